Source: an optimization exercise on an open RTL-to-GDS flow (aim: small area). Production flows keep margins and buffers that such runs may drop.
At most, simulation tests tie the RTL to the original design; equivalence was not proved.
The runs stand in the order in which they began. Some may have run side by side, so a run need not build on the results above it, and the first need not be the original design.
Not every run is shown, and edits may drop behaviour that the tests do not exercise.
Function not checked in runs 2, 5 and 6: the RTL went through the layout flow alone.

`design.v`:
```
module b62_core (
    input  wire         clk,
    input  wire         rst,       
    input  wire         start,     
    input  wire         dec,       
    input  wire [1:0]   sel,       
    input  wire [5:0]   len,       
    input  wire [343:0] din,
    output wire         ready,
    output reg          done,
    output reg  [1:0]   err,       
    output reg  [5:0]   err_idx,   
    output reg  [5:0]   out_len,
    output reg  [343:0] dout
);
    localparam ERR_NONE  = 2'd0;
    localparam ERR_ALPHA = 2'd1;
    localparam ERR_FRAME = 2'd2;
    localparam ERR_OVF   = 2'd3;
    localparam S_IDLE = 3'd0;
    localparam S_LOAD = 3'd1;    
    localparam S_DBL  = 3'd2;    
    localparam S_SYM  = 3'd3;    
    localparam S_HALF = 3'd4;    
    localparam S_FIN  = 3'd5;
    function [5:0] digits_of;
        input [5:0] n;
        case (n)
            6'd1:  digits_of = 6'd2;   6'd2:  digits_of = 6'd3;
            6'd3:  digits_of = 6'd5;   6'd4:  digits_of = 6'd6;
            6'd5:  digits_of = 6'd7;   6'd6:  digits_of = 6'd9;
            6'd7:  digits_of = 6'd10;  6'd8:  digits_of = 6'd11;
            6'd9:  digits_of = 6'd13;  6'd10: digits_of = 6'd14;
            6'd11: digits_of = 6'd15;  6'd12: digits_of = 6'd17;
            6'd13: digits_of = 6'd18;  6'd14: digits_of = 6'd19;
            6'd15: digits_of = 6'd21;  6'd16: digits_of = 6'd22;
            6'd17: digits_of = 6'd23;  6'd18: digits_of = 6'd25;
            6'd19: digits_of = 6'd26;  6'd20: digits_of = 6'd27;
            6'd21: digits_of = 6'd29;  6'd22: digits_of = 6'd30;
            6'd23: digits_of = 6'd31;  6'd24: digits_of = 6'd33;
            6'd25: digits_of = 6'd34;  6'd26: digits_of = 6'd35;
            6'd27: digits_of = 6'd37;  6'd28: digits_of = 6'd38;
            6'd29: digits_of = 6'd39;  6'd30: digits_of = 6'd41;
            6'd31: digits_of = 6'd42;  6'd32: digits_of = 6'd43;
            default: digits_of = 6'd0;
        endcase
    endfunction
    function [5:0] bytes_of;
        input [5:0] k;
        case (k)
            6'd2:  bytes_of = 6'd1;   6'd3:  bytes_of = 6'd2;
            6'd5:  bytes_of = 6'd3;   6'd6:  bytes_of = 6'd4;
            6'd7:  bytes_of = 6'd5;   6'd9:  bytes_of = 6'd6;
            6'd10: bytes_of = 6'd7;   6'd11: bytes_of = 6'd8;
            6'd13: bytes_of = 6'd9;   6'd14: bytes_of = 6'd10;
            6'd15: bytes_of = 6'd11;  6'd17: bytes_of = 6'd12;
            6'd18: bytes_of = 6'd13;  6'd19: bytes_of = 6'd14;
            6'd21: bytes_of = 6'd15;  6'd22: bytes_of = 6'd16;
            6'd23: bytes_of = 6'd17;  6'd25: bytes_of = 6'd18;
            6'd26: bytes_of = 6'd19;  6'd27: bytes_of = 6'd20;
            6'd29: bytes_of = 6'd21;  6'd30: bytes_of = 6'd22;
            6'd31: bytes_of = 6'd23;  6'd33: bytes_of = 6'd24;
            6'd34: bytes_of = 6'd25;  6'd35: bytes_of = 6'd26;
            6'd37: bytes_of = 6'd27;  6'd38: bytes_of = 6'd28;
            6'd39: bytes_of = 6'd29;  6'd41: bytes_of = 6'd30;
            6'd42: bytes_of = 6'd31;  6'd43: bytes_of = 6'd32;
            default: bytes_of = 6'd0;
        endcase
    endfunction
    function [7:0] alpha;
        input [1:0] s;
        input [5:0] d;
        case (s)
            2'd1:    alpha = (d < 6'd26) ? 8'h41 + {2'b00, d} :
                             (d < 6'd52) ? 8'h61 + {2'b00, d} - 8'd26 :
                                           8'h30 + {2'b00, d} - 8'd52;
            2'd2:    alpha = (d < 6'd10) ? 8'h30 + {2'b00, d} :
                             (d < 6'd36) ? 8'h61 + {2'b00, d} - 8'd10 :
                                           8'h41 + {2'b00, d} - 8'd36;
            default: alpha = (d < 6'd10) ? 8'h30 + {2'b00, d} :
                             (d < 6'd36) ? 8'h41 + {2'b00, d} - 8'd10 :
                                           8'h61 + {2'b00, d} - 8'd36;
        endcase
    endfunction
    function [6:0] sym;
        input [1:0] s;
        input [7:0] c;
        reg [7:0] num, up, lo;
        begin
            num = c - 8'h30;
            up  = c - 8'h41;
            lo  = c - 8'h61;
            if (c >= 8'h30 && c <= 8'h39)
                sym = {1'b1, (s == 2'd1) ? num[5:0] + 6'd52 : num[5:0]};
            else if (c >= 8'h41 && c <= 8'h5A)
                sym = {1'b1, (s == 2'd1) ? up[5:0] : (s == 2'd2) ? up[5:0] + 6'd36 : up[5:0] + 6'd10};
            else if (c >= 8'h61 && c <= 8'h7A)
                sym = {1'b1, (s == 2'd1) ? lo[5:0] + 6'd26 : (s == 2'd2) ? lo[5:0] + 6'd10 : lo[5:0] + 6'd36};
            else
                sym = 7'd0;
        end
    endfunction
    function [255:0] byte_mask;
        input [5:0] nb;
        integer j;
        begin
            byte_mask = 256'd0;
            for (j = 0; j < 32; j = j + 1)
                if (j < nb) byte_mask[8*j +: 8] = 8'hFF;
        end
    endfunction
    reg  [2:0]   state;
    reg          dec_r;
    reg  [1:0]   sel_r;
    reg  [5:0]   len_r;       
    reg  [343:0] din_r;
    reg  [5:0]   ndig;        
    reg  [5:0]   nbyt;        
    reg  [7:0]   cnt;
    reg  [257:0] dig;         
    reg  [255:0] bits;        
    reg          bad;         
    reg  [5:0]   bad_idx;
    assign ready = (state == S_IDLE);
    reg  [257:0] dig_dbl;
    reg          cy;
    integer i;
    always @* begin
        cy = din_r[cnt];
        for (i = 0; i < 43; i = i + 1) begin
            if (dig[6*i +: 6] >= 6'd31) begin
                dig_dbl[6*i +: 6] = {dig[6*i +: 5], cy} - 6'd62;
                cy = 1'b1;
            end else begin
                dig_dbl[6*i +: 6] = {dig[6*i +: 5], cy};
                cy = 1'b0;
            end
        end
    end
    reg  [257:0] dig_half;
    always @* begin
        for (i = 0; i < 43; i = i + 1)
            dig_half[6*i +: 6] = {1'b0, dig[6*i+1 +: 5]} +
                                 (((i < 42) && dig[6*(i+1)]) ? 6'd31 : 6'd0);
    end
    wire [6:0] cur_sym  = sym(sel_r, din_r[8*cnt[5:0] +: 8]);
    wire [7:0] cur_char = alpha(sel_r, dig[6*cnt[5:0] +: 6]);
    always @(posedge clk) begin
        if (rst) begin
            state <= S_IDLE;
            done  <= 1'b0;
        end else begin
            done <= 1'b0;
            case (state)
                S_IDLE: if (start) begin
                    dec_r   <= dec;
                    sel_r   <= sel;
                    len_r   <= len;
                    din_r   <= din;
                    ndig    <= dec ? len : digits_of(len);
                    nbyt    <= dec ? bytes_of(len) : len;
                    dig     <= 258'd0;
                    bad     <= 1'b0;
                    bad_idx <= 6'd0;
                    if (dec) begin
                        cnt   <= {2'b00, len - 6'd1};
                        state <= S_LOAD;
                    end else begin
                        cnt   <= {len[4:0], 3'b000} - 8'd1;
                        state <= S_DBL;
                    end
                end
                S_LOAD: begin
                    dig <= {dig[251:0], cur_sym[5:0]};
                    if (!cur_sym[6] && !bad) begin
                        bad     <= 1'b1;
                        bad_idx <= ndig - 6'd1 - cnt[5:0];
                    end
                    cnt <= cnt - 8'd1;
                    if (cnt == 8'd0) begin
                        cnt <= 8'd0;
                        if (bad || !cur_sym[6] || nbyt == 6'd0)
                            state <= S_FIN;
                        else
                            state <= S_HALF;
                    end
                end
                S_DBL: begin
                    dig <= dig_dbl;
                    cnt <= cnt - 8'd1;
                    if (cnt == 8'd0) begin
                        cnt   <= {2'b00, ndig - 6'd1};
                        dout  <= 344'd0;
                        state <= S_SYM;
                    end
                end
                S_SYM: begin
                    dout <= {dout[335:0], cur_char};
                    cnt  <= cnt - 8'd1;
                    if (cnt == 8'd0)
                        state <= S_FIN;
                end
                S_HALF: begin
                    dig <= dig_half;
                    bits[cnt] <= dig[0];
                    cnt <= cnt + 8'd1;
                    if (cnt == {nbyt[4:0], 3'b000} - 8'd1)
                        state <= S_FIN;
                end
                S_FIN: begin
                    state   <= S_IDLE;
                    done    <= 1'b1;
                    err_idx <= 6'd0;
                    if (!dec_r) begin
                        err     <= ERR_NONE;
                        out_len <= ndig;
                    end else if (bad) begin
                        err     <= ERR_ALPHA;
                        err_idx <= bad_idx;
                        out_len <= 6'd0;
                        dout    <= 344'd0;
                    end else if (nbyt == 6'd0) begin
                        err     <= ERR_FRAME;
                        out_len <= 6'd0;
                        dout    <= 344'd0;
                    end else if (|dig) begin
                        err     <= ERR_OVF;
                        out_len <= 6'd0;
                        dout    <= 344'd0;
                    end else begin
                        err     <= ERR_NONE;
                        out_len <= nbyt;
                        dout    <= {88'd0, bits & byte_mask(nbyt)};
                    end
                end
                default: state <= S_IDLE;
            endcase
        end
    end
endmodule
```
`run.sh`:
```
#!/bin/bash
# synth_recipe.tcl (not shown) runs the flow's synth.tcl, then flattens the netlist and writes it again
# the make line also repeats each setting of config.mk as NAME=value (left out here)
make -C /OpenROAD-flow-scripts/flow DESIGN_CONFIG=/design/flow/config.mk WORK_HOME=/design/flow/orfs CLKGATE_MAP_FILE= SYNTH_SCRIPT=/design/flow/synth_recipe.tcl finish
```
`config.mk`:
```
export PLATFORM = sky130hd
export DESIGN_NAME = b62_core
export DESIGN_NICKNAME = b62_core
export VERILOG_FILES = /design/flow/design.v
export SDC_FILE = /design/flow/constraint.sdc
export NUM_CORES = 4
export LEC_CHECK = 0
export CAP_MARGIN = 20
export CORE_MARGIN = 2
export CORE_UTILIZATION = 40
export SLEW_MARGIN = 20
```
`constraint.sdc`:
```
create_clock -name core_clock -period 5.5 [get_ports {clk}]
set_input_delay 1.1000 -clock core_clock [delete_from_list [all_inputs] [get_ports {clk}]]
set_output_delay 1.1000 -clock core_clock [all_outputs]
set_load 0.01 [all_outputs]
```
==> tab_implementation.tex, run 1 <==
\begin{tabular}{lr}
\hline
Metric & Value \\
\hline
\multicolumn{2}{l}{\textbf{Run status}} \\
\quad Outcome & finished clean \\
\multicolumn{2}{l}{\textbf{Synth}} \\
\quad Leading cell types by total area after synthesis & sky130\_fd\_sc\_hd\_\_edfxtp\_1 (52\%), sky130\_fd\_sc\_hd\_\_mux4\_2 (6.6\%), sky130\_fd\_sc\_hd\_\_ha\_1 (6.0\%), sky130\_fd\_sc\_hd\_\_o21ai\_0 (4.4\%), sky130\_fd\_sc\_hd\_\_a22o\_1 (2.9\%) \\
\quad Portion of the post-synthesis area used by sequential elements & 52.1\% \\
\quad Post-Syn Area & 71900 sq um \\
\quad Area share of the largest cell type after synthesis & between 50\% and 60\% \\
\quad Synth async-reset ratio & 0\% \\
\quad Main combinational cell family by area after synthesis & compound AO/OA/AOI/OAI gates \\
\quad Share of synthesized cell area in full adder, half adder and majority cells & between 7 and 8\% \\
\quad Primary flip-flop cell chosen by synthesis mapping & sky130\_fd\_sc\_hd\_\_edfxtp\_1 \\
\quad Number of flops mapped to enable cells by yosys & around 1200 \\
\quad Gate count after technology mapping & $\sim$6000 \\
\quad Synthesized area divided by synthesized cell count & 12.1 sq um \\
\quad Most area-hungry cell type in the Yosys netlist & sky130\_fd\_sc\_hd\_\_edfxtp\_1 \\
\quad Flop and latch count out of synthesis & 1250 \\
\quad Mux cell area share after synthesis & 7.75\% \\
\quad Syn nets & 6702 \\
\quad Dominant cell by count in the synthesized netlist & sky130\_fd\_sc\_hd\_\_edfxtp\_1 \\
\quad Xor and xnor fraction of the mapped netlist area & 3.26\% \\
\quad Most common library cells after synthesis & sky130\_fd\_sc\_hd\_\_edfxtp\_1 (1246), sky130\_fd\_sc\_hd\_\_o21ai\_0 (635), sky130\_fd\_sc\_hd\_\_clkbuf\_1 (346), sky130\_fd\_sc\_hd\_\_ha\_1 (346), sky130\_fd\_sc\_hd\_\_nand2\_1 (307) \\
\quad Number of warning messages in the yosys log & 2 \\
\quad Share of the synthesized area in compound gates (AO/OA/AOI/OAI) & 18.6\% \\
\quad Fraction of the mapped netlist area in simple logic gates & under 10\% \\
\quad Distinct cell type count of the synthesized netlist & 86 \\
\multicolumn{2}{l}{\textbf{Worst setup path}} \\
\quad Category of the critical setup timing path & reg -> reg \\
\quad CP max FO & 82 \\
\quad Sort of element at the start of the critical path & register \\
\quad Data required time at the worst endpoint & 6.02 ns \\
\quad Kind of end point of the critical path & register \\
\quad CP Data Arrival Time & 5.73 ns \\
\multicolumn{2}{l}{\textbf{Clock tree}} \\
\quad Count of buffers added by post-CTS timing repair for setup & 0 \\
\quad H-tree levels & 4 \\
\quad TritonCTS clock tree & done \\
\quad Deepest clock path buffer count & 3 \\
\quad Cts bufs inserted & 147 \\
\quad Hold bufs inserted after CTS & 0 \\
\quad Master cell of the clock root buffer & sky130\_fd\_sc\_hd\_\_clkbuf\_16 \\
\quad Clock latency at the later pin of the worst-skew pair & slightly above 0.8 ns \\
\quad Clock edge transition at the registers on the reported setup and hold paths & around 0.06 ns \\
\quad CTS Sinks & 1250 \\
\quad Post-CTS resize count & 0 \\
\multicolumn{2}{l}{\textbf{Timing}} \\
\quad Final max-slew violation count & 0 \\
\quad Worst Tran Pin Value & 1.15 ns \\
\quad Worst-case headroom to the max-slew limit & 23.3\% \\
\quad Fmax achieved & 192 MHz \\
\quad Hold Vio Cnt, Final & 0 \\
\quad Worst clock skew & just under 0.07 ns \\
\quad RSZ-0062 raised after global routing & no \\
\quad Setup-violating endpoint count in the final report & 0 \\
\quad Crit share post-route & 94.7\% \\
\quad Period minus WS final & 5.21 ns \\
\multicolumn{2}{l}{\textbf{Die}} \\
\quad Die width & between 400 and 500 um \\
\quad DIE HEIGHT & 428 um \\
\quad Total Die Area & 183000 sq um \\
\quad Effective utilization at floorplan & roughly two fifths \\
\quad Number of placed I/O pins & about 720 \\
\quad Standard cell core area & 179000 sq um \\
\quad FP Rows & approximately 160 \\
\multicolumn{2}{l}{\textbf{Global routing}} \\
\quad Gr usage total & 27.9\% \\
\quad Antenna violations before repair & 13 \\
\quad Global-route wire length before repair & 382 mm \\
\quad Overflow left after global routing & 0 \\
\quad Via count of the first global-routing pass & 54135 \\
\quad Maximum number of pins on one net before global-route repair & 169 \\
\multicolumn{2}{l}{\textbf{Layout}} \\
\quad Final Util & between 40\% and 50\% \\
\quad Number of nets in the layout & around 7400 \\
\quad \# fillers & 15820 \\
\quad Area Overhead vs Synth & 21.3\% \\
\quad Combined flip-flop and latch cell area & 37500 sq um \\
\quad Share of cells above drive strength 1 & between 10\% and 20\% \\
\quad Multi-input gate area in the final layout & about 32000 sq um \\
\multicolumn{2}{l}{\textbf{Detailed routing}} \\
\quad Wire length per cell after detailed routing & a little under 30 um \\
\quad Total Routed Length & 264 mm \\
\quad Residual DRC & 0 \\
\quad Via-to-Cell Ratio & 6.28 \\
\quad Count of routing violations after the opening detailed-route iteration & 7411 \\
\quad Vias post-DR & 57084 \\
\quad Final antenna-violating net count & 0 \\
\quad First drt pass iteration count & 6 \\
\multicolumn{2}{l}{\textbf{Placed design}} \\
\quad DP Wirelength & between 150 and 200 mm \\
\quad Count of buffers inserted at the top-level ports & 715 \\
\quad Final Wtd Congestion & 0.939 \\
\multicolumn{2}{l}{\textbf{Min path}} \\
\quad Worst min-delay path category & reg -> reg \\
\multicolumn{2}{l}{\textbf{Flow run}} \\
\quad Max-cap violation count & 0 \\
\hline
\end{tabular}
## flip-flops by register name (all words and copies together) (netlist names)
signal   count
din_r      344
dout       344
ndig         6
err_idx      6
cnt          8
state        3
dec_r        1
bits       256
out_len      6
dig        258
bad_idx      6
err          2
nbyt         6
bad          1
sel_r        2
done         1
## critical path, cell delays in order (launching register included)
cell	delay, ns
sky130_fd_sc_hd__edfxtp_1	0.44
sky130_fd_sc_hd__buf_12	0.24
sky130_fd_sc_hd__buf_12	0.37
sky130_fd_sc_hd__mux4_2	0.42
sky130_fd_sc_hd__mux2i_1	0.34
sky130_fd_sc_hd__a2111oi_0	0.22
sky130_fd_sc_hd__buf_4	0.18
sky130_fd_sc_hd__a221o_1	0.33
sky130_fd_sc_hd__inv_1	0.12
sky130_fd_sc_hd__ha_1	0.24
sky130_fd_sc_hd__inv_1	0.09
sky130_fd_sc_hd__o21ai_0	0.18
sky130_fd_sc_hd__nand2_1	0.12
sky130_fd_sc_hd__nand2_1	0.09
sky130_fd_sc_hd__a21oi_1	0.08
sky130_fd_sc_hd__nand2_1	0.11
sky130_fd_sc_hd__a21oi_1	0.04
sky130_fd_sc_hd__buf_4	0.18
sky130_fd_sc_hd__a21o_1	0.19
sky130_fd_sc_hd__nor2_1	0.09
sky130_fd_sc_hd__buf_4	0.18
sky130_fd_sc_hd__a31oi_1	0.09
sky130_fd_sc_hd__nor4_1	0.20
sky130_fd_sc_hd__buf_4	0.22
## kinds of logic (layout without fill, tap and decap cells)
| kind of cell | Yosys count | count (layout) |
|---|---|---|
| AOI/OAI and AO/OA | 2033 | 2033 |
| xor gates and xnor gates | 268 | 268 |
| adders and majority gates | 390 | 390 |
| buffers and inverters | 726 | 1503 |
| DFF | 1250 | 1250 |
| muxes | 290 | 290 |
| other | 0 | 8 |
| and+or+nand+nor | 1000 | 1000 |
## path summary, 6_finish.rpt
check / start / end / slack [ns] / cells past startpoint
worst min register to register: bits[243] / dout[243] / 0.55 / 1
worst max register to register: cnt[1] / bad_idx[1] / 0.29 / 23
worst min-delay path: bits[243] / dout[243] / 0.55 / 1
worst max-delay path: cnt[1] / bad_idx[1] / 0.29 / 23
## cell type report
cell class,count,share of cell area (%)
Inverter,296,1.27
Tap cell,2355,3.38
Antenna cell,8,0.0230
Multi-Input combinational cell,3981,36.2
Sequential cell,1250,43.0
Clock buffer,185,4.40
Timing Repair Buffer,941,10.7
Clock inverter,81,0.963
## per-layer routing
| metal | share of wire, % | track usage, % | wire (um) | vias to the layer above |
|---|---|---|---|---|
| li1 | - | - | - | 24777 |
| met1 | 40 | 37.9 | 107000 | 28476 |
| met2 | 46 | 44.3 | 122000 | 3334 |
| met3 | 9.2 | 5.33 | 24300 | 489 |
| met4 | 3.9 | 10.4 | 10400 | 8 |
| met5 | 0.020 | 0 | 53 | - |
## layout by cell type, fill, tap and decap left out, drive strengths merged, types with 16 or more instances in the layout
master / n
a211oi: 16
a21boi: 24
a21o: 133
a21oi: 269
a22o: 241
a22oi: 240
a31oi: 55
a41o: 44
and2: 21
and3: 106
buf: 226
clkbuf: 185
clkdlybuf4s50: 715
clkinv: 62
edfxtp: 1246
fa: 43
ha: 346
inv: 301
mux2: 21
mux2i: 58
mux4: 211
nand2: 307
nand2b: 52
nand3: 80
nand4: 89
nor2: 162
nor2b: 21
nor3: 24
nor4: 92
o211ai: 18
o21ai: 639
o21bai: 26
o221ai: 46
o22ai: 156
o31ai: 56
xnor2: 212
xor2: 56
## metrics by stage
| step | setup TNS, ns | worst slack [ns] | area, sq um | instances | hold slack, ns |
|---|---|---|---|---|---|
| 6_report | 0 | 0.293 | 87200 | 9097 | 0.549 |
| 5_1_grt | 0 | 0.0677 | 87200 | 9091 | 0.565 |
| 4_1_cts | 0 | 0.349 | 87200 | 9088 | 0.553 |
| 3_5_place_dp | 0 | 0.368 | 82500 | 8822 | 0.539 |
| 3_3_place_gp | 0 | 0.401 | 82500 | 8822 | 0.537 |
| 2_1_floorplan | -4135.45 | -5.22 | 72000 | 5957 | 0.515 |
Power of run 1 is not shown: the default activity estimate is doubtful for this run.
==> inputs of run 2 (changes only) <==
==> design.v (replaced) <==
module b62_core (
    input  wire         clk,
    input  wire         rst,       
    input  wire         start,     
    input  wire         dec,       
    input  wire [1:0]   sel,       
    input  wire [5:0]   len,       
    input  wire [343:0] din,
    output wire         ready,
    output reg          done,
    output reg  [1:0]   err,       
    output reg  [5:0]   err_idx,   
    output wire [5:0]   out_len,
    output wire [343:0] dout
);
    localparam ERR_NONE  = 2'd0;
    localparam ERR_ALPHA = 2'd1;
    localparam ERR_FRAME = 2'd2;
    localparam ERR_OVF   = 2'd3;
    function [5:0] digits_of;
        input [5:0] n;
        case (n)
            6'd1:  digits_of = 6'd2;   6'd2:  digits_of = 6'd3;
            6'd3:  digits_of = 6'd5;   6'd4:  digits_of = 6'd6;
            6'd5:  digits_of = 6'd7;   6'd6:  digits_of = 6'd9;
            6'd7:  digits_of = 6'd10;  6'd8:  digits_of = 6'd11;
            6'd9:  digits_of = 6'd13;  6'd10: digits_of = 6'd14;
            6'd11: digits_of = 6'd15;  6'd12: digits_of = 6'd17;
            6'd13: digits_of = 6'd18;  6'd14: digits_of = 6'd19;
            6'd15: digits_of = 6'd21;  6'd16: digits_of = 6'd22;
            6'd17: digits_of = 6'd23;  6'd18: digits_of = 6'd25;
            6'd19: digits_of = 6'd26;  6'd20: digits_of = 6'd27;
            6'd21: digits_of = 6'd29;  6'd22: digits_of = 6'd30;
            6'd23: digits_of = 6'd31;  6'd24: digits_of = 6'd33;
            6'd25: digits_of = 6'd34;  6'd26: digits_of = 6'd35;
            6'd27: digits_of = 6'd37;  6'd28: digits_of = 6'd38;
            6'd29: digits_of = 6'd39;  6'd30: digits_of = 6'd41;
            6'd31: digits_of = 6'd42;  6'd32: digits_of = 6'd43;
            default: digits_of = 6'd0;
        endcase
    endfunction
    function [5:0] bytes_of;
        input [5:0] k;
        case (k)
            6'd2:  bytes_of = 6'd1;   6'd3:  bytes_of = 6'd2;
            6'd5:  bytes_of = 6'd3;   6'd6:  bytes_of = 6'd4;
            6'd7:  bytes_of = 6'd5;   6'd9:  bytes_of = 6'd6;
            6'd10: bytes_of = 6'd7;   6'd11: bytes_of = 6'd8;
            6'd13: bytes_of = 6'd9;   6'd14: bytes_of = 6'd10;
            6'd15: bytes_of = 6'd11;  6'd17: bytes_of = 6'd12;
            6'd18: bytes_of = 6'd13;  6'd19: bytes_of = 6'd14;
            6'd21: bytes_of = 6'd15;  6'd22: bytes_of = 6'd16;
            6'd23: bytes_of = 6'd17;  6'd25: bytes_of = 6'd18;
            6'd26: bytes_of = 6'd19;  6'd27: bytes_of = 6'd20;
            6'd29: bytes_of = 6'd21;  6'd30: bytes_of = 6'd22;
            6'd31: bytes_of = 6'd23;  6'd33: bytes_of = 6'd24;
            6'd34: bytes_of = 6'd25;  6'd35: bytes_of = 6'd26;
            6'd37: bytes_of = 6'd27;  6'd38: bytes_of = 6'd28;
            6'd39: bytes_of = 6'd29;  6'd41: bytes_of = 6'd30;
            6'd42: bytes_of = 6'd31;  6'd43: bytes_of = 6'd32;
            default: bytes_of = 6'd0;
        endcase
    endfunction
    function [7:0] alpha;
        input [1:0] s;
        input [5:0] d;
        case (s)
            2'd1:    alpha = (d < 6'd26) ? 8'h41 + {2'b00, d} :
                             (d < 6'd52) ? 8'h61 + {2'b00, d} - 8'd26 :
                                           8'h30 + {2'b00, d} - 8'd52;
            2'd2:    alpha = (d < 6'd10) ? 8'h30 + {2'b00, d} :
                             (d < 6'd36) ? 8'h61 + {2'b00, d} - 8'd10 :
                                           8'h41 + {2'b00, d} - 8'd36;
            default: alpha = (d < 6'd10) ? 8'h30 + {2'b00, d} :
                             (d < 6'd36) ? 8'h41 + {2'b00, d} - 8'd10 :
                                           8'h61 + {2'b00, d} - 8'd36;
        endcase
    endfunction
    function [6:0] sym;
        input [1:0] s;
        input [7:0] c;
        reg [7:0] num, up, lo;
        begin
            num = c - 8'h30;
            up  = c - 8'h41;
            lo  = c - 8'h61;
            if (c >= 8'h30 && c <= 8'h39)
                sym = {1'b1, (s == 2'd1) ? num[5:0] + 6'd52 : num[5:0]};
            else if (c >= 8'h41 && c <= 8'h5A)
                sym = {1'b1, (s == 2'd1) ? up[5:0] : (s == 2'd2) ? up[5:0] + 6'd36 : up[5:0] + 6'd10};
            else if (c >= 8'h61 && c <= 8'h7A)
                sym = {1'b1, (s == 2'd1) ? lo[5:0] + 6'd26 : (s == 2'd2) ? lo[5:0] + 6'd10 : lo[5:0] + 6'd36};
            else
                sym = 7'd0;
        end
    endfunction
    reg  [343:0] ring;        
    reg  [7:0]   x;           
    reg  [7:0]   r;           
    reg          busy;
    reg          dec_r;
    reg  [1:0]   sel_r;
    reg  [5:0]   len_r;
    reg  [5:0]   c;           
    reg  [5:0]   j;           
    reg          pre;         
    reg          clr;         
    reg          was_dir;     
    reg          nz;          
    assign ready = !busy;
    assign dout  = ring;
    wire [5:0] npass = dec_r ? bytes_of(len_r) : digits_of(len_r);
    assign out_len = (err == ERR_NONE) ? npass : 6'd0;
    wire [7:0] top   = ring[343:336];
    wire [6:0] s     = c + j;                     
    wire       m_dir = (s <= 7'd42);
    wire       m_ins = (s == 7'd43);
    wire       inchk = (c + len_r >= 7'd43);      
    wire [6:0] cs    = sym(sel_r, top);
    wire       hit   = pre && dec_r && inchk && !cs[6];    
    wire       ovf   = nz || (was_dir && ring[7:0] != 8'd0);
    wire [9:0]  u  = {r[5:0], 3'b000} + {2'b00, top};    
    wire [3:0]  q2 = u / 10'd62;
    wire [5:0]  re = u % 10'd62;
    wire [7:0]  qe = {r[5:0], 2'b00} + {4'd0, q2};
    wire [13:0] td = {r, 6'd0} - {r, 1'b0} + {8'd0, top[5:0]};
    wire [7:0]  qd = {2'b00, td[13:8]};
    wire [7:0]  rd = td[7:0];
    wire [7:0] q   = dec_r ? qd : qe;
    wire [7:0] ins = dec_r ? r : alpha(sel_r, r[5:0]);
    wire [7:0] pv  = !inchk ? 8'd0 : dec_r ? {2'b00, cs[5:0]} : top;
    wire [7:0] y = clr   ? 8'd0 :
                   pre   ? pv :
                   m_dir ? q :
                   m_ins ? ins : x;
    wire pend = (pre || clr) ? (c == 6'd42) : (c == 6'd43);
    wire last = (j == npass - 6'd1);
    always @(posedge clk) begin
        if (!busy)
            ring <= din;
        else
            ring <= {ring[335:0], y};
        x <= top;
        if (rst) begin
            busy <= 1'b0;
            done <= 1'b0;
        end else begin
            done <= 1'b0;
            if (!busy) begin
                if (start) begin
                    busy    <= 1'b1;
                    dec_r   <= dec;
                    sel_r   <= sel;
                    len_r   <= len;
                    c       <= 6'd0;
                    j       <= 6'd0;
                    pre     <= 1'b1;
                    clr     <= 1'b0;
                    r       <= 8'd0;
                    err     <= ERR_NONE;
                    err_idx <= 6'd0;
                end
            end else begin
                c       <= c + 6'd1;
                was_dir <= !pre && !clr && m_dir;
                if (was_dir && ring[7:0] != 8'd0) nz <= 1'b1;
                if (m_dir) r <= dec_r ? rd : {2'b00, re};
                if (m_ins || pre) r <= 8'd0;
                if (hit && err == ERR_NONE) begin
                    err     <= ERR_ALPHA;
                    err_idx <= c + len_r - 6'd43;
                end
                if (pend) begin
                    c   <= 6'd0;
                    nz  <= 1'b0;
                    pre <= 1'b0;
                    if (!pre && !clr) j <= j + 6'd1;
                    if (clr) begin
                        busy <= 1'b0;
                        done <= 1'b1;
                    end else if (pre) begin
                        if (err != ERR_NONE || hit) begin
                            clr <= 1'b1;
                        end else if (dec_r && npass == 6'd0) begin
                            err <= ERR_FRAME;
                            clr <= 1'b1;
                        end
                    end else if (last) begin
                        if (dec_r && ovf) begin
                            err <= ERR_OVF;
                            clr <= 1'b1;
                        end else begin
                            busy <= 1'b0;
                            done <= 1'b1;
                        end
                    end
                end
            end
        end
    end
endmodule
==> flow/run.sh (new file) <==
#!/bin/bash
# The standard layout (standard.sh), with two changes to how it is made:
# ports are buffered with the smallest buffer instead of a delay buffer, and
# clock tree synthesis uses small clock buffers and no dummy loads.
set -euo pipefail
export BUFFER_PORTS_ARGS="-buffer_cell sky130_fd_sc_hd__buf_1"
export CTS_ARGS="-sink_clustering_enable -repair_clock_nets -dont_use_dummy_load -buf_list {sky130_fd_sc_hd__clkbuf_4 sky130_fd_sc_hd__clkbuf_8}"
bash standard.sh finish > standard.log 2>&1
==> standard.sh (new file) <==
#!/bin/bash
# synth_recipe.tcl (not shown) runs the flow's synth.tcl, then flattens the netlist and writes it again
# the make line also repeats each setting of config.mk as NAME=value (left out here)
make -C /OpenROAD-flow-scripts/flow DESIGN_CONFIG=/design/flow/config.mk WORK_HOME=/design/flow/orfs CLKGATE_MAP_FILE= SYNTH_SCRIPT=/design/flow/synth_recipe.tcl "${@:-finish}"
removed: run.sh
==> run 2 against run 1 <==
- design area down 74%
- clock skew up 0.0043 ns
- still clean on timing, DRC and antenna
- critical path depth fell by 7
- sequential share of layout area down 4.9 points
- setup slack improved by 0.59 ns
- core utilization up 0.94 points
==> tab_implementation.tex, run 2 <==
\begin{tabular}{lr}
\hline
Metric & Value \\
\hline
\multicolumn{2}{l}{\textbf{Die}} \\
\quad Total Die Area & 47300 sq um (-74\%) \\
\quad Effective utilization at floorplan & 40.3\% (+0.048 points) \\
\quad FP Rows & 78 (-50\%) \\
\quad Die width & 217 um (-49\%) \\
\quad Number of placed I/O pins & 716 (unchanged) \\
\quad Standard cell core area & 45200 sq um (-75\%) \\
\quad DIE HEIGHT & 217 um (-49\%) \\
\multicolumn{2}{l}{\textbf{Timing}} \\
\quad Worst-case headroom to the max-slew limit & 30.7\% (+7.4 points) \\
\quad Worst clock skew & 0.0719 ns (+0.00434 ns) \\
\quad Hold Vio Cnt, Final & 0 (unchanged) \\
\quad Worst Tran Pin Value & 1.04 ns (-0.110 ns) \\
\quad Final max-slew violation count & 0 (unchanged) \\
\quad RSZ-0062 raised after global routing & no \\
\quad Post-Route Setup TNS & 0 ns (unchanged) \\
\quad Setup-violating endpoint count in the final report & 0 (unchanged) \\
\quad Fmax achieved & 217 MHz (+13\%) \\
\quad Setup slack of the critical path after layout & 0.886 ns (+0.593 ns) \\
\quad Period minus WS final & 4.61 ns (-0.593 ns) \\
\quad Crit share post-route & 83.9\% (-11 points) \\
\multicolumn{2}{l}{\textbf{Synth}} \\
\quad Leading cell types by total area after synthesis & sky130\_fd\_sc\_hd\_\_dfxtp\_1 (40\%), sky130\_fd\_sc\_hd\_\_mux2\_2 (21\%), sky130\_fd\_sc\_hd\_\_edfxtp\_1 (6.8\%), sky130\_fd\_sc\_hd\_\_ha\_1 (5.0\%), sky130\_fd\_sc\_hd\_\_xnor2\_1 (2.5\%) \\
\quad Flop and latch count out of synthesis & 407 (-67\%) \\
\quad Gate count after technology mapping & 1656 (-72\%) \\
\quad Number of flops mapped to enable cells by yosys & 41 (-97\%) \\
\quad Most area-hungry cell type in the Yosys netlist & sky130\_fd\_sc\_hd\_\_dfxtp\_1 \\
\quad Post-Syn Area & 18200 sq um (-75\%) \\
\quad Primary flip-flop cell chosen by synthesis mapping & sky130\_fd\_sc\_hd\_\_dfxtp\_1 \\
\quad Portion of the post-synthesis area used by sequential elements & 47.0\% (-5.2 points) \\
\quad Syn nets & 2092 (-69\%) \\
\quad Area share of the largest cell type after synthesis & 40.2\% (-12 points) \\
\quad Most common library cells after synthesis & sky130\_fd\_sc\_hd\_\_dfxtp\_1 (366), sky130\_fd\_sc\_hd\_\_mux2\_2 (339), sky130\_fd\_sc\_hd\_\_nor2\_1 (114) \\
\quad Dominant cell by count in the synthesized netlist & sky130\_fd\_sc\_hd\_\_dfxtp\_1 \\
\quad Synthesized area divided by synthesized cell count & 11.0 sq um (-8.9\%) \\
\quad Distinct cell type count of the synthesized netlist & 85 (-1.2\%) \\
\quad Number of warning messages in the yosys log & 1 (-1) \\
\quad Synth async-reset ratio & 0\% (unchanged) \\
\multicolumn{2}{l}{\textbf{Layout}} \\
\quad Commonest non-fill, non-tap cell in the layout & sky130\_fd\_sc\_hd\_\_buf\_1 \\
\quad Area Overhead vs Synth & 23.4\% \\
\quad Flip-flop count of the largest register, all copies and words added & 344 \\
\quad Largest register by flop count & ring \\
\quad Largest registers & ring x344, r x8, x x8 \\
\quad Multi-input gate area in the final layout & 9130 sq um (-71\%) \\
\quad Number of nets in the layout & 2820 (-62\%) \\
\quad Most used cells in the layout excluding fill and tap cells & sky130\_fd\_sc\_hd\_\_buf\_1 (715), sky130\_fd\_sc\_hd\_\_dfxtp\_1 (365), sky130\_fd\_sc\_hd\_\_mux2\_2 (339), sky130\_fd\_sc\_hd\_\_nor2\_1 (114), sky130\_fd\_sc\_hd\_\_nand2\_1 (79) \\
\quad \# fillers & 4313 (-73\%) \\
\quad Combined flip-flop and latch cell area & 8560 sq um (-77\%) \\
\quad Share of cells above drive strength 1 & 18.8\% (+8.3 points) \\
\quad Post-route non-filler standard cell count & 2988 (-67\%) \\
\multicolumn{2}{l}{\textbf{Worst setup path}} \\
\quad Kind of end point of the critical path & register \\
\quad Standard cell with the maximum stage delay on the critical path & sky130\_fd\_sc\_hd\_\_fa\_1 \\
\quad CP bufs+invs & 2 (-6) \\
\quad CP Data Arrival Time & 5.00 ns (-0.73 ns) \\
\quad CP max FO & 10 (-88\%) \\
\quad Data required time at the worst endpoint & 5.89 ns (-0.13 ns) \\
\quad Critical path's top delay family & compound AO/OA/AOI/OAI gates \\
\quad Sort of element at the start of the critical path & register \\
\quad Highest cell delay on the worst timing path & 0.62 ns (+0.18 ns) \\
\quad Category of the critical setup timing path & reg -> reg \\
\quad Ordered cell list for the critical path & ha\_1 > fa\_1 > inv\_1 > a2111oi\_2 > o221ai\_2 > mux2i\_4 > o21ai\_2 > nand2\_1 > nand3\_1 > nand2\_1 > o21ai\_0 > ha\_1 > inv\_1 > nor4b\_2 > xnor2\_1 > o21a\_1 \\
\multicolumn{2}{l}{\textbf{Global routing}} \\
\quad Global-route wire length before repair & 111 mm (-71\%) \\
\quad Antenna violations before repair & 9 (-4) \\
\quad Via count of the first global-routing pass & 15351 (-72\%) \\
\quad Global-route track usage on met1 & 45.3\% (+7.4 points) \\
\quad Global routing's busiest layer & met2 \\
\quad Met2 usage & 51.4\% (+7.1 points) \\
\quad Met3 GRT Util & 9.93\% (+4.6 points) \\
\quad Overflow left after global routing & 0 (unchanged) \\
\quad Gr usage total & 33.2\% (+5.4 points) \\
\quad Maximum number of pins on one net before global-route repair & 179 (+5.9\%) \\
\multicolumn{2}{l}{\textbf{Placed design}} \\
\quad Final Wtd Congestion & 0.994 (+5.9\%) \\
\quad Count of buffers inserted at the top-level ports & 715 (unchanged) \\
\quad Cell count after placement & 2908 (-67\%) \\
\quad Worst slack after detailed placement & 0.988 ns (+0.620 ns) \\
\quad DP Wirelength & 67.0 mm (-65\%) \\
\multicolumn{2}{l}{\textbf{Run status}} \\
\quad Outcome & finished clean \\
\multicolumn{2}{l}{\textbf{Clock tree}} \\
\quad H-tree levels & 3 (-1) \\
\quad Clock latency at the later pin of the worst-skew pair & 0.65 ns (-0.18 ns) \\
\quad Cts bufs inserted & 74 (-50\%) \\
\quad Clock edge transition at the registers on the reported setup and hold paths & 0.06 ns (about the same) \\
\quad Deepest clock path buffer count & 3 (unchanged) \\
\quad CTS Sinks & 407 (-67\%) \\
\quad Post-CTS resize count & 0 (unchanged) \\
\quad Hold bufs inserted after CTS & 0 (unchanged) \\
\quad Count of buffers added by post-CTS timing repair for setup & 0 (unchanged) \\
\quad Master cell of the clock root buffer & sky130\_fd\_sc\_hd\_\_clkbuf\_8 \\
\quad TritonCTS clock tree & done \\
\multicolumn{2}{l}{\textbf{Detailed routing}} \\
\quad Count of routing violations after the opening detailed-route iteration & 1500 (-80\%) \\
\quad Via-to-Cell Ratio & 5.39 (-14\%) \\
\quad Total Routed Length & 81.8 mm (-69\%) \\
\quad Vias post-DR & 16104 (-72\%) \\
\quad Wire length per cell after detailed routing & 27.4 um (-5.5\%) \\
\quad Final antenna-violating net count & 0 (unchanged) \\
\quad First drt pass iteration count & 6 (unchanged) \\
\quad Residual DRC & 0 (unchanged) \\
\multicolumn{2}{l}{\textbf{Flow run}} \\
\quad Max-cap violation count & 0 (unchanged) \\
\multicolumn{2}{l}{\textbf{Min path}} \\
\quad Worst min-delay path category & reg -> reg \\
\hline
\end{tabular}
==> run 2: cell types whose count changed in the layout (fill, tap and decap cells not counted), moves of 273 or more <==
cell                              change
sky130_fd_sc_hd__mux2_2             +318
sky130_fd_sc_hd__buf_1              +715
sky130_fd_sc_hd__o21ai_0            -579
sky130_fd_sc_hd__edfxtp_1          -1205
sky130_fd_sc_hd__clkdlybuf4s50_1    -715
sky130_fd_sc_hd__ha_1               -273
sky130_fd_sc_hd__dfxtp_1            +363
==> run 2: per-layer routing <==
metal | up-vias | share of wire, %
li1 | 7348 | -
met1 | 7786 | 43
met2 | 866 | 45
met3 | 98 | 9.7
met4 | 6 | 2.2
met5 | - | 0.046
==> run 2: cells by family after synthesis <==
| kind of cell | synth area share (%) |
|---|---|
| mux | 22.2 |
| compound gates | 10.3 |
| simple gates | 8.30 |
| flops | 47.0 |
| fa+ha+maj | 5.89 |
| buf+inv | 2.92 |
| xor+xnor | 3.45 |
==> run 2: worst paths after layout <==
kind	from	endpoint	slack, ns	cells after the start
setup / recovery	r[0]	r[5]	0.89	16
hold / removal	ring[53]	ring[61]	0.45	1
setup reg to reg	r[0]	r[5]	0.89	16
hold reg to reg	ring[53]	ring[61]	0.45	1
==> run 2: cell type report <==
cell class,count,area share (%)
Sequential cell,407,38.1
Tap cell,600,3.34
Timing Repair Buffer,727,12.4
Clock buffer,74,4.53
Multi-Input combinational cell,1113,40.6
Inverter,61,1.02
Antenna cell,6,0.0668
==> run 2: per-stage QoR <==
step	hold WS [ns]	cell area, sq um	utilization (%)
after detailed placement	0.465	21500	47.5
after CTS	0.450	22500	49.7
final	0.447	22500	49.8
after floorplan	0.423	18200	-
after global placement	0.463	21500	47.5
after global routing	0.483	22500	49.7
Power of run 2 is not shown: the default activity estimate is doubtful for this run.
==> inputs of run 3 (changes only) <==
==> design.v (replaced) <==
module b62_core (
    input  wire         clk,
    input  wire         rst,       
    input  wire         start,     
    input  wire         dec,       
    input  wire [1:0]   sel,       
    input  wire [5:0]   len,       
    input  wire [343:0] din,
    output wire         ready,
    output reg          done,
    output wire [1:0]   err,       
    output wire [5:0]   err_idx,   
    output wire [5:0]   out_len,
    output wire [343:0] dout
);
    localparam ERR_NONE  = 2'd0;
    localparam ERR_ALPHA = 2'd1;
    localparam ERR_FRAME = 2'd2;
    localparam ERR_OVF   = 2'd3;
    function [7:0] alpha;
        input [1:0] s;
        input [5:0] d;
        reg       s1, t1, t2;
        reg [6:0] k;
        begin
            s1 = (s == 2'd1);
            t1 = s1 ? (d < 6'd26) : (d < 6'd10);
            t2 = s1 ? (d < 6'd52) : (d < 6'd36);
            case (s)
                2'd1:    k = t1 ? 7'h41 : t2 ? 7'h47 : 7'h7C;    
                2'd2:    k = t1 ? 7'h30 : t2 ? 7'h57 : 7'h1D;    
                default: k = t1 ? 7'h30 : t2 ? 7'h37 : 7'h3D;    
            endcase
            alpha = {1'b0, {1'b0, d} + k};
        end
    endfunction
    function [6:0] sym;
        input [1:0] s;
        input [7:0] c;
        reg       isdig, inlet, ok;
        reg [5:0] k;
        begin
            isdig = (c[7:4] == 4'b0011) && !(c[3] && (c[2] || c[1]));
            inlet = (c[4:0] != 5'd0) && !(c[4] && c[3] && (c[2] || (c[1] && c[0])));
            ok    = isdig || (c[7:6] == 2'b01 && inlet);
            if (!c[6])      k = (s == 2'd1) ? 6'd36 : 6'd48;                         
            else if (!c[5]) k = (s == 2'd0) ? 6'd9 : (s == 2'd1) ? 6'd63 : 6'd35;    
            else            k = (s == 2'd0) ? 6'd35 : (s == 2'd1) ? 6'd25 : 6'd9;    
            sym = {ok, {1'b0, c[4:0]} + k};
        end
    endfunction
    reg  [343:0] ring;        
    reg  [7:0]   x;           
    reg  [7:0]   r;           
    reg          busy;
    reg          dec_r;
    reg  [1:0]   sel_r;
    reg  [5:0]   len_r;
    reg  [5:0]   c;           
    reg  [5:0]   j;           
    reg          pre;         
    reg          clr;         
    reg          after;       
    reg          was_dir;     
    reg          nz;          
    reg  [1:0]   err_r;
    assign ready   = !busy;
    assign dout    = ring;
    assign err     = err_r;
    assign err_idx = (err_r == ERR_ALPHA) ? j : 6'd0;
    assign out_len = (err_r == ERR_NONE) ? j : 6'd0;
    wire [7:0] top   = ring[343:336];
    wire       div   = !pre && !clr;
    wire       m_ins = div && !after && (c == j);    
    wire       m_dir = div && !after && (c != j);
    wire       inchk = (c < len_r);                  
    wire [6:0] cs    = sym(sel_r, top);
    wire       hit   = pre && dec_r && inchk && !cs[6];    
    wire       ovf   = nz || (was_dir && ring[7:0] != 8'd0);
    wire       frame = (len_r == 6'd1) || (len_r[1:0] == 2'd0);
    wire [5:0] jn    = j + 6'd1;
    wire [5:0] fa    = dec_r ? len_r : jn;
    wire [5:0] fb    = dec_r ? jn : len_r;
    wire       last  = (fa - {2'b00, fa[5:2]} == fb + 6'd1);
    wire [9:0]  u  = {r[5:0], 3'b000} + {2'b00, top};    
    wire [3:0]  q2 = u / 10'd62;
    wire [5:0]  re = u % 10'd62;
    wire [7:0]  qe = {r[5:0], 2'b00} + {4'd0, q2};
    wire [13:0] td = {r, 6'd0} - {r, 1'b0} + {8'd0, top[5:0]};
    wire [7:0]  qd = {2'b00, td[13:8]};
    wire [7:0]  rd = td[7:0];
    wire [7:0] q   = dec_r ? qd : qe;
    wire [7:0] ins = dec_r ? r : alpha(sel_r, r[5:0]);
    wire [7:0] pv  = !inchk ? 8'd0 : dec_r ? {2'b00, cs[5:0]} : top;
    wire [7:0] y = clr   ? 8'd0 :
                   pre   ? pv :
                   m_dir ? q :
                   m_ins ? ins : x;
    always @(posedge clk) begin
        if (!busy)
            ring <= din;
        else
            ring <= {ring[335:0], y};
        x <= top;
        if (rst) begin
            busy <= 1'b0;
            done <= 1'b0;
        end else begin
            done <= 1'b0;
            if (!busy) begin
                if (start) begin
                    busy    <= 1'b1;
                    dec_r   <= dec;
                    sel_r   <= sel;
                    len_r   <= len;
                    c       <= 6'd42;
                    j       <= 6'd0;
                    pre     <= 1'b1;
                    clr     <= 1'b0;
                    err_r   <= ERR_NONE;
                end
            end else begin
                c       <= c - 6'd1;
                was_dir <= m_dir;
                if (was_dir && ring[7:0] != 8'd0) nz <= 1'b1;
                if (m_dir) r <= dec_r ? rd : {2'b00, re};
                if (m_ins || pre) r <= 8'd0;
                if (m_ins) after <= 1'b1;
                if (hit && err_r == ERR_NONE) err_r <= ERR_ALPHA;
                if (pre && dec_r && inchk && cs[6] && err_r == ERR_NONE) j <= jn;
                if (c == 6'd0) begin
                    c     <= 6'd43;
                    nz    <= 1'b0;
                    after <= 1'b0;
                    pre   <= 1'b0;
                    if (div) j <= jn;
                    if (clr) begin
                        busy <= 1'b0;
                        done <= 1'b1;
                    end else if (pre) begin
                        if (err_r != ERR_NONE || hit) begin
                            clr <= 1'b1;
                            c   <= 6'd42;
                        end else if (dec_r && frame) begin
                            err_r <= ERR_FRAME;
                            clr   <= 1'b1;
                            c     <= 6'd42;
                        end else begin
                            j <= 6'd0;
                        end
                    end else if (last) begin
                        if (dec_r && ovf) begin
                            err_r <= ERR_OVF;
                            clr   <= 1'b1;
                            c     <= 6'd42;
                        end else begin
                            busy <= 1'b0;
                            done <= 1'b1;
                        end
                    end
                end
            end
        end
    end
endmodule
--- a/config.mk
+++ b/config.mk
@@ -7,5 +7,5 @@
 export LEC_CHECK = 0
 export CAP_MARGIN = 20
 export CORE_MARGIN = 2
-export CORE_UTILIZATION = 40
+export CORE_UTILIZATION = 60
 export SLEW_MARGIN = 20
==> run 3 against run 2 <==
- the flow now stops in I/O pin placement (3_2_place_iop)
- synthesized area is 10% lower
- synthesized cell count is 17% lower
==> tab_implementation.tex, run 3 <==
\begin{tabular}{lr}
\hline
Metric & Value \\
\hline
\multicolumn{2}{l}{\textbf{Run status}} \\
\quad Outcome & did not finish \\
\quad Stage at which the flow ended & I/O pin placement (3\_2\_place\_iop) \\
\quad Error that halted the flow & [ERROR PPL-0024] Number of IO pins (716) exceeds maximum number of available positions (604). Increase the die perimeter from 676.26um to 973.76um. \\
\multicolumn{2}{l}{\textbf{Synth}} \\
\quad Most common library cells after synthesis & sky130\_fd\_sc\_hd\_\_dfxtp\_1 (354), sky130\_fd\_sc\_hd\_\_mux2\_2 (343), sky130\_fd\_sc\_hd\_\_nand2\_1 (57) \\
\quad Flop and latch count out of synthesis & 390 (-4.2\%) \\
\quad Synth async-reset ratio & 0\% (unchanged) \\
\quad Area share of the largest cell type after synthesis & 43.3\% (+3.1 points) \\
\quad Synthesized area divided by synthesized cell count & 11.8 sq um (+7.5\%) \\
\quad Number of warning messages in the yosys log & 1 (unchanged) \\
\quad Distinct cell type count of the synthesized netlist & 97 (+14\%) \\
\quad Dominant cell by count in the synthesized netlist & sky130\_fd\_sc\_hd\_\_dfxtp\_1 \\
\quad Leading cell types by total area after synthesis & sky130\_fd\_sc\_hd\_\_dfxtp\_1 (43\%), sky130\_fd\_sc\_hd\_\_mux2\_2 (24\%), sky130\_fd\_sc\_hd\_\_edfxtp\_1 (6.6\%), sky130\_fd\_sc\_hd\_\_ha\_1 (3.4\%), sky130\_fd\_sc\_hd\_\_xnor2\_1 (1.5\%) \\
\quad Number of flops mapped to enable cells by yosys & 36 (-12\%) \\
\quad Post-Syn Area & 16300 sq um (-10\%) \\
\quad Syn nets & 1788 (-15\%) \\
\quad Most area-hungry cell type in the Yosys netlist & sky130\_fd\_sc\_hd\_\_dfxtp\_1 \\
\quad Gate count after technology mapping & 1382 (-17\%) \\
\quad Portion of the post-synthesis area used by sequential elements & 50.0\% (+3.0 points) \\
\quad Primary flip-flop cell chosen by synthesis mapping & sky130\_fd\_sc\_hd\_\_dfxtp\_1 \\
\multicolumn{2}{l}{\textbf{Die}} \\
\quad FP Rows & 60 (-23\%) \\
\quad Effective utilization at floorplan & 60.8\% (+21 points) \\
\quad Die width & 169 um (-22\%) \\
\quad DIE HEIGHT & 169 um (-22\%) \\
\hline
\end{tabular}
## run 3: changes by cell type after synthesis, sizes merged, moves of 9 or more
cell and change:
a21oi -37, and2 +13, clkbuf -10, dfxtp -12, ha -28, inv -19, mux2i -9, nand2 -22
nand3 -12, nor2 -61, o21ai -21, xnor2 -25
## run 3: cell families after synthesis
| family | Yosys count | share of synthesized area (%) |
|---|---|---|
| AND/OR/NAND/NOR | 235 | 7.51 |
| multiplexers | 355 | 24.5 |
| buffers and inverters | 106 | 2.66 |
| adder cells (fa/ha/maj) | 51 | 4.12 |
| AO/OA/AOI/OAI | 202 | 8.89 |
| flip-flops | 390 | 50.0 |
| XOR/XNOR | 43 | 2.40 |
==> inputs of run 4 (changes only) <==
==> flow/run.sh (replaced) <==
#!/bin/bash
# The standard layout (standard.sh), with two changes to how it is made:
# ports are buffered with the smallest buffer instead of a delay buffer, and
# clock tree synthesis uses small clock buffers and no dummy loads.
set -euo pipefail
export BUFFER_PORTS_ARGS="-buffer_cell sky130_fd_sc_hd__buf_1"
export CTS_ARGS="-sink_clustering_enable -repair_clock_nets -dont_use_dummy_load -buf_list {sky130_fd_sc_hd__clkbuf_4} -sink_clustering_size 24 -sink_clustering_max_diameter 80"
bash standard.sh finish > standard.log 2>&1
==> run 4 against run 3 <==
- the flow again stops in I/O pin placement (3_2_place_iop)
- synthesized cell count unchanged
- synthesized area unchanged
==> tab_implementation.tex, run 4 <==
\begin{tabular}{lr}
\hline
Metric & Value \\
\hline
\multicolumn{2}{l}{\textbf{Die}} \\
\quad DIE HEIGHT & 169 um (unchanged) \\
\quad Effective utilization at floorplan & 60.8\% (unchanged) \\
\quad Die width & 169 um (unchanged) \\
\quad FP Rows & 60 (unchanged) \\
\multicolumn{2}{l}{\textbf{Synth}} \\
\quad Synth async-reset ratio & 0\% (unchanged) \\
\quad Number of flops mapped to enable cells by yosys & 36 (unchanged) \\
\quad Number of warning messages in the yosys log & 1 (unchanged) \\
\quad Syn nets & 1788 (unchanged) \\
\quad Xor and xnor fraction of the mapped netlist area & 2.40\% (unchanged) \\
\quad Share of synthesized cell area in full adder, half adder and majority cells & 4.12\% (unchanged) \\
\quad Primary flip-flop cell chosen by synthesis mapping & sky130\_fd\_sc\_hd\_\_dfxtp\_1 \\
\quad Fraction of the mapped netlist area in simple logic gates & 7.51\% (unchanged) \\
\quad Most common library cells after synthesis & sky130\_fd\_sc\_hd\_\_dfxtp\_1 (354), sky130\_fd\_sc\_hd\_\_mux2\_2 (343), sky130\_fd\_sc\_hd\_\_nand2\_1 (57) \\
\quad Most area-hungry cell type in the Yosys netlist & sky130\_fd\_sc\_hd\_\_dfxtp\_1 \\
\quad Main combinational cell family by area after synthesis & multiplexers \\
\quad Flop and latch count out of synthesis & 390 (unchanged) \\
\quad Dominant cell by count in the synthesized netlist & sky130\_fd\_sc\_hd\_\_dfxtp\_1 \\
\quad Leading cell types by total area after synthesis & sky130\_fd\_sc\_hd\_\_dfxtp\_1 (43\%), sky130\_fd\_sc\_hd\_\_mux2\_2 (24\%), sky130\_fd\_sc\_hd\_\_edfxtp\_1 (6.6\%), sky130\_fd\_sc\_hd\_\_ha\_1 (3.4\%), sky130\_fd\_sc\_hd\_\_xnor2\_1 (1.5\%) \\
\quad Area share of the largest cell type after synthesis & 43.3\% (unchanged) \\
\quad Synthesized area divided by synthesized cell count & 11.8 sq um (unchanged) \\
\quad Gate count after technology mapping & 1382 (unchanged) \\
\quad Mux cell area share after synthesis & 24.5\% (unchanged) \\
\quad Portion of the post-synthesis area used by sequential elements & 50.0\% (unchanged) \\
\quad Distinct cell type count of the synthesized netlist & 97 (unchanged) \\
\quad Post-Syn Area & 16300 sq um (unchanged) \\
\quad Share of the synthesized area in compound gates (AO/OA/AOI/OAI) & 8.89\% (unchanged) \\
\multicolumn{2}{l}{\textbf{Run status}} \\
\quad Outcome & did not finish \\
\quad Error that halted the flow & [ERROR PPL-0024] Number of IO pins (716) exceeds maximum number of available positions (604). Increase the die perimeter from 676.26um to 973.76um. \\
\quad Stage at which the flow ended & I/O pin placement (3\_2\_place\_iop) \\
\hline
\end{tabular}
## run 4: cell counts after synthesis
No cell type changed its count.
## run 4: kinds of logic after synthesis
| group | count (synthesis) |
|---|---|
| flops | 390 |
| mux | 355 |
| simple gates | 235 |
| compound gates | 202 |
| buf+inv | 106 |
| fa+ha+maj | 51 |
| xor+xnor | 43 |
==> inputs of run 5 (changes only) <==
--- a/design.v
+++ b/design.v
@@ -79,9 +79,9 @@
     wire       ovf   = nz || (was_dir && ring[7:0] != 8'd0);
     wire       frame = (len_r == 6'd1) || (len_r[1:0] == 2'd0);
     wire [5:0] jn    = j + 6'd1;
-    wire [5:0] fa    = dec_r ? len_r : jn;
-    wire [5:0] fb    = dec_r ? jn : len_r;
-    wire       last  = (fa - {2'b00, fa[5:2]} == fb + 6'd1);
+    wire [5:0] lnx   = len_r - (dec_r ? ((len_r[1:0] == 2'd1) ? 6'd2 : 6'd1)
+                                      : {5'd0, j[1:0] != 2'd0});
+    wire       last  = dec_r ? (len_r == 6'd2) : (lnx == 6'd0 && jn[1:0] != 2'd0);
     wire [9:0]  u  = {r[5:0], 3'b000} + {2'b00, top};    
     wire [3:0]  q2 = u / 10'd62;
     wire [5:0]  re = u % 10'd62;
@@ -133,7 +133,10 @@
                     nz    <= 1'b0;
                     after <= 1'b0;
                     pre   <= 1'b0;
-                    if (div) j <= jn;
+                    if (div) begin
+                        j     <= jn;
+                        len_r <= lnx;
+                    end
                     if (clr) begin
                         busy <= 1'b0;
                         done <= 1'b1;
==> flow/run.sh (replaced) <==
#!/bin/bash
# The standard layout (standard.sh), with two changes to how it is made:
# ports are buffered with the smallest buffer instead of a delay buffer, and
# clock tree synthesis uses small clock buffers and no dummy loads.
set -euo pipefail
export BUFFER_PORTS_ARGS="-buffer_cell sky130_fd_sc_hd__buf_1"
export CTS_ARGS="-sink_clustering_enable -repair_clock_nets -dont_use_dummy_load -buf_list {sky130_fd_sc_hd__clkbuf_4 sky130_fd_sc_hd__clkbuf_8} -sink_clustering_size 12 -sink_clustering_max_diameter 60"
bash standard.sh finish > standard.log 2>&1
--- a/config.mk
+++ b/config.mk
@@ -7,5 +7,5 @@
 export LEC_CHECK = 0
 export CAP_MARGIN = 20
 export CORE_MARGIN = 2
-export CORE_UTILIZATION = 60
+export CORE_UTILIZATION = 40
 export SLEW_MARGIN = 20
==> run 5 against run 4 <==
- now clean on timing, DRC and antenna
- synthesized cell count is 2.7% lower
- synthesized area shrank 2.6%
==> tab_implementation.tex, run 5 <==
\begin{tabular}{lr}
\hline
Metric & Value \\
\hline
\multicolumn{2}{l}{\textbf{Timing}} \\
\quad Fmax achieved & just over 200 MHz \\
\quad Crit share post-route & between 80 and 90\% \\
\quad Hold Vio Cnt, Final & 0 \\
\quad Post-Route Setup TNS & 0 ns \\
\quad RSZ-0062 raised after global routing & no \\
\quad Setup-violating endpoint count in the final report & 0 \\
\quad Final max-slew violation count & 0 \\
\quad Worst Tran Pin Value & 1.08 ns \\
\quad Worst-case hold slack & 0.438 ns \\
\quad Worst-case headroom to the max-slew limit & 27.5\% \\
\quad Setup slack of the critical path after layout & 0.558 ns \\
\quad Worst clock skew & 0.0559 ns \\
\quad Period minus WS final & 4.94 ns \\
\multicolumn{2}{l}{\textbf{Placed design}} \\
\quad Final Wtd Congestion & 0.988 \\
\quad Cell count after placement & around 2500 \\
\quad Worst slack after detailed placement & 0.641 ns \\
\quad DP Wirelength & 62.9 mm \\
\quad Count of buffers inserted at the top-level ports & 715 \\
\multicolumn{2}{l}{\textbf{Clock tree}} \\
\quad Clock edge transition at the registers on the reported setup and hold paths & approximately 0.080 ns \\
\quad Cts bufs inserted & 42 \\
\quad Clock latency at the later pin of the worst-skew pair & 0.62 ns \\
\quad TritonCTS clock tree & done \\
\quad Hold bufs inserted after CTS & 0 \\
\quad Post-CTS resize count & 0 \\
\quad Master cell of the clock root buffer & sky130\_fd\_sc\_hd\_\_clkbuf\_8 \\
\quad CTS Sinks & 390 \\
\quad Count of buffers added by post-CTS timing repair for setup & 0 \\
\quad Deepest clock path buffer count & 3 \\
\quad H-tree levels & 2 \\
\multicolumn{2}{l}{\textbf{Min path}} \\
\quad Worst min-delay path category & reg -> reg \\
\multicolumn{2}{l}{\textbf{Synth}} \\
\quad Synthesized area divided by synthesized cell count & 11.9 sq um (+0.19\%) \\
\quad Portion of the post-synthesis area used by sequential elements & 51.3\% (+1.3 points) \\
\quad Primary flip-flop cell chosen by synthesis mapping & sky130\_fd\_sc\_hd\_\_dfxtp\_1 \\
\quad Gate count after technology mapping & 1344 (-2.7\%) \\
\quad Flop and latch count out of synthesis & 390 (unchanged) \\
\quad Synth async-reset ratio & 0\% (unchanged) \\
\quad Leading cell types by total area after synthesis & sky130\_fd\_sc\_hd\_\_dfxtp\_1 (44\%), sky130\_fd\_sc\_hd\_\_mux2\_2 (24\%), sky130\_fd\_sc\_hd\_\_edfxtp\_1 (6.8\%), sky130\_fd\_sc\_hd\_\_ha\_1 (3.4\%), sky130\_fd\_sc\_hd\_\_xnor2\_1 (1.9\%) \\
\quad Most area-hungry cell type in the Yosys netlist & sky130\_fd\_sc\_hd\_\_dfxtp\_1 \\
\quad Post-Syn Area & 15900 sq um (-2.6\%) \\
\quad Dominant cell by count in the synthesized netlist & sky130\_fd\_sc\_hd\_\_dfxtp\_1 \\
\quad Area share of the largest cell type after synthesis & 44.5\% (+1.1 points) \\
\quad Number of flops mapped to enable cells by yosys & 36 (unchanged) \\
\quad Syn nets & 1748 (-2.2\%) \\
\quad Most common library cells after synthesis & sky130\_fd\_sc\_hd\_\_dfxtp\_1 (354), sky130\_fd\_sc\_hd\_\_mux2\_2 (341), sky130\_fd\_sc\_hd\_\_nor2\_1 (65) \\
\quad Distinct cell type count of the synthesized netlist & 76 (-22\%) \\
\quad Number of warning messages in the yosys log & 1 (unchanged) \\
\multicolumn{2}{l}{\textbf{Detailed routing}} \\
\quad Count of routing violations after the opening detailed-route iteration & 1018 \\
\quad Total Routed Length & around 74 mm \\
\quad First drt pass iteration count & 6 \\
\quad Vias post-DR & approximately 14000 \\
\quad Residual DRC & 0 \\
\quad Wire length per cell after detailed routing & 28.9 um \\
\quad Final antenna-violating net count & 0 \\
\quad Via-to-Cell Ratio & 5.30 \\
\multicolumn{2}{l}{\textbf{Worst setup path}} \\
\quad Data required time at the worst endpoint & 5.82 ns \\
\quad Worst reg2reg path endpoint & r[5] \\
\quad CP max FO & 11 \\
\quad CP Data Arrival Time & 5.26 ns \\
\quad Critical path endpoint & r[5] \\
\quad Sort of element at the start of the critical path & register \\
\quad Launching instance or port of the critical path & r[0] \\
\quad Category of the critical setup timing path & reg -> reg \\
\quad Ordered cell list for the critical path & ha\_1 > fa\_1 > o211ai\_4 > or4\_1 > a221o\_2 > a2111oi\_4 > o21bai\_2 > a211o\_1 > a211oi\_2 > a211oi\_1 > xnor2\_1 > o32ai\_1 \\
\quad Highest cell delay on the worst timing path & 0.84 ns \\
\quad Worst R2R Setup Slack & $\sim$0.56 ns \\
\quad Start of the worst register-to-register path & r[0] \\
\quad Length in cells of the worst reg-to-reg path & 12 \\
\quad Kind of end point of the critical path & register \\
\quad Standard cell with the maximum stage delay on the critical path & sky130\_fd\_sc\_hd\_\_fa\_1 \\
\multicolumn{2}{l}{\textbf{Die}} \\
\quad Effective utilization at floorplan & 40.3\% (-21 points) \\
\quad Die width & 204 um (+20\%) \\
\quad Standard cell core area & 39500 sq um \\
\quad DIE HEIGHT & 204 um (+20\%) \\
\quad Total Die Area & 41400 sq um \\
\quad Number of placed I/O pins & around 720 \\
\quad FP Rows & 73 (+22\%) \\
\multicolumn{2}{l}{\textbf{Layout}} \\
\quad Flip-flop count of the largest register, all copies and words added & roughly 340 \\
\quad Number of nets in the layout & 2455 \\
\quad Most used cells in the layout excluding fill and tap cells & sky130\_fd\_sc\_hd\_\_buf\_1 (715), sky130\_fd\_sc\_hd\_\_dfxtp\_1 (353), sky130\_fd\_sc\_hd\_\_mux2\_2 (341), sky130\_fd\_sc\_hd\_\_nor2\_1 (65), sky130\_fd\_sc\_hd\_\_inv\_1 (53) \\
\quad Area Overhead vs Synth & 23.7\% \\
\quad Largest registers & ring x344, r x8, x x8 \\
\quad Share of cells above drive strength 1 & about a fifth \\
\quad Post-route non-filler standard cell count & 2577 \\
\quad Largest register by flop count & ring \\
\quad Commonest non-fill, non-tap cell in the layout & sky130\_fd\_sc\_hd\_\_buf\_1 \\
\multicolumn{2}{l}{\textbf{Global routing}} \\
\quad Via count of the first global-routing pass & between 10000 and 15000 \\
\quad Global-route wire length before repair & 98.7 mm \\
\quad Antenna violations before repair & 17 \\
\quad Overflow left after global routing & 0 \\
\quad Gr usage total & 34.4\% \\
\quad Maximum number of pins on one net before global-route repair & 165 \\
\multicolumn{2}{l}{\textbf{Run status}} \\
\quad Outcome & finished clean \\
\multicolumn{2}{l}{\textbf{Flow run}} \\
\quad Max-cap violation count & 0 \\
\hline
\end{tabular}
## run 5: how the worst min path moves through the flow
stage	from	end	cells past startpoint	slack, ns
floorplan	ring[336]	x[0]	0	0.40
global placement	ring[104]	ring[112]	1	0.46
detailed placement	ring[221]	ring[229]	1	0.47
CTS	ring[166]	ring[174]	1	0.45
global route	ring[166]	ring[174]	1	0.47
finish	ring[166]	ring[174]	1	0.44
## run 5: metal layers
| layer | up-vias | wire (um) | global-route usage (%) |
|---|---|---|---|
| met2 | 668 | 32600 | 51.9 |
| met1 | 6655 | 30700 | 45.2 |
| met3 | 108 | 8660 | 13.9 |
| li1 | 6218 | - | - |
| met5 | - | 109 | 0 |
| met4 | 16 | 2290 | 10.3 |
## run 5: layout make-up
| type | count | area, sq um |
|---|---|---|
| fillers | 3866 | 19800 |
| well taps | 525 | 657 |
| flip-flops and latches | 390 | 8170 |
| repair buffers | 725 | 2770 |
| inverters | 55 | 206 |
| multi-input cells | 837 | 7320 |
| clock buffers | 42 | 578 |
| diodes | 3 | 7.51 |
## run 5: logic make-up after synthesis
group	synth area share, %
compound gates	8.59
xor+xnor	2.41
fa+ha+maj	4.07
buf+inv	2.80
flops	51.3
mux	24.5
simple gates	6.32
## run 5: worst max-delay path, delay by kind of cell (launching register included)
| kind | cells | cell delay (ns) |
|---|---|---|
| compound gates | 8 | 2.21 |
| xor+xnor | 1 | 0.21 |
| fa+ha+maj | 2 | 1.12 |
| flops | 1 | 0.51 |
| simple gates | 1 | 0.61 |
## run 5: metrics by stage
| stage | util [%] | instance area [sq um] |
|---|---|---|
| global route | 49.8 | 19700 |
| finish | 49.8 | 19700 |
| global placement | 48.4 | 19100 |
| floorplan | - | 15900 |
| detailed placement | 48.4 | 19100 |
| CTS | 49.8 | 19700 |
Power of run 5 is not shown: the default activity estimate is doubtful for this run.
==> inputs of run 6 (changes only) <==
==> flow/run.sh (replaced) <==
#!/bin/bash
# The standard layout (standard.sh), with two changes to how it is made:
# ports are buffered with the smallest buffer instead of a delay buffer, and
# clock tree synthesis uses small clock buffers and no dummy loads.
set -euo pipefail
export BUFFER_PORTS_ARGS="-buffer_cell sky130_fd_sc_hd__buf_1"
export CTS_ARGS="-sink_clustering_enable -repair_clock_nets -dont_use_dummy_load -buf_list {sky130_fd_sc_hd__clkbuf_8} -sink_clustering_size 16 -sink_clustering_max_diameter 80"
bash standard.sh finish > standard.log 2>&1
==> run 6 against run 5 <==
- still clean on timing, DRC and antenna
- cell count down 0.50%
- first-iteration DRC count rose by 14%
- non-clock buffer count did not move
- clock-buffer cell count shrank 13
- core utilization is 0.45 points lower
- design area down 0.91%
- die area unchanged
- critical path depth did not move
- routed wire length decreased by 0.31%
- clock skew shrank 0.011 ns
- synthesized area stayed put
- critical endpoint unchanged
==> tab_implementation.tex, run 6 <==
\begin{tabular}{lr}
\hline
Metric & Value \\
\hline
\multicolumn{2}{l}{\textbf{Worst setup path}} \\
\quad Worst R2R Setup Slack & 0.62 ns (+0.06 ns) \\
\quad Sort of element at the start of the critical path & register \\
\quad Category of the critical setup timing path & reg -> reg \\
\quad Worst reg2reg path endpoint & r[5] \\
\quad Data required time at the worst endpoint & 5.87 ns (+0.05 ns) \\
\quad Kind of end point of the critical path & register \\
\quad CP max FO & 11 (unchanged) \\
\quad Start of the worst register-to-register path & r[0] \\
\quad CP Data Arrival Time & 5.25 ns (about the same) \\
\quad Length in cells of the worst reg-to-reg path & 12 (unchanged) \\
\multicolumn{2}{l}{\textbf{Synth}} \\
\quad Flop and latch count out of synthesis & 390 (unchanged) \\
\quad Portion of the post-synthesis area used by sequential elements & 51.3\% (unchanged) \\
\quad Most common library cells after synthesis & sky130\_fd\_sc\_hd\_\_dfxtp\_1 (354), sky130\_fd\_sc\_hd\_\_mux2\_2 (341), sky130\_fd\_sc\_hd\_\_nor2\_1 (65) \\
\quad Leading cell types by total area after synthesis & sky130\_fd\_sc\_hd\_\_dfxtp\_1 (44\%), sky130\_fd\_sc\_hd\_\_mux2\_2 (24\%), sky130\_fd\_sc\_hd\_\_edfxtp\_1 (6.8\%), sky130\_fd\_sc\_hd\_\_ha\_1 (3.4\%), sky130\_fd\_sc\_hd\_\_xnor2\_1 (1.9\%) \\
\quad Distinct cell type count of the synthesized netlist & 76 (unchanged) \\
\quad Synthesized area divided by synthesized cell count & 11.9 sq um (unchanged) \\
\quad Number of flops mapped to enable cells by yosys & 36 (unchanged) \\
\quad Dominant cell by count in the synthesized netlist & sky130\_fd\_sc\_hd\_\_dfxtp\_1 \\
\quad Number of warning messages in the yosys log & 1 (unchanged) \\
\quad Primary flip-flop cell chosen by synthesis mapping & sky130\_fd\_sc\_hd\_\_dfxtp\_1 \\
\quad Post-Syn Area & 15900 sq um (unchanged) \\
\quad Syn nets & 1748 (unchanged) \\
\quad Most area-hungry cell type in the Yosys netlist & sky130\_fd\_sc\_hd\_\_dfxtp\_1 \\
\quad Gate count after technology mapping & 1344 (unchanged) \\
\quad Area share of the largest cell type after synthesis & 44.5\% (unchanged) \\
\quad Synth async-reset ratio & 0\% (unchanged) \\
\multicolumn{2}{l}{\textbf{Layout}} \\
\quad Largest register by flop count & ring \\
\quad Most used cells in the layout excluding fill and tap cells & sky130\_fd\_sc\_hd\_\_buf\_1 (715), sky130\_fd\_sc\_hd\_\_dfxtp\_1 (353), sky130\_fd\_sc\_hd\_\_mux2\_2 (341), sky130\_fd\_sc\_hd\_\_nor2\_1 (65), sky130\_fd\_sc\_hd\_\_inv\_1 (53) \\
\quad Commonest non-fill, non-tap cell in the layout & sky130\_fd\_sc\_hd\_\_buf\_1 \\
\quad \# fillers & 3907 (+1.1\%) \\
\quad Share of cells above drive strength 1 & 19.7\% (-0.51 points) \\
\quad Number of nets in the layout & 2442 (-0.53\%) \\
\quad Final Util & 49.4\% (-0.45 points) \\
\quad Flip-flop count of the largest register, all copies and words added & 344 (unchanged) \\
\quad Largest registers & ring x344, r x8, x x8 \\
\quad Final design instance area without fill & 19500 sq um (-0.91\%) \\
\quad Area Overhead vs Synth & 22.6\% \\
\multicolumn{2}{l}{\textbf{Global routing}} \\
\quad Via count of the first global-routing pass & 12885 (-0.82\%) \\
\quad Gr usage total & 34.1\% (-0.31 points) \\
\quad Antenna violations before repair & 17 (unchanged) \\
\quad Maximum number of pins on one net before global-route repair & 165 (unchanged) \\
\quad Global-route wire length before repair & 98.4 mm (-0.30\%) \\
\quad Overflow left after global routing & 0 (unchanged) \\
\multicolumn{2}{l}{\textbf{Clock tree}} \\
\quad TritonCTS clock tree & done \\
\quad Deepest clock path buffer count & 3 (unchanged) \\
\quad Clock latency at the later pin of the worst-skew pair & 0.65 ns (+0.03 ns) \\
\quad Count of buffers added by post-CTS timing repair for setup & 0 (unchanged) \\
\quad Cts bufs inserted & 29 (-31\%) \\
\quad Master cell of the clock root buffer & sky130\_fd\_sc\_hd\_\_clkbuf\_8 \\
\quad Clock edge transition at the registers on the reported setup and hold paths & 0.10 ns (+0.02 ns) \\
\quad Hold bufs inserted after CTS & 0 (unchanged) \\
\quad CTS Sinks & 390 (unchanged) \\
\quad Post-CTS resize count & 0 (unchanged) \\
\quad H-tree levels & 1 (-1) \\
\multicolumn{2}{l}{\textbf{Placed design}} \\
\quad DP Wirelength & 62.9 mm (unchanged) \\
\quad Final Wtd Congestion & 0.988 (unchanged) \\
\quad Cell Area, Placed & 19100 sq um (unchanged) \\
\quad Count of buffers inserted at the top-level ports & 715 (unchanged) \\
\multicolumn{2}{l}{\textbf{Timing}} \\
\quad Setup-violating endpoint count in the final report & 0 (unchanged) \\
\quad Hold Vio Cnt, Final & 0 (unchanged) \\
\quad Worst Tran Pin Value & 1.12 ns (+0.0390 ns) \\
\quad Period minus WS final & 4.88 ns (-0.0594 ns) \\
\quad Final max-slew violation count & 0 (unchanged) \\
\quad Worst-case headroom to the max-slew limit & 24.9\% (-2.6 points) \\
\quad Worst-case hold slack & 0.468 ns (+0.0291 ns) \\
\quad Post-Route Setup TNS & 0 ns (unchanged) \\
\quad Fmax achieved & 205 MHz (+1.2\%) \\
\quad Worst clock skew & 0.0444 ns (-0.0115 ns) \\
\quad RSZ-0062 raised after global routing & no \\
\quad Crit share post-route & 88.8\% (-1.1 points) \\
\multicolumn{2}{l}{\textbf{Detailed routing}} \\
\quad Via-to-Cell Ratio & 5.35 (+0.86\%) \\
\quad Wire length per cell after detailed routing & 28.9 um (+0.19\%) \\
\quad Final antenna-violating net count & 0 (unchanged) \\
\quad Total Routed Length & 74.2 mm (-0.31\%) \\
\quad Residual DRC & 0 (unchanged) \\
\quad First drt pass iteration count & 5 (-1) \\
\quad Count of routing violations after the opening detailed-route iteration & 1165 (+14\%) \\
\quad Vias post-DR & 13713 (+0.35\%) \\
\multicolumn{2}{l}{\textbf{Die}} \\
\quad Effective utilization at floorplan & 40.3\% (unchanged) \\
\quad FP Rows & 73 (unchanged) \\
\quad Die width & 204 um (unchanged) \\
\quad DIE HEIGHT & 204 um (unchanged) \\
\quad Total Die Area & 41400 sq um (unchanged) \\
\quad Standard cell core area & 39500 sq um (unchanged) \\
\quad Number of placed I/O pins & 716 (unchanged) \\
\multicolumn{2}{l}{\textbf{Min path}} \\
\quad Worst min-delay path category & reg -> reg \\
\quad Hold path cells & 1 (unchanged) \\
\quad Hold path startpoint & ring[178] \\
\quad Worst-case hold path end point & ring[186] \\
\multicolumn{2}{l}{\textbf{Flow run}} \\
\quad Max-cap violation count & 0 (unchanged) \\
\multicolumn{2}{l}{\textbf{Run status}} \\
\quad Outcome & finished clean \\
\hline
\end{tabular}
-- run 6: changes by cell type in the layout (fill, tap and decap cells not counted), sizes merged --
cell	before	now
clkbuf	42	29
-- run 6: worst max-delay path, stage by stage (launching register included) --
cell and delay [ns]:
sky130_fd_sc_hd__edfxtp_1 0.52, sky130_fd_sc_hd__ha_1 0.29, sky130_fd_sc_hd__fa_1 0.83, sky130_fd_sc_hd__o211ai_4 0.17
sky130_fd_sc_hd__or4_1 0.60, sky130_fd_sc_hd__a221o_2 0.51, sky130_fd_sc_hd__a2111oi_4 0.36, sky130_fd_sc_hd__o21bai_2 0.15
sky130_fd_sc_hd__a211o_1 0.34, sky130_fd_sc_hd__a211oi_2 0.44, sky130_fd_sc_hd__a211oi_1 0.11, sky130_fd_sc_hd__xnor2_1 0.21
sky130_fd_sc_hd__o32ai_1 0.11
-- run 6: worst max-delay path by stage --
stage / from / slack, ns / to
floorplan: r[0] / 1.16 / r[5]
detailed placement: r[0] / 0.64 / r[5]
global route: r[0] / 0.38 / r[5]
global placement: r[0] / 0.56 / r[5]
finish: r[0] / 0.62 / r[5]
CTS: r[0] / 0.64 / r[5]
-- run 6: area by class of cell --
cell class | instances | area, sq um | share of cell area [%]
Clock buffer | 29 | 399 | 2.04
Timing Repair Buffer | 725 | 2770 | 14.2
Tap cell | 525 | 657 | 3.36
Antenna cell | 3 | 7.51 | 0.0384
Sequential cell | 390 | 8170 | 41.8
Multi-Input combinational cell | 837 | 7320 | 37.5
Inverter | 55 | 206 | 1.06
-- run 6: per-stage QoR --
stage               cells  setup WS (ns)
global route         2564          0.381
global placement     2532          0.562
CTS                  2561          0.640
finish               2564          0.617
detailed placement   2532          0.641
floorplan            1344           1.16
-- run 6: cells by family after synthesis --
family,Yosys count,share of synthesized area [%]
muxes,348,24.5
DFF,390,51.3
buffers and inverters,117,2.80
adders and majority gates,49,4.07
xor gates and xnor gates,43,2.41
and+or+nand+nor,205,6.32
AOI/OAI and AO/OA,192,8.59
-- run 6: routing by layer --
metal  track usage [%]  vias up  part of all wire [%]
li1                  -     6188                     -
met1              45.8     6706                    42
met2              51.6      690                    44
met3              12.0      109                    11
met4              10.0       20                   3.2
met5                 0        -                  0.17
Power of run 6 is not shown: the default activity estimate is doubtful for this run.
==> inputs of run 7 (changes only) <==
--- a/design.v
+++ b/design.v
@@ -74,7 +74,26 @@
     wire       m_ins = div && !after && (c == j);    
     wire       m_dir = div && !after && (c != j);
     wire       inchk = (c < len_r);                  
-    wire [6:0] cs    = sym(sel_r, top);
+    reg        s_ok;
+    reg  [6:0] s_k;
+    always @* begin
+        s_ok = ((top[7:4] == 4'b0011) && !(top[3] && (top[2] || top[1]))) ||
+               (top[7:6] == 2'b01 && (top[4:0] != 5'd0) &&
+                !(top[4] && top[3] && (top[2] || (top[1] && top[0]))));
+        if (dec_r) begin
+            if (!top[6])      s_k = (sel_r == 2'd1) ? 7'd36 : 7'd48;
+            else if (!top[5]) s_k = (sel_r == 2'd0) ? 7'd9 : (sel_r == 2'd1) ? 7'd63 : 7'd35;
+            else              s_k = (sel_r == 2'd0) ? 7'd35 : (sel_r == 2'd1) ? 7'd25 : 7'd9;
+        end else begin
+            case (sel_r)
+                2'd1:    s_k = (r[5:0] < 6'd26) ? 7'h41 : (r[5:0] < 6'd52) ? 7'h47 : 7'h7C;
+                2'd2:    s_k = (r[5:0] < 6'd10) ? 7'h30 : (r[5:0] < 6'd36) ? 7'h57 : 7'h1D;
+                default: s_k = (r[5:0] < 6'd10) ? 7'h30 : (r[5:0] < 6'd36) ? 7'h37 : 7'h3D;
+            endcase
+        end
+    end
+    wire [6:0] s_sum = (dec_r ? {2'b00, top[4:0]} : {1'b0, r[5:0]}) + s_k;
+    wire [6:0] cs    = {s_ok, s_sum[5:0]};
     wire       hit   = pre && dec_r && inchk && !cs[6];    
     wire       ovf   = nz || (was_dir && ring[7:0] != 8'd0);
     wire       frame = (len_r == 6'd1) || (len_r[1:0] == 2'd0);
@@ -90,7 +109,7 @@
     wire [7:0]  qd = {2'b00, td[13:8]};
     wire [7:0]  rd = td[7:0];
     wire [7:0] q   = dec_r ? qd : qe;
-    wire [7:0] ins = dec_r ? r : alpha(sel_r, r[5:0]);
+    wire [7:0] ins = dec_r ? r : {1'b0, s_sum};
     wire [7:0] pv  = !inchk ? 8'd0 : dec_r ? {2'b00, cs[5:0]} : top;
     wire [7:0] y = clr   ? 8'd0 :
                    pre   ? pv :
==> flow/run.sh (replaced) <==
#!/bin/bash
# The standard layout (standard.sh), with two changes to how it is made:
# ports are buffered with the smallest buffer instead of a delay buffer, and
# clock tree synthesis uses small clock buffers and no dummy loads.
set -euo pipefail
export BUFFER_PORTS_ARGS="-buffer_cell sky130_fd_sc_hd__buf_1"
export CTS_ARGS="-sink_clustering_enable -repair_clock_nets -dont_use_dummy_load -buf_list {sky130_fd_sc_hd__clkbuf_4 sky130_fd_sc_hd__clkbuf_8} -sink_clustering_size 12 -sink_clustering_max_diameter 60"
bash standard.sh finish > standard.log 2>&1
==> run 7 against run 6 <==
- setup slack improved by 0.024 ns
- non-clock buffer count rose by 2
- die area fell by 0.48%
- critical path type unchanged
- critical endpoint is now ring[6]
- largest cell class unchanged
==> tab_implementation.tex, run 7 <==
\begin{tabular}{lr}
\hline
Metric & Value \\
\hline
\multicolumn{2}{l}{\textbf{Placed design}} \\
\quad Count of buffers inserted at the top-level ports & 715 (unchanged) \\
\quad Final Wtd Congestion & 0.984 (-0.39\%) \\
\quad DP Wirelength & 54.5 mm (-13\%) \\
\multicolumn{2}{l}{\textbf{Global routing}} \\
\quad Gr usage total & 31.0\% (-3.1 points) \\
\quad Antenna violations before repair & 6 (-11) \\
\quad Via count of the first global-routing pass & 13468 (+4.5\%) \\
\quad Global-route wire length before repair & 92.2 mm (-6.3\%) \\
\quad Maximum number of pins on one net before global-route repair & 204 (+24\%) \\
\quad Overflow left after global routing & 0 (unchanged) \\
\multicolumn{2}{l}{\textbf{Clock tree}} \\
\quad Hold bufs inserted after CTS & 0 (unchanged) \\
\quad TritonCTS clock tree & done \\
\quad H-tree levels & 2 (+1) \\
\quad Clock edge transition at the registers on the reported setup and hold paths & 0.08 ns (-0.02 ns) \\
\quad Post-CTS resize count & 0 (unchanged) \\
\quad Clock latency at the later pin of the worst-skew pair & 0.61 ns (-0.04 ns) \\
\quad Deepest clock path buffer count & 3 (unchanged) \\
\quad Count of buffers added by post-CTS timing repair for setup & 0 (unchanged) \\
\quad CTS Sinks & 390 (unchanged) \\
\quad Cts bufs inserted & 42 (+45\%) \\
\quad Master cell of the clock root buffer & sky130\_fd\_sc\_hd\_\_clkbuf\_8 \\
\multicolumn{2}{l}{\textbf{Layout}} \\
\quad Share of cells above drive strength 1 & 20.3\% (+0.56 points) \\
\quad Commonest non-fill, non-tap cell in the layout & sky130\_fd\_sc\_hd\_\_buf\_1 \\
\quad Most used cells in the layout excluding fill and tap cells & sky130\_fd\_sc\_hd\_\_buf\_1 (715), sky130\_fd\_sc\_hd\_\_dfxtp\_1 (353), sky130\_fd\_sc\_hd\_\_mux2\_2 (339), sky130\_fd\_sc\_hd\_\_nand2\_1 (67), sky130\_fd\_sc\_hd\_\_nor2\_1 (60) \\
\quad Largest registers & ring x344, r x8, x x8 \\
\quad Largest register by flop count & ring \\
\quad Number of nets in the layout & 2459 (+0.70\%) \\
\quad Area Overhead vs Synth & 24.0\% \\
\quad Flip-flop count of the largest register, all copies and words added & 344 (unchanged) \\
\multicolumn{2}{l}{\textbf{Synth}} \\
\quad Synth async-reset ratio & 0\% (unchanged) \\
\quad Share of the synthesized area in compound gates (AO/OA/AOI/OAI) & 7.52\% (-1.1 points) \\
\quad Flop and latch count out of synthesis & 390 (unchanged) \\
\quad Mux cell area share after synthesis & 24.7\% (+0.17 points) \\
\quad Leading cell types by total area after synthesis & sky130\_fd\_sc\_hd\_\_dfxtp\_1 (45\%), sky130\_fd\_sc\_hd\_\_mux2\_2 (24\%), sky130\_fd\_sc\_hd\_\_edfxtp\_1 (6.8\%), sky130\_fd\_sc\_hd\_\_ha\_1 (3.0\%), sky130\_fd\_sc\_hd\_\_nand2\_1 (1.6\%) \\
\quad Number of warning messages in the yosys log & 1 (unchanged) \\
\quad Post-Syn Area & 15900 sq um (-0.49\%) \\
\quad Area share of the largest cell type after synthesis & 44.7\% (+0.22 points) \\
\quad Portion of the post-synthesis area used by sequential elements & 51.5\% (+0.25 points) \\
\quad Share of synthesized cell area in full adder, half adder and majority cells & 3.64\% (-0.43 points) \\
\quad Fraction of the mapped netlist area in simple logic gates & 7.53\% (+1.2 points) \\
\quad Number of flops mapped to enable cells by yosys & 36 (unchanged) \\
\quad Most area-hungry cell type in the Yosys netlist & sky130\_fd\_sc\_hd\_\_dfxtp\_1 \\
\quad Distinct cell type count of the synthesized netlist & 82 (+7.9\%) \\
\quad Dominant cell by count in the synthesized netlist & sky130\_fd\_sc\_hd\_\_dfxtp\_1 \\
\quad Xor and xnor fraction of the mapped netlist area & 2.30\% (-0.11 points) \\
\quad Syn nets & 1750 (+0.11\%) \\
\quad Most common library cells after synthesis & sky130\_fd\_sc\_hd\_\_dfxtp\_1 (354), sky130\_fd\_sc\_hd\_\_mux2\_2 (339), sky130\_fd\_sc\_hd\_\_nand2\_1 (67) \\
\quad Main combinational cell family by area after synthesis & multiplexers \\
\quad Gate count after technology mapping & 1352 (+0.60\%) \\
\quad Synthesized area divided by synthesized cell count & 11.7 sq um (-1.1\%) \\
\quad Primary flip-flop cell chosen by synthesis mapping & sky130\_fd\_sc\_hd\_\_dfxtp\_1 \\
\multicolumn{2}{l}{\textbf{Die}} \\
\quad Number of placed I/O pins & 716 (unchanged) \\
\quad Die width & 203 um (-0.24\%) \\
\quad FP Rows & 72 (-1.4\%) \\
\quad Total Die Area & 41200 sq um (-0.48\%) \\
\quad Effective utilization at floorplan & 40.7\% (+0.45 points) \\
\quad DIE HEIGHT & 203 um (-0.24\%) \\
\quad Standard cell core area & 38900 sq um (-1.6\%) \\
\multicolumn{2}{l}{\textbf{Worst setup path}} \\
\quad Sort of element at the start of the critical path & register \\
\quad Kind of end point of the critical path & register \\
\quad CP max FO & 8 (-3) \\
\quad Data required time at the worst endpoint & 5.97 ns (+0.10 ns) \\
\quad CP Data Arrival Time & 5.33 ns (+0.08 ns) \\
\quad Category of the critical setup timing path & reg -> reg \\
\multicolumn{2}{l}{\textbf{Flow run}} \\
\quad Max-cap violation count & 0 (unchanged) \\
\multicolumn{2}{l}{\textbf{Detailed routing}} \\
\quad Vias post-DR & 13397 (-2.3\%) \\
\quad Wire length per cell after detailed routing & 25.8 um (-11\%) \\
\quad Count of routing violations after the opening detailed-route iteration & 976 (-16\%) \\
\quad Residual DRC & 0 (unchanged) \\
\quad Total Routed Length & 66.6 mm (-10\%) \\
\quad Via-to-Cell Ratio & 5.20 (-2.8\%) \\
\quad Final antenna-violating net count & 0 (unchanged) \\
\quad First drt pass iteration count & 6 (+1) \\
\multicolumn{2}{l}{\textbf{Timing}} \\
\quad Setup-violating endpoint count in the final report & 0 (unchanged) \\
\quad Hold Vio Cnt, Final & 0 (unchanged) \\
\quad RSZ-0062 raised after global routing & no \\
\quad Worst clock skew & 0.0509 ns (+0.00645 ns) \\
\quad Crit share post-route & 88.3\% (-0.44 points) \\
\quad Period minus WS final & 4.86 ns (-0.0242 ns) \\
\quad Post-Route Setup TNS & 0 ns (unchanged) \\
\quad Fmax achieved & 206 MHz (+0.50\%) \\
\quad Worst Tran Pin Value & 0.982 ns (-0.137 ns) \\
\quad Final max-slew violation count & 0 (unchanged) \\
\quad Worst-case headroom to the max-slew limit & 34.6\% (+9.7 points) \\
\multicolumn{2}{l}{\textbf{Run status}} \\
\quad Outcome & finished clean \\
\multicolumn{2}{l}{\textbf{Min path}} \\
\quad Worst min-delay path category & reg -> reg \\
\hline
\end{tabular}
[run 7: path summary, 6_finish.rpt]
check            start      end  slack, ns  depth (start not counted)
max               r[0]  ring[6]       0.64                         19
min          ring[339]     x[3]       0.44                          0
max reg2reg       r[0]  ring[6]       0.64                         19
min reg2reg  ring[339]     x[3]       0.44                          0
[run 7: per-stage QoR]
step           hold WS (ns)  worst slack, ns  area (sq um)  utilization [%]  cells
6_report              0.442            0.642         19700             50.5   2578
5_1_grt               0.472            0.376         19600             50.5   2577
4_1_cts               0.451            0.658         19600             50.4   2576
3_5_place_dp          0.452            0.733         19000             48.9   2534
3_3_place_gp          0.440            0.780         19000             48.9   2534
2_1_floorplan         0.393             1.15         15900                -   1352
[run 7: kinds of logic (layout without fill, tap and decap cells)]
| logic type | count (synthesis) | in the layout |
|---|---|---|
| AO/OA/AOI/OAI | 174 | 174 |
| buffers and inverters | 114 | 821 |
| multiplexers | 349 | 349 |
| other | 0 | 1 |
| AND/OR/NAND/NOR | 241 | 241 |
| flip-flops | 390 | 390 |
| adder cells (fa/ha/maj) | 44 | 44 |
| XOR/XNOR | 40 | 40 |
[run 7: final cells by class]
class                      count  area (sq um)
tap                          518           648
inverter                      52           195
clock buffer                  42           578
fill                        3810         19300
sequential                   390          8170
antenna                        1          2.50
timing repair buffer         727          2810
multi-input combinational    848          7250
[run 7: metal layers]
| layer | vias up | GRT usage, % | wire length (um) |
|---|---|---|---|
| met4 | 8 | 10.6 | 2080 |
| met3 | 92 | 7.16 | 5540 |
| met2 | 651 | 50.4 | 31000 |
| met5 | - | 0 | 56 |
| met1 | 6450 | 40.6 | 27900 |
| li1 | 6196 | - | - |
[run 7: worst max-delay path, stage by stage (launching register included)]
cell	delay [ns]
sky130_fd_sc_hd__edfxtp_1	0.49
sky130_fd_sc_hd__ha_1	0.28
sky130_fd_sc_hd__fa_1	0.48
sky130_fd_sc_hd__a211oi_2	0.34
sky130_fd_sc_hd__o21bai_1	0.20
sky130_fd_sc_hd__a21boi_1	0.17
sky130_fd_sc_hd__a31o_2	0.31
sky130_fd_sc_hd__or3_1	0.41
sky130_fd_sc_hd__nand2b_1	0.13
sky130_fd_sc_hd__ha_1	0.18
sky130_fd_sc_hd__inv_1	0.06
sky130_fd_sc_hd__fa_1	0.39
sky130_fd_sc_hd__or3_1	0.33
sky130_fd_sc_hd__xnor2_1	0.13
sky130_fd_sc_hd__nor2_1	0.11
sky130_fd_sc_hd__a211oi_1	0.06
sky130_fd_sc_hd__a311o_1	0.34
sky130_fd_sc_hd__o21ai_0	0.07
sky130_fd_sc_hd__o32a_1	0.17
sky130_fd_sc_hd__o2bb2ai_1	0.05
Power of run 7 is not shown: the default activity estimate is doubtful for this run.
==> inputs of run 8 (changes only) <==
==> flow/run.sh (replaced) <==
#!/bin/bash
# The standard layout (standard.sh), with two changes to how it is made:
# ports are buffered with the smallest buffer instead of a delay buffer, and
# clock tree synthesis uses small clock buffers and no dummy loads.
set -euo pipefail
export BUFFER_PORTS_ARGS="-buffer_cell sky130_fd_sc_hd__buf_1"
export CTS_ARGS="-sink_clustering_enable -repair_clock_nets -dont_use_dummy_load -buf_list {sky130_fd_sc_hd__clkbuf_8} -sink_clustering_size 14 -sink_clustering_max_diameter 70"
bash standard.sh finish > standard.log 2>&1
==> run 8 against run 7 <==
- design area shrank 0.36%
- synthesized area unchanged
- global-route usage about the same
- clock skew up 0.031 ns
- still clean
==> tab_implementation.tex, run 8 <==
\begin{tabular}{lr}
\hline
Metric & Value \\
\hline
\multicolumn{2}{l}{\textbf{Synth}} \\
\quad Syn nets & 1750 (unchanged) \\
\quad Leading cell types by total area after synthesis & sky130\_fd\_sc\_hd\_\_dfxtp\_1 (45\%), sky130\_fd\_sc\_hd\_\_mux2\_2 (24\%), sky130\_fd\_sc\_hd\_\_edfxtp\_1 (6.8\%), sky130\_fd\_sc\_hd\_\_ha\_1 (3.0\%), sky130\_fd\_sc\_hd\_\_nand2\_1 (1.6\%) \\
\quad Distinct cell type count of the synthesized netlist & 82 (unchanged) \\
\quad Synthesized area divided by synthesized cell count & 11.7 sq um (unchanged) \\
\quad Dominant cell by count in the synthesized netlist & sky130\_fd\_sc\_hd\_\_dfxtp\_1 \\
\quad Flop and latch count out of synthesis & 390 (unchanged) \\
\quad Most area-hungry cell type in the Yosys netlist & sky130\_fd\_sc\_hd\_\_dfxtp\_1 \\
\quad Number of flops mapped to enable cells by yosys & 36 (unchanged) \\
\quad Portion of the post-synthesis area used by sequential elements & 51.5\% (unchanged) \\
\quad Most common library cells after synthesis & sky130\_fd\_sc\_hd\_\_dfxtp\_1 (354), sky130\_fd\_sc\_hd\_\_mux2\_2 (339), sky130\_fd\_sc\_hd\_\_nand2\_1 (67) \\
\quad Gate count after technology mapping & 1352 (unchanged) \\
\quad Post-Syn Area & 15900 sq um (unchanged) \\
\quad Synth async-reset ratio & 0\% (unchanged) \\
\quad Number of warning messages in the yosys log & 1 (unchanged) \\
\quad Area share of the largest cell type after synthesis & 44.7\% (unchanged) \\
\quad Primary flip-flop cell chosen by synthesis mapping & sky130\_fd\_sc\_hd\_\_dfxtp\_1 \\
\multicolumn{2}{l}{\textbf{Min path}} \\
\quad Hold path cells & 0 (unchanged) \\
\quad Worst min-delay path category & reg -> reg \\
\multicolumn{2}{l}{\textbf{Layout}} \\
\quad Largest register by flop count & ring \\
\quad Most used cells in the layout excluding fill and tap cells & sky130\_fd\_sc\_hd\_\_buf\_1 (715), sky130\_fd\_sc\_hd\_\_dfxtp\_1 (353), sky130\_fd\_sc\_hd\_\_mux2\_2 (339), sky130\_fd\_sc\_hd\_\_nand2\_1 (67), sky130\_fd\_sc\_hd\_\_nor2\_1 (60) \\
\quad Commonest non-fill, non-tap cell in the layout & sky130\_fd\_sc\_hd\_\_buf\_1 \\
\quad Number of nets in the layout & 2454 (-0.20\%) \\
\quad Antenna diode count & 0 (-1) \\
\quad Area Overhead vs Synth & 23.5\% \\
\quad Final Util & 50.3\% (-0.18 points) \\
\quad \# fillers & 3816 (+0.16\%) \\
\quad Share of cells above drive strength 1 & 20.1\% (-0.19 points) \\
\quad Largest registers & ring x344, r x8, x x8 \\
\quad Flip-flop count of the largest register, all copies and words added & 344 (unchanged) \\
\multicolumn{2}{l}{\textbf{Clock tree}} \\
\quad Deepest clock path buffer count & 3 (unchanged) \\
\quad Clock edge transition at the registers on the reported setup and hold paths & 0.08 ns (about the same) \\
\quad Hold bufs inserted after CTS & 0 (unchanged) \\
\quad H-tree levels & 2 (unchanged) \\
\quad Master cell of the clock root buffer & sky130\_fd\_sc\_hd\_\_clkbuf\_8 \\
\quad Count of buffers added by post-CTS timing repair for setup & 0 (unchanged) \\
\quad CTS Sinks & 390 (unchanged) \\
\quad TritonCTS clock tree & done \\
\quad Post-CTS resize count & 0 (unchanged) \\
\quad Clock latency at the later pin of the worst-skew pair & 0.62 ns (about the same) \\
\quad Cts bufs inserted & 37 (-12\%) \\
\multicolumn{2}{l}{\textbf{Global routing}} \\
\quad Maximum number of pins on one net before global-route repair & 204 (unchanged) \\
\quad Via count of the first global-routing pass & 13438 (-0.22\%) \\
\quad Overflow left after global routing & 0 (unchanged) \\
\quad Gr usage total & 31.1\% (+0.044 points) \\
\quad Antenna violations before repair & 4 (-2) \\
\quad Global-route wire length before repair & 92.3 mm (+0.15\%) \\
\multicolumn{2}{l}{\textbf{Detailed routing}} \\
\quad Total Routed Length & 66.6 mm (about the same) \\
\quad Count of routing violations after the opening detailed-route iteration & 946 (-3.1\%) \\
\quad First drt pass iteration count & 7 (+1) \\
\quad Wire length per cell after detailed routing & 25.9 um (+0.19\%) \\
\quad Via-to-Cell Ratio & 5.18 (-0.25\%) \\
\quad Residual DRC & 0 (unchanged) \\
\quad Uppermost layer routed & met5 \\
\quad Vias post-DR & 13333 (-0.48\%) \\
\quad Detailed-routed wire length on met2 & 30.9 mm (-0.47\%) \\
\quad M1 wire length & 28.4 mm (+1.6\%) \\
\quad Routed met3 length & 5.05 mm (-8.7\%) \\
\quad Final antenna-violating net count & 0 (unchanged) \\
\multicolumn{2}{l}{\textbf{Worst setup path}} \\
\quad Worst R2R Setup Slack & 0.65 ns (about the same) \\
\quad Sort of element at the start of the critical path & register \\
\quad Standard cell with the maximum stage delay on the critical path & sky130\_fd\_sc\_hd\_\_edfxtp\_1 \\
\quad Kind of end point of the critical path & register \\
\quad CP bufs+invs & 1 (unchanged) \\
\quad Data required time at the worst endpoint & 5.96 ns (about the same) \\
\quad Path length in cells of the critical path & 19 (unchanged) \\
\quad Category of the critical setup timing path & reg -> reg \\
\quad Ordered cell list for the critical path & ha\_1 > fa\_1 > a211oi\_2 > o21bai\_1 > a21boi\_1 > a31o\_2 > or3\_1 > nand2b\_1 > ha\_1 > inv\_1 > fa\_1 > or3\_1 > xnor2\_1 > nor2\_1 > a211oi\_1 > a311o\_1 > o21ai\_0 > o32a\_1 > o2bb2ai\_1 \\
\quad CP max FO & 8 (unchanged) \\
\quad Length in cells of the worst reg-to-reg path & 19 (unchanged) \\
\quad CP Data Arrival Time & 5.31 ns (-0.02 ns) \\
\quad Highest cell delay on the worst timing path & 0.50 ns (about the same) \\
\quad Critical path's top delay family & compound AO/OA/AOI/OAI gates \\
\multicolumn{2}{l}{\textbf{Die}} \\
\quad Die width & 203 um (unchanged) \\
\quad FP Rows & 72 (unchanged) \\
\quad Effective utilization at floorplan & 40.7\% (unchanged) \\
\quad Number of placed I/O pins & 716 (unchanged) \\
\quad DIE HEIGHT & 203 um (unchanged) \\
\quad Total Die Area & 41200 sq um (unchanged) \\
\quad Standard cell core area & 38900 sq um (unchanged) \\
\multicolumn{2}{l}{\textbf{Flow run}} \\
\quad Max-cap violation count & 0 (unchanged) \\
\multicolumn{2}{l}{\textbf{Timing}} \\
\quad Post-Route Setup TNS & 0 ns (unchanged) \\
\quad Final max-slew violation count & 0 (unchanged) \\
\quad RSZ-0062 raised after global routing & no \\
\quad Crit share post-route & 88.2\% (-0.10 points) \\
\quad Fmax achieved & 206 MHz (+0.11\%) \\
\quad Worst-case headroom to the max-slew limit & 32.5\% (-2.0 points) \\
\quad Period minus WS final & 4.85 ns (-0.00548 ns) \\
\quad Setup-violating endpoint count in the final report & 0 (unchanged) \\
\quad Hold Vio Cnt, Final & 0 (unchanged) \\
\quad Worst Tran Pin Value & 1.01 ns (+0.0305 ns) \\
\quad Worst clock skew & 0.0818 ns (+0.0309 ns) \\
\multicolumn{2}{l}{\textbf{Placed design}} \\
\quad DP Wirelength & 54.5 mm (unchanged) \\
\quad Count of buffers inserted at the top-level ports & 715 (unchanged) \\
\quad Final Wtd Congestion & 0.984 (unchanged) \\
\multicolumn{2}{l}{\textbf{Run status}} \\
\quad Outcome & finished clean \\
\hline
\end{tabular}
## run 8: changes by cell type in the layout (fill, tap and decap cells not counted), sizes merged
| cell | previous run | this run |
|---|---|---|
| clkbuf | 42 | 37 |
| diode | 1 | 0 |
## run 8: layout make-up
cell class | instances | area (sq um) | area share, %
Inverter | 52 | 195 | 0.997
Clock buffer | 37 | 509 | 2.60
Multi-Input combinational cell | 848 | 7250 | 37.0
Timing Repair Buffer | 727 | 2810 | 14.4
Tap cell | 518 | 648 | 3.31
Sequential cell | 390 | 8170 | 41.7
## run 8: kinds of logic after synthesis
kind of cell | count (synthesis) | share of synthesized area (%)
simple gates | 241 | 7.53
fa+ha+maj | 44 | 3.64
compound gates | 174 | 7.52
buf+inv | 114 | 2.76
mux | 349 | 24.7
flops | 390 | 51.5
xor+xnor | 40 | 2.30
## run 8: stage by stage
stage               instance area [sq um]  std cells  hold slack, ns  worst slack [ns]
global route                        19600       2572           0.479             0.360
global placement                    19000       2534           0.440             0.780
finish                              19600       2572           0.458             0.647
CTS                                 19500       2571           0.446             0.640
detailed placement                  19000       2534           0.452             0.733
floorplan                           15900       1352           0.393              1.15
## run 8: per-layer routing
metal  vias up  track usage [%]
met2       604             50.3
met5         -                0
li1       6189                -
met3       107             6.98
met4         8             11.0
met1      6425             40.8
## run 8: final timing paths
check	from	end
worst max-delay path	r[0]	ring[6]
worst max register to register	r[0]	ring[6]
worst min-delay path	ring[339]	x[3]
worst min register to register	ring[339]	x[3]
## run 8: worst register-to-register path, stage by stage, from the launching register on
cell,delay (ns)
sky130_fd_sc_hd__edfxtp_1,0.50
sky130_fd_sc_hd__ha_1,0.28
sky130_fd_sc_hd__fa_1,0.49
sky130_fd_sc_hd__a211oi_2,0.35
sky130_fd_sc_hd__o21bai_1,0.19
sky130_fd_sc_hd__a21boi_1,0.16
sky130_fd_sc_hd__a31o_2,0.31
sky130_fd_sc_hd__or3_1,0.42
sky130_fd_sc_hd__nand2b_1,0.12
sky130_fd_sc_hd__ha_1,0.18
sky130_fd_sc_hd__inv_1,0.06
sky130_fd_sc_hd__fa_1,0.39
sky130_fd_sc_hd__or3_1,0.33
sky130_fd_sc_hd__xnor2_1,0.13
sky130_fd_sc_hd__nor2_1,0.11
sky130_fd_sc_hd__a211oi_1,0.06
sky130_fd_sc_hd__a311o_1,0.33
sky130_fd_sc_hd__o21ai_0,0.07
sky130_fd_sc_hd__o32a_1,0.17
sky130_fd_sc_hd__o2bb2ai_1,0.05
Power of run 8 is not shown: the default activity estimate is doubtful for this run.
==> inputs of run 9 (changes only) <==
--- a/design.v
+++ b/design.v
@@ -60,8 +60,8 @@
     reg  [5:0]   j;           
     reg          pre;         
     reg          clr;         
+    reg          fin;         
     reg          after;       
-    reg          was_dir;     
     reg          nz;          
     reg  [1:0]   err_r;
     assign ready   = !busy;
@@ -95,7 +95,6 @@
     wire [6:0] s_sum = (dec_r ? {2'b00, top[4:0]} : {1'b0, r[5:0]}) + s_k;
     wire [6:0] cs    = {s_ok, s_sum[5:0]};
     wire       hit   = pre && dec_r && inchk && !cs[6];    
-    wire       ovf   = nz || (was_dir && ring[7:0] != 8'd0);
     wire       frame = (len_r == 6'd1) || (len_r[1:0] == 2'd0);
     wire [5:0] jn    = j + 6'd1;
     wire [5:0] lnx   = len_r - (dec_r ? ((len_r[1:0] == 2'd1) ? 6'd2 : 6'd1)
@@ -115,14 +114,16 @@
                    pre   ? pv :
                    m_dir ? q :
                    m_ins ? ins : x;
+    wire load = start && !busy;
     always @(posedge clk) begin
-        if (!busy)
-            ring <= din;
-        else
-            ring <= {ring[335:0], y};
-        x <= top;
+        ring <= {ring[335:0], y} | (din & {344{load}});
+        x    <= top;
         if (rst) begin
-            busy <= 1'b0;
+            busy <= 1'b1;
+            clr  <= 1'b1;
+            pre  <= 1'b0;
+            fin  <= 1'b0;
+            c    <= 6'd42;
             done <= 1'b0;
         end else begin
             done <= 1'b0;
@@ -140,8 +141,7 @@
                 end
             end else begin
                 c       <= c - 6'd1;
-                was_dir <= m_dir;
-                if (was_dir && ring[7:0] != 8'd0) nz <= 1'b1;
+                if (m_dir && qd != 8'd0) nz <= 1'b1;
                 if (m_dir) r <= dec_r ? rd : {2'b00, re};
                 if (m_ins || pre) r <= 8'd0;
                 if (m_ins) after <= 1'b1;
@@ -158,25 +158,28 @@
                     end
                     if (clr) begin
                         busy <= 1'b0;
-                        done <= 1'b1;
+                        done <= fin;
                     end else if (pre) begin
                         if (err_r != ERR_NONE || hit) begin
                             clr <= 1'b1;
+                            fin <= 1'b1;
                             c   <= 6'd42;
                         end else if (dec_r && frame) begin
                             err_r <= ERR_FRAME;
                             clr   <= 1'b1;
+                            fin   <= 1'b1;
                             c     <= 6'd42;
                         end else begin
                             j <= 6'd0;
                         end
                     end else if (last) begin
-                        if (dec_r && ovf) begin
+                        clr <= 1'b1;
+                        c   <= 6'd42;
+                        if (dec_r && nz) begin
                             err_r <= ERR_OVF;
-                            clr   <= 1'b1;
-                            c     <= 6'd42;
+                            fin   <= 1'b1;
                         end else begin
-                            busy <= 1'b0;
+                            fin  <= 1'b0;
                             done <= 1'b1;
                         end
                     end
==> run 9 against run 8 <==
- the flow now stops in I/O pin placement (3_2_place_iop)
- synthesized area shrank 8.0%
- synthesized cell count is 0.81% higher
==> tab_implementation.tex, run 9 <==
\begin{tabular}{lr}
\hline
Metric & Value \\
\hline
\multicolumn{2}{l}{\textbf{Run status}} \\
\quad Outcome & did not finish \\
\quad Stage at which the flow ended & I/O pin placement (3\_2\_place\_iop) \\
\quad Error that halted the flow & [ERROR PPL-0024] Number of IO pins (716) exceeds maximum number of available positions (700). Increase the die perimeter from 779.88um to 973.76um. \\
\multicolumn{2}{l}{\textbf{Synth}} \\
\quad Syn nets & 1761 (+0.63\%) \\
\quad Share of synthesized cell area in full adder, half adder and majority cells & 3.89\% (+0.25 points) \\
\quad Dominant cell by count in the synthesized netlist & sky130\_fd\_sc\_hd\_\_dfxtp\_1 \\
\quad Share of the synthesized area in compound gates (AO/OA/AOI/OAI) & 27.5\% (+20 points) \\
\quad Flop and latch count out of synthesis & 390 (unchanged) \\
\quad Main combinational cell family by area after synthesis & compound AO/OA/AOI/OAI gates \\
\quad Area share of the largest cell type after synthesis & 49.8\% (+5.1 points) \\
\quad Gate count after technology mapping & 1363 (+0.81\%) \\
\quad Most common library cells after synthesis & sky130\_fd\_sc\_hd\_\_dfxtp\_1 (363), sky130\_fd\_sc\_hd\_\_a21o\_1 (350), sky130\_fd\_sc\_hd\_\_nor2\_1 (61) \\
\quad Distinct cell type count of the synthesized netlist & 81 (-1.2\%) \\
\quad Synthesized area divided by synthesized cell count & 10.7 sq um (-8.7\%) \\
\quad Mux cell area share after synthesis & 0.643\% (-24 points) \\
\quad Fraction of the mapped netlist area in simple logic gates & 7.47\% (-0.060 points) \\
\quad Number of flops mapped to enable cells by yosys & 27 (-25\%) \\
\quad Post-Syn Area & 14600 sq um (-8.0\%) \\
\quad Portion of the post-synthesis area used by sequential elements & 55.4\% (+3.8 points) \\
\quad Most area-hungry cell type in the Yosys netlist & sky130\_fd\_sc\_hd\_\_dfxtp\_1 \\
\quad Xor and xnor fraction of the mapped netlist area & 2.14\% (-0.16 points) \\
\quad Leading cell types by total area after synthesis & sky130\_fd\_sc\_hd\_\_dfxtp\_1 (50\%), sky130\_fd\_sc\_hd\_\_a21o\_1 (18\%), sky130\_fd\_sc\_hd\_\_edfxtp\_1 (5.6\%), sky130\_fd\_sc\_hd\_\_ha\_1 (3.3\%), sky130\_fd\_sc\_hd\_\_a21oi\_1 (1.9\%) \\
\quad Number of warning messages in the yosys log & 1 (unchanged) \\
\quad Synth async-reset ratio & 0\% (unchanged) \\
\quad Primary flip-flop cell chosen by synthesis mapping & sky130\_fd\_sc\_hd\_\_dfxtp\_1 \\
\multicolumn{2}{l}{\textbf{Die}} \\
\quad Effective utilization at floorplan & 40.8\% (+0.083 points) \\
\quad Die width & 195 um (-4.0\%) \\
\quad DIE HEIGHT & 195 um (-4.0\%) \\
\quad FP Rows & 69 (-4.2\%) \\
\hline
\end{tabular}
-- run 9: cell types whose count changed after synthesis, moves of 7 or more --
| cell | change |
|---|---|
| sky130_fd_sc_hd__nand2_1 | -12 |
| sky130_fd_sc_hd__mux2_2 | -339 |
| sky130_fd_sc_hd__edfxtp_1 | -9 |
| sky130_fd_sc_hd__a21oi_1 | +15 |
| sky130_fd_sc_hd__o21ai_0 | +8 |
| sky130_fd_sc_hd__a21o_1 | +336 |
| sky130_fd_sc_hd__dfxtp_1 | +9 |
| sky130_fd_sc_hd__xnor2_1 | -7 |
-- run 9: kinds of logic after synthesis --
kind of cell	Yosys count
AO/OA/AOI/OAI	550
flip-flops	390
AND/OR/NAND/NOR	225
buffers and inverters	113
adder cells (fa/ha/maj)	43
XOR/XNOR	34
multiplexers	8
==> inputs of run 10 (changes only) <==
==> flow/run.sh (replaced) <==
#!/bin/bash
# The standard layout (standard.sh), with two changes to how it is made:
# ports are buffered with the smallest buffer instead of a delay buffer, and
# clock tree synthesis uses small clock buffers and no dummy loads.
set -euo pipefail
export BUFFER_PORTS_ARGS="-buffer_cell sky130_fd_sc_hd__buf_1"
export CTS_ARGS="-sink_clustering_enable -repair_clock_nets -dont_use_dummy_load -buf_list {sky130_fd_sc_hd__clkbuf_16} -sink_clustering_size 28 -sink_clustering_max_diameter 100"
bash standard.sh finish > standard.log 2>&1
==> run 10 against run 9 <==
- the flow again stops in I/O pin placement (3_2_place_iop)
- synthesized area did not move
- synthesized cell count did not move
==> tab_implementation.tex, run 10 <==
\begin{tabular}{lr}
\hline
Metric & Value \\
\hline
\multicolumn{2}{l}{\textbf{Synth}} \\
\quad Share of the synthesized area in compound gates (AO/OA/AOI/OAI) & 27.5\% (unchanged) \\
\quad Gate count after technology mapping & 1363 (unchanged) \\
\quad Primary flip-flop cell chosen by synthesis mapping & sky130\_fd\_sc\_hd\_\_dfxtp\_1 \\
\quad Number of flops mapped to enable cells by yosys & 27 (unchanged) \\
\quad Number of warning messages in the yosys log & 1 (unchanged) \\
\quad Flop and latch count out of synthesis & 390 (unchanged) \\
\quad Syn nets & 1761 (unchanged) \\
\quad Leading cell types by total area after synthesis & sky130\_fd\_sc\_hd\_\_dfxtp\_1 (50\%), sky130\_fd\_sc\_hd\_\_a21o\_1 (18\%), sky130\_fd\_sc\_hd\_\_edfxtp\_1 (5.6\%), sky130\_fd\_sc\_hd\_\_ha\_1 (3.3\%), sky130\_fd\_sc\_hd\_\_a21oi\_1 (1.9\%) \\
\quad Area share of the largest cell type after synthesis & 49.8\% (unchanged) \\
\quad Xor and xnor fraction of the mapped netlist area & 2.14\% (unchanged) \\
\quad Most area-hungry cell type in the Yosys netlist & sky130\_fd\_sc\_hd\_\_dfxtp\_1 \\
\quad Distinct cell type count of the synthesized netlist & 81 (unchanged) \\
\quad Share of synthesized cell area in full adder, half adder and majority cells & 3.89\% (unchanged) \\
\quad Most common library cells after synthesis & sky130\_fd\_sc\_hd\_\_dfxtp\_1 (363), sky130\_fd\_sc\_hd\_\_a21o\_1 (350), sky130\_fd\_sc\_hd\_\_nor2\_1 (61) \\
\quad Synthesized area divided by synthesized cell count & 10.7 sq um (unchanged) \\
\quad Mux cell area share after synthesis & 0.643\% (unchanged) \\
\quad Dominant cell by count in the synthesized netlist & sky130\_fd\_sc\_hd\_\_dfxtp\_1 \\
\quad Fraction of the mapped netlist area in simple logic gates & 7.47\% (unchanged) \\
\quad Portion of the post-synthesis area used by sequential elements & 55.4\% (unchanged) \\
\quad Main combinational cell family by area after synthesis & compound AO/OA/AOI/OAI gates \\
\quad Post-Syn Area & 14600 sq um (unchanged) \\
\quad Synth async-reset ratio & 0\% (unchanged) \\
\multicolumn{2}{l}{\textbf{Run status}} \\
\quad Error that halted the flow & [ERROR PPL-0024] Number of IO pins (716) exceeds maximum number of available positions (700). Increase the die perimeter from 779.88um to 973.76um. \\
\quad Stage at which the flow ended & I/O pin placement (3\_2\_place\_iop) \\
\quad Outcome & did not finish \\
\multicolumn{2}{l}{\textbf{Die}} \\
\quad DIE HEIGHT & 195 um (unchanged) \\
\quad Effective utilization at floorplan & 40.8\% (unchanged) \\
\quad FP Rows & 69 (unchanged) \\
\quad Die width & 195 um (unchanged) \\
\hline
\end{tabular}
==> run 10: cells by family after synthesis <==
logic type                 Yosys count
AOI/OAI and AO/OA                  550
DFF                                390
and+or+nand+nor                    225
buffers and inverters              113
adders and majority gates           43
xor gates and xnor gates            34
muxes                                8
==> inputs of run 11 (changes only) <==
==> flow/run.sh (replaced) <==
#!/bin/bash
# The standard layout (standard.sh), with two changes to how it is made:
# ports are buffered with the smallest buffer instead of a delay buffer, and
# clock tree synthesis uses small clock buffers and no dummy loads.
set -euo pipefail
export BUFFER_PORTS_ARGS="-buffer_cell sky130_fd_sc_hd__buf_1"
export CTS_ARGS="-sink_clustering_enable -repair_clock_nets -dont_use_dummy_load -buf_list {sky130_fd_sc_hd__clkbuf_8} -sink_clustering_size 14 -sink_clustering_max_diameter 70"
bash standard.sh finish > standard.log 2>&1
--- a/config.mk
+++ b/config.mk
@@ -6,6 +6,6 @@
 export NUM_CORES = 4
 export LEC_CHECK = 0
 export CAP_MARGIN = 20
-export CORE_MARGIN = 2
-export CORE_UTILIZATION = 40
+export CORE_AREA = 4 4 211 211
+export DIE_AREA = 0 0 215 215
 export SLEW_MARGIN = 20
==> run 11 against run 10 <==
- the run now finishes clean
- synthesized cell count is the same
- synthesized area is the same
==> tab_implementation.tex, run 11 <==
\begin{tabular}{lr}
\hline
Metric & Value \\
\hline
\multicolumn{2}{l}{\textbf{Run status}} \\
\quad Outcome & finished clean \\
\multicolumn{2}{l}{\textbf{Worst setup path}} \\
\quad CP max FO & 8 \\
\quad CP bufs+invs & 1 \\
\quad Category of the critical setup timing path & reg -> reg \\
\quad Length in cells of the worst reg-to-reg path & 20 \\
\quad Sort of element at the start of the critical path & register \\
\quad Highest cell delay on the worst timing path & roughly 0.61 ns \\
\quad Worst reg2reg path endpoint & ring[6] \\
\quad Kind of end point of the critical path & register \\
\quad Worst R2R Setup Slack & 0.72 ns \\
\quad Critical path's top delay family & adder cells \\
\quad Start of the worst register-to-register path & ring[339] \\
\quad Most common cell type on the critical path & sky130\_fd\_sc\_hd\_\_o21ai\_0 \\
\quad Ordered cell list for the critical path & ha\_1 > fa\_1 > xnor2\_1 > a211oi\_2 > nand2\_1 > a31oi\_1 > nor2\_1 > a211oi\_1 > o21ai\_0 > ha\_1 > inv\_1 > fa\_1 > nor3\_1 > xnor2\_1 > nand2\_1 > o21ai\_0 > o221ai\_1 > o21ai\_0 > o22a\_1 > o21ai\_0 \\
\quad Data required time at the worst endpoint & 6.01 ns \\
\quad Launching instance or port of the critical path & ring[339] \\
\quad Standard cell with the maximum stage delay on the critical path & sky130\_fd\_sc\_hd\_\_xnor2\_1 \\
\quad CP Data Arrival Time & 5.29 ns \\
\multicolumn{2}{l}{\textbf{Synth}} \\
\quad Number of warning messages in the yosys log & 1 (unchanged) \\
\quad Leading cell types by total area after synthesis & sky130\_fd\_sc\_hd\_\_dfxtp\_1 (50\%), sky130\_fd\_sc\_hd\_\_a21o\_1 (18\%), sky130\_fd\_sc\_hd\_\_edfxtp\_1 (5.6\%), sky130\_fd\_sc\_hd\_\_ha\_1 (3.3\%), sky130\_fd\_sc\_hd\_\_a21oi\_1 (1.9\%) \\
\quad Distinct cell type count of the synthesized netlist & 81 (unchanged) \\
\quad Number of flops mapped to enable cells by yosys & 27 (unchanged) \\
\quad Synthesized area divided by synthesized cell count & 10.7 sq um (unchanged) \\
\quad Gate count after technology mapping & 1363 (unchanged) \\
\quad Synth async-reset ratio & 0\% (unchanged) \\
\quad Area share of the largest cell type after synthesis & 49.8\% (unchanged) \\
\quad Most common library cells after synthesis & sky130\_fd\_sc\_hd\_\_dfxtp\_1 (363), sky130\_fd\_sc\_hd\_\_a21o\_1 (350), sky130\_fd\_sc\_hd\_\_nor2\_1 (61) \\
\quad Portion of the post-synthesis area used by sequential elements & 55.4\% (unchanged) \\
\quad Post-Syn Area & 14600 sq um (unchanged) \\
\quad Syn nets & 1761 (unchanged) \\
\quad Primary flip-flop cell chosen by synthesis mapping & sky130\_fd\_sc\_hd\_\_dfxtp\_1 \\
\quad Most area-hungry cell type in the Yosys netlist & sky130\_fd\_sc\_hd\_\_dfxtp\_1 \\
\quad Flop and latch count out of synthesis & 390 (unchanged) \\
\quad Dominant cell by count in the synthesized netlist & sky130\_fd\_sc\_hd\_\_dfxtp\_1 \\
\multicolumn{2}{l}{\textbf{Layout}} \\
\quad Largest registers & ring x344, r x8, x x8 \\
\quad \# fillers & 4323 \\
\quad Share of cells above drive strength 1 & 3.30\% \\
\quad Flip-flop count of the largest register, all copies and words added & 344 \\
\quad Area Overhead vs Synth & 25.6\% \\
\quad Largest register by flop count & ring \\
\quad Most used cells in the layout excluding fill and tap cells & sky130\_fd\_sc\_hd\_\_buf\_1 (715), sky130\_fd\_sc\_hd\_\_dfxtp\_1 (363), sky130\_fd\_sc\_hd\_\_a21o\_1 (350), sky130\_fd\_sc\_hd\_\_nor2\_1 (61) \\
\quad Commonest non-fill, non-tap cell in the layout & sky130\_fd\_sc\_hd\_\_buf\_1 \\
\quad Number of nets in the layout & 2458 \\
\multicolumn{2}{l}{\textbf{Die}} \\
\quad Total Die Area & 46200 sq um \\
\quad Standard cell core area & 42100 sq um \\
\quad Number of placed I/O pins & 716 \\
\quad DIE HEIGHT & 215 um (+10\%) \\
\quad Effective utilization at floorplan & 34.6\% (-6.2 points) \\
\quad FP Rows & 75 (+8.7\%) \\
\quad Die width & 215 um (+10\%) \\
\multicolumn{2}{l}{\textbf{Detailed routing}} \\
\quad Wire length per cell after detailed routing & 28.8 um \\
\quad Via-to-Cell Ratio & approximately 5.4 \\
\quad Count of routing violations after the opening detailed-route iteration & 1541 \\
\quad Vias post-DR & 14070 \\
\quad First drt pass iteration count & 5 \\
\quad Total Routed Length & $\sim$75 mm \\
\quad Final antenna-violating net count & 0 \\
\quad Residual DRC & 0 \\
\multicolumn{2}{l}{\textbf{Timing}} \\
\quad Hold Vio Cnt, Final & 0 \\
\quad Crit share post-route & 86.9\% \\
\quad Period minus WS final & between 4 and 5 ns \\
\quad Post-Route Setup TNS & 0 ns \\
\quad RSZ-0062 raised after global routing & no \\
\quad Final max-slew violation count & 0 \\
\quad Setup-violating endpoint count in the final report & 0 \\
\quad Fmax achieved & between 200 and 250 MHz \\
\quad Worst-case headroom to the max-slew limit & 33.3\% \\
\quad Worst clock skew & roughly 0.083 ns \\
\quad Worst Tran Pin Value & just under 1 ns \\
\multicolumn{2}{l}{\textbf{Placed design}} \\
\quad Final Wtd Congestion & $\sim$1.1 \\
\quad DP Wirelength & roughly 63 mm \\
\quad Count of buffers inserted at the top-level ports & 715 \\
\multicolumn{2}{l}{\textbf{Min path}} \\
\quad Worst min-delay path category & reg -> reg \\
\quad Worst-case hold path end point & ring[257] \\
\quad Hold path startpoint & ring[249] \\
\quad Hold path cells & 1 \\
\multicolumn{2}{l}{\textbf{Global routing}} \\
\quad Global-route wire length before repair & roughly 100 mm \\
\quad Gr usage total & 30.5\% \\
\quad Overflow left after global routing & 0 \\
\quad Maximum number of pins on one net before global-route repair & 117 \\
\quad Via count of the first global-routing pass & 13345 \\
\quad Antenna violations before repair & 15 \\
\multicolumn{2}{l}{\textbf{Clock tree}} \\
\quad Cts bufs inserted & 37 \\
\quad Clock edge transition at the registers on the reported setup and hold paths & 0.09 ns \\
\quad Master cell of the clock root buffer & sky130\_fd\_sc\_hd\_\_clkbuf\_8 \\
\quad Clock latency at the later pin of the worst-skew pair & around 0.60 ns \\
\quad H-tree levels & 2 \\
\quad Count of buffers added by post-CTS timing repair for setup & 0 \\
\quad Post-CTS resize count & 0 \\
\quad CTS Sinks & 390 \\
\quad TritonCTS clock tree & done \\
\quad Hold bufs inserted after CTS & 0 \\
\quad Deepest clock path buffer count & 3 \\
\multicolumn{2}{l}{\textbf{Flow run}} \\
\quad Max-cap violation count & 0 \\
\hline
\end{tabular}
==> run 11: cell counts after synthesis <==
Identical to the previous run, type by type.
==> run 11: worst max-delay path by stage <==
stage | depth (start not counted) | end | slack, ns
3_5_place_dp | 20 | ring[6] | 0.80
2_1_floorplan | 13 | r[5] | 1.56
4_1_cts | 20 | ring[6] | 0.81
3_3_place_gp | 20 | ring[6] | 0.91
5_1_grt | 20 | ring[6] | 0.38
6_report | 20 | ring[6] | 0.72
==> run 11: layout make-up <==
cell class | count | area (sq um) | area share, %
Clock buffer | 37 | 509 | 2.78
Inverter | 49 | 184 | 1.00
Antenna cell | 6 | 15.0 | 0.0820
Tap cell | 539 | 674 | 3.68
Multi-Input combinational cell | 860 | 6080 | 33.2
Sequential cell | 390 | 8080 | 44.1
Timing Repair Buffer | 722 | 2770 | 15.1
==> run 11: stage by stage <==
step	instances	worst slack [ns]	hold WS (ns)	utilization (%)	area, sq um
6_report	2603	0.721	0.369	43.5	18300
5_1_grt	2599	0.378	0.384	43.4	18300
4_1_cts	2597	0.805	0.372	43.4	18300
3_5_place_dp	2560	0.798	0.410	42.2	17800
3_3_place_gp	2560	0.908	0.409	42.2	17800
2_1_floorplan	1363	1.56	0.392	-	14600
==> run 11: worst reg2reg max path, delay by kind of cell (launching register included) <==
kind / cells / cell delay (ns)
AO/OA/AOI/OAI: 9 / 1.34
XOR/XNOR: 2 / 0.70
adder cells (fa/ha/maj): 4 / 1.39
buffers and inverters: 1 / 0.06
flip-flops: 1 / 0.42
AND/OR/NAND/NOR: 4 / 0.78
==> run 11: layer usage <==
layer	wire length (um)	part of all wire [%]	vias up	track usage, %
li1	-	-	6235	-
met1	31600	42	6991	40.7
met2	34000	45	743	48.2
met3	7380	9.8	85	9.97
met4	1870	2.5	16	7.73
met5	121	0.16	-	0
==> run 11: kinds of logic (layout without fill, tap and decap cells) <==
family                     count (synthesis)  after routing  share of synthesized area (%)
adders and majority gates                 43             43                           3.89
muxes                                      8              8                          0.643
AOI/OAI and AO/OA                        550            550                           27.5
DFF                                      390            390                           55.4
other                                      0              6                              0
and+or+nand+nor                          225            225                           7.47
buffers and inverters                    113            808                           2.99
xor gates and xnor gates                  34             34                           2.14
Power of run 11 is not shown: the default activity estimate is doubtful for this run.
==> inputs of run 12 (changes only) <==
--- a/config.mk
+++ b/config.mk
@@ -6,6 +6,6 @@
 export NUM_CORES = 4
 export LEC_CHECK = 0
 export CAP_MARGIN = 20
-export CORE_AREA = 4 4 211 211
-export DIE_AREA = 0 0 215 215
+export CORE_MARGIN = 2
+export CORE_UTILIZATION = 33
 export SLEW_MARGIN = 20
==> run 12 against run 11 <==
- critical endpoint unchanged
- die area decreased by 0.70%
- core utilization decreased by 1.5 points
- design area increased by 0.57%
- synthesized area unchanged
- still clean
==> tab_implementation.tex, run 12 <==
\begin{tabular}{lr}
\hline
Metric & Value \\
\hline
\multicolumn{2}{l}{\textbf{Global routing}} \\
\quad Antenna violations before repair & 13 (-2) \\
\quad Maximum number of pins on one net before global-route repair & 124 (+6.0\%) \\
\quad Overflow left after global routing & 0 (unchanged) \\
\quad Via count of the first global-routing pass & 13299 (-0.34\%) \\
\quad Global-route wire length before repair & 105 mm (+2.9\%) \\
\quad Gr usage total & 32.4\% (+1.9 points) \\
\multicolumn{2}{l}{\textbf{Placed design}} \\
\quad Count of buffers inserted at the top-level ports & 715 (unchanged) \\
\quad DP Wirelength & 65.6 mm (+3.5\%) \\
\quad Final Wtd Congestion & 1.03 (-5.4\%) \\
\multicolumn{2}{l}{\textbf{Min path}} \\
\quad Hold path cells & 1 (unchanged) \\
\quad Worst min-delay path category & reg -> reg \\
\quad Worst-case hold path end point & ring[231] \\
\quad Hold path startpoint & ring[223] \\
\multicolumn{2}{l}{\textbf{Synth}} \\
\quad Post-Syn Area & 14600 sq um (unchanged) \\
\quad Flop and latch count out of synthesis & 390 (unchanged) \\
\quad Distinct cell type count of the synthesized netlist & 81 (unchanged) \\
\quad Most area-hungry cell type in the Yosys netlist & sky130\_fd\_sc\_hd\_\_dfxtp\_1 \\
\quad Synth async-reset ratio & 0\% (unchanged) \\
\quad Leading cell types by total area after synthesis & sky130\_fd\_sc\_hd\_\_dfxtp\_1 (50\%), sky130\_fd\_sc\_hd\_\_a21o\_1 (18\%), sky130\_fd\_sc\_hd\_\_edfxtp\_1 (5.6\%), sky130\_fd\_sc\_hd\_\_ha\_1 (3.3\%), sky130\_fd\_sc\_hd\_\_a21oi\_1 (1.9\%) \\
\quad Portion of the post-synthesis area used by sequential elements & 55.4\% (unchanged) \\
\quad Synthesized area divided by synthesized cell count & 10.7 sq um (unchanged) \\
\quad Most common library cells after synthesis & sky130\_fd\_sc\_hd\_\_dfxtp\_1 (363), sky130\_fd\_sc\_hd\_\_a21o\_1 (350), sky130\_fd\_sc\_hd\_\_nor2\_1 (61) \\
\quad Dominant cell by count in the synthesized netlist & sky130\_fd\_sc\_hd\_\_dfxtp\_1 \\
\quad Number of warning messages in the yosys log & 1 (unchanged) \\
\quad Area share of the largest cell type after synthesis & 49.8\% (unchanged) \\
\quad Gate count after technology mapping & 1363 (unchanged) \\
\quad Syn nets & 1761 (unchanged) \\
\quad Primary flip-flop cell chosen by synthesis mapping & sky130\_fd\_sc\_hd\_\_dfxtp\_1 \\
\quad Number of flops mapped to enable cells by yosys & 27 (unchanged) \\
\multicolumn{2}{l}{\textbf{Die}} \\
\quad Effective utilization at floorplan & 33.2\% (-1.4 points) \\
\quad DIE HEIGHT & 214 um (-0.35\%) \\
\quad Total Die Area & 45900 sq um (-0.70\%) \\
\quad Standard cell core area & 43900 sq um (+4.3\%) \\
\quad Number of placed I/O pins & 716 (unchanged) \\
\quad Die width & 214 um (-0.35\%) \\
\quad FP Rows & 77 (+2.7\%) \\
\multicolumn{2}{l}{\textbf{Timing}} \\
\quad Worst-case headroom to the max-slew limit & 29.2\% (-4.0 points) \\
\quad Hold Vio Cnt, Final & 0 (unchanged) \\
\quad Crit share post-route & 90.1\% (+3.2 points) \\
\quad Worst clock skew & 0.0562 ns (-0.0265 ns) \\
\quad Post-Route Setup TNS & 0 ns (unchanged) \\
\quad RSZ-0062 raised after global routing & no \\
\quad Period minus WS final & 4.96 ns (+0.178 ns) \\
\quad Setup-violating endpoint count in the final report & 0 (unchanged) \\
\quad Fmax achieved & 202 MHz (-3.6\%) \\
\quad Final max-slew violation count & 0 (unchanged) \\
\quad Worst Tran Pin Value & 1.06 ns (+0.0674 ns) \\
\multicolumn{2}{l}{\textbf{Worst setup path}} \\
\quad Worst R2R Setup Slack & 0.54 ns (-0.18 ns) \\
\quad Data required time at the worst endpoint & 5.99 ns (-0.02 ns) \\
\quad Worst reg2reg path endpoint & ring[6] \\
\quad Sort of element at the start of the critical path & register \\
\quad CP Data Arrival Time & 5.45 ns (+0.16 ns) \\
\quad Kind of end point of the critical path & register \\
\quad Start of the worst register-to-register path & r[0] \\
\quad Length in cells of the worst reg-to-reg path & 20 (unchanged) \\
\quad Category of the critical setup timing path & reg -> reg \\
\quad CP max FO & 6 (-2) \\
\multicolumn{2}{l}{\textbf{Clock tree}} \\
\quad CTS Sinks & 390 (unchanged) \\
\quad Cts bufs inserted & 39 (+5.4\%) \\
\quad Clock edge transition at the registers on the reported setup and hold paths & 0.09 ns (about the same) \\
\quad Count of buffers added by post-CTS timing repair for setup & 0 (unchanged) \\
\quad TritonCTS clock tree & done \\
\quad Deepest clock path buffer count & 3 (unchanged) \\
\quad Post-CTS resize count & 0 (unchanged) \\
\quad Clock latency at the later pin of the worst-skew pair & 0.62 ns (+0.02 ns) \\
\quad Hold bufs inserted after CTS & 0 (unchanged) \\
\quad H-tree levels & 2 (unchanged) \\
\quad Master cell of the clock root buffer & sky130\_fd\_sc\_hd\_\_clkbuf\_8 \\
\multicolumn{2}{l}{\textbf{Layout}} \\
\quad \# fillers & 4601 (+6.4\%) \\
\quad Multi-input gate area in the final layout & 6080 sq um (unchanged) \\
\quad Commonest non-fill, non-tap cell in the layout & sky130\_fd\_sc\_hd\_\_buf\_1 \\
\quad Number of nets in the layout & 2462 (+0.16\%) \\
\quad Area Overhead vs Synth & 26.3\% \\
\quad Most used cells in the layout excluding fill and tap cells & sky130\_fd\_sc\_hd\_\_buf\_1 (715), sky130\_fd\_sc\_hd\_\_dfxtp\_1 (363), sky130\_fd\_sc\_hd\_\_a21o\_1 (350), sky130\_fd\_sc\_hd\_\_nor2\_1 (61) \\
\quad Largest register by flop count & ring \\
\quad Flip-flop count of the largest register, all copies and words added & 344 (unchanged) \\
\quad Share of cells above drive strength 1 & 3.49\% (+0.19 points) \\
\quad Combined flip-flop and latch cell area & 8080 sq um (unchanged) \\
\quad Largest registers & ring x344, r x8, x x8 \\
\multicolumn{2}{l}{\textbf{Detailed routing}} \\
\quad Residual DRC & 0 (unchanged) \\
\quad Wire length per cell after detailed routing & 29.1 um (+1.1\%) \\
\quad Count of routing violations after the opening detailed-route iteration & 1301 (-16\%) \\
\quad First drt pass iteration count & 5 (unchanged) \\
\quad Final antenna-violating net count & 0 (unchanged) \\
\quad Via-to-Cell Ratio & 5.23 (-3.2\%) \\
\quad Total Routed Length & 77.4 mm (+3.3\%) \\
\quad Vias post-DR & 13910 (-1.1\%) \\
\multicolumn{2}{l}{\textbf{Run status}} \\
\quad Outcome & finished clean \\
\multicolumn{2}{l}{\textbf{Flow run}} \\
\quad Max-cap violation count & 0 (unchanged) \\
\hline
\end{tabular}
## run 12: cell counts after synthesis
Identical to the previous run, type by type.
## run 12: kinds of logic after synthesis
logic type	count (synthesis)	synth area share, %
buffers and inverters	113	2.99
flip-flops	390	55.4
AND/OR/NAND/NOR	225	7.47
XOR/XNOR	34	2.14
adder cells (fa/ha/maj)	43	3.89
AO/OA/AOI/OAI	550	27.5
multiplexers	8	0.643
## run 12: metal layers
layer / vias to the layer above / part of all wire, % / global-route usage, %
met4: 18 / 2.4 / 8.06
li1: 6232 / - / -
met3: 95 / 8.7 / 9.28
met5: - / 0.15 / 0
met1: 6855 / 43 / 43.3
met2: 710 / 46 / 51.6
## run 12: cell type report
cell class / count / area share [%]
clock buffer: 39 / 2.91
multi-input combinational: 860 / 33.0
tap: 592 / 4.02
antenna: 4 / 0.0543
sequential: 390 / 43.9
timing repair buffer: 724 / 15.1
inverter: 49 / 0.999
## run 12: worst max-delay path by stage
| stage | from | endpoint |
|---|---|---|
| final | r[0] | ring[6] |
| after global routing | r[0] | ring[6] |
| after CTS | r[0] | ring[6] |
| after detailed placement | r[0] | ring[6] |
| after global placement | r[0] | ring[6] |
| after floorplan | r[0] | r[5] |
## run 12: stage by stage
step                      std cells  hold slack, ns  cell area, sq um  setup WS [ns]  utilization [%]
final                          2658           0.379             18400          0.543             41.9
after global routing           2655           0.401             18400          0.279             41.9
after CTS                      2654           0.388             18400          0.673             41.9
after detailed placement       2615           0.412             17900          0.703             40.7
after global placement         2615           0.412             17900          0.676             40.7
after floorplan                1363           0.392             14600           1.56                -
## run 12: critical path: stages (launching register included)
cell                       delay (ns)
sky130_fd_sc_hd__edfxtp_1        0.47
sky130_fd_sc_hd__ha_1            0.28
sky130_fd_sc_hd__fa_1            0.47
sky130_fd_sc_hd__xnor2_1         0.60
sky130_fd_sc_hd__a211oi_2        0.08
sky130_fd_sc_hd__nand2_1         0.24
sky130_fd_sc_hd__a31oi_1         0.14
sky130_fd_sc_hd__nor2_1          0.33
sky130_fd_sc_hd__a211oi_1        0.12
sky130_fd_sc_hd__o21ai_0         0.26
sky130_fd_sc_hd__ha_1            0.23
sky130_fd_sc_hd__inv_1           0.06
sky130_fd_sc_hd__fa_1            0.40
sky130_fd_sc_hd__nor3_1          0.20
sky130_fd_sc_hd__xnor2_1         0.10
sky130_fd_sc_hd__nand2_1         0.08
sky130_fd_sc_hd__o21ai_0         0.11
sky130_fd_sc_hd__o221ai_1        0.19
sky130_fd_sc_hd__o21ai_0         0.12
sky130_fd_sc_hd__o22a_1          0.21
sky130_fd_sc_hd__o21ai_0         0.17
Power of run 12 is not shown: the default activity estimate is doubtful for this run.
==> inputs of run 13 (changes only) <==
--- a/design.v
+++ b/design.v
@@ -77,12 +77,12 @@
     reg        s_ok;
     reg  [6:0] s_k;
     always @* begin
-        s_ok = ((top[7:4] == 4'b0011) && !(top[3] && (top[2] || top[1]))) ||
-               (top[7:6] == 2'b01 && (top[4:0] != 5'd0) &&
-                !(top[4] && top[3] && (top[2] || (top[1] && top[0]))));
+        s_ok = ((x[7:4] == 4'b0011) && !(x[3] && (x[2] || x[1]))) ||
+               (x[7:6] == 2'b01 && (x[4:0] != 5'd0) &&
+                !(x[4] && x[3] && (x[2] || (x[1] && x[0]))));
         if (dec_r) begin
-            if (!top[6])      s_k = (sel_r == 2'd1) ? 7'd36 : 7'd48;
-            else if (!top[5]) s_k = (sel_r == 2'd0) ? 7'd9 : (sel_r == 2'd1) ? 7'd63 : 7'd35;
+            if (!x[6])      s_k = (sel_r == 2'd1) ? 7'd36 : 7'd48;
+            else if (!x[5]) s_k = (sel_r == 2'd0) ? 7'd9 : (sel_r == 2'd1) ? 7'd63 : 7'd35;
             else              s_k = (sel_r == 2'd0) ? 7'd35 : (sel_r == 2'd1) ? 7'd25 : 7'd9;
         end else begin
             case (sel_r)
@@ -92,7 +92,7 @@
             endcase
         end
     end
-    wire [6:0] s_sum = (dec_r ? {2'b00, top[4:0]} : {1'b0, r[5:0]}) + s_k;
+    wire [6:0] s_sum = (dec_r ? {2'b00, x[4:0]} : {1'b0, r[5:0]}) + s_k;
     wire [6:0] cs    = {s_ok, s_sum[5:0]};
     wire       hit   = pre && dec_r && inchk && !cs[6];    
     wire       frame = (len_r == 6'd1) || (len_r[1:0] == 2'd0);
@@ -109,11 +109,9 @@
     wire [7:0]  rd = td[7:0];
     wire [7:0] q   = dec_r ? qd : qe;
     wire [7:0] ins = dec_r ? r : {1'b0, s_sum};
-    wire [7:0] pv  = !inchk ? 8'd0 : dec_r ? {2'b00, cs[5:0]} : top;
-    wire [7:0] y = clr   ? 8'd0 :
-                   pre   ? pv :
-                   m_dir ? q :
-                   m_ins ? ins : x;
+    wire [7:0] pv  = !inchk ? 8'd0 : dec_r ? {2'b00, cs[5:0]} : x;
+    wire       m_dly = div && after;
+    wire [7:0] y = ({8{pre}} & pv) | ({8{m_dir}} & q) | ({8{m_ins}} & ins) | ({8{m_dly}} & x);
     wire load = start && !busy;
     always @(posedge clk) begin
         ring <= {ring[335:0], y} | (din & {344{load}});
@@ -123,7 +121,7 @@
             clr  <= 1'b1;
             pre  <= 1'b0;
             fin  <= 1'b0;
-            c    <= 6'd42;
+            c    <= 6'd43;
             done <= 1'b0;
         end else begin
             done <= 1'b0;
@@ -133,7 +131,7 @@
                     dec_r   <= dec;
                     sel_r   <= sel;
                     len_r   <= len;
-                    c       <= 6'd42;
+                    c       <= 6'd43;
                     j       <= 6'd0;
                     pre     <= 1'b1;
                     clr     <= 1'b0;
@@ -163,18 +161,18 @@
                         if (err_r != ERR_NONE || hit) begin
                             clr <= 1'b1;
                             fin <= 1'b1;
-                            c   <= 6'd42;
+                            c   <= 6'd43;
                         end else if (dec_r && frame) begin
                             err_r <= ERR_FRAME;
                             clr   <= 1'b1;
                             fin   <= 1'b1;
-                            c     <= 6'd42;
+                            c     <= 6'd43;
                         end else begin
                             j <= 6'd0;
                         end
                     end else if (last) begin
                         clr <= 1'b1;
-                        c   <= 6'd42;
+                        c   <= 6'd43;
                         if (dec_r && nz) begin
                             err_r <= ERR_OVF;
                             fin   <= 1'b1;
--- a/config.mk
+++ b/config.mk
@@ -6,6 +6,6 @@
 export NUM_CORES = 4
 export LEC_CHECK = 0
 export CAP_MARGIN = 20
-export CORE_MARGIN = 2
-export CORE_UTILIZATION = 33
+export CORE_AREA = 4 4 211 211
+export DIE_AREA = 0 0 215 215
 export SLEW_MARGIN = 20
==> run 13 against run 12 <==
- worst hold slack gained 0.0082 ns
- synthesized area decreased by 0.62%
- cell count fell by 3.2%
- setup slack got worse by 0.10 ns
- design area shrank 1.2%
- synthesized cell count shrank 2.0%
- maximum frequency down 2.0%
- die area up 0.70%
- routed wire length is 4.4% higher
- critical path depth fell by 3
- via count shrank 0.93%
==> tab_implementation.tex, run 13 <==
\begin{tabular}{lr}
\hline
Metric & Value \\
\hline
\multicolumn{2}{l}{\textbf{Global routing}} \\
\quad Maximum number of pins on one net before global-route repair & 159 (+28\%) \\
\quad Global-route wire length before repair & 109 mm (+4.3\%) \\
\quad Global-route track usage on met1 & 47.4\% (+4.1 points) \\
\quad Antenna violations before repair & 16 (+3) \\
\quad Gr usage total & 33.5\% (+1.1 points) \\
\quad Met2 usage & 51.0\% (-0.60 points) \\
\quad Met3 GRT Util & 10.6\% (+1.3 points) \\
\quad Via count of the first global-routing pass & 13265 (-0.26\%) \\
\quad Overflow left after global routing & 0 (unchanged) \\
\quad Global routing's busiest layer & met2 \\
\multicolumn{2}{l}{\textbf{Die}} \\
\quad Total Die Area & 46200 sq um (+0.70\%) \\
\quad Standard cell core area & 42100 sq um (-4.1\%) \\
\quad Number of placed I/O pins & 716 (unchanged) \\
\quad FP Rows & 75 (-2.6\%) \\
\quad Die width & 215 um (+0.35\%) \\
\quad Effective utilization at floorplan & 34.4\% (+1.2 points) \\
\quad DIE HEIGHT & 215 um (+0.35\%) \\
\multicolumn{2}{l}{\textbf{Synth}} \\
\quad Main combinational cell family by area after synthesis & compound AO/OA/AOI/OAI gates \\
\quad Synth async-reset ratio & 0\% (unchanged) \\
\quad Number of flops mapped to enable cells by yosys & 27 (unchanged) \\
\quad Share of synthesized cell area in full adder, half adder and majority cells & 3.83\% (-0.054 points) \\
\quad Flop and latch count out of synthesis & 390 (unchanged) \\
\quad Most area-hungry cell type in the Yosys netlist & sky130\_fd\_sc\_hd\_\_dfxtp\_1 \\
\quad Synthesized area divided by synthesized cell count & 10.9 sq um (+1.4\%) \\
\quad Xor and xnor fraction of the mapped netlist area & 2.52\% (+0.38 points) \\
\quad Mux cell area share after synthesis & 0.526\% (-0.12 points) \\
\quad Portion of the post-synthesis area used by sequential elements & 55.7\% (+0.34 points) \\
\quad Leading cell types by total area after synthesis & sky130\_fd\_sc\_hd\_\_dfxtp\_1 (50\%), sky130\_fd\_sc\_hd\_\_a21o\_1 (18\%), sky130\_fd\_sc\_hd\_\_edfxtp\_1 (5.6\%), sky130\_fd\_sc\_hd\_\_ha\_1 (3.3\%), sky130\_fd\_sc\_hd\_\_xnor2\_1 (1.7\%) \\
\quad Dominant cell by count in the synthesized netlist & sky130\_fd\_sc\_hd\_\_dfxtp\_1 \\
\quad Number of warning messages in the yosys log & 1 (unchanged) \\
\quad Syn nets & 1734 (-1.5\%) \\
\quad Area share of the largest cell type after synthesis & 50.1\% (+0.31 points) \\
\quad Post-Syn Area & 14500 sq um (-0.62\%) \\
\quad Fraction of the mapped netlist area in simple logic gates & 7.47\% (about the same) \\
\quad Primary flip-flop cell chosen by synthesis mapping & sky130\_fd\_sc\_hd\_\_dfxtp\_1 \\
\quad Gate count after technology mapping & 1336 (-2.0\%) \\
\quad Most common library cells after synthesis & sky130\_fd\_sc\_hd\_\_dfxtp\_1 (363), sky130\_fd\_sc\_hd\_\_a21o\_1 (348), sky130\_fd\_sc\_hd\_\_nand2\_1 (54) \\
\quad Distinct cell type count of the synthesized netlist & 85 (+4.9\%) \\
\quad Share of the synthesized area in compound gates (AO/OA/AOI/OAI) & 27.0\% (-0.54 points) \\
\multicolumn{2}{l}{\textbf{Layout}} \\
\quad \# fillers & 4305 (-6.4\%) \\
\quad Most used cells in the layout excluding fill and tap cells & sky130\_fd\_sc\_hd\_\_buf\_1 (715), sky130\_fd\_sc\_hd\_\_dfxtp\_1 (363), sky130\_fd\_sc\_hd\_\_a21o\_1 (348), sky130\_fd\_sc\_hd\_\_nand2\_1 (54), sky130\_fd\_sc\_hd\_\_nor2\_1 (53) \\
\quad Largest registers & ring x344, r x8, x x8 \\
\quad Largest register by flop count & ring \\
\quad Post-route non-filler standard cell count & 2573 (-3.2\%) \\
\quad Final design instance area without fill & 18200 sq um (-1.2\%) \\
\quad Number of nets in the layout & 2430 (-1.3\%) \\
\quad Area Overhead vs Synth & 25.5\% \\
\quad Commonest non-fill, non-tap cell in the layout & sky130\_fd\_sc\_hd\_\_buf\_1 \\
\quad Share of cells above drive strength 1 & 3.55\% (+0.055 points) \\
\quad Flip-flop count of the largest register, all copies and words added & 344 (unchanged) \\
\multicolumn{2}{l}{\textbf{Timing}} \\
\quad Post-Route Setup TNS & 0 ns (unchanged) \\
\quad Setup-violating endpoint count in the final report & 0 (unchanged) \\
\quad Worst-case headroom to the max-slew limit & 19.6\% (-9.7 points) \\
\quad Worst clock skew & 0.0368 ns (-0.0194 ns) \\
\quad Final max-slew violation count & 0 (unchanged) \\
\quad RSZ-0062 raised after global routing & no \\
\quad Hold Vio Cnt, Final & 0 (unchanged) \\
\quad Worst Tran Pin Value & 1.20 ns (+0.138 ns) \\
\quad Setup slack of the critical path after layout & 0.443 ns (-0.0998 ns) \\
\quad Period minus WS final & 5.06 ns (+0.0998 ns) \\
\quad Crit share post-route & 91.9\% (+1.8 points) \\
\quad Fmax achieved & 198 MHz (-2.0\%) \\
\multicolumn{2}{l}{\textbf{Worst setup path}} \\
\quad CP Data Arrival Time & 5.39 ns (-0.06 ns) \\
\quad Category of the critical setup timing path & reg -> reg \\
\quad Sort of element at the start of the critical path & register \\
\quad Critical path's top delay family & compound AO/OA/AOI/OAI gates \\
\quad CP bufs+invs & 0 (-1) \\
\quad Data required time at the worst endpoint & 5.83 ns (-0.16 ns) \\
\quad Standard cell with the maximum stage delay on the critical path & sky130\_fd\_sc\_hd\_\_xor2\_2 \\
\quad CP max FO & 12 (+6) \\
\quad Kind of end point of the critical path & register \\
\quad Ordered cell list for the critical path & ha\_1 > fa\_1 > xor2\_2 > nand2\_2 > o311a\_1 > nor4\_1 > o21a\_1 > o211ai\_1 > nand3\_1 > o21ai\_0 > ha\_1 > nand3\_1 > nor2\_1 > o2bb2ai\_1 > o311ai\_2 > a2111oi\_0 > a211oi\_1 \\
\quad Highest cell delay on the worst timing path & 0.48 ns (-0.12 ns) \\
\multicolumn{2}{l}{\textbf{Run status}} \\
\quad Outcome & finished clean \\
\multicolumn{2}{l}{\textbf{Flow run}} \\
\quad Max-cap violation count & 0 (unchanged) \\
\multicolumn{2}{l}{\textbf{Placed design}} \\
\quad Cell count after placement & 2532 (-3.2\%) \\
\quad Count of buffers inserted at the top-level ports & 715 (unchanged) \\
\quad Worst slack after detailed placement & 0.461 ns (-0.242 ns) \\
\quad Final Wtd Congestion & 1.08 (+5.0\%) \\
\quad DP Wirelength & 69.1 mm (+5.2\%) \\
\quad Cell Area, Placed & 17700 sq um (-1.2\%) \\
\multicolumn{2}{l}{\textbf{Clock tree}} \\
\quad Count of buffers added by post-CTS timing repair for setup & 0 (unchanged) \\
\quad Cts bufs inserted & 37 (-5.1\%) \\
\quad Deepest clock path buffer count & 3 (unchanged) \\
\quad Clock latency at the later pin of the worst-skew pair & 0.62 ns (about the same) \\
\quad Clock edge transition at the registers on the reported setup and hold paths & 0.10 ns (about the same) \\
\quad CTS Sinks & 390 (unchanged) \\
\quad TritonCTS clock tree & done \\
\quad Master cell of the clock root buffer & sky130\_fd\_sc\_hd\_\_clkbuf\_8 \\
\quad H-tree levels & 2 (unchanged) \\
\multicolumn{2}{l}{\textbf{Detailed routing}} \\
\quad Via-to-Cell Ratio & 5.36 (+2.3\%) \\
\quad First drt pass iteration count & 5 (unchanged) \\
\quad Final antenna-violating net count & 0 (unchanged) \\
\quad Wire length per cell after detailed routing & 31.4 um (+7.9\%) \\
\quad Total Routed Length & 80.9 mm (+4.4\%) \\
\quad Vias post-DR & 13780 (-0.93\%) \\
\quad Count of routing violations after the opening detailed-route iteration & 1642 (+26\%) \\
\quad Residual DRC & 0 (unchanged) \\
\multicolumn{2}{l}{\textbf{Min path}} \\
\quad Worst min-delay path category & reg -> reg \\
\hline
\end{tabular}
## run 13: cell types whose count changed after synthesis, moves of 5 or more
cell	before	now
sky130_fd_sc_hd__a21oi_1	55	46
sky130_fd_sc_hd__inv_1	48	40
sky130_fd_sc_hd__nor2_1	61	53
sky130_fd_sc_hd__xnor2_1	21	28
sky130_fd_sc_hd__clkbuf_1	57	51
sky130_fd_sc_hd__o31ai_1	7	1
sky130_fd_sc_hd__a222oi_1	0	5
## run 13: routing by layer
layer / share of wire, % / up-vias
li1: - / 6163
met1: 44 / 6793
met2: 44 / 735
met3: 10 / 79
met4: 1.6 / 10
met5: 0.084 / -
## run 13: final timing paths
kind	startpoint	endpoint	slack [ns]	cells past startpoint
min reg2reg	ring[339]	x[3]	0.39	0
max reg2reg	r[0]	r[5]	0.44	17
max	r[0]	r[5]	0.44	17
min	ring[339]	x[3]	0.39	0
## run 13: logic make-up after synthesis
family	count (synthesis)
flip-flops	390
buffers and inverters	107
AO/OA/AOI/OAI	530
XOR/XNOR	40
adder cells (fa/ha/maj)	42
AND/OR/NAND/NOR	220
multiplexers	7
## run 13: cell type report
type / instances / area (sq um) / share of cell area (%)
diodes: 4 / 10.0 / 0.0550
clock buffers: 37 / 509 / 2.80
inverters: 43 / 161 / 0.887
multi-input cells: 839 / 6000 / 33.0
flip-flops and latches: 390 / 8080 / 44.4
well taps: 539 / 674 / 3.71
repair buffers: 721 / 2750 / 15.1
## run 13: stage by stage
stage	util, %	hold slack, ns
after CTS	43.1	0.377
after detailed placement	41.9	0.378
final	43.2	0.388
after floorplan	-	0.344
after global routing	43.2	0.398
after global placement	41.9	0.359
## run 13: repair_timing
item	CTS	global route
endpoints found under the hold margin	0	0
hold buffers	0	0
setup endpoints to repair	0	1
gates resized for setup	0	1
## run 13: worst register-to-register path, delay by kind of cell, from the launching register on
family | cells | cell delay [ns]
compound gates | 8 | 1.74
simple gates | 5 | 1.06
fa+ha+maj | 3 | 1.06
xor+xnor | 1 | 0.48
flops | 1 | 0.47
Power of run 13 is not shown: the default activity estimate is doubtful for this run.
==> inputs of run 14 (changes only) <==
--- a/config.mk
+++ b/config.mk
@@ -8,4 +8,5 @@
 export CAP_MARGIN = 20
 export CORE_AREA = 4 4 211 211
 export DIE_AREA = 0 0 215 215
+export PLACE_DENSITY = 0.8
 export SLEW_MARGIN = 20
==> run 14 against run 13 <==
- worst hold slack got worse by 0.0064 ns
- routed wire length fell by 10%
- cell count rose by 0.23%
- first-iteration DRC count fell by 21%
- register-to-register slack barely moved
- maximum frequency barely moved
- clock-buffer cell count did not move
- critical endpoint unchanged
- largest cell class unchanged
==> tab_implementation.tex, run 14 <==
\begin{tabular}{lr}
\hline
Metric & Value \\
\hline
\multicolumn{2}{l}{\textbf{Die}} \\
\quad Total Die Area & 46200 sq um (unchanged) \\
\quad FP Rows & 75 (unchanged) \\
\quad Number of placed I/O pins & 716 (unchanged) \\
\quad Standard cell core area & 42100 sq um (unchanged) \\
\quad Die width & 215 um (unchanged) \\
\quad Effective utilization at floorplan & 34.4\% (unchanged) \\
\quad DIE HEIGHT & 215 um (unchanged) \\
\multicolumn{2}{l}{\textbf{Run status}} \\
\quad Outcome & finished clean \\
\multicolumn{2}{l}{\textbf{Detailed routing}} \\
\quad Wire length per cell after detailed routing & 28.2 um (-10\%) \\
\quad Total Routed Length & 72.6 mm (-10\%) \\
\quad Count of routing violations after the opening detailed-route iteration & 1298 (-21\%) \\
\quad Vias post-DR & 13813 (+0.24\%) \\
\quad Via-to-Cell Ratio & 5.36 (about the same) \\
\quad Final antenna-violating net count & 0 (unchanged) \\
\quad First drt pass iteration count & 6 (+1) \\
\quad Residual DRC & 0 (unchanged) \\
\multicolumn{2}{l}{\textbf{Clock tree}} \\
\quad H-tree levels & 2 (unchanged) \\
\quad Master cell of the clock root buffer & sky130\_fd\_sc\_hd\_\_clkbuf\_8 \\
\quad Clock latency at the later pin of the worst-skew pair & 0.61 ns (about the same) \\
\quad Clock edge transition at the registers on the reported setup and hold paths & 0.08 ns (-0.02 ns) \\
\quad Hold bufs inserted after CTS & 0 (unchanged) \\
\quad TritonCTS clock tree & done \\
\quad Post-CTS resize count & 0 (unchanged) \\
\quad Deepest clock path buffer count & 3 (unchanged) \\
\quad Cts bufs inserted & 37 (unchanged) \\
\quad Count of buffers added by post-CTS timing repair for setup & 0 (unchanged) \\
\quad CTS Sinks & 390 (unchanged) \\
\multicolumn{2}{l}{\textbf{Synth}} \\
\quad Distinct cell type count of the synthesized netlist & 85 (unchanged) \\
\quad Syn nets & 1734 (unchanged) \\
\quad Gate count after technology mapping & 1336 (unchanged) \\
\quad Flop and latch count out of synthesis & 390 (unchanged) \\
\quad Number of warning messages in the yosys log & 1 (unchanged) \\
\quad Area share of the largest cell type after synthesis & 50.1\% (unchanged) \\
\quad Primary flip-flop cell chosen by synthesis mapping & sky130\_fd\_sc\_hd\_\_dfxtp\_1 \\
\quad Xor and xnor fraction of the mapped netlist area & 2.52\% (unchanged) \\
\quad Post-Syn Area & 14500 sq um (unchanged) \\
\quad Fraction of the mapped netlist area in simple logic gates & 7.47\% (unchanged) \\
\quad Synthesized area divided by synthesized cell count & 10.9 sq um (unchanged) \\
\quad Number of flops mapped to enable cells by yosys & 27 (unchanged) \\
\quad Portion of the post-synthesis area used by sequential elements & 55.7\% (unchanged) \\
\quad Most area-hungry cell type in the Yosys netlist & sky130\_fd\_sc\_hd\_\_dfxtp\_1 \\
\quad Main combinational cell family by area after synthesis & compound AO/OA/AOI/OAI gates \\
\quad Share of synthesized cell area in full adder, half adder and majority cells & 3.83\% (unchanged) \\
\quad Dominant cell by count in the synthesized netlist & sky130\_fd\_sc\_hd\_\_dfxtp\_1 \\
\quad Leading cell types by total area after synthesis & sky130\_fd\_sc\_hd\_\_dfxtp\_1 (50\%), sky130\_fd\_sc\_hd\_\_a21o\_1 (18\%), sky130\_fd\_sc\_hd\_\_edfxtp\_1 (5.6\%), sky130\_fd\_sc\_hd\_\_ha\_1 (3.3\%), sky130\_fd\_sc\_hd\_\_xnor2\_1 (1.7\%) \\
\quad Share of the synthesized area in compound gates (AO/OA/AOI/OAI) & 27.0\% (unchanged) \\
\quad Synth async-reset ratio & 0\% (unchanged) \\
\quad Most common library cells after synthesis & sky130\_fd\_sc\_hd\_\_dfxtp\_1 (363), sky130\_fd\_sc\_hd\_\_a21o\_1 (348), sky130\_fd\_sc\_hd\_\_nand2\_1 (54) \\
\quad Mux cell area share after synthesis & 0.526\% (unchanged) \\
\multicolumn{2}{l}{\textbf{Timing}} \\
\quad Worst Tran Pin Value & 1.20 ns (+0.00173 ns) \\
\quad Crit share post-route & 92.0\% (about the same) \\
\quad Fmax achieved & 198 MHz (about the same) \\
\quad Worst clock skew & 0.0566 ns (+0.0197 ns) \\
\quad Setup-violating endpoint count in the final report & 0 (unchanged) \\
\quad RSZ-0062 raised after global routing & no \\
\quad Period minus WS final & 5.06 ns (+0.00342 ns) \\
\quad Worst-case headroom to the max-slew limit & 20.1\% (+0.50 points) \\
\quad Worst-case hold slack & 0.381 ns (-0.00642 ns) \\
\quad Final max-slew violation count & 0 (unchanged) \\
\quad Hold Vio Cnt, Final & 0 (unchanged) \\
\quad Post-Route Setup TNS & 0 ns (unchanged) \\
\multicolumn{2}{l}{\textbf{Worst setup path}} \\
\quad Kind of end point of the critical path & register \\
\quad Launching instance or port of the critical path & r[0] \\
\quad CP bufs+invs & 0 (unchanged) \\
\quad Standard cell with the maximum stage delay on the critical path & sky130\_fd\_sc\_hd\_\_edfxtp\_1 \\
\quad Highest cell delay on the worst timing path & 0.47 ns (about the same) \\
\quad Critical path's top delay family & compound AO/OA/AOI/OAI gates \\
\quad Worst reg2reg path endpoint & r[5] \\
\quad Critical path endpoint & r[5] \\
\quad Worst R2R Setup Slack & 0.44 ns (about the same) \\
\quad CP max FO & 12 (unchanged) \\
\quad Data required time at the worst endpoint & 5.81 ns (-0.02 ns) \\
\quad CP Data Arrival Time & 5.37 ns (-0.02 ns) \\
\quad Length in cells of the worst reg-to-reg path & 17 (unchanged) \\
\quad Sort of element at the start of the critical path & register \\
\quad Category of the critical setup timing path & reg -> reg \\
\quad Start of the worst register-to-register path & r[0] \\
\quad Path length in cells of the critical path & 17 (unchanged) \\
\quad Ordered cell list for the critical path & ha\_1 > fa\_1 > xor2\_2 > nand2\_2 > o311a\_1 > nor4\_1 > o21a\_1 > o211ai\_1 > nand3\_1 > o21ai\_0 > ha\_1 > nand3\_1 > nor2\_1 > o2bb2ai\_1 > o311ai\_2 > a2111oi\_0 > a211oi\_1 \\
\multicolumn{2}{l}{\textbf{Global routing}} \\
\quad Gr usage total & 30.0\% (-3.5 points) \\
\quad Via count of the first global-routing pass & 13525 (+2.0\%) \\
\quad Overflow left after global routing & 0 (unchanged) \\
\quad Maximum number of pins on one net before global-route repair & 214 (+35\%) \\
\quad Global-route wire length before repair & 101 mm (-7.4\%) \\
\quad Antenna violations before repair & 25 (+9) \\
\multicolumn{2}{l}{\textbf{Layout}} \\
\quad Largest register by flop count & ring \\
\quad Commonest non-fill, non-tap cell in the layout & sky130\_fd\_sc\_hd\_\_buf\_1 \\
\quad Number of nets in the layout & 2431 (+0.041\%) \\
\quad Most used cells in the layout excluding fill and tap cells & sky130\_fd\_sc\_hd\_\_buf\_1 (715), sky130\_fd\_sc\_hd\_\_dfxtp\_1 (363), sky130\_fd\_sc\_hd\_\_a21o\_1 (348), sky130\_fd\_sc\_hd\_\_nand2\_1 (54), sky130\_fd\_sc\_hd\_\_nor2\_1 (53) \\
\quad Share of cells above drive strength 1 & 3.55\% (about the same) \\
\quad Area Overhead vs Synth & 25.5\% (unchanged) \\
\quad Flip-flop count of the largest register, all copies and words added & 344 (unchanged) \\
\quad Post-route non-filler standard cell count & 2579 (+0.23\%) \\
\quad Largest registers & ring x344, r x8, x x8 \\
\multicolumn{2}{l}{\textbf{Min path}} \\
\quad Worst min-delay path category & reg -> reg \\
\quad Hold path startpoint & ring[339] \\
\multicolumn{2}{l}{\textbf{Placed design}} \\
\quad Final Wtd Congestion & 1.04 (-3.4\%) \\
\quad Count of buffers inserted at the top-level ports & 715 (unchanged) \\
\quad DP Wirelength & 61.4 mm (-11\%) \\
\quad Cell count after placement & 2533 (+0.039\%) \\
\multicolumn{2}{l}{\textbf{Flow run}} \\
\quad Max-cap violation count & 0 (unchanged) \\
\hline
\end{tabular}
==> run 14: cell count changes in the layout (fill, tap and decap cells not counted), sizes merged <==
| cell | before | now |
|---|---|---|
| diode | 4 | 9 |
| buf | 721 | 722 |
==> run 14: worst min path at each step <==
stage,to,slack (ns),depth (start not counted)
after floorplan,x[0],0.34,0
after global placement,x[6],0.37,0
after detailed placement,x[6],0.38,0
after CTS,x[3],0.36,0
after global routing,x[3],0.37,0
final,x[3],0.38,0
==> run 14: logic make-up after synthesis <==
kind of cell | count (synthesis)
flip-flops | 390
adder cells (fa/ha/maj) | 42
multiplexers | 7
buffers and inverters | 107
AND/OR/NAND/NOR | 220
AO/OA/AOI/OAI | 530
XOR/XNOR | 40
==> run 14: area by class of cell <==
class / instances / area, sq um
Fill cell: 4223 / 23900
Sequential cell: 390 / 8080
Multi-Input combinational cell: 839 / 5990
Timing Repair Buffer: 722 / 2750
Tap cell: 539 / 674
Clock buffer: 37 / 509
Inverter: 43 / 161
Antenna cell: 9 / 22.5
==> run 14: metal layers <==
layer / share of wire, % / routed length, um / global-route usage (%) / vias to the layer above
met5: 0.25 / 179 / 0 / -
met4: 3.0 / 2210 / 8.76 / 30
met3: 11 / 8320 / 12.5 / 118
met2: 46 / 33700 / 49.4 / 719
met1: 39 / 28300 / 36.0 / 6777
li1: - / - / - / 6169
==> run 14: metrics by stage <==
step,util [%],area (sq um),setup slack [ns]
6_report,43.2,18200,0.439
5_1_grt,43.1,18200,0.00106
4_1_cts,43.1,18200,0.510
3_5_place_dp,41.9,17700,0.522
3_3_place_gp,41.9,17700,0.576
2_1_floorplan,-,14500,1.11
Power of run 14 is not shown: the default activity estimate is doubtful for this run.
==> inputs of run 15 (changes only) <==
==> flow/run.sh (replaced) <==
#!/bin/bash
# The standard layout (standard.sh), with two changes to how it is made:
# ports are buffered with the smallest buffer instead of a delay buffer, and
# clock tree synthesis uses small clock buffers and no dummy loads.
set -euo pipefail
export BUFFER_PORTS_ARGS="-buffer_cell sky130_fd_sc_hd__buf_1"
export CTS_ARGS="-sink_clustering_enable -repair_clock_nets -dont_use_dummy_load -buf_list {sky130_fd_sc_hd__clkbuf_8} -sink_clustering_size 18 -sink_clustering_max_diameter 60"
bash standard.sh finish > standard.log 2>&1
==> run 15 against run 14 <==
- still clean
- first-iteration DRC count rose by 8.9%
- worst hold slack got worse by 0.014 ns
- routed wire length fell by 0.34%
- core utilization rose by 0.051 points
- non-clock buffer count did not move
- sequential share of layout area fell by 0.052 points
- design area rose by 0.12%
- synthesized cell count did not move
- maximum frequency fell by 0.98%
- clock-buffer cell count fell by 1
- synthesized area did not move
- critical path type unchanged
- critical endpoint unchanged
- largest cell class unchanged
==> tab_implementation.tex, run 15 <==
\begin{tabular}{lr}
\hline
Metric & Value \\
\hline
\multicolumn{2}{l}{\textbf{Synth}} \\
\quad Xor and xnor fraction of the mapped netlist area & 2.52\% (unchanged) \\
\quad Share of synthesized cell area in full adder, half adder and majority cells & 3.83\% (unchanged) \\
\quad Distinct cell type count of the synthesized netlist & 85 (unchanged) \\
\quad Flop and latch count out of synthesis & 390 (unchanged) \\
\quad Portion of the post-synthesis area used by sequential elements & 55.7\% (unchanged) \\
\quad Dominant cell by count in the synthesized netlist & sky130\_fd\_sc\_hd\_\_dfxtp\_1 \\
\quad Most area-hungry cell type in the Yosys netlist & sky130\_fd\_sc\_hd\_\_dfxtp\_1 \\
\quad Leading cell types by total area after synthesis & sky130\_fd\_sc\_hd\_\_dfxtp\_1 (50\%), sky130\_fd\_sc\_hd\_\_a21o\_1 (18\%), sky130\_fd\_sc\_hd\_\_edfxtp\_1 (5.6\%), sky130\_fd\_sc\_hd\_\_ha\_1 (3.3\%), sky130\_fd\_sc\_hd\_\_xnor2\_1 (1.7\%) \\
\quad Number of warning messages in the yosys log & 1 (unchanged) \\
\quad Fraction of the mapped netlist area in simple logic gates & 7.47\% (unchanged) \\
\quad Syn nets & 1734 (unchanged) \\
\quad Area share of the largest cell type after synthesis & 50.1\% (unchanged) \\
\quad Primary flip-flop cell chosen by synthesis mapping & sky130\_fd\_sc\_hd\_\_dfxtp\_1 \\
\quad Main combinational cell family by area after synthesis & compound AO/OA/AOI/OAI gates \\
\quad Most common library cells after synthesis & sky130\_fd\_sc\_hd\_\_dfxtp\_1 (363), sky130\_fd\_sc\_hd\_\_a21o\_1 (348), sky130\_fd\_sc\_hd\_\_nand2\_1 (54) \\
\quad Synth async-reset ratio & 0\% (unchanged) \\
\quad Post-Syn Area & 14500 sq um (unchanged) \\
\quad Number of flops mapped to enable cells by yosys & 27 (unchanged) \\
\quad Share of the synthesized area in compound gates (AO/OA/AOI/OAI) & 27.0\% (unchanged) \\
\quad Synthesized area divided by synthesized cell count & 10.9 sq um (unchanged) \\
\quad Mux cell area share after synthesis & 0.526\% (unchanged) \\
\quad Gate count after technology mapping & 1336 (unchanged) \\
\multicolumn{2}{l}{\textbf{Placed design}} \\
\quad Worst slack after detailed placement & 0.522 ns (unchanged) \\
\quad Cell count after placement & 2533 (unchanged) \\
\quad DP Wirelength & 61.4 mm (unchanged) \\
\quad Final Wtd Congestion & 1.04 (unchanged) \\
\quad Count of buffers inserted at the top-level ports & 715 (unchanged) \\
\multicolumn{2}{l}{\textbf{Clock tree}} \\
\quad Deepest clock path buffer count & 3 (unchanged) \\
\quad Master cell of the clock root buffer & sky130\_fd\_sc\_hd\_\_clkbuf\_8 \\
\quad Count of buffers added by post-CTS timing repair for setup & 0 (unchanged) \\
\quad Post-CTS resize count & 0 (unchanged) \\
\quad TritonCTS clock tree & done \\
\quad Clock latency at the later pin of the worst-skew pair & 0.59 ns (-0.02 ns) \\
\quad Clock edge transition at the registers on the reported setup and hold paths & 0.10 ns (+0.02 ns) \\
\quad Hold bufs inserted after CTS & 0 (unchanged) \\
\quad H-tree levels & 2 (unchanged) \\
\quad Cts bufs inserted & 36 (-2.7\%) \\
\quad CTS Sinks & 390 (unchanged) \\
\multicolumn{2}{l}{\textbf{Global routing}} \\
\quad Global-route wire length before repair & 101 mm (-0.41\%) \\
\quad Via count of the first global-routing pass & 13441 (-0.62\%) \\
\quad Gr usage total & 29.9\% (-0.084 points) \\
\quad Antenna violations before repair & 26 (+4.0\%) \\
\quad Maximum number of pins on one net before global-route repair & 214 (unchanged) \\
\quad Overflow left after global routing & 0 (unchanged) \\
\multicolumn{2}{l}{\textbf{Worst setup path}} \\
\quad Standard cell with the maximum stage delay on the critical path & sky130\_fd\_sc\_hd\_\_xor2\_1 \\
\quad Highest cell delay on the worst timing path & 0.83 ns (+0.36 ns) \\
\quad CP Data Arrival Time & 5.39 ns (+0.02 ns) \\
\quad CP bufs+invs & 0 (unchanged) \\
\quad Launching instance or port of the critical path & r[1] \\
\quad CP max FO & 13 (+1) \\
\quad Ordered cell list for the critical path & ha\_1 > a21o\_1 > a21oi\_1 > xor2\_1 > o22a\_1 > a41oi\_4 > nor3\_1 > o211ai\_1 > nand3\_1 > o21ai\_0 > ha\_1 > nand3\_1 > nor2\_1 > o2bb2ai\_1 > o311ai\_2 > a2111oi\_0 > a211oi\_1 \\
\quad Worst R2R Setup Slack & 0.39 ns (-0.05 ns) \\
\quad Kind of end point of the critical path & register \\
\quad Start of the worst register-to-register path & r[1] \\
\quad Category of the critical setup timing path & reg -> reg \\
\quad Data required time at the worst endpoint & 5.78 ns (-0.03 ns) \\
\quad Critical path's top delay family & compound AO/OA/AOI/OAI gates \\
\quad Sort of element at the start of the critical path & register \\
\multicolumn{2}{l}{\textbf{Timing}} \\
\quad Worst Tran Pin Value & 1.16 ns (-0.0424 ns) \\
\quad Setup slack of the critical path after layout & 0.390 ns (-0.0498 ns) \\
\quad Hold Vio Cnt, Final & 0 (unchanged) \\
\quad Worst clock skew & 0.0755 ns (+0.0189 ns) \\
\quad Worst-case headroom to the max-slew limit & 22.9\% (+2.8 points) \\
\quad Final max-slew violation count & 0 (unchanged) \\
\quad Crit share post-route & 92.9\% (+0.91 points) \\
\quad Fmax achieved & 196 MHz (-0.98\%) \\
\quad RSZ-0062 raised after global routing & no \\
\quad Post-Route Setup TNS & 0 ns (unchanged) \\
\quad Period minus WS final & 5.11 ns (+0.0498 ns) \\
\quad Setup-violating endpoint count in the final report & 0 (unchanged) \\
\multicolumn{2}{l}{\textbf{Layout}} \\
\quad Number of nets in the layout & 2430 (-0.041\%) \\
\quad Largest registers & ring x344, r x8, x x8 \\
\quad Largest register by flop count & ring \\
\quad Flip-flop count of the largest register, all copies and words added & 344 (unchanged) \\
\quad Most used cells in the layout excluding fill and tap cells & sky130\_fd\_sc\_hd\_\_buf\_1 (715), sky130\_fd\_sc\_hd\_\_dfxtp\_1 (363), sky130\_fd\_sc\_hd\_\_a21o\_1 (348), sky130\_fd\_sc\_hd\_\_nand2\_1 (54), sky130\_fd\_sc\_hd\_\_nor2\_1 (53) \\
\quad Multi-input gate area in the final layout & 6020 sq um (+0.46\%) \\
\quad Commonest non-fill, non-tap cell in the layout & sky130\_fd\_sc\_hd\_\_buf\_1 \\
\quad Final Util & 43.2\% (+0.051 points) \\
\quad Post-route non-filler standard cell count & 2581 (+0.078\%) \\
\quad Combined flip-flop and latch cell area & 8080 sq um (unchanged) \\
\quad Area Overhead vs Synth & 25.6\% \\
\quad \# fillers & 4214 (-0.21\%) \\
\quad Share of cells above drive strength 1 & 3.55\% (about the same) \\
\multicolumn{2}{l}{\textbf{Detailed routing}} \\
\quad Wire length per cell after detailed routing & 28.0 um (-0.42\%) \\
\quad Via-to-Cell Ratio & 5.34 (-0.25\%) \\
\quad Vias post-DR & 13789 (-0.17\%) \\
\quad Count of routing violations after the opening detailed-route iteration & 1413 (+8.9\%) \\
\quad Residual DRC & 0 (unchanged) \\
\quad First drt pass iteration count & 6 (unchanged) \\
\quad Total Routed Length & 72.4 mm (-0.34\%) \\
\quad Final antenna-violating net count & 0 (unchanged) \\
\multicolumn{2}{l}{\textbf{Die}} \\
\quad FP Rows & 75 (unchanged) \\
\quad Effective utilization at floorplan & 34.4\% (unchanged) \\
\quad Total Die Area & 46200 sq um (unchanged) \\
\quad Number of placed I/O pins & 716 (unchanged) \\
\quad DIE HEIGHT & 215 um (unchanged) \\
\quad Standard cell core area & 42100 sq um (unchanged) \\
\quad Die width & 215 um (unchanged) \\
\multicolumn{2}{l}{\textbf{Flow run}} \\
\quad Max-cap violation count & 0 (unchanged) \\
\multicolumn{2}{l}{\textbf{Run status}} \\
\quad Outcome & finished clean \\
\multicolumn{2}{l}{\textbf{Min path}} \\
\quad Worst min-delay path category & reg -> reg \\
\quad Hold path startpoint & ring[32] \\
\hline
\end{tabular}
-- run 15: routing by layer --
layer	vias to the layer above	track usage, %	wire length (um)
li1	6164	-	-
met1	6772	36.3	28100
met2	704	49.6	33900
met3	117	12.5	8360
met4	32	7.15	1810
met5	-	0	204
-- run 15: cell families after synthesis --
kind of cell	after synthesis
adders and majority gates	42
AOI/OAI and AO/OA	530
and+or+nand+nor	220
xor gates and xnor gates	40
DFF	390
buffers and inverters	107
muxes	7
-- run 15: worst paths after layout --
kind,to,cells after the start
worst max-delay path,r[5],17
worst min-delay path,ring[40],1
worst max register to register,r[5],17
worst min register to register,ring[40],1
-- run 15: cell type report --
type                       count  share of cell area, %
sequential                   390                   44.4
multi-input combinational    839                   33.1
timing repair buffer         722                   15.1
tap                          539                   3.70
clock buffer                  36                   2.72
inverter                      43                  0.886
antenna                       12                  0.165
-- run 15: per-stage QoR --
| stage | cell area [sq um] | hold slack, ns |
|---|---|---|
| floorplan | 14500 | 0.344 |
| global placement | 17700 | 0.372 |
| detailed placement | 17700 | 0.383 |
| CTS | 18200 | 0.369 |
| global route | 18200 | 0.376 |
| finish | 18200 | 0.367 |
Power of run 15 is not shown: the default activity estimate is doubtful for this run.
==> inputs of run 16 (changes only) <==
--- a/design.v
+++ b/design.v
@@ -101,9 +101,11 @@
                                       : {5'd0, j[1:0] != 2'd0});
     wire       last  = dec_r ? (len_r == 6'd2) : (lnx == 6'd0 && jn[1:0] != 2'd0);
     wire [9:0]  u  = {r[5:0], 3'b000} + {2'b00, top};    
-    wire [3:0]  q2 = u / 10'd62;
-    wire [5:0]  re = u % 10'd62;
-    wire [7:0]  qe = {r[5:0], 2'b00} + {4'd0, q2};
+    wire [3:0]  ua = u[9:6];                              
+    wire [6:0]  v  = {2'b00, ua, 1'b0} + {1'b0, u[5:0]};
+    wire        ge = (v >= 7'd62);
+    wire [5:0]  re = ge ? v[5:0] + 6'd2 : v[5:0];
+    wire [7:0]  qe = {r[5:0], 2'b00} + {4'd0, ua} + {7'd0, ge};
     wire [13:0] td = {r, 6'd0} - {r, 1'b0} + {8'd0, top[5:0]};
     wire [7:0]  qd = {2'b00, td[13:8]};
     wire [7:0]  rd = td[7:0];
==> flow/run.sh (replaced) <==
#!/bin/bash
# The standard layout (standard.sh), with two changes to how it is made:
# ports are buffered with the smallest buffer instead of a delay buffer, and
# clock tree synthesis uses small clock buffers and no dummy loads.
set -euo pipefail
export BUFFER_PORTS_ARGS="-buffer_cell sky130_fd_sc_hd__buf_1"
export CTS_ARGS="-sink_clustering_enable -repair_clock_nets -dont_use_dummy_load -buf_list {sky130_fd_sc_hd__clkbuf_8} -sink_clustering_size 14 -sink_clustering_max_diameter 70"
bash standard.sh finish > standard.log 2>&1
--- a/config.mk
+++ b/config.mk
@@ -8,5 +8,4 @@
 export CAP_MARGIN = 20
 export CORE_AREA = 4 4 211 211
 export DIE_AREA = 0 0 215 215
-export PLACE_DENSITY = 0.8
 export SLEW_MARGIN = 20
==> run 16 against run 15 <==
- routed wire length fell by 3.7%
- flip-flop and latch count did not move
- worst hold slack improved by 0.017 ns
- critical path depth rose by 4
- setup slack improved by 0.0081 ns
- via count fell by 3.0%
- synthesized cell count fell by 2.7%
==> tab_implementation.tex, run 16 <==
\begin{tabular}{lr}
\hline
Metric & Value \\
\hline
\multicolumn{2}{l}{\textbf{Die}} \\
\quad Die width & 215 um (unchanged) \\
\quad FP Rows & 75 (unchanged) \\
\quad Standard cell core area & 42100 sq um (unchanged) \\
\quad Number of placed I/O pins & 716 (unchanged) \\
\quad Effective utilization at floorplan & 34.1\% (-0.31 points) \\
\quad Total Die Area & 46200 sq um (unchanged) \\
\quad DIE HEIGHT & 215 um (unchanged) \\
\multicolumn{2}{l}{\textbf{Timing}} \\
\quad Crit share post-route & 92.8\% (-0.15 points) \\
\quad Worst clock skew & 0.0439 ns (-0.0315 ns) \\
\quad Fmax achieved & 196 MHz (+0.16\%) \\
\quad Final max-slew violation count & 0 (unchanged) \\
\quad Post-Route Setup TNS & 0 ns (unchanged) \\
\quad Worst-case headroom to the max-slew limit & 22.1\% (-0.77 points) \\
\quad Setup-violating endpoint count in the final report & 0 (unchanged) \\
\quad RSZ-0062 raised after global routing & no \\
\quad Hold Vio Cnt, Final & 0 (unchanged) \\
\quad Setup slack of the critical path after layout & 0.398 ns (+0.00805 ns) \\
\quad Period minus WS final & 5.10 ns (-0.00805 ns) \\
\quad Worst Tran Pin Value & 1.16 ns (+0.000835 ns) \\
\multicolumn{2}{l}{\textbf{Clock tree}} \\
\quad Clock edge transition at the registers on the reported setup and hold paths & 0.09 ns (about the same) \\
\quad Count of buffers added by post-CTS timing repair for setup & 0 (unchanged) \\
\quad CTS Sinks & 390 (unchanged) \\
\quad Hold bufs inserted after CTS & 0 (unchanged) \\
\quad Cts bufs inserted & 37 (+2.8\%) \\
\quad Clock latency at the later pin of the worst-skew pair & 0.61 ns (+0.02 ns) \\
\quad H-tree levels & 2 (unchanged) \\
\quad TritonCTS clock tree & done \\
\quad Master cell of the clock root buffer & sky130\_fd\_sc\_hd\_\_clkbuf\_8 \\
\quad Deepest clock path buffer count & 3 (unchanged) \\
\multicolumn{2}{l}{\textbf{Synth}} \\
\quad Number of flops mapped to enable cells by yosys & 27 (unchanged) \\
\quad Synth async-reset ratio & 0\% (unchanged) \\
\quad Post-Syn Area & 14400 sq um (-0.91\%) \\
\quad Most area-hungry cell type in the Yosys netlist & sky130\_fd\_sc\_hd\_\_dfxtp\_1 \\
\quad Synthesized area divided by synthesized cell count & 11.1 sq um (+1.8\%) \\
\quad Primary flip-flop cell chosen by synthesis mapping & sky130\_fd\_sc\_hd\_\_dfxtp\_1 \\
\quad Gate count after technology mapping & 1300 (-2.7\%) \\
\quad Flop and latch count out of synthesis & 390 (unchanged) \\
\quad Leading cell types by total area after synthesis & sky130\_fd\_sc\_hd\_\_dfxtp\_1 (51\%), sky130\_fd\_sc\_hd\_\_a21o\_1 (18\%), sky130\_fd\_sc\_hd\_\_edfxtp\_1 (5.6\%), sky130\_fd\_sc\_hd\_\_ha\_1 (3.8\%), sky130\_fd\_sc\_hd\_\_a21oi\_1 (1.5\%) \\
\quad Number of warning messages in the yosys log & 1 (unchanged) \\
\quad Area share of the largest cell type after synthesis & 50.6\% (+0.46 points) \\
\quad Syn nets & 1704 (-1.7\%) \\
\quad Distinct cell type count of the synthesized netlist & 85 (unchanged) \\
\quad Dominant cell by count in the synthesized netlist & sky130\_fd\_sc\_hd\_\_dfxtp\_1 \\
\quad Most common library cells after synthesis & sky130\_fd\_sc\_hd\_\_dfxtp\_1 (363), sky130\_fd\_sc\_hd\_\_a21o\_1 (345), sky130\_fd\_sc\_hd\_\_clkbuf\_1 (53) \\
\quad Portion of the post-synthesis area used by sequential elements & 56.2\% (+0.51 points) \\
\multicolumn{2}{l}{\textbf{Worst setup path}} \\
\quad Launching instance or port of the critical path & r[0] \\
\quad CP max FO & 6 (-7) \\
\quad Length in cells of the worst reg-to-reg path & 21 (+4) \\
\quad Start of the worst register-to-register path & r[0] \\
\quad Worst R2R Setup Slack & 0.40 ns (about the same) \\
\quad Worst reg2reg path endpoint & ring[7] \\
\quad Category of the critical setup timing path & reg -> reg \\
\quad Sort of element at the start of the critical path & register \\
\quad Data required time at the worst endpoint & 5.97 ns (+0.19 ns) \\
\quad Kind of end point of the critical path & register \\
\quad CP Data Arrival Time & 5.58 ns (+0.19 ns) \\
\multicolumn{2}{l}{\textbf{Global routing}} \\
\quad Gr usage total & 28.6\% (-1.3 points) \\
\quad Maximum number of pins on one net before global-route repair & 102 (-52\%) \\
\quad Global-route wire length before repair & 96.6 mm (-4.1\%) \\
\quad Antenna violations before repair & 18 (-31\%) \\
\quad Via count of the first global-routing pass & 12978 (-3.4\%) \\
\quad Overflow left after global routing & 0 (unchanged) \\
\multicolumn{2}{l}{\textbf{Min path}} \\
\quad Worst-case hold path end point & x[7] \\
\quad Hold path startpoint & ring[343] \\
\quad Worst min-delay path category & reg -> reg \\
\quad Hold path cells & 0 (-1) \\
\multicolumn{2}{l}{\textbf{Layout}} \\
\quad Flip-flop count of the largest register, all copies and words added & 344 (unchanged) \\
\quad Number of nets in the layout & 2411 (-0.78\%) \\
\quad Largest registers & ring x344, r x8, x x8 \\
\quad Commonest non-fill, non-tap cell in the layout & sky130\_fd\_sc\_hd\_\_buf\_1 \\
\quad Area Overhead vs Synth & 26.2\% \\
\quad Share of cells above drive strength 1 & 3.59\% (+0.044 points) \\
\quad Largest register by flop count & ring \\
\quad Most used cells in the layout excluding fill and tap cells & sky130\_fd\_sc\_hd\_\_buf\_1 (715), sky130\_fd\_sc\_hd\_\_dfxtp\_1 (363), sky130\_fd\_sc\_hd\_\_a21o\_1 (345), sky130\_fd\_sc\_hd\_\_ha\_1 (44), sky130\_fd\_sc\_hd\_\_a21oi\_1 (43) \\
\multicolumn{2}{l}{\textbf{Detailed routing}} \\
\quad Vias post-DR & 13380 (-3.0\%) \\
\quad Wire length per cell after detailed routing & 27.4 um (-2.5\%) \\
\quad First drt pass iteration count & 5 (-1) \\
\quad Via-to-Cell Ratio & 5.25 (-1.7\%) \\
\quad Count of routing violations after the opening detailed-route iteration & 1325 (-6.2\%) \\
\quad Total Routed Length & 69.7 mm (-3.7\%) \\
\quad Residual DRC & 0 (unchanged) \\
\quad Final antenna-violating net count & 0 (unchanged) \\
\multicolumn{2}{l}{\textbf{Placed design}} \\
\quad DP Wirelength & 58.9 mm (-4.0\%) \\
\quad Worst slack after detailed placement & 0.362 ns (-0.160 ns) \\
\quad Final Wtd Congestion & 1.03 (-1.0\%) \\
\quad Count of buffers inserted at the top-level ports & 715 (unchanged) \\
\multicolumn{2}{l}{\textbf{Flow run}} \\
\quad Max-cap violation count & 0 (unchanged) \\
\multicolumn{2}{l}{\textbf{Run status}} \\
\quad Outcome & finished clean \\
\hline
\end{tabular}
## run 16: cell types whose count changed after synthesis, moves of 6 or more
cell / previous run / this run
sky130_fd_sc_hd__o21ai_0: 47 / 35
sky130_fd_sc_hd__buf_1: 7 / 0
sky130_fd_sc_hd__nor2_1: 53 / 34
sky130_fd_sc_hd__nor3_1: 26 / 19
sky130_fd_sc_hd__nand2_1: 54 / 42
sky130_fd_sc_hd__ha_1: 38 / 44
sky130_fd_sc_hd__nand3_1: 14 / 21
## run 16: kinds of logic after synthesis
group           Yosys count  synth area share, %
compound gates          524                 26.6
flops                   390                 56.2
simple gates            192                 7.07
buf+inv                 101                 2.82
fa+ha+maj                49                 4.46
xor+xnor                 38                 2.37
mux                       6                0.453
## run 16: worst max-delay path: stages (launching register included)
cell,delay [ns]
sky130_fd_sc_hd__edfxtp_1,0.49
sky130_fd_sc_hd__ha_1,0.22
sky130_fd_sc_hd__inv_1,0.05
sky130_fd_sc_hd__fa_1,0.46
sky130_fd_sc_hd__nor2b_1,0.26
sky130_fd_sc_hd__o21ai_0,0.11
sky130_fd_sc_hd__nand2b_1,0.14
sky130_fd_sc_hd__xor2_2,0.23
sky130_fd_sc_hd__inv_1,0.08
sky130_fd_sc_hd__fa_1,0.41
sky130_fd_sc_hd__nor2_1,0.12
sky130_fd_sc_hd__or4b_4,0.48
sky130_fd_sc_hd__a21boi_2,0.21
sky130_fd_sc_hd__o311ai_2,0.18
sky130_fd_sc_hd__nand2_1,0.18
sky130_fd_sc_hd__ha_1,0.23
sky130_fd_sc_hd__nor4bb_1,0.33
sky130_fd_sc_hd__a211oi_1,0.14
sky130_fd_sc_hd__a31oi_1,0.28
sky130_fd_sc_hd__o2111ai_1,0.17
sky130_fd_sc_hd__xnor2_1,0.16
sky130_fd_sc_hd__o21ai_0,0.08
## run 16: repair_timing
action,4_1_cts,5_1_grt
endpoints found under the hold margin,0,0
gates resized for setup,0,1
endpoints found under the setup margin,0,2
## run 16: through the flow
step	utilization (%)	hold slack (ns)	cell area [sq um]	instances
final	43.0	0.384	18100	2548
after global routing	43.0	0.401	18100	2546
after CTS	43.0	0.386	18100	2544
after detailed placement	41.8	0.375	17600	2507
after global placement	41.8	0.365	17600	2507
after floorplan	-	0.360	14400	1300
## run 16: routing by layer
metal | track usage (%) | vias to the layer above | wire length [um]
met1 | 35.4 | 6506 | 27800
met3 | 9.83 | 96 | 6760
met2 | 48.0 | 674 | 33200
met4 | 7.34 | 22 | 1880
li1 | - | 6082 | -
met5 | 0 | - | 148
## run 16: worst max-delay path by stage
stage | endpoint
after global placement | ring[7]
after floorplan | ring[5]
final | ring[7]
after global routing | ring[7]
after CTS | ring[7]
after detailed placement | ring[7]
## run 16: area by class of cell
cell class                      count  area (sq um)
Antenna cell                        4          10.0
Clock buffer                       37           509
Fill cell                        4287         24000
Inverter                           44           166
Multi-Input combinational cell    809          5900
Sequential cell                   390          8080
Tap cell                          539           674
Timing Repair Buffer              725          2800
Power of run 16 is not shown: the default activity estimate is doubtful for this run.
==> inputs of run 17 (changes only) <==
--- a/design.v
+++ b/design.v
@@ -59,6 +59,7 @@
     reg  [5:0]   c;           
     reg  [5:0]   j;           
     reg          pre;         
+    reg          post;        
     reg          clr;         
     reg          fin;         
     reg          after;       
@@ -70,10 +71,11 @@
     assign err_idx = (err_r == ERR_ALPHA) ? j : 6'd0;
     assign out_len = (err_r == ERR_NONE) ? j : 6'd0;
     wire [7:0] top   = ring[343:336];
-    wire       div   = !pre && !clr;
-    wire       m_ins = div && !after && (c == j);    
-    wire       m_dir = div && !after && (c != j);
-    wire       inchk = (c < len_r);                  
+    wire       div   = !pre && !post && !clr;
+    wire       mark  = (c == (pre ? len_r : j));
+    wire       m_ins = div && !after && mark;
+    wire       m_dir = div && !after && !mark;
+    wire       m_dly = div && after;
     reg        s_ok;
     reg  [6:0] s_k;
     always @* begin
@@ -81,20 +83,19 @@
                (x[7:6] == 2'b01 && (x[4:0] != 5'd0) &&
                 !(x[4] && x[3] && (x[2] || (x[1] && x[0]))));
         if (dec_r) begin
-            if (!x[6])      s_k = (sel_r == 2'd1) ? 7'd36 : 7'd48;
-            else if (!x[5]) s_k = (sel_r == 2'd0) ? 7'd9 : (sel_r == 2'd1) ? 7'd63 : 7'd35;
-            else              s_k = (sel_r == 2'd0) ? 7'd35 : (sel_r == 2'd1) ? 7'd25 : 7'd9;
+            if (!x[6])      s_k = (sel_r == 2'd1) ? 7'd36 : 7'd48;                         
+            else if (!x[5]) s_k = (sel_r == 2'd0) ? 7'd9 : (sel_r == 2'd1) ? 7'd63 : 7'd35;    
+            else            s_k = (sel_r == 2'd0) ? 7'd35 : (sel_r == 2'd1) ? 7'd25 : 7'd9;    
         end else begin
             case (sel_r)
-                2'd1:    s_k = (r[5:0] < 6'd26) ? 7'h41 : (r[5:0] < 6'd52) ? 7'h47 : 7'h7C;
-                2'd2:    s_k = (r[5:0] < 6'd10) ? 7'h30 : (r[5:0] < 6'd36) ? 7'h57 : 7'h1D;
-                default: s_k = (r[5:0] < 6'd10) ? 7'h30 : (r[5:0] < 6'd36) ? 7'h37 : 7'h3D;
+                2'd1:    s_k = (x[5:0] < 6'd26) ? 7'h41 : (x[5:0] < 6'd52) ? 7'h47 : 7'h7C;
+                2'd2:    s_k = (x[5:0] < 6'd10) ? 7'h30 : (x[5:0] < 6'd36) ? 7'h57 : 7'h1D;
+                default: s_k = (x[5:0] < 6'd10) ? 7'h30 : (x[5:0] < 6'd36) ? 7'h37 : 7'h3D;
             endcase
         end
     end
-    wire [6:0] s_sum = (dec_r ? {2'b00, x[4:0]} : {1'b0, r[5:0]}) + s_k;
-    wire [6:0] cs    = {s_ok, s_sum[5:0]};
-    wire       hit   = pre && dec_r && inchk && !cs[6];    
+    wire [6:0] s_sum = {1'b0, x[5] && !dec_r, x[4:0]} + s_k;
+    wire       hit   = pre && dec_r && after && !s_ok;    
     wire       frame = (len_r == 6'd1) || (len_r[1:0] == 2'd0);
     wire [5:0] jn    = j + 6'd1;
     wire [5:0] lnx   = len_r - (dec_r ? ((len_r[1:0] == 2'd1) ? 6'd2 : 6'd1)
@@ -109,11 +110,10 @@
     wire [13:0] td = {r, 6'd0} - {r, 1'b0} + {8'd0, top[5:0]};
     wire [7:0]  qd = {2'b00, td[13:8]};
     wire [7:0]  rd = td[7:0];
-    wire [7:0] q   = dec_r ? qd : qe;
-    wire [7:0] ins = dec_r ? r : {1'b0, s_sum};
-    wire [7:0] pv  = !inchk ? 8'd0 : dec_r ? {2'b00, cs[5:0]} : x;
-    wire       m_dly = div && after;
-    wire [7:0] y = ({8{pre}} & pv) | ({8{m_dir}} & q) | ({8{m_ins}} & ins) | ({8{m_dly}} & x);
+    wire [7:0] q  = dec_r ? qd : qe;
+    wire [7:0] pv = !after ? 8'd0 : (dec_r || post) ? {1'b0, s_sum} : x;
+    wire [7:0] y = ({8{pre || post}} & pv) | ({8{m_dir}} & q) | ({8{m_ins}} & r) |
+                   ({8{m_dly}} & x);
     wire load = start && !busy;
     always @(posedge clk) begin
         ring <= {ring[335:0], y} | (din & {344{load}});
@@ -122,6 +122,7 @@
             busy <= 1'b1;
             clr  <= 1'b1;
             pre  <= 1'b0;
+            post <= 1'b0;
             fin  <= 1'b0;
             c    <= 6'd43;
             done <= 1'b0;
@@ -140,18 +141,19 @@
                     err_r   <= ERR_NONE;
                 end
             end else begin
-                c       <= c - 6'd1;
+                c <= c - 6'd1;
                 if (m_dir && qd != 8'd0) nz <= 1'b1;
                 if (m_dir) r <= dec_r ? rd : {2'b00, re};
                 if (m_ins || pre) r <= 8'd0;
-                if (m_ins) after <= 1'b1;
+                if (mark) after <= 1'b1;
                 if (hit && err_r == ERR_NONE) err_r <= ERR_ALPHA;
-                if (pre && dec_r && inchk && cs[6] && err_r == ERR_NONE) j <= jn;
+                if (pre && dec_r && after && s_ok && err_r == ERR_NONE) j <= jn;
                 if (c == 6'd0) begin
                     c     <= 6'd43;
                     nz    <= 1'b0;
                     after <= 1'b0;
                     pre   <= 1'b0;
+                    post  <= 1'b0;
                     if (div) begin
                         j     <= jn;
                         len_r <= lnx;
@@ -163,25 +165,24 @@
                         if (err_r != ERR_NONE || hit) begin
                             clr <= 1'b1;
                             fin <= 1'b1;
-                            c   <= 6'd43;
                         end else if (dec_r && frame) begin
                             err_r <= ERR_FRAME;
                             clr   <= 1'b1;
                             fin   <= 1'b1;
-                            c     <= 6'd43;
                         end else begin
                             j <= 6'd0;
                         end
-                    end else if (last) begin
+                    end else if (post || (last && dec_r)) begin
                         clr <= 1'b1;
-                        c   <= 6'd43;
-                        if (dec_r && nz) begin
+                        if (nz) begin
                             err_r <= ERR_OVF;
                             fin   <= 1'b1;
                         end else begin
                             fin  <= 1'b0;
                             done <= 1'b1;
                         end
+                    end else if (last) begin
+                        post <= 1'b1;
                     end
                 end
             end
==> flow/run.sh (replaced) <==
#!/bin/bash
# The standard layout (standard.sh), with two changes to how it is made:
# ports are buffered with the smallest buffer instead of a delay buffer, and
# clock tree synthesis uses small clock buffers and no dummy loads.
set -euo pipefail
export BUFFER_PORTS_ARGS="-buffer_cell sky130_fd_sc_hd__buf_1"
export CTS_ARGS="-sink_clustering_enable -repair_clock_nets -dont_use_dummy_load -buf_list {sky130_fd_sc_hd__clkbuf_16} -sink_clustering_size 30 -sink_clustering_max_diameter 80"
bash standard.sh finish > standard.log 2>&1
--- a/config.mk
+++ b/config.mk
@@ -8,4 +8,5 @@
 export CAP_MARGIN = 20
 export CORE_AREA = 4 4 211 211
 export DIE_AREA = 0 0 215 215
+export PLACE_DENSITY = 0.8
 export SLEW_MARGIN = 20
==> run 17 against run 16 <==
- maximum frequency decreased by 2.8%
- clock-buffer cell count decreased by 15
- synthesized area decreased by 1.1%
- cell count decreased by 2.0%
- die area unchanged
- highest routed layer unchanged
==> tab_implementation.tex, run 17 <==
\begin{tabular}{lr}
\hline
Metric & Value \\
\hline
\multicolumn{2}{l}{\textbf{Run status}} \\
\quad Outcome & finished clean \\
\multicolumn{2}{l}{\textbf{Synth}} \\
\quad Leading cell types by total area after synthesis & sky130\_fd\_sc\_hd\_\_dfxtp\_1 (51\%), sky130\_fd\_sc\_hd\_\_a21o\_1 (18\%), sky130\_fd\_sc\_hd\_\_edfxtp\_1 (5.7\%), sky130\_fd\_sc\_hd\_\_ha\_1 (3.4\%), sky130\_fd\_sc\_hd\_\_a21oi\_1 (1.6\%) \\
\quad Flop and latch count out of synthesis & 391 (+0.26\%) \\
\quad Synth async-reset ratio & 0\% (unchanged) \\
\quad Syn nets & 1667 (-2.2\%) \\
\quad Primary flip-flop cell chosen by synthesis mapping & sky130\_fd\_sc\_hd\_\_dfxtp\_1 \\
\quad Dominant cell by count in the synthesized netlist & sky130\_fd\_sc\_hd\_\_dfxtp\_1 \\
\quad Gate count after technology mapping & 1268 (-2.5\%) \\
\quad Post-Syn Area & 14200 sq um (-1.1\%) \\
\quad Most common library cells after synthesis & sky130\_fd\_sc\_hd\_\_dfxtp\_1 (364), sky130\_fd\_sc\_hd\_\_a21o\_1 (344), sky130\_fd\_sc\_hd\_\_clkbuf\_1 (49) \\
\quad Area share of the largest cell type after synthesis & 51.3\% (+0.69 points) \\
\quad Portion of the post-synthesis area used by sequential elements & 57.0\% (+0.75 points) \\
\quad Number of flops mapped to enable cells by yosys & 27 (unchanged) \\
\quad Distinct cell type count of the synthesized netlist & 76 (-11\%) \\
\quad Most area-hungry cell type in the Yosys netlist & sky130\_fd\_sc\_hd\_\_dfxtp\_1 \\
\quad Number of warning messages in the yosys log & 1 (unchanged) \\
\quad Synthesized area divided by synthesized cell count & 11.2 sq um (+1.4\%) \\
\multicolumn{2}{l}{\textbf{Die}} \\
\quad FP Rows & 75 (unchanged) \\
\quad Standard cell core area & 42100 sq um (unchanged) \\
\quad Total Die Area & 46200 sq um (unchanged) \\
\quad Number of placed I/O pins & 716 (unchanged) \\
\quad DIE HEIGHT & 215 um (unchanged) \\
\quad Effective utilization at floorplan & 33.7\% (-0.37 points) \\
\quad Die width & 215 um (unchanged) \\
\multicolumn{2}{l}{\textbf{Layout}} \\
\quad Combined flip-flop and latch cell area & 8100 sq um (+0.25\%) \\
\quad Share of cells above drive strength 1 & 2.82\% (-0.77 points) \\
\quad Largest registers & ring x344, r x8, x x8 \\
\quad Most used cells in the layout excluding fill and tap cells & sky130\_fd\_sc\_hd\_\_buf\_1 (715), sky130\_fd\_sc\_hd\_\_dfxtp\_1 (364), sky130\_fd\_sc\_hd\_\_a21o\_1 (344), sky130\_fd\_sc\_hd\_\_nor2\_1 (48), sky130\_fd\_sc\_hd\_\_a21oi\_1 (45) \\
\quad \# fillers & 4181 (-2.5\%) \\
\quad Largest register by flop count & ring \\
\quad Final design instance area without fill & 18000 sq um (-0.93\%) \\
\quad Multi-input gate area in the final layout & 5740 sq um (-2.7\%) \\
\quad Area Overhead vs Synth & 26.4\% \\
\quad Final Util & 42.6\% (-0.40 points) \\
\quad Number of nets in the layout & 2354 (-2.4\%) \\
\quad Flip-flop count of the largest register, all copies and words added & 344 (unchanged) \\
\quad Commonest non-fill, non-tap cell in the layout & sky130\_fd\_sc\_hd\_\_buf\_1 \\
\multicolumn{2}{l}{\textbf{Clock tree}} \\
\quad Clock latency at the later pin of the worst-skew pair & 0.58 ns (-0.03 ns) \\
\quad Master cell of the clock root buffer & sky130\_fd\_sc\_hd\_\_clkbuf\_16 \\
\quad Hold bufs inserted after CTS & 0 (unchanged) \\
\quad Deepest clock path buffer count & 3 (unchanged) \\
\quad Clock edge transition at the registers on the reported setup and hold paths & 0.09 ns (about the same) \\
\quad CTS Sinks & 391 (+0.26\%) \\
\quad H-tree levels & 1 (-1) \\
\quad Count of buffers added by post-CTS timing repair for setup & 0 (unchanged) \\
\quad Post-CTS resize count & 0 (unchanged) \\
\quad Cts bufs inserted & 22 (-41\%) \\
\quad TritonCTS clock tree & done \\
\multicolumn{2}{l}{\textbf{Timing}} \\
\quad Period minus WS final & 5.25 ns (+0.149 ns) \\
\quad Hold Vio Cnt, Final & 0 (unchanged) \\
\quad RSZ-0062 raised after global routing & no \\
\quad Worst-case headroom to the max-slew limit & 28.7\% (+6.5 points) \\
\quad Worst clock skew & 0.101 ns (+0.0570 ns) \\
\quad Crit share post-route & 95.5\% (+2.7 points) \\
\quad Fmax achieved & 190 MHz (-2.8\%) \\
\quad Setup-violating endpoint count in the final report & 0 (unchanged) \\
\quad Post-Route Setup TNS & 0 ns (unchanged) \\
\quad Worst Tran Pin Value & 1.07 ns (-0.0887 ns) \\
\quad Final max-slew violation count & 0 (unchanged) \\
\multicolumn{2}{l}{\textbf{Detailed routing}} \\
\quad Final antenna-violating net count & 0 (unchanged) \\
\quad Count of routing violations after the opening detailed-route iteration & 1305 (-1.5\%) \\
\quad Uppermost layer routed & met5 \\
\quad Residual DRC & 0 (unchanged) \\
\quad Vias post-DR & 12956 (-3.2\%) \\
\quad First drt pass iteration count & 6 (+1) \\
\quad Via-to-Cell Ratio & 5.19 (-1.2\%) \\
\quad Wire length per cell after detailed routing & 23.6 um (-14\%) \\
\quad Routed met3 length & 5.41 mm (-20\%) \\
\quad Detailed-routed wire length on met2 & 27.9 mm (-16\%) \\
\quad M1 wire length & 21.9 mm (-21\%) \\
\quad Total Routed Length & 58.8 mm (-16\%) \\
\multicolumn{2}{l}{\textbf{Worst setup path}} \\
\quad Category of the critical setup timing path & reg -> reg \\
\quad Worst R2R Setup Slack & 0.25 ns (-0.15 ns) \\
\quad Launching instance or port of the critical path & r[0] \\
\quad Critical path endpoint & ring[3] \\
\quad Sort of element at the start of the critical path & register \\
\quad Data required time at the worst endpoint & 5.94 ns (-0.03 ns) \\
\quad Worst reg2reg path endpoint & ring[3] \\
\quad CP Data Arrival Time & 5.69 ns (+0.11 ns) \\
\quad Start of the worst register-to-register path & r[0] \\
\quad Length in cells of the worst reg-to-reg path & 21 (unchanged) \\
\quad Kind of end point of the critical path & register \\
\quad CP max FO & 6 (unchanged) \\
\multicolumn{2}{l}{\textbf{Placed design}} \\
\quad Cell Area, Placed & 17400 sq um (-1.2\%) \\
\quad Final Wtd Congestion & 1.01 (-2.5\%) \\
\quad DP Wirelength & 48.8 mm (-17\%) \\
\quad Count of buffers inserted at the top-level ports & 715 (unchanged) \\
\multicolumn{2}{l}{\textbf{Global routing}} \\
\quad Antenna violations before repair & 7 (-11) \\
\quad Via count of the first global-routing pass & 13103 (+0.96\%) \\
\quad Global-route wire length before repair & 83.5 mm (-14\%) \\
\quad Maximum number of pins on one net before global-route repair & 189 (+85\%) \\
\quad Gr usage total & 23.7\% (-4.9 points) \\
\quad Overflow left after global routing & 0 (unchanged) \\
\multicolumn{2}{l}{\textbf{Flow run}} \\
\quad Max-cap violation count & 0 (unchanged) \\
\multicolumn{2}{l}{\textbf{Min path}} \\
\quad Hold path startpoint & ring[341] \\
\quad Worst min-delay path category & reg -> reg \\
\hline
\end{tabular}
run 17: worst min-delay path by stage:
stage	to	cells after the start
global placement	x[6]	0
detailed placement	x[6]	0
global route	x[5]	0
CTS	x[5]	0
finish	x[5]	0
floorplan	x[0]	0
run 17: logic make-up (layout without fill, tap and decap cells):
group / after synthesis / after routing / synth area share (%)
DFF: 391 / 391 / 57.0
adders and majority gates: 44 / 44 / 4.07
buffers and inverters: 96 / 781 / 2.69
other: 0 / 6 / 0
muxes: 9 / 9 / 0.634
and+or+nand+nor: 196 / 196 / 7.44
AOI/OAI and AO/OA: 500 / 500 / 26.2
xor gates and xnor gates: 32 / 32 / 1.97
run 17: final cells by class:
class                           count  area share (%)
Antenna cell                        6          0.0836
Clock buffer                       22            3.06
Inverter                           40           0.836
Multi-Input combinational cell    781            31.9
Sequential cell                   391            45.1
Tap cell                          539            3.75
Timing Repair Buffer              719            15.2
run 17: layer usage:
layer  global-route usage (%)  vias up
li1                         -     5901
met1                     27.3     6250
met2                     40.3      672
met3                     6.61      129
met4                     12.4        4
met5                        0        -
run 17: stage by stage:
step / instances / setup WS [ns] / hold slack [ns]
floorplan: 1268 / 1.08 / 0.360
global placement: 2470 / 0.480 / 0.363
detailed placement: 2470 / 0.363 / 0.381
CTS: 2492 / 0.358 / 0.377
global route: 2496 / 0.0586 / 0.394
finish: 2498 / 0.249 / 0.385
run 17: critical path: stages, from the launching register on:
cell	delay, ns
sky130_fd_sc_hd__edfxtp_1	0.47
sky130_fd_sc_hd__ha_1	0.23
sky130_fd_sc_hd__inv_1	0.06
sky130_fd_sc_hd__fa_1	0.40
sky130_fd_sc_hd__nor2b_1	0.20
sky130_fd_sc_hd__o21ai_0	0.10
sky130_fd_sc_hd__nand2b_1	0.13
sky130_fd_sc_hd__xor2_1	0.30
sky130_fd_sc_hd__inv_1	0.10
sky130_fd_sc_hd__fa_1	0.49
sky130_fd_sc_hd__inv_1	0.07
sky130_fd_sc_hd__ha_1	0.27
sky130_fd_sc_hd__o21bai_1	0.21
sky130_fd_sc_hd__a31oi_1	0.32
sky130_fd_sc_hd__inv_1	0.09
sky130_fd_sc_hd__ha_1	0.27
sky130_fd_sc_hd__nor4bb_1	0.17
sky130_fd_sc_hd__a211o_1	0.32
sky130_fd_sc_hd__nor3_1	0.37
sky130_fd_sc_hd__xor2_1	0.22
sky130_fd_sc_hd__a21oi_1	0.09
sky130_fd_sc_hd__a31o_2	0.27
Power of run 17 is not shown: the default activity estimate is doubtful for this run.
==> inputs of run 18 (changes only) <==
==> flow/run.sh (replaced) <==
#!/bin/bash
# The standard layout (standard.sh), with two changes to how it is made:
# ports are buffered with the smallest buffer instead of a delay buffer, and
# clock tree synthesis uses small clock buffers and no dummy loads.
set -euo pipefail
export BUFFER_PORTS_ARGS="-buffer_cell sky130_fd_sc_hd__buf_1"
export CTS_ARGS="-sink_clustering_enable -repair_clock_nets -dont_use_dummy_load -buf_list {sky130_fd_sc_hd__clkbuf_8} -sink_clustering_size 14 -sink_clustering_max_diameter 70"
bash standard.sh finish > standard.log 2>&1
--- a/config.mk
+++ b/config.mk
@@ -8,5 +8,4 @@
 export CAP_MARGIN = 20
 export CORE_AREA = 4 4 211 211
 export DIE_AREA = 0 0 215 215
-export PLACE_DENSITY = 0.8
 export SLEW_MARGIN = 20
==> run 18 against run 17 <==
- still clean
- worst hold slack better by 0.0041 ns
- synthesized cell count stayed put
- die area unchanged
- maximum frequency grew 2.8%
- global-route usage increased by 0.13 points
- critical path type unchanged
- largest cell class unchanged
- highest routed layer unchanged
==> tab_implementation.tex, run 18 <==
\begin{tabular}{lr}
\hline
Metric & Value \\
\hline
\multicolumn{2}{l}{\textbf{Run status}} \\
\quad Outcome & finished clean \\
\multicolumn{2}{l}{\textbf{Worst setup path}} \\
\quad Kind of end point of the critical path & register \\
\quad Category of the critical setup timing path & reg -> reg \\
\quad CP Data Arrival Time & 5.60 ns (-0.09 ns) \\
\quad Ordered cell list for the critical path & ha\_1 > inv\_1 > fa\_1 > nor2b\_1 > o21ai\_0 > nand2b\_1 > xor2\_2 > inv\_1 > fa\_1 > inv\_1 > ha\_1 > o21bai\_1 > a31oi\_1 > inv\_1 > ha\_1 > ha\_1 > a21o\_1 > a21oi\_1 > xnor2\_1 > o221ai\_1 > a221o\_1 \\
\quad Sort of element at the start of the critical path & register \\
\quad CP max FO & 6 (unchanged) \\
\quad Length in cells of the worst reg-to-reg path & 21 (unchanged) \\
\quad Standard cell with the maximum stage delay on the critical path & sky130\_fd\_sc\_hd\_\_fa\_1 \\
\quad Data required time at the worst endpoint & 5.99 ns (+0.05 ns) \\
\quad Highest cell delay on the worst timing path & 0.49 ns (about the same) \\
\multicolumn{2}{l}{\textbf{Clock tree}} \\
\quad TritonCTS clock tree & done \\
\quad H-tree levels & 2 (+1) \\
\quad Cts bufs inserted & 38 (+73\%) \\
\quad Clock latency at the later pin of the worst-skew pair & 0.61 ns (+0.03 ns) \\
\quad Clock edge transition at the registers on the reported setup and hold paths & 0.09 ns (about the same) \\
\quad Deepest clock path buffer count & 3 (unchanged) \\
\quad Count of buffers added by post-CTS timing repair for setup & 0 (unchanged) \\
\quad Hold bufs inserted after CTS & 0 (unchanged) \\
\quad Master cell of the clock root buffer & sky130\_fd\_sc\_hd\_\_clkbuf\_8 \\
\quad CTS Sinks & 391 (unchanged) \\
\multicolumn{2}{l}{\textbf{Flow run}} \\
\quad Max-cap violation count & 0 (unchanged) \\
\multicolumn{2}{l}{\textbf{Timing}} \\
\quad Post-Route Setup TNS & 0 ns (unchanged) \\
\quad Worst Tran Pin Value & 0.851 ns (-0.217 ns) \\
\quad Final max-slew violation count & 0 (unchanged) \\
\quad Setup-violating endpoint count in the final report & 0 (unchanged) \\
\quad Fmax achieved & 196 MHz (+2.8\%) \\
\quad Worst clock skew & 0.0585 ns (-0.0424 ns) \\
\quad Worst-case headroom to the max-slew limit & 43.2\% (+15 points) \\
\quad Period minus WS final & 5.11 ns (-0.141 ns) \\
\quad Hold Vio Cnt, Final & 0 (unchanged) \\
\quad RSZ-0062 raised after global routing & no \\
\quad Crit share post-route & 92.9\% (-2.6 points) \\
\multicolumn{2}{l}{\textbf{Synth}} \\
\quad Syn nets & 1667 (unchanged) \\
\quad Mux cell area share after synthesis & 0.634\% (unchanged) \\
\quad Post-Syn Area & 14200 sq um (unchanged) \\
\quad Gate count after technology mapping & 1268 (unchanged) \\
\quad Most area-hungry cell type in the Yosys netlist & sky130\_fd\_sc\_hd\_\_dfxtp\_1 \\
\quad Distinct cell type count of the synthesized netlist & 76 (unchanged) \\
\quad Share of synthesized cell area in full adder, half adder and majority cells & 4.07\% (unchanged) \\
\quad Xor and xnor fraction of the mapped netlist area & 1.97\% (unchanged) \\
\quad Primary flip-flop cell chosen by synthesis mapping & sky130\_fd\_sc\_hd\_\_dfxtp\_1 \\
\quad Number of warning messages in the yosys log & 1 (unchanged) \\
\quad Share of the synthesized area in compound gates (AO/OA/AOI/OAI) & 26.2\% (unchanged) \\
\quad Leading cell types by total area after synthesis & sky130\_fd\_sc\_hd\_\_dfxtp\_1 (51\%), sky130\_fd\_sc\_hd\_\_a21o\_1 (18\%), sky130\_fd\_sc\_hd\_\_edfxtp\_1 (5.7\%), sky130\_fd\_sc\_hd\_\_ha\_1 (3.4\%), sky130\_fd\_sc\_hd\_\_a21oi\_1 (1.6\%) \\
\quad Flop and latch count out of synthesis & 391 (unchanged) \\
\quad Most common library cells after synthesis & sky130\_fd\_sc\_hd\_\_dfxtp\_1 (364), sky130\_fd\_sc\_hd\_\_a21o\_1 (344), sky130\_fd\_sc\_hd\_\_clkbuf\_1 (49) \\
\quad Synth async-reset ratio & 0\% (unchanged) \\
\quad Synthesized area divided by synthesized cell count & 11.2 sq um (unchanged) \\
\quad Area share of the largest cell type after synthesis & 51.3\% (unchanged) \\
\quad Main combinational cell family by area after synthesis & compound AO/OA/AOI/OAI gates \\
\quad Portion of the post-synthesis area used by sequential elements & 57.0\% (unchanged) \\
\quad Fraction of the mapped netlist area in simple logic gates & 7.44\% (unchanged) \\
\quad Dominant cell by count in the synthesized netlist & sky130\_fd\_sc\_hd\_\_dfxtp\_1 \\
\quad Number of flops mapped to enable cells by yosys & 27 (unchanged) \\
\multicolumn{2}{l}{\textbf{Layout}} \\
\quad Number of nets in the layout & 2370 (+0.68\%) \\
\quad Area Overhead vs Synth & 26.4\% (about the same) \\
\quad Final design instance area without fill & 18000 sq um (about the same) \\
\quad Share of cells above drive strength 1 & 3.86\% (+1.0 points) \\
\quad Largest registers & ring x344, r x8, x x8 \\
\quad Largest register by flop count & ring \\
\quad Commonest non-fill, non-tap cell in the layout & sky130\_fd\_sc\_hd\_\_buf\_1 \\
\quad Flip-flop count of the largest register, all copies and words added & 344 (unchanged) \\
\quad Most used cells in the layout excluding fill and tap cells & sky130\_fd\_sc\_hd\_\_buf\_1 (715), sky130\_fd\_sc\_hd\_\_dfxtp\_1 (364), sky130\_fd\_sc\_hd\_\_a21o\_1 (344), sky130\_fd\_sc\_hd\_\_nor2\_1 (48), sky130\_fd\_sc\_hd\_\_a21oi\_1 (45) \\
\multicolumn{2}{l}{\textbf{Global routing}} \\
\quad Gr usage total & 23.8\% (+0.13 points) \\
\quad Global-route wire length before repair & 83.8 mm (+0.40\%) \\
\quad Overflow left after global routing & 0 (unchanged) \\
\quad Maximum number of pins on one net before global-route repair & 178 (-5.8\%) \\
\quad Via count of the first global-routing pass & 12770 (-2.5\%) \\
\quad Antenna violations before repair & 9 (+2) \\
\multicolumn{2}{l}{\textbf{Die}} \\
\quad Total Die Area & 46200 sq um (unchanged) \\
\quad Number of placed I/O pins & 716 (unchanged) \\
\quad Die width & 215 um (unchanged) \\
\quad Effective utilization at floorplan & 33.7\% (unchanged) \\
\quad FP Rows & 75 (unchanged) \\
\quad DIE HEIGHT & 215 um (unchanged) \\
\quad Standard cell core area & 42100 sq um (unchanged) \\
\multicolumn{2}{l}{\textbf{Detailed routing}} \\
\quad Vias post-DR & 12745 (-1.6\%) \\
\quad Residual DRC & 0 (unchanged) \\
\quad Via-to-Cell Ratio & 5.08 (-2.1\%) \\
\quad First drt pass iteration count & 5 (-1) \\
\quad Wire length per cell after detailed routing & 23.3 um (-1.1\%) \\
\quad Final antenna-violating net count & 0 (unchanged) \\
\quad Count of routing violations after the opening detailed-route iteration & 1161 (-11\%) \\
\quad Total Routed Length & 58.4 mm (-0.68\%) \\
\multicolumn{2}{l}{\textbf{Placed design}} \\
\quad DP Wirelength & 47.9 mm (-1.9\%) \\
\quad Cell Area, Placed & 17400 sq um (unchanged) \\
\quad Final Wtd Congestion & 0.966 (-3.9\%) \\
\quad Count of buffers inserted at the top-level ports & 715 (unchanged) \\
\multicolumn{2}{l}{\textbf{Min path}} \\
\quad Hold path cells & 1 (+1) \\
\quad Worst min-delay path category & reg -> reg \\
\hline
\end{tabular}
==> run 18: cell type report <==
cell class	count	area [sq um]
repair buffers	719	2740
clock buffers	38	523
well taps	539	674
flip-flops and latches	391	8100
multi-input cells	781	5770
fillers	4247	24200
inverters	40	150
diodes	1	2.50
==> run 18: path summary, 6_finish.rpt <==
path / startpoint / endpoint / slack [ns]
worst min register to register: ring[109] / ring[117] / 0.39
worst max-delay path: r[0] / ring[4] / 0.39
worst max register to register: r[0] / ring[4] / 0.39
worst min-delay path: ring[109] / ring[117] / 0.39
==> run 18: repair_timing <==
action / CTS / global route
gates resized for setup: 0 / 4
hold endpoints to repair: 0 / 0
setup endpoints to repair: 0 / 5
==> run 18: stage by stage <==
step / hold slack, ns / setup slack [ns] / util, % / std cells
final: 0.389 / 0.390 / 42.6 / 2509
after global routing: 0.397 / 0.0360 / 42.6 / 2508
after CTS: 0.387 / 0.283 / 42.5 / 2508
after detailed placement: 0.387 / 0.271 / 41.3 / 2470
after global placement: 0.370 / 0.300 / 41.3 / 2470
after floorplan: 0.360 / 1.08 / - / 1268
==> run 18: per-layer routing <==
| layer | global-route usage (%) | share of wire (%) | wire (um) | vias up |
|---|---|---|---|---|
| li1 | - | - | - | 5926 |
| met1 | 28.6 | 40 | 23100 | 6170 |
| met2 | 41.9 | 50 | 29000 | 549 |
| met3 | 7.30 | 8.5 | 4950 | 82 |
| met4 | 5.80 | 2.1 | 1210 | 18 |
| met5 | 0 | 0.20 | 115 | - |
==> run 18: cell families after synthesis <==
kind of cell / count (synthesis)
buffers and inverters: 96
DFF: 391
adders and majority gates: 44
and+or+nand+nor: 196
muxes: 9
xor gates and xnor gates: 32
AOI/OAI and AO/OA: 500
==> run 18: critical path, delay by kind of cell, from the launching register on <==
kind	cells	cell delay [ns]
DFF	1	0.45
AOI/OAI and AO/OA	7	1.54
and+or+nand+nor	2	0.39
buffers and inverters	4	0.32
adders and majority gates	6	1.90
xor gates and xnor gates	2	0.41
Power of run 18 is not shown: the default activity estimate is doubtful for this run.
==> inputs of run 19 (changes only) <==
==> flow/run.sh (replaced) <==
#!/bin/bash
# The standard layout (standard.sh), with two changes to how it is made:
# ports are buffered with the smallest buffer instead of a delay buffer, and
# clock tree synthesis uses small clock buffers and no dummy loads.
set -euo pipefail
export BUFFER_PORTS_ARGS="-buffer_cell sky130_fd_sc_hd__buf_1"
export CTS_ARGS="-sink_clustering_enable -repair_clock_nets -dont_use_dummy_load -buf_list {sky130_fd_sc_hd__clkbuf_16} -sink_clustering_size 22 -sink_clustering_max_diameter 60"
bash standard.sh finish > standard.log 2>&1
==> run 19 against run 18 <==
- still clean on timing, DRC and antenna
- core utilization increased by 0.90 points
- worst hold slack got worse by 0.015 ns
- clock-buffer cell count is 2 lower
- cell count about the same
- register-to-register slack got worse by 0.05 ns
- largest cell class unchanged
==> tab_implementation.tex, run 19 <==
\begin{tabular}{lr}
\hline
Metric & Value \\
\hline
\multicolumn{2}{l}{\textbf{Detailed routing}} \\
\quad Final antenna-violating net count & 0 (unchanged) \\
\quad First drt pass iteration count & 6 (+1) \\
\quad Count of routing violations after the opening detailed-route iteration & 998 (-14\%) \\
\quad Vias post-DR & 12776 (+0.24\%) \\
\quad Via-to-Cell Ratio & 5.09 (+0.28\%) \\
\quad Total Routed Length & 58.6 mm (+0.26\%) \\
\quad Wire length per cell after detailed routing & 23.4 um (+0.30\%) \\
\quad Residual DRC & 0 (unchanged) \\
\multicolumn{2}{l}{\textbf{Min path}} \\
\quad Hold path cells & 0 (-1) \\
\quad Worst-case hold path end point & x[7] \\
\quad Hold path startpoint & ring[343] \\
\quad Worst min-delay path category & reg -> reg \\
\multicolumn{2}{l}{\textbf{Placed design}} \\
\quad DP Wirelength & 47.9 mm (unchanged) \\
\quad Final Wtd Congestion & 0.966 (unchanged) \\
\quad Count of buffers inserted at the top-level ports & 715 (unchanged) \\
\multicolumn{2}{l}{\textbf{Synth}} \\
\quad Primary flip-flop cell chosen by synthesis mapping & sky130\_fd\_sc\_hd\_\_dfxtp\_1 \\
\quad Synth async-reset ratio & 0\% (unchanged) \\
\quad Dominant cell by count in the synthesized netlist & sky130\_fd\_sc\_hd\_\_dfxtp\_1 \\
\quad Syn nets & 1667 (unchanged) \\
\quad Flop and latch count out of synthesis & 391 (unchanged) \\
\quad Post-Syn Area & 14200 sq um (unchanged) \\
\quad Most area-hungry cell type in the Yosys netlist & sky130\_fd\_sc\_hd\_\_dfxtp\_1 \\
\quad Gate count after technology mapping & 1268 (unchanged) \\
\quad Synthesized area divided by synthesized cell count & 11.2 sq um (unchanged) \\
\quad Most common library cells after synthesis & sky130\_fd\_sc\_hd\_\_dfxtp\_1 (364), sky130\_fd\_sc\_hd\_\_a21o\_1 (344), sky130\_fd\_sc\_hd\_\_clkbuf\_1 (49) \\
\quad Number of flops mapped to enable cells by yosys & 27 (unchanged) \\
\quad Leading cell types by total area after synthesis & sky130\_fd\_sc\_hd\_\_dfxtp\_1 (51\%), sky130\_fd\_sc\_hd\_\_a21o\_1 (18\%), sky130\_fd\_sc\_hd\_\_edfxtp\_1 (5.7\%), sky130\_fd\_sc\_hd\_\_ha\_1 (3.4\%), sky130\_fd\_sc\_hd\_\_a21oi\_1 (1.6\%) \\
\quad Area share of the largest cell type after synthesis & 51.3\% (unchanged) \\
\quad Portion of the post-synthesis area used by sequential elements & 57.0\% (unchanged) \\
\quad Number of warning messages in the yosys log & 1 (unchanged) \\
\quad Distinct cell type count of the synthesized netlist & 76 (unchanged) \\
\multicolumn{2}{l}{\textbf{Layout}} \\
\quad Area Overhead vs Synth & 29.0\% \\
\quad Largest registers & ring x344, r x8, x x8 \\
\quad Largest register by flop count & ring \\
\quad Number of nets in the layout & 2368 (-0.084\%) \\
\quad Flip-flop count of the largest register, all copies and words added & 344 (unchanged) \\
\quad \# fillers & 4211 (-0.85\%) \\
\quad Share of cells above drive strength 1 & 3.76\% (-0.098 points) \\
\quad Most used cells in the layout excluding fill and tap cells & sky130\_fd\_sc\_hd\_\_buf\_1 (715), sky130\_fd\_sc\_hd\_\_dfxtp\_1 (364), sky130\_fd\_sc\_hd\_\_a21o\_1 (344), sky130\_fd\_sc\_hd\_\_nor2\_1 (48), sky130\_fd\_sc\_hd\_\_a21oi\_1 (45) \\
\quad Commonest non-fill, non-tap cell in the layout & sky130\_fd\_sc\_hd\_\_buf\_1 \\
\multicolumn{2}{l}{\textbf{Worst setup path}} \\
\quad CP max FO & 6 (unchanged) \\
\quad Start of the worst register-to-register path & r[0] \\
\quad Kind of end point of the critical path & register \\
\quad Standard cell with the maximum stage delay on the critical path & sky130\_fd\_sc\_hd\_\_fa\_1 \\
\quad Data required time at the worst endpoint & 5.91 ns (-0.08 ns) \\
\quad Sort of element at the start of the critical path & register \\
\quad Length in cells of the worst reg-to-reg path & 21 (unchanged) \\
\quad Ordered cell list for the critical path & ha\_1 > inv\_1 > fa\_1 > nor2b\_1 > o21ai\_0 > nand2b\_1 > xor2\_2 > inv\_1 > fa\_1 > inv\_1 > ha\_1 > o21bai\_1 > a31oi\_1 > inv\_1 > ha\_1 > ha\_1 > a21o\_1 > a21oi\_1 > xnor2\_1 > o221ai\_1 > a221o\_1 \\
\quad Worst reg2reg path endpoint & ring[4] \\
\quad Worst R2R Setup Slack & 0.34 ns (-0.05 ns) \\
\quad CP Data Arrival Time & 5.57 ns (-0.03 ns) \\
\quad Highest cell delay on the worst timing path & 0.49 ns (about the same) \\
\quad Category of the critical setup timing path & reg -> reg \\
\multicolumn{2}{l}{\textbf{Timing}} \\
\quad Worst Tran Pin Value & 0.879 ns (+0.0281 ns) \\
\quad Worst clock skew & 0.0556 ns (-0.00299 ns) \\
\quad Final max-slew violation count & 0 (unchanged) \\
\quad Crit share post-route & 93.8\% (+0.90 points) \\
\quad Setup-violating endpoint count in the final report & 0 (unchanged) \\
\quad RSZ-0062 raised after global routing & no \\
\quad Fmax achieved & 194 MHz (-0.96\%) \\
\quad Worst-case headroom to the max-slew limit & 41.4\% (-1.8 points) \\
\quad Hold Vio Cnt, Final & 0 (unchanged) \\
\quad Period minus WS final & 5.16 ns (+0.0496 ns) \\
\quad Post-Route Setup TNS & 0 ns (unchanged) \\
\multicolumn{2}{l}{\textbf{Die}} \\
\quad Number of placed I/O pins & 716 (unchanged) \\
\quad Die width & 215 um (unchanged) \\
\quad Standard cell core area & 42100 sq um (unchanged) \\
\quad FP Rows & 75 (unchanged) \\
\quad DIE HEIGHT & 215 um (unchanged) \\
\quad Effective utilization at floorplan & 33.7\% (unchanged) \\
\quad Total Die Area & 46200 sq um (unchanged) \\
\multicolumn{2}{l}{\textbf{Clock tree}} \\
\quad TritonCTS clock tree & done \\
\quad H-tree levels & 2 (unchanged) \\
\quad Count of buffers added by post-CTS timing repair for setup & 0 (unchanged) \\
\quad Cts bufs inserted & 36 (-5.3\%) \\
\quad CTS Sinks & 391 (unchanged) \\
\quad Deepest clock path buffer count & 3 (unchanged) \\
\quad Clock latency at the later pin of the worst-skew pair & 0.56 ns (-0.05 ns) \\
\quad Hold bufs inserted after CTS & 0 (unchanged) \\
\quad Post-CTS resize count & 0 (unchanged) \\
\quad Master cell of the clock root buffer & sky130\_fd\_sc\_hd\_\_clkbuf\_16 \\
\quad Clock edge transition at the registers on the reported setup and hold paths & 0.06 ns (-0.03 ns) \\
\multicolumn{2}{l}{\textbf{Run status}} \\
\quad Outcome & finished clean \\
\multicolumn{2}{l}{\textbf{Global routing}} \\
\quad Global-route wire length before repair & 84.3 mm (+0.54\%) \\
\quad Overflow left after global routing & 0 (unchanged) \\
\quad Via count of the first global-routing pass & 12895 (+0.98\%) \\
\quad Antenna violations before repair & 11 (+2) \\
\quad Gr usage total & 24.0\% (+0.15 points) \\
\quad Maximum number of pins on one net before global-route repair & 178 (unchanged) \\
\multicolumn{2}{l}{\textbf{Flow run}} \\
\quad Max-cap violation count & 0 (unchanged) \\
\hline
\end{tabular}
==> run 19: cell counts after synthesis <==
No cell type changed its count.
==> run 19: metrics by stage <==
stage          std cells  instance area [sq um]  hold WS [ns]  util, %  setup WS, ns
5_1_grt             2508                  18300         0.380     43.5       0.00244
3_5_place_dp        2470                  17400         0.387     41.3         0.271
6_report            2508                  18300         0.374     43.5         0.340
4_1_cts             2506                  18300         0.376     43.4         0.247
2_1_floorplan       1268                  14200         0.360        -          1.08
3_3_place_gp        2470                  17400         0.370     41.3         0.300
==> run 19: worst max path at each step <==
stage / to / depth (start not counted) / from
after floorplan: ring[3] / 21 / ring[339]
after global placement: ring[3] / 21 / r[0]
after detailed placement: ring[3] / 21 / r[0]
after CTS: ring[3] / 21 / r[0]
after global routing: ring[4] / 21 / r[0]
final: ring[4] / 21 / r[0]
==> run 19: kinds of logic after synthesis <==
logic type	count (synthesis)	synth area share [%]
buf+inv	96	2.69
fa+ha+maj	44	4.07
simple gates	196	7.44
mux	9	0.634
xor+xnor	32	1.97
flops	391	57.0
compound gates	500	26.2
==> run 19: worst max-delay path, delay by kind of cell, from the launching register on <==
kind	cells	cell delay, ns
DFF	1	0.45
adders and majority gates	6	1.89
xor gates and xnor gates	2	0.44
AOI/OAI and AO/OA	7	1.53
buffers and inverters	4	0.34
and+or+nand+nor	2	0.40
==> run 19: routing by layer <==
metal,GRT usage [%],routed length [um]
met5,0,120
met3,7.23,4690
met4,6.59,1330
met1,28.7,23200
met2,42.0,29200
==> run 19: cell type report <==
cell class | count | area, sq um | area share (%)
antenna | 2 | 5.00 | 0.0273
sequential | 391 | 8100 | 44.2
tap | 539 | 674 | 3.68
clock buffer | 36 | 901 | 4.91
inverter | 40 | 150 | 0.819
multi-input combinational | 781 | 5770 | 31.5
timing repair buffer | 719 | 2740 | 14.9
Power of run 19 is not shown: the default activity estimate is doubtful for this run.
==> inputs of run 20 (changes only) <==
==> flow/run.sh (replaced) <==
#!/bin/bash
# The standard layout (standard.sh), with two changes to how it is made:
# ports are buffered with the smallest buffer instead of a delay buffer, and
# clock tree synthesis uses small clock buffers and no dummy loads.
set -euo pipefail
export BUFFER_PORTS_ARGS="-buffer_cell sky130_fd_sc_hd__buf_1"
export CTS_ARGS="-sink_clustering_enable -repair_clock_nets -dont_use_dummy_load -buf_list {sky130_fd_sc_hd__clkbuf_8} -sink_clustering_size 14 -sink_clustering_max_diameter 70"
bash standard.sh finish > standard.log 2>&1
--- a/config.mk
+++ b/config.mk
@@ -8,4 +8,5 @@
 export CAP_MARGIN = 20
 export CORE_AREA = 4 4 211 211
 export DIE_AREA = 0 0 215 215
+export PLACE_DENSITY = 0.8
 export SLEW_MARGIN = 20
==> run 20 against run 19 <==
- first-iteration DRC count increased by 19%
- sequential share of layout area is 0.98 points higher
- design area down 2.2%
- maximum frequency down 0.86%
==> tab_implementation.tex, run 20 <==
\begin{tabular}{lr}
\hline
Metric & Value \\
\hline
\multicolumn{2}{l}{\textbf{Run status}} \\
\quad Outcome & finished clean \\
\multicolumn{2}{l}{\textbf{Worst setup path}} \\
\quad Category of the critical setup timing path & reg -> reg \\
\quad Start of the worst register-to-register path & r[0] \\
\quad Kind of end point of the critical path & register \\
\quad Ordered cell list for the critical path & ha\_1 > inv\_1 > fa\_1 > nor2b\_1 > o21ai\_0 > nand2b\_1 > xor2\_1 > inv\_1 > fa\_1 > inv\_1 > ha\_1 > o21bai\_1 > a31oi\_1 > inv\_1 > ha\_1 > nor4bb\_1 > a211o\_1 > nor3\_1 > xor2\_1 > a21oi\_1 > a31o\_2 \\
\quad Most common cell type on the critical path & sky130\_fd\_sc\_hd\_\_inv\_1 \\
\quad CP Data Arrival Time & 5.71 ns (+0.14 ns) \\
\quad Standard cell with the maximum stage delay on the critical path & sky130\_fd\_sc\_hd\_\_fa\_1 \\
\quad Highest cell delay on the worst timing path & 0.49 ns (about the same) \\
\quad Critical path's top delay family & adder cells \\
\quad Data required time at the worst endpoint & 6.01 ns (+0.10 ns) \\
\quad Sort of element at the start of the critical path & register \\
\quad CP max FO & 6 (unchanged) \\
\quad Launching instance or port of the critical path & r[0] \\
\quad CP bufs+invs & 4 (unchanged) \\
\multicolumn{2}{l}{\textbf{Die}} \\
\quad Number of placed I/O pins & 716 (unchanged) \\
\quad FP Rows & 75 (unchanged) \\
\quad DIE HEIGHT & 215 um (unchanged) \\
\quad Die width & 215 um (unchanged) \\
\quad Total Die Area & 46200 sq um (unchanged) \\
\quad Effective utilization at floorplan & 33.7\% (unchanged) \\
\quad Standard cell core area & 42100 sq um (unchanged) \\
\multicolumn{2}{l}{\textbf{Timing}} \\
\quad Worst Tran Pin Value & 1.04 ns (+0.165 ns) \\
\quad Worst clock skew & 0.0791 ns (+0.0235 ns) \\
\quad Worst-case headroom to the max-slew limit & 30.3\% (-11 points) \\
\quad Period minus WS final & 5.20 ns (+0.0447 ns) \\
\quad Crit share post-route & 94.6\% (+0.81 points) \\
\quad Hold Vio Cnt, Final & 0 (unchanged) \\
\quad Setup-violating endpoint count in the final report & 0 (unchanged) \\
\quad Post-Route Setup TNS & 0 ns (unchanged) \\
\quad RSZ-0062 raised after global routing & no \\
\quad Fmax achieved & 192 MHz (-0.86\%) \\
\quad Final max-slew violation count & 0 (unchanged) \\
\multicolumn{2}{l}{\textbf{Layout}} \\
\quad Final design instance area without fill & 17900 sq um (-2.2\%) \\
\quad Commonest non-fill, non-tap cell in the layout & sky130\_fd\_sc\_hd\_\_buf\_1 \\
\quad Area Overhead vs Synth & 26.2\% \\
\quad Largest registers & ring x344, r x8, x x8 \\
\quad Share of cells above drive strength 1 & 3.61\% (-0.16 points) \\
\quad Largest register by flop count & ring \\
\quad Final Util & 42.6\% (-0.94 points) \\
\quad Most used cells in the layout excluding fill and tap cells & sky130\_fd\_sc\_hd\_\_buf\_1 (715), sky130\_fd\_sc\_hd\_\_dfxtp\_1 (364), sky130\_fd\_sc\_hd\_\_a21o\_1 (344), sky130\_fd\_sc\_hd\_\_nor2\_1 (48), sky130\_fd\_sc\_hd\_\_a21oi\_1 (45) \\
\quad Flip-flop count of the largest register, all copies and words added & 344 (unchanged) \\
\quad \# fillers & 4182 (-0.69\%) \\
\quad Post-route non-filler standard cell count & 2515 (+0.28\%) \\
\quad Number of nets in the layout & 2370 (+0.084\%) \\
\multicolumn{2}{l}{\textbf{Detailed routing}} \\
\quad Wire length per cell after detailed routing & 23.6 um (+1.1\%) \\
\quad First drt pass iteration count & 7 (+1) \\
\quad Final antenna-violating net count & 0 (unchanged) \\
\quad Via-to-Cell Ratio & 5.19 (+2.0\%) \\
\quad Total Routed Length & 59.4 mm (+1.4\%) \\
\quad Count of routing violations after the opening detailed-route iteration & 1190 (+19\%) \\
\quad Vias post-DR & 13063 (+2.2\%) \\
\quad Residual DRC & 0 (unchanged) \\
\multicolumn{2}{l}{\textbf{Clock tree}} \\
\quad Clock latency at the later pin of the worst-skew pair & 0.60 ns (+0.04 ns) \\
\quad Post-CTS resize count & 0 (unchanged) \\
\quad CTS Sinks & 391 (unchanged) \\
\quad Deepest clock path buffer count & 3 (unchanged) \\
\quad Count of buffers added by post-CTS timing repair for setup & 0 (unchanged) \\
\quad Cts bufs inserted & 38 (+5.6\%) \\
\quad TritonCTS clock tree & done \\
\quad H-tree levels & 2 (unchanged) \\
\quad Master cell of the clock root buffer & sky130\_fd\_sc\_hd\_\_clkbuf\_8 \\
\quad Clock edge transition at the registers on the reported setup and hold paths & 0.09 ns (+0.03 ns) \\
\quad Hold bufs inserted after CTS & 0 (unchanged) \\
\multicolumn{2}{l}{\textbf{Synth}} \\
\quad Post-Syn Area & 14200 sq um (unchanged) \\
\quad Number of flops mapped to enable cells by yosys & 27 (unchanged) \\
\quad Portion of the post-synthesis area used by sequential elements & 57.0\% (unchanged) \\
\quad Syn nets & 1667 (unchanged) \\
\quad Distinct cell type count of the synthesized netlist & 76 (unchanged) \\
\quad Dominant cell by count in the synthesized netlist & sky130\_fd\_sc\_hd\_\_dfxtp\_1 \\
\quad Number of warning messages in the yosys log & 1 (unchanged) \\
\quad Primary flip-flop cell chosen by synthesis mapping & sky130\_fd\_sc\_hd\_\_dfxtp\_1 \\
\quad Most area-hungry cell type in the Yosys netlist & sky130\_fd\_sc\_hd\_\_dfxtp\_1 \\
\quad Gate count after technology mapping & 1268 (unchanged) \\
\quad Area share of the largest cell type after synthesis & 51.3\% (unchanged) \\
\quad Leading cell types by total area after synthesis & sky130\_fd\_sc\_hd\_\_dfxtp\_1 (51\%), sky130\_fd\_sc\_hd\_\_a21o\_1 (18\%), sky130\_fd\_sc\_hd\_\_edfxtp\_1 (5.7\%), sky130\_fd\_sc\_hd\_\_ha\_1 (3.4\%), sky130\_fd\_sc\_hd\_\_a21oi\_1 (1.6\%) \\
\quad Synthesized area divided by synthesized cell count & 11.2 sq um (unchanged) \\
\quad Most common library cells after synthesis & sky130\_fd\_sc\_hd\_\_dfxtp\_1 (364), sky130\_fd\_sc\_hd\_\_a21o\_1 (344), sky130\_fd\_sc\_hd\_\_clkbuf\_1 (49) \\
\quad Flop and latch count out of synthesis & 391 (unchanged) \\
\quad Synth async-reset ratio & 0\% (unchanged) \\
\multicolumn{2}{l}{\textbf{Global routing}} \\
\quad Gr usage total & 24.0\% (+0.037 points) \\
\quad Via count of the first global-routing pass & 13278 (+3.0\%) \\
\quad Overflow left after global routing & 0 (unchanged) \\
\quad Global-route wire length before repair & 84.0 mm (-0.39\%) \\
\quad Maximum number of pins on one net before global-route repair & 189 (+6.2\%) \\
\quad Antenna violations before repair & 8 (-3) \\
\multicolumn{2}{l}{\textbf{Min path}} \\
\quad Worst min-delay path category & reg -> reg \\
\quad Hold path startpoint & ring[342] \\
\multicolumn{2}{l}{\textbf{Flow run}} \\
\quad Max-cap violation count & 0 (unchanged) \\
\multicolumn{2}{l}{\textbf{Placed design}} \\
\quad Final Wtd Congestion & 1.01 (+4.1\%) \\
\quad DP Wirelength & 48.8 mm (+2.0\%) \\
\quad Count of buffers inserted at the top-level ports & 715 (unchanged) \\
\quad Cell Area, Placed & 17400 sq um (unchanged) \\
\quad Cell count after placement & 2470 (unchanged) \\
\hline
\end{tabular}
==> run 20: changes by cell type in the layout (fill, tap and decap cells not counted), sizes merged <==
cell and change:
clkbuf +2, diode +5
==> run 20: worst paths after layout <==
| kind | end | slack [ns] | cells past startpoint |
|---|---|---|---|
| worst max-delay path | ring[3] | 0.30 | 21 |
| worst min-delay path | x[6] | 0.39 | 0 |
| worst max register to register | ring[3] | 0.30 | 21 |
| worst min register to register | x[6] | 0.39 | 0 |
==> run 20: final cells by class <==
cell class / count / area (sq um) / area share [%]
Sequential cell: 391 / 8100 / 45.1
Multi-Input combinational cell: 781 / 5740 / 32.0
Inverter: 40 / 150 / 0.837
Timing Repair Buffer: 719 / 2740 / 15.3
Clock buffer: 38 / 523 / 2.92
Tap cell: 539 / 674 / 3.76
Antenna cell: 7 / 17.5 / 0.0976
==> run 20: logic make-up (layout without fill, tap and decap cells) <==
family	count (synthesis)	count (layout)	share of synthesized area (%)
AO/OA/AOI/OAI	500	500	26.2
XOR/XNOR	32	32	1.97
adder cells (fa/ha/maj)	44	44	4.07
buffers and inverters	96	797	2.69
flip-flops	391	391	57.0
multiplexers	9	9	0.634
other	0	7	0
AND/OR/NAND/NOR	196	196	7.44
==> run 20: metal layers <==
| metal | GRT usage [%] | part of all wire [%] |
|---|---|---|
| met1 | 27.1 | 38 |
| met2 | 39.9 | 47 |
| met3 | 7.27 | 8.9 |
| met4 | 14.8 | 6.6 |
| met5 | 0 | 0.057 |
==> run 20: stage by stage <==
step	hold WS, ns	setup slack [ns]
after floorplan	0.360	1.08
final	0.389	0.296
after detailed placement	0.381	0.363
after global routing	0.397	0.122
after CTS	0.392	0.418
after global placement	0.363	0.480
Power of run 20 is not shown: the default activity estimate is doubtful for this run.
==> inputs of run 21 (changes only) <==
--- a/design.v
+++ b/design.v
@@ -143,8 +143,7 @@
             end else begin
                 c <= c - 6'd1;
                 if (m_dir && qd != 8'd0) nz <= 1'b1;
-                if (m_dir) r <= dec_r ? rd : {2'b00, re};
-                if (m_ins || pre) r <= 8'd0;
+                r <= (pre || c == 6'd0) ? 8'd0 : dec_r ? rd : {2'b00, re};
                 if (mark) after <= 1'b1;
                 if (hit && err_r == ERR_NONE) err_r <= ERR_ALPHA;
                 if (pre && dec_r && after && s_ok && err_r == ERR_NONE) j <= jn;
--- a/config.mk
+++ b/config.mk
@@ -8,5 +8,4 @@
 export CAP_MARGIN = 20
 export CORE_AREA = 4 4 211 211
 export DIE_AREA = 0 0 215 215
-export PLACE_DENSITY = 0.8
 export SLEW_MARGIN = 20
==> run 21 against run 20 <==
- still clean on timing, DRC and antenna
- routed wire length rose by 18%
- design area down 0.42%
- non-clock buffer count is 3 higher
- cell count fell by 0.12%
- die area stayed put
- highest routed layer unchanged
==> tab_implementation.tex, run 21 <==
\begin{tabular}{lr}
\hline
Metric & Value \\
\hline
\multicolumn{2}{l}{\textbf{Layout}} \\
\quad Commonest non-fill, non-tap cell in the layout & sky130\_fd\_sc\_hd\_\_buf\_1 \\
\quad Share of cells above drive strength 1 & 3.56\% (-0.045 points) \\
\quad Most used cells in the layout excluding fill and tap cells & sky130\_fd\_sc\_hd\_\_buf\_1 (715), sky130\_fd\_sc\_hd\_\_dfxtp\_1 (364), sky130\_fd\_sc\_hd\_\_a21o\_1 (342), sky130\_fd\_sc\_hd\_\_nor2\_1 (52), sky130\_fd\_sc\_hd\_\_a21oi\_1 (46) \\
\quad Number of nets in the layout & 2367 (-0.13\%) \\
\quad Flip-flop count of the largest register, all copies and words added & 344 (unchanged) \\
\quad Post-route non-filler standard cell count & 2512 (-0.12\%) \\
\quad Largest registers & ring x344, r x8, x x8 \\
\quad Area Overhead vs Synth & 26.3\% (about the same) \\
\quad Largest register by flop count & ring \\
\quad Final design instance area without fill & 17900 sq um (-0.42\%) \\
\multicolumn{2}{l}{\textbf{Placed design}} \\
\quad Final Wtd Congestion & 0.998 (-0.78\%) \\
\quad Cell Area, Placed & 17300 sq um (-0.43\%) \\
\quad Worst slack after detailed placement & 0.607 ns (+0.244 ns) \\
\quad DP Wirelength & 58.8 mm (+20\%) \\
\quad Count of buffers inserted at the top-level ports & 715 (unchanged) \\
\quad Cell count after placement & 2467 (-0.12\%) \\
\multicolumn{2}{l}{\textbf{Clock tree}} \\
\quad H-tree levels & 2 (unchanged) \\
\quad Hold bufs inserted after CTS & 0 (unchanged) \\
\quad Count of buffers added by post-CTS timing repair for setup & 0 (unchanged) \\
\quad Clock edge transition at the registers on the reported setup and hold paths & 0.09 ns (about the same) \\
\quad Deepest clock path buffer count & 3 (unchanged) \\
\quad TritonCTS clock tree & done \\
\quad Master cell of the clock root buffer & sky130\_fd\_sc\_hd\_\_clkbuf\_8 \\
\quad Post-CTS resize count & 0 (unchanged) \\
\quad Clock latency at the later pin of the worst-skew pair & 0.62 ns (+0.02 ns) \\
\quad Cts bufs inserted & 38 (unchanged) \\
\quad CTS Sinks & 391 (unchanged) \\
\multicolumn{2}{l}{\textbf{Timing}} \\
\quad Final max-slew violation count & 0 (unchanged) \\
\quad Worst clock skew & 0.0514 ns (-0.0277 ns) \\
\quad Fmax achieved & 202 MHz (+5.1\%) \\
\quad Period minus WS final & 4.95 ns (-0.253 ns) \\
\quad Worst-case headroom to the max-slew limit & 24.5\% (-5.8 points) \\
\quad Crit share post-route & 90.0\% (-4.6 points) \\
\quad Hold Vio Cnt, Final & 0 (unchanged) \\
\quad Post-Route Setup TNS & 0 ns (unchanged) \\
\quad Worst Tran Pin Value & 1.13 ns (+0.0883 ns) \\
\quad Setup slack of the critical path after layout & 0.549 ns (+0.253 ns) \\
\quad Setup-violating endpoint count in the final report & 0 (unchanged) \\
\quad RSZ-0062 raised after global routing & no \\
\multicolumn{2}{l}{\textbf{Detailed routing}} \\
\quad Wire length per cell after detailed routing & 27.9 um (+18\%) \\
\quad First drt pass iteration count & 5 (-2) \\
\quad Final antenna-violating net count & 0 (unchanged) \\
\quad Total Routed Length & 70.0 mm (+18\%) \\
\quad Via-to-Cell Ratio & 5.19 (-0.17\%) \\
\quad Count of routing violations after the opening detailed-route iteration & 1042 (-12\%) \\
\quad Vias post-DR & 13025 (-0.29\%) \\
\quad Residual DRC & 0 (unchanged) \\
\multicolumn{2}{l}{\textbf{Min path}} \\
\quad Worst min-delay path category & reg -> reg \\
\multicolumn{2}{l}{\textbf{Worst setup path}} \\
\quad CP Data Arrival Time & 5.38 ns (-0.33 ns) \\
\quad Highest cell delay on the worst timing path & 0.55 ns (+0.06 ns) \\
\quad CP max FO & 6 (unchanged) \\
\quad Sort of element at the start of the critical path & register \\
\quad Kind of end point of the critical path & register \\
\quad Ordered cell list for the critical path & ha\_1 > fa\_1 > a21o\_1 > a21oi\_1 > xnor2\_1 > fa\_1 > ha\_1 > o22a\_1 > a21o\_1 > ha\_1 > and4b\_1 > a211oi\_1 > a21boi\_0 > o2111ai\_1 > xnor2\_1 > o21ai\_0 \\
\quad Data required time at the worst endpoint & 5.93 ns (-0.08 ns) \\
\quad Category of the critical setup timing path & reg -> reg \\
\quad Most common cell type on the critical path & sky130\_fd\_sc\_hd\_\_ha\_1 \\
\quad Standard cell with the maximum stage delay on the critical path & sky130\_fd\_sc\_hd\_\_fa\_1 \\
\quad Critical path's top delay family & compound AO/OA/AOI/OAI gates \\
\quad CP bufs+invs & 0 (-4) \\
\multicolumn{2}{l}{\textbf{Synth}} \\
\quad Gate count after technology mapping & 1264 (-0.32\%) \\
\quad Number of flops mapped to enable cells by yosys & 27 (unchanged) \\
\quad Post-Syn Area & 14200 sq um (-0.42\%) \\
\quad Most common library cells after synthesis & sky130\_fd\_sc\_hd\_\_dfxtp\_1 (364), sky130\_fd\_sc\_hd\_\_a21o\_1 (342), sky130\_fd\_sc\_hd\_\_nor2\_1 (52) \\
\quad Number of warning messages in the yosys log & 1 (unchanged) \\
\quad Distinct cell type count of the synthesized netlist & 83 (+9.2\%) \\
\quad Primary flip-flop cell chosen by synthesis mapping & sky130\_fd\_sc\_hd\_\_dfxtp\_1 \\
\quad Leading cell types by total area after synthesis & sky130\_fd\_sc\_hd\_\_dfxtp\_1 (51\%), sky130\_fd\_sc\_hd\_\_a21o\_1 (18\%), sky130\_fd\_sc\_hd\_\_edfxtp\_1 (5.7\%), sky130\_fd\_sc\_hd\_\_ha\_1 (3.4\%), sky130\_fd\_sc\_hd\_\_a21oi\_1 (1.6\%) \\
\quad Syn nets & 1663 (-0.24\%) \\
\quad Synth async-reset ratio & 0\% (unchanged) \\
\quad Most area-hungry cell type in the Yosys netlist & sky130\_fd\_sc\_hd\_\_dfxtp\_1 \\
\quad Flop and latch count out of synthesis & 391 (unchanged) \\
\quad Dominant cell by count in the synthesized netlist & sky130\_fd\_sc\_hd\_\_dfxtp\_1 \\
\quad Portion of the post-synthesis area used by sequential elements & 57.2\% (+0.24 points) \\
\quad Area share of the largest cell type after synthesis & 51.5\% (+0.22 points) \\
\quad Synthesized area divided by synthesized cell count & 11.2 sq um (-0.11\%) \\
\multicolumn{2}{l}{\textbf{Global routing}} \\
\quad Overflow left after global routing & 0 (unchanged) \\
\quad Antenna violations before repair & 21 (+13) \\
\quad Global-route wire length before repair & 96.2 mm (+15\%) \\
\quad Gr usage total & 28.7\% (+4.7 points) \\
\quad Via count of the first global-routing pass & 12873 (-3.1\%) \\
\quad Maximum number of pins on one net before global-route repair & 197 (+4.2\%) \\
\multicolumn{2}{l}{\textbf{Run status}} \\
\quad Outcome & finished clean \\
\multicolumn{2}{l}{\textbf{Die}} \\
\quad Number of placed I/O pins & 716 (unchanged) \\
\quad DIE HEIGHT & 215 um (unchanged) \\
\quad FP Rows & 75 (unchanged) \\
\quad Effective utilization at floorplan & 33.6\% (-0.14 points) \\
\quad Total Die Area & 46200 sq um (unchanged) \\
\quad Die width & 215 um (unchanged) \\
\quad Standard cell core area & 42100 sq um (unchanged) \\
\multicolumn{2}{l}{\textbf{Flow run}} \\
\quad Max-cap violation count & 0 (unchanged) \\
\hline
\end{tabular}
==> run 21: cell count changes in the layout (fill, tap and decap cells not counted), moves of 4 or more <==
| cell | delta |
|---|---|
| sky130_fd_sc_hd__a211oi_1 | +7 |
| sky130_fd_sc_hd__and3_1 | +4 |
| sky130_fd_sc_hd__buf_4 | +4 |
| sky130_fd_sc_hd__inv_1 | -8 |
| sky130_fd_sc_hd__nor2_1 | +4 |
| sky130_fd_sc_hd__o211ai_1 | -4 |
| sky130_fd_sc_hd__o21a_1 | -6 |
| sky130_fd_sc_hd__o22ai_1 | +4 |
| sky130_fd_sc_hd__or3_1 | -6 |
| sky130_fd_sc_hd__xnor2_1 | +4 |
==> run 21: path summary, 6_finish.rpt <==
kind	startpoint	endpoint	slack, ns	cells after the start
worst min-delay path	ring[342]	x[6]	0.37	0
worst max-delay path	r[0]	ring[7]	0.55	16
worst max register to register	r[0]	ring[7]	0.55	16
worst min register to register	ring[342]	x[6]	0.37	0
==> run 21: through the flow <==
step / hold WS [ns] / util [%]
2_1_floorplan: 0.360 / -
5_1_grt: 0.390 / 42.4
3_3_place_gp: 0.367 / 41.1
3_5_place_dp: 0.367 / 41.1
6_report: 0.374 / 42.4
4_1_cts: 0.382 / 42.4
==> run 21: final cells by class <==
cell class / instances / area (sq um)
multi-input combinational: 782 / 5680
fill: 4317 / 24300
inverter: 33 / 124
sequential: 391 / 8100
tap: 539 / 674
antenna: 7 / 17.5
clock buffer: 38 / 523
timing repair buffer: 722 / 2750
==> run 21: layer usage <==
metal | vias up | track usage, % | wire [um]
li1 | 5923 | - | -
met1 | 6384 | 33.6 | 27100
met2 | 577 | 50.0 | 34400
met3 | 113 | 9.92 | 6320
met4 | 28 | 8.07 | 2000
met5 | - | 0 | 184
==> run 21: cells by family after synthesis <==
family          count (synthesis)  synth area share (%)
xor+xnor                       36                  2.23
flops                         391                  57.2
simple gates                  192                  7.20
buf+inv                        91                  2.69
mux                            12                 0.875
fa+ha+maj                      43                  4.01
compound gates                499                  25.8
Power of run 21 is not shown: the default activity estimate is doubtful for this run.
==> inputs of run 22 (changes only) <==
--- a/design.v
+++ b/design.v
@@ -118,6 +118,7 @@
     always @(posedge clk) begin
         ring <= {ring[335:0], y} | (din & {344{load}});
         x    <= top;
+        r    <= (pre || c == 6'd0) ? 8'd0 : dec_r ? rd : {2'b00, re};
         if (rst) begin
             busy <= 1'b1;
             clr  <= 1'b1;
@@ -143,7 +144,6 @@
             end else begin
                 c <= c - 6'd1;
                 if (m_dir && qd != 8'd0) nz <= 1'b1;
-                r <= (pre || c == 6'd0) ? 8'd0 : dec_r ? rd : {2'b00, re};
                 if (mark) after <= 1'b1;
                 if (hit && err_r == ERR_NONE) err_r <= ERR_ALPHA;
                 if (pre && dec_r && after && s_ok && err_r == ERR_NONE) j <= jn;
==> run 22 against run 21 <==
- non-clock buffer count is 3 lower
- still clean
- routed wire length is 4.8% lower
- register-to-register slack better by 0.03 ns
- flip-flop and latch count stayed put
- synthesized cell count is 0.32% higher
- critical endpoint is now ring[4]
- critical path depth is 2 higher
==> tab_implementation.tex, run 22 <==
\begin{tabular}{lr}
\hline
Metric & Value \\
\hline
\multicolumn{2}{l}{\textbf{Layout}} \\
\quad \# fillers & 4326 (+0.21\%) \\
\quad Multi-input gate area in the final layout & 5710 sq um (+0.53\%) \\
\quad Area Overhead vs Synth & 26.3\% (about the same) \\
\quad Flip-flop count of the largest register, all copies and words added & 344 (unchanged) \\
\quad Largest registers & ring x344, r x8, x x8 \\
\quad Share of cells above drive strength 1 & 3.31\% (-0.25 points) \\
\quad Post-route non-filler standard cell count & 2513 (+0.040\%) \\
\quad Largest register by flop count & ring \\
\quad Most used cells in the layout excluding fill and tap cells & sky130\_fd\_sc\_hd\_\_buf\_1 (715), sky130\_fd\_sc\_hd\_\_dfxtp\_1 (372), sky130\_fd\_sc\_hd\_\_a21o\_1 (345), sky130\_fd\_sc\_hd\_\_nor2\_1 (50), sky130\_fd\_sc\_hd\_\_a21oi\_1 (45) \\
\quad Commonest non-fill, non-tap cell in the layout & sky130\_fd\_sc\_hd\_\_buf\_1 \\
\quad Combined flip-flop and latch cell area & 8020 sq um (-0.99\%) \\
\quad Number of nets in the layout & 2367 (unchanged) \\
\multicolumn{2}{l}{\textbf{Clock tree}} \\
\quad Master cell of the clock root buffer & sky130\_fd\_sc\_hd\_\_clkbuf\_8 \\
\quad TritonCTS clock tree & done \\
\quad Clock latency at the later pin of the worst-skew pair & 0.59 ns (-0.03 ns) \\
\quad Count of buffers added by post-CTS timing repair for setup & 0 (unchanged) \\
\quad Cts bufs inserted & 38 (unchanged) \\
\quad CTS Sinks & 391 (unchanged) \\
\quad Post-CTS resize count & 0 (unchanged) \\
\quad Clock edge transition at the registers on the reported setup and hold paths & 0.10 ns (about the same) \\
\quad Hold bufs inserted after CTS & 0 (unchanged) \\
\quad H-tree levels & 2 (unchanged) \\
\quad Deepest clock path buffer count & 3 (unchanged) \\
\multicolumn{2}{l}{\textbf{Synth}} \\
\quad Flop and latch count out of synthesis & 391 (unchanged) \\
\quad Leading cell types by total area after synthesis & sky130\_fd\_sc\_hd\_\_dfxtp\_1 (53\%), sky130\_fd\_sc\_hd\_\_a21o\_1 (18\%), sky130\_fd\_sc\_hd\_\_edfxtp\_1 (4.0\%), sky130\_fd\_sc\_hd\_\_ha\_1 (3.5\%), sky130\_fd\_sc\_hd\_\_a21oi\_1 (1.6\%) \\
\quad Synth async-reset ratio & 0\% (unchanged) \\
\quad Most common library cells after synthesis & sky130\_fd\_sc\_hd\_\_dfxtp\_1 (372), sky130\_fd\_sc\_hd\_\_a21o\_1 (345), sky130\_fd\_sc\_hd\_\_nor2\_1 (50) \\
\quad Portion of the post-synthesis area used by sequential elements & 56.9\% (-0.33 points) \\
\quad Dominant cell by count in the synthesized netlist & sky130\_fd\_sc\_hd\_\_dfxtp\_1 \\
\quad Syn nets & 1667 (+0.24\%) \\
\quad Distinct cell type count of the synthesized netlist & 80 (-3.6\%) \\
\quad Most area-hungry cell type in the Yosys netlist & sky130\_fd\_sc\_hd\_\_dfxtp\_1 \\
\quad Synthesized area divided by synthesized cell count & 11.1 sq um (-0.72\%) \\
\quad Primary flip-flop cell chosen by synthesis mapping & sky130\_fd\_sc\_hd\_\_dfxtp\_1 \\
\quad Number of warning messages in the yosys log & 1 (unchanged) \\
\quad Number of flops mapped to enable cells by yosys & 19 (-30\%) \\
\quad Gate count after technology mapping & 1268 (+0.32\%) \\
\quad Post-Syn Area & 14100 sq um (-0.41\%) \\
\quad Area share of the largest cell type after synthesis & 52.8\% (+1.3 points) \\
\multicolumn{2}{l}{\textbf{Die}} \\
\quad Standard cell core area & 42100 sq um (unchanged) \\
\quad Total Die Area & 46200 sq um (unchanged) \\
\quad Number of placed I/O pins & 716 (unchanged) \\
\quad Die width & 215 um (unchanged) \\
\quad FP Rows & 75 (unchanged) \\
\quad DIE HEIGHT & 215 um (unchanged) \\
\quad Effective utilization at floorplan & 33.4\% (-0.14 points) \\
\multicolumn{2}{l}{\textbf{Flow run}} \\
\quad Max-cap violation count & 0 (unchanged) \\
\multicolumn{2}{l}{\textbf{Global routing}} \\
\quad Gr usage total & 27.2\% (-1.5 points) \\
\quad Antenna violations before repair & 26 (+24\%) \\
\quad Maximum number of pins on one net before global-route repair & 173 (-12\%) \\
\quad Global-route wire length before repair & 91.3 mm (-5.1\%) \\
\quad Via count of the first global-routing pass & 12435 (-3.4\%) \\
\quad Overflow left after global routing & 0 (unchanged) \\
\multicolumn{2}{l}{\textbf{Detailed routing}} \\
\quad Total Routed Length & 66.6 mm (-4.8\%) \\
\quad Final antenna-violating net count & 0 (unchanged) \\
\quad Residual DRC & 0 (unchanged) \\
\quad Vias post-DR & 12913 (-0.86\%) \\
\quad First drt pass iteration count & 5 (unchanged) \\
\quad Wire length per cell after detailed routing & 26.5 um (-4.9\%) \\
\quad Via-to-Cell Ratio & 5.14 (-0.90\%) \\
\quad Count of routing violations after the opening detailed-route iteration & 1287 (+24\%) \\
\multicolumn{2}{l}{\textbf{Worst setup path}} \\
\quad CP Data Arrival Time & 5.37 ns (about the same) \\
\quad CP max FO & 6 (unchanged) \\
\quad Kind of end point of the critical path & register \\
\quad Worst R2R Setup Slack & 0.58 ns (+0.03 ns) \\
\quad Data required time at the worst endpoint & 5.95 ns (+0.02 ns) \\
\quad Category of the critical setup timing path & reg -> reg \\
\quad Sort of element at the start of the critical path & register \\
\multicolumn{2}{l}{\textbf{Run status}} \\
\quad Outcome & finished clean \\
\multicolumn{2}{l}{\textbf{Timing}} \\
\quad Worst clock skew & 0.0505 ns (-0.000829 ns) \\
\quad Worst-case headroom to the max-slew limit & 27.8\% (+3.3 points) \\
\quad Crit share post-route & 89.4\% (-0.59 points) \\
\quad Hold Vio Cnt, Final & 0 (unchanged) \\
\quad Setup-violating endpoint count in the final report & 0 (unchanged) \\
\quad RSZ-0062 raised after global routing & no \\
\quad Final max-slew violation count & 0 (unchanged) \\
\quad Period minus WS final & 4.92 ns (-0.0322 ns) \\
\quad Fmax achieved & 203 MHz (+0.66\%) \\
\quad Post-Route Setup TNS & 0 ns (unchanged) \\
\quad Worst Tran Pin Value & 1.08 ns (-0.0497 ns) \\
\multicolumn{2}{l}{\textbf{Placed design}} \\
\quad Final Wtd Congestion & 0.969 (-2.9\%) \\
\quad DP Wirelength & 55.7 mm (-5.2\%) \\
\quad Count of buffers inserted at the top-level ports & 715 (unchanged) \\
\quad Cell count after placement & 2467 (unchanged) \\
\multicolumn{2}{l}{\textbf{Min path}} \\
\quad Worst min-delay path category & reg -> reg \\
\hline
\end{tabular}
run 22: cell types whose count changed after synthesis, sizes merged, moves of 5 or more:
cell	previous run	this run
nand2	35	26
dfxtp	364	372
edfxtp	27	19
a211oi	15	8
nand3	8	14
xor2	11	17
xnor2	25	20
run 22: cell families after synthesis:
kind of cell	share of synthesized area, %
compound gates	26.5
flops	56.9
simple gates	6.85
buf+inv	2.70
fa+ha+maj	4.03
xor+xnor	2.35
mux	0.648
run 22: worst paths after layout:
kind / endpoint / startpoint / cells after the start
max: ring[4] / r[0] / 18
min: x[6] / ring[342] / 0
max reg2reg: ring[4] / r[0] / 18
min reg2reg: x[6] / ring[342] / 0
run 22: stage by stage:
step                setup slack (ns)  instance area, sq um  hold slack [ns]  utilization [%]
floorplan                       1.28                 14100            0.351                -
global placement               0.863                 17300            0.373             40.9
detailed placement             0.753                 17300            0.373             40.9
CTS                            0.652                 17800            0.387             42.2
global route                   0.348                 17800            0.400             42.2
finish                         0.581                 17800            0.384             42.3
run 22: routing by layer:
layer / track usage [%] / up-vias / routed length [um]
li1: - / 5954 / -
met1: 34.4 / 6244 / 27100
met2: 44.5 / 583 / 31200
met3: 9.69 / 98 / 6450
met4: 6.72 / 34 / 1600
met5: 0 / - / 237
run 22: worst max-delay path: stages (launching register included):
cell,delay (ns)
sky130_fd_sc_hd__dfxtp_1,0.40
sky130_fd_sc_hd__ha_1,0.25
sky130_fd_sc_hd__fa_1,0.44
sky130_fd_sc_hd__a21o_1,0.20
sky130_fd_sc_hd__a21oi_1,0.25
sky130_fd_sc_hd__xnor2_1,0.20
sky130_fd_sc_hd__fa_1,0.48
sky130_fd_sc_hd__xnor2_1,0.44
sky130_fd_sc_hd__a31oi_1,0.11
sky130_fd_sc_hd__nand3_1,0.21
sky130_fd_sc_hd__o21ai_0,0.20
sky130_fd_sc_hd__ha_1,0.32
sky130_fd_sc_hd__ha_1,0.27
sky130_fd_sc_hd__a21o_1,0.17
sky130_fd_sc_hd__a21oi_1,0.17
sky130_fd_sc_hd__xnor2_1,0.14
sky130_fd_sc_hd__o21ai_0,0.09
sky130_fd_sc_hd__o311a_1,0.13
sky130_fd_sc_hd__a221o_1,0.31
run 22: layout make-up:
class	instances	area share [%]
Inverter	35	0.738
Multi-Input combinational cell	783	32.1
Sequential cell	391	45.0
Tap cell	539	3.79
Clock buffer	38	2.94
Antenna cell	8	0.112
Timing Repair Buffer	719	15.3
Power of run 22 is not shown: the default activity estimate is doubtful for this run.
==> inputs of run 23 (changes only) <==
--- a/design.v
+++ b/design.v
@@ -55,7 +55,7 @@
     reg          busy;
     reg          dec_r;
     reg  [1:0]   sel_r;
-    reg  [5:0]   len_r;
+    reg  [5:0]   len_r;       
     reg  [5:0]   c;           
     reg  [5:0]   j;           
     reg          pre;         
@@ -68,11 +68,11 @@
     assign ready   = !busy;
     assign dout    = ring;
     assign err     = err_r;
-    assign err_idx = (err_r == ERR_ALPHA) ? j : 6'd0;
+    assign err_idx = (err_r == ERR_ALPHA) ? len_r : 6'd0;
     assign out_len = (err_r == ERR_NONE) ? j : 6'd0;
     wire [7:0] top   = ring[343:336];
     wire       div   = !pre && !post && !clr;
-    wire       mark  = (c == (pre ? len_r : j));
+    wire       mark  = (c == j);
     wire       m_ins = div && !after && mark;
     wire       m_dir = div && !after && !mark;
     wire       m_dly = div && after;
@@ -96,7 +96,7 @@
     end
     wire [6:0] s_sum = {1'b0, x[5] && !dec_r, x[4:0]} + s_k;
     wire       hit   = pre && dec_r && after && !s_ok;    
-    wire       frame = (len_r == 6'd1) || (len_r[1:0] == 2'd0);
+    wire       frame = (j == 6'd1) || (j[1:0] == 2'd0);       
     wire [5:0] jn    = j + 6'd1;
     wire [5:0] lnx   = len_r - (dec_r ? ((len_r[1:0] == 2'd1) ? 6'd2 : 6'd1)
                                       : {5'd0, j[1:0] != 2'd0});
@@ -134,9 +134,9 @@
                     busy    <= 1'b1;
                     dec_r   <= dec;
                     sel_r   <= sel;
-                    len_r   <= len;
+                    len_r   <= 6'd0;
                     c       <= 6'd43;
-                    j       <= 6'd0;
+                    j       <= len;
                     pre     <= 1'b1;
                     clr     <= 1'b0;
                     err_r   <= ERR_NONE;
@@ -146,7 +146,7 @@
                 if (m_dir && qd != 8'd0) nz <= 1'b1;
                 if (mark) after <= 1'b1;
                 if (hit && err_r == ERR_NONE) err_r <= ERR_ALPHA;
-                if (pre && dec_r && after && s_ok && err_r == ERR_NONE) j <= jn;
+                if (pre && after && (s_ok || !dec_r) && err_r == ERR_NONE) len_r <= len_r + 6'd1;
                 if (c == 6'd0) begin
                     c     <= 6'd43;
                     nz    <= 1'b0;
==> run 23 against run 22 <==
- synthesized cell count decreased by 0.79%
- cell count decreased by 0.40%
- critical endpoint is now ring[6]
- sequential share of layout area increased by 0.067 points
==> tab_implementation.tex, run 23 <==
\begin{tabular}{lr}
\hline
Metric & Value \\
\hline
\multicolumn{2}{l}{\textbf{Detailed routing}} \\
\quad Residual DRC & 0 (unchanged) \\
\quad Via-to-Cell Ratio & 5.21 (+1.4\%) \\
\quad Final antenna-violating net count & 0 (unchanged) \\
\quad Count of routing violations after the opening detailed-route iteration & 1334 (+3.7\%) \\
\quad Total Routed Length & 73.2 mm (+10\%) \\
\quad Wire length per cell after detailed routing & 29.3 um (+10\%) \\
\quad Vias post-DR & 13041 (+0.99\%) \\
\quad First drt pass iteration count & 5 (unchanged) \\
\multicolumn{2}{l}{\textbf{Layout}} \\
\quad Largest register by flop count & ring \\
\quad Share of cells above drive strength 1 & 2.86\% (-0.44 points) \\
\quad Area Overhead vs Synth & 26.3\% (about the same) \\
\quad Largest registers & ring x344, r x8, x x8 \\
\quad Most used cells in the layout excluding fill and tap cells & sky130\_fd\_sc\_hd\_\_buf\_1 (715), sky130\_fd\_sc\_hd\_\_dfxtp\_1 (372), sky130\_fd\_sc\_hd\_\_a21o\_1 (346), sky130\_fd\_sc\_hd\_\_ha\_1 (43), sky130\_fd\_sc\_hd\_\_nand2\_1 (42) \\
\quad Commonest non-fill, non-tap cell in the layout & sky130\_fd\_sc\_hd\_\_buf\_1 \\
\quad Number of nets in the layout & 2362 (-0.21\%) \\
\quad Flip-flop count of the largest register, all copies and words added & 344 (unchanged) \\
\multicolumn{2}{l}{\textbf{Synth}} \\
\quad Dominant cell by count in the synthesized netlist & sky130\_fd\_sc\_hd\_\_dfxtp\_1 \\
\quad Area share of the largest cell type after synthesis & 52.9\% (+0.075 points) \\
\quad Leading cell types by total area after synthesis & sky130\_fd\_sc\_hd\_\_dfxtp\_1 (53\%), sky130\_fd\_sc\_hd\_\_a21o\_1 (18\%), sky130\_fd\_sc\_hd\_\_edfxtp\_1 (4.1\%), sky130\_fd\_sc\_hd\_\_ha\_1 (3.8\%), sky130\_fd\_sc\_hd\_\_xnor2\_1 (1.9\%) \\
\quad Flop and latch count out of synthesis & 391 (unchanged) \\
\quad Xor and xnor fraction of the mapped netlist area & 2.68\% (+0.32 points) \\
\quad Synth async-reset ratio & 0\% (unchanged) \\
\quad Syn nets & 1661 (-0.36\%) \\
\quad Main combinational cell family by area after synthesis & compound AO/OA/AOI/OAI gates \\
\quad Mux cell area share after synthesis & 0.569\% (-0.079 points) \\
\quad Most common library cells after synthesis & sky130\_fd\_sc\_hd\_\_dfxtp\_1 (372), sky130\_fd\_sc\_hd\_\_a21o\_1 (346), sky130\_fd\_sc\_hd\_\_clkbuf\_1 (50) \\
\quad Portion of the post-synthesis area used by sequential elements & 57.0\% (+0.081 points) \\
\quad Share of synthesized cell area in full adder, half adder and majority cells & 4.53\% (+0.50 points) \\
\quad Distinct cell type count of the synthesized netlist & 73 (-8.8\%) \\
\quad Number of flops mapped to enable cells by yosys & 19 (unchanged) \\
\quad Fraction of the mapped netlist area in simple logic gates & 6.66\% (-0.19 points) \\
\quad Gate count after technology mapping & 1258 (-0.79\%) \\
\quad Synthesized area divided by synthesized cell count & 11.2 sq um (+0.65\%) \\
\quad Primary flip-flop cell chosen by synthesis mapping & sky130\_fd\_sc\_hd\_\_dfxtp\_1 \\
\quad Share of the synthesized area in compound gates (AO/OA/AOI/OAI) & 25.9\% (-0.63 points) \\
\quad Post-Syn Area & 14100 sq um (-0.14\%) \\
\quad Number of warning messages in the yosys log & 1 (unchanged) \\
\quad Most area-hungry cell type in the Yosys netlist & sky130\_fd\_sc\_hd\_\_dfxtp\_1 \\
\multicolumn{2}{l}{\textbf{Clock tree}} \\
\quad Clock edge transition at the registers on the reported setup and hold paths & 0.09 ns (about the same) \\
\quad Cts bufs inserted & 37 (-2.6\%) \\
\quad Clock latency at the later pin of the worst-skew pair & 0.63 ns (+0.04 ns) \\
\quad Count of buffers added by post-CTS timing repair for setup & 0 (unchanged) \\
\quad Hold bufs inserted after CTS & 0 (unchanged) \\
\quad Master cell of the clock root buffer & sky130\_fd\_sc\_hd\_\_clkbuf\_8 \\
\quad TritonCTS clock tree & done \\
\quad CTS Sinks & 391 (unchanged) \\
\quad H-tree levels & 2 (unchanged) \\
\quad Post-CTS resize count & 0 (unchanged) \\
\quad Deepest clock path buffer count & 3 (unchanged) \\
\multicolumn{2}{l}{\textbf{Die}} \\
\quad Die width & 215 um (unchanged) \\
\quad Effective utilization at floorplan & 33.4\% (-0.048 points) \\
\quad Standard cell core area & 42100 sq um (unchanged) \\
\quad DIE HEIGHT & 215 um (unchanged) \\
\quad Number of placed I/O pins & 716 (unchanged) \\
\quad FP Rows & 75 (unchanged) \\
\quad Total Die Area & 46200 sq um (unchanged) \\
\multicolumn{2}{l}{\textbf{Worst setup path}} \\
\quad Highest cell delay on the worst timing path & 0.55 ns (+0.07 ns) \\
\quad CP max FO & 6 (unchanged) \\
\quad Data required time at the worst endpoint & 5.92 ns (-0.03 ns) \\
\quad Standard cell with the maximum stage delay on the critical path & sky130\_fd\_sc\_hd\_\_fa\_1 \\
\quad Category of the critical setup timing path & reg -> reg \\
\quad Most common cell type on the critical path & sky130\_fd\_sc\_hd\_\_ha\_1 \\
\quad CP Data Arrival Time & 5.12 ns (-0.25 ns) \\
\quad Sort of element at the start of the critical path & register \\
\quad Ordered cell list for the critical path & ha\_1 > fa\_1 > a21o\_1 > a21oi\_1 > xnor2\_1 > fa\_1 > ha\_1 > o21a\_1 > a31oi\_1 > inv\_1 > ha\_1 > ha\_1 > a21o\_1 > a21oi\_1 > nor3\_1 > xnor2\_1 > o221ai\_1 \\
\quad Kind of end point of the critical path & register \\
\multicolumn{2}{l}{\textbf{Min path}} \\
\quad Worst min-delay path category & reg -> reg \\
\multicolumn{2}{l}{\textbf{Placed design}} \\
\quad Count of buffers inserted at the top-level ports & 715 (unchanged) \\
\quad Final Wtd Congestion & 1.02 (+5.5\%) \\
\quad DP Wirelength & 61.8 mm (+11\%) \\
\multicolumn{2}{l}{\textbf{Global routing}} \\
\quad Gr usage total & 30.0\% (+2.9 points) \\
\quad Via count of the first global-routing pass & 12822 (+3.1\%) \\
\quad Maximum number of pins on one net before global-route repair & 178 (+2.9\%) \\
\quad Antenna violations before repair & 21 (-19\%) \\
\quad Overflow left after global routing & 0 (unchanged) \\
\quad Global-route wire length before repair & 99.0 mm (+8.4\%) \\
\multicolumn{2}{l}{\textbf{Timing}} \\
\quad RSZ-0062 raised after global routing & no \\
\quad Hold Vio Cnt, Final & 0 (unchanged) \\
\quad Crit share post-route & 85.5\% (-3.9 points) \\
\quad Fmax achieved & 213 MHz (+4.6\%) \\
\quad Worst clock skew & 0.0750 ns (+0.0245 ns) \\
\quad Worst-case headroom to the max-slew limit & 41.3\% (+13 points) \\
\quad Worst Tran Pin Value & 0.881 ns (-0.202 ns) \\
\quad Post-Route Setup TNS & 0 ns (unchanged) \\
\quad Setup-violating endpoint count in the final report & 0 (unchanged) \\
\quad Final max-slew violation count & 0 (unchanged) \\
\quad Period minus WS final & 4.70 ns (-0.215 ns) \\
\multicolumn{2}{l}{\textbf{Flow run}} \\
\quad Max-cap violation count & 0 (unchanged) \\
\multicolumn{2}{l}{\textbf{Run status}} \\
\quad Outcome & finished clean \\
\hline
\end{tabular}
## run 23: cells by family (layout without fill, tap and decap cells)
logic type	count (synthesis)	in the layout
adder cells (fa/ha/maj)	49	49
AO/OA/AOI/OAI	493	493
buffers and inverters	94	793
multiplexers	8	8
XOR/XNOR	43	43
flip-flops	391	391
AND/OR/NAND/NOR	180	180
other	0	7
## run 23: path summary, 6_finish.rpt
kind              cells after the start  slack, ns  endpoint       from
hold reg to reg                       0       0.39      x[7]  ring[343]
setup reg to reg                     17       0.80   ring[6]       r[0]
setup / recovery                     17       0.80   ring[6]       r[0]
hold / removal                        0       0.39      x[7]  ring[343]
## run 23: final cells by class
type,instances,area [sq um]
inverter,38,143
sequential,391,8020
antenna,7,17.5
multi-input combinational,773,5680
tap,539,674
clock buffer,37,509
timing repair buffer,718,2730
fill,4293,24400
## run 23: critical path: cells and delay by family, from the launching register on
kind,cells,cell delay [ns]
adder cells (fa/ha/maj),6,2.00
AO/OA/AOI/OAI,7,1.56
buffers and inverters,1,0.10
flip-flops,1,0.39
XOR/XNOR,2,0.40
AND/OR/NAND/NOR,1,0.09
## run 23: layer usage
metal	vias up	routed length (um)	part of all wire, %	track usage, %
li1	5857	-	-	-
met1	6414	28400	39	36.1
met2	655	35600	49	51.2
met3	95	7000	9.6	10.2
met4	20	2110	2.9	8.98
met5	-	135	0.18	0
## run 23: stage by stage
stage	instance area [sq um]	cells	util, %	hold slack (ns)	setup WS, ns
after floorplan	14100	1258	-	0.360	1.36
after global placement	17300	2459	40.9	0.366	0.950
after detailed placement	17300	2459	40.9	0.378	0.886
after CTS	17800	2496	42.2	0.391	0.831
after global routing	17800	2498	42.2	0.400	0.477
final	17800	2503	42.2	0.392	0.796
Power of run 23 is not shown: the default activity estimate is doubtful for this run.
==> inputs of run 24 (changes only) <==
==> flow/run.sh (replaced) <==
#!/bin/bash
# The standard layout (standard.sh), with two changes to how it is made:
# ports are buffered with the smallest buffer instead of a delay buffer, and
# clock tree synthesis uses small clock buffers and no dummy loads.
set -euo pipefail
export BUFFER_PORTS_ARGS="-buffer_cell sky130_fd_sc_hd__buf_1"
export CTS_ARGS="-sink_clustering_enable -repair_clock_nets -dont_use_dummy_load -buf_list {sky130_fd_sc_hd__clkbuf_8} -sink_clustering_size 16 -sink_clustering_max_diameter 70"
bash standard.sh finish > standard.log 2>&1
==> run 24 against run 23 <==
- still clean on timing, DRC and antenna
- clock skew grew 0.0038 ns
- flip-flop and latch count unchanged
- sequential share of layout area hardly changed
- cell count about the same
- die area did not move
- register-to-register slack improved by 0.03 ns
- first-iteration DRC count down 1.2%
- via count is essentially flat
- synthesized cell count unchanged
- design area barely moved
- routed wire length decreased by 0.29%
- global-route usage is 0.096 points lower
- critical path type unchanged
==> tab_implementation.tex, run 24 <==
\begin{tabular}{lr}
\hline
Metric & Value \\
\hline
\multicolumn{2}{l}{\textbf{Run status}} \\
\quad Outcome & finished clean \\
\multicolumn{2}{l}{\textbf{Placed design}} \\
\quad DP Wirelength & 61.8 mm (unchanged) \\
\quad Worst slack after detailed placement & 0.886 ns (unchanged) \\
\quad Final Wtd Congestion & 1.02 (unchanged) \\
\quad Cell Area, Placed & 17300 sq um (unchanged) \\
\quad Count of buffers inserted at the top-level ports & 715 (unchanged) \\
\multicolumn{2}{l}{\textbf{Synth}} \\
\quad Distinct cell type count of the synthesized netlist & 73 (unchanged) \\
\quad Most common library cells after synthesis & sky130\_fd\_sc\_hd\_\_dfxtp\_1 (372), sky130\_fd\_sc\_hd\_\_a21o\_1 (346), sky130\_fd\_sc\_hd\_\_clkbuf\_1 (50) \\
\quad Primary flip-flop cell chosen by synthesis mapping & sky130\_fd\_sc\_hd\_\_dfxtp\_1 \\
\quad Number of warning messages in the yosys log & 1 (unchanged) \\
\quad Synthesized area divided by synthesized cell count & 11.2 sq um (unchanged) \\
\quad Area share of the largest cell type after synthesis & 52.9\% (unchanged) \\
\quad Leading cell types by total area after synthesis & sky130\_fd\_sc\_hd\_\_dfxtp\_1 (53\%), sky130\_fd\_sc\_hd\_\_a21o\_1 (18\%), sky130\_fd\_sc\_hd\_\_edfxtp\_1 (4.1\%), sky130\_fd\_sc\_hd\_\_ha\_1 (3.8\%), sky130\_fd\_sc\_hd\_\_xnor2\_1 (1.9\%) \\
\quad Flop and latch count out of synthesis & 391 (unchanged) \\
\quad Synth async-reset ratio & 0\% (unchanged) \\
\quad Post-Syn Area & 14100 sq um (unchanged) \\
\quad Number of flops mapped to enable cells by yosys & 19 (unchanged) \\
\quad Syn nets & 1661 (unchanged) \\
\quad Most area-hungry cell type in the Yosys netlist & sky130\_fd\_sc\_hd\_\_dfxtp\_1 \\
\quad Gate count after technology mapping & 1258 (unchanged) \\
\quad Portion of the post-synthesis area used by sequential elements & 57.0\% (unchanged) \\
\quad Dominant cell by count in the synthesized netlist & sky130\_fd\_sc\_hd\_\_dfxtp\_1 \\
\multicolumn{2}{l}{\textbf{Clock tree}} \\
\quad Clock edge transition at the registers on the reported setup and hold paths & 0.10 ns (about the same) \\
\quad Hold bufs inserted after CTS & 0 (unchanged) \\
\quad TritonCTS clock tree & done \\
\quad Count of buffers added by post-CTS timing repair for setup & 0 (unchanged) \\
\quad Master cell of the clock root buffer & sky130\_fd\_sc\_hd\_\_clkbuf\_8 \\
\quad Deepest clock path buffer count & 3 (unchanged) \\
\quad CTS Sinks & 391 (unchanged) \\
\quad Post-CTS resize count & 0 (unchanged) \\
\quad Cts bufs inserted & 36 (-2.7\%) \\
\quad Clock latency at the later pin of the worst-skew pair & 0.62 ns (about the same) \\
\quad H-tree levels & 2 (unchanged) \\
\multicolumn{2}{l}{\textbf{Worst setup path}} \\
\quad Sort of element at the start of the critical path & register \\
\quad Ordered cell list for the critical path & ha\_1 > fa\_1 > a21o\_1 > a21oi\_1 > xnor2\_1 > fa\_1 > ha\_1 > o21a\_1 > a31oi\_1 > inv\_1 > ha\_1 > ha\_1 > a21o\_1 > a21oi\_1 > nor3\_1 > xnor2\_1 > o221ai\_1 \\
\quad Kind of end point of the critical path & register \\
\quad Standard cell with the maximum stage delay on the critical path & sky130\_fd\_sc\_hd\_\_fa\_1 \\
\quad CP Data Arrival Time & 5.08 ns (-0.04 ns) \\
\quad CP bufs+invs & 1 (unchanged) \\
\quad Highest cell delay on the worst timing path & 0.54 ns (about the same) \\
\quad Most common cell type on the critical path & sky130\_fd\_sc\_hd\_\_ha\_1 \\
\quad Category of the critical setup timing path & reg -> reg \\
\quad Data required time at the worst endpoint & 5.90 ns (-0.02 ns) \\
\quad CP max FO & 6 (unchanged) \\
\quad Critical path's top delay family & adder cells \\
\multicolumn{2}{l}{\textbf{Detailed routing}} \\
\quad Count of routing violations after the opening detailed-route iteration & 1318 (-1.2\%) \\
\quad Vias post-DR & 13033 (-0.061\%) \\
\quad First drt pass iteration count & 5 (unchanged) \\
\quad Wire length per cell after detailed routing & 29.2 um (-0.37\%) \\
\quad Total Routed Length & 73.0 mm (-0.29\%) \\
\quad Via-to-Cell Ratio & 5.20 (-0.14\%) \\
\quad Residual DRC & 0 (unchanged) \\
\quad Final antenna-violating net count & 0 (unchanged) \\
\multicolumn{2}{l}{\textbf{Timing}} \\
\quad Period minus WS final & 4.68 ns (-0.0267 ns) \\
\quad Final max-slew violation count & 0 (unchanged) \\
\quad Setup slack of the critical path after layout & 0.823 ns (+0.0267 ns) \\
\quad RSZ-0062 raised after global routing & no \\
\quad Worst-case hold slack & 0.377 ns (-0.0147 ns) \\
\quad Setup-violating endpoint count in the final report & 0 (unchanged) \\
\quad Worst-case headroom to the max-slew limit & 41.6\% (+0.31 points) \\
\quad Worst clock skew & 0.0788 ns (+0.00380 ns) \\
\quad Hold Vio Cnt, Final & 0 (unchanged) \\
\quad Crit share post-route & 85.0\% (-0.49 points) \\
\quad Fmax achieved & 214 MHz (+0.57\%) \\
\quad Post-Route Setup TNS & 0 ns (unchanged) \\
\quad Worst Tran Pin Value & 0.877 ns (-0.00470 ns) \\
\multicolumn{2}{l}{\textbf{Layout}} \\
\quad Largest registers & ring x344, r x8, x x8 \\
\quad Share of cells above drive strength 1 & 2.81\% (-0.050 points) \\
\quad Area Overhead vs Synth & 26.3\% (about the same) \\
\quad Most used cells in the layout excluding fill and tap cells & sky130\_fd\_sc\_hd\_\_buf\_1 (715), sky130\_fd\_sc\_hd\_\_dfxtp\_1 (372), sky130\_fd\_sc\_hd\_\_a21o\_1 (346), sky130\_fd\_sc\_hd\_\_ha\_1 (43), sky130\_fd\_sc\_hd\_\_nand2\_1 (42) \\
\quad Final design instance area without fill & 17800 sq um (about the same) \\
\quad Commonest non-fill, non-tap cell in the layout & sky130\_fd\_sc\_hd\_\_buf\_1 \\
\quad Number of nets in the layout & 2361 (-0.042\%) \\
\quad Flip-flop count of the largest register, all copies and words added & 344 (unchanged) \\
\quad Largest register by flop count & ring \\
\multicolumn{2}{l}{\textbf{Die}} \\
\quad Effective utilization at floorplan & 33.4\% (unchanged) \\
\quad DIE HEIGHT & 215 um (unchanged) \\
\quad Number of placed I/O pins & 716 (unchanged) \\
\quad Die width & 215 um (unchanged) \\
\quad Total Die Area & 46200 sq um (unchanged) \\
\quad FP Rows & 75 (unchanged) \\
\quad Standard cell core area & 42100 sq um (unchanged) \\
\multicolumn{2}{l}{\textbf{Global routing}} \\
\quad Global-route wire length before repair & 98.7 mm (-0.29\%) \\
\quad Maximum number of pins on one net before global-route repair & 178 (unchanged) \\
\quad Gr usage total & 30.0\% (-0.096 points) \\
\quad Via count of the first global-routing pass & 12774 (-0.37\%) \\
\quad Antenna violations before repair & 20 (-4.8\%) \\
\quad Overflow left after global routing & 0 (unchanged) \\
\multicolumn{2}{l}{\textbf{Flow run}} \\
\quad Max-cap violation count & 0 (unchanged) \\
\multicolumn{2}{l}{\textbf{Min path}} \\
\quad Worst min-delay path category & reg -> reg \\
\hline
\end{tabular}
## run 24: cell counts after synthesis
Identical to the previous run, type by type.
## run 24: kinds of logic after synthesis
kind of cell | share of synthesized area, %
muxes | 0.569
DFF | 57.0
and+or+nand+nor | 6.66
xor gates and xnor gates | 2.68
AOI/OAI and AO/OA | 25.9
buffers and inverters | 2.69
adders and majority gates | 4.53
## run 24: worst paths after layout
check                 start   endpoint  slack, ns  depth (start not counted)
setup / recovery       r[0]    ring[6]       0.82                         17
hold / removal    ring[120]  ring[128]       0.38                          1
setup reg to reg       r[0]    ring[6]       0.82                         17
hold reg to reg   ring[120]  ring[128]       0.38                          1
## run 24: layout make-up
class                           count  area [sq um]
Fill cell                        4284         24400
Clock buffer                       36           495
Inverter                           38           143
Timing Repair Buffer              718          2730
Tap cell                          539           674
Sequential cell                   391          8020
Multi-Input combinational cell    773          5680
Antenna cell                       10          25.0
## run 24: per-layer routing
layer | vias up | part of all wire (%) | track usage, %
met5 | - | 0.16 | 0
met3 | 94 | 9.6 | 10.8
met2 | 641 | 48 | 50.4
met1 | 6413 | 39 | 36.2
li1 | 5867 | - | -
met4 | 18 | 3.2 | 8.65
## run 24: metrics by stage
step           std cells  utilization, %
2_1_floorplan       1258               -
3_3_place_gp        2459            40.9
3_5_place_dp        2459            40.9
4_1_cts             2495            42.1
5_1_grt             2497            42.1
6_report            2505            42.2
Power of run 24 is not shown: the default activity estimate is doubtful for this run.

## re-timing with driven ports
In the flow no input, the clock included, has a driving cell. The finished layouts below were timed again as built, in two steps. Step 1 (the two cells are an assumption about what drives the block):
set clk [get_ports {clk}]
set_driving_cell -lib_cell sky130_fd_sc_hd__clkbuf_16 $clk
set_driving_cell -lib_cell sky130_fd_sc_hd__buf_2 [delete_from_list [all_inputs] $clk]
Step 2 times the ports against the registers' clock, not the clock port: input delays grow and output delays shrink by t, the midpoint of the rising clock arrivals with the driver on. Slacks: no drivers / after step 1 / after step 2; pairs: no drivers / after step 1.
| run | t (ns) | setup slack, ns | worst hold slack (ns) | worst setup path at the end | worst register clock-pin slew, ns |
|---|---|---|---|---|---|
| run 1 | 0.881 | 0.293 / 0.293 / 0.293 | 0.549 / 0.549 / 0.549 | register to register | 0.06 / 0.06 |
| run 2 | 0.660 | 0.886 / 0.886 / 0.886 | 0.447 / 0.447 / 0.447 | register to register | 0.06 / 0.06 |
| run 5 | 0.650 | 0.558 / 0.558 / 0.558 | 0.438 / 0.438 / 0.438 | register to register | 0.09 / 0.09 |
| run 6 | 0.686 | 0.617 / 0.617 / 0.617 | 0.468 / 0.468 / 0.468 | register to register | 0.12 / 0.12 |
| run 7 | 0.639 | 0.642 / 0.642 / 0.642 | 0.442 / 0.442 / 0.442 | register to register | 0.09 / 0.09 |
| run 8 | 0.635 | 0.647 / 0.647 / 0.647 | 0.458 / 0.458 / 0.458 | register to register | 0.10 / 0.10 |
| run 11 | 0.618 | 0.721 / 0.721 / 0.721 | 0.369 / 0.369 / 0.369 | register to register | 0.10 / 0.10 |
| run 12 | 0.644 | 0.543 / 0.543 / 0.543 | 0.379 / 0.379 / 0.379 | register to register | 0.10 / 0.10 |
| run 13 | 0.652 | 0.443 / 0.443 / 0.443 | 0.388 / 0.388 / 0.388 | register to register | 0.10 / 0.10 |
| run 14 | 0.633 | 0.439 / 0.439 / 0.439 | 0.381 / 0.381 / 0.381 | register to register | 0.10 / 0.10 |
| run 15 | 0.604 | 0.390 / 0.390 / 0.390 | 0.367 / 0.367 / 0.367 | register to register | 0.11 / 0.11 |
| run 16 | 0.630 | 0.398 / 0.398 / 0.398 | 0.384 / 0.384 / 0.384 | register to register | 0.10 / 0.10 |
| run 17 | 0.573 | 0.249 / 0.249 / 0.249 | 0.385 / 0.385 / 0.385 | register to register | 0.12 / 0.12 |
| run 18 | 0.626 | 0.390 / 0.390 / 0.390 | 0.389 / 0.389 / 0.389 | register to register | 0.10 / 0.10 |
| run 19 | 0.597 | 0.340 / 0.340 / 0.340 | 0.374 / 0.374 / 0.374 | register to register | 0.09 / 0.09 |
| run 20 | 0.611 | 0.296 / 0.296 / 0.296 | 0.389 / 0.389 / 0.389 | register to register | 0.10 / 0.10 |
| run 21 | 0.647 | 0.549 / 0.549 / 0.549 | 0.374 / 0.374 / 0.374 | register to register | 0.10 / 0.10 |
| run 22 | 0.633 | 0.581 / 0.581 / 0.581 | 0.384 / 0.384 / 0.384 | register to register | 0.10 / 0.10 |
| run 23 | 0.641 | 0.796 / 0.796 / 0.796 | 0.392 / 0.392 / 0.392 | register to register | 0.10 / 0.10 |
| run 24 | 0.629 | 0.823 / 0.823 / 0.823 | 0.377 / 0.377 / 0.377 | register to register | 0.11 / 0.11 |
After both steps every run listed still meets setup and hold.
